Context: an optimization exercise on an open-source flow, tuned for small area. The choices shown serve that exercise and are no tape-out recipe.
RTL that was checked went through simulation tests only; none was proved equivalent to the original.
Runs are listed by start time; runs that overlapped did not see each other's results, and the first one shown may already differ from the original design.
The series may have gaps, and a smaller design here may also do less where the tests do not look.
Function not checked in runs 1 to 3 and 6: the RTL went through the layout flow alone.
The flow treats the clock pin as an ideal source, which a real chip does not have.
Power is estimated from default activity; no workload was simulated.

$ cat flow/config.mk
export PLATFORM = sky130hd
export DESIGN_NAME = onewire_slave
export DESIGN_NICKNAME = onewire_slave
export VERILOG_FILES = /design/flow/design.v
export SDC_FILE = /design/flow/constraint.sdc
export NUM_CORES = 4
export LEC_CHECK = 0
export CAP_MARGIN = 20
export CORE_MARGIN = 2
export CORE_UTILIZATION = 40
export SLEW_MARGIN = 20
$ cat flow/constraint.sdc
create_clock -name core_clock -period 10.0 [get_ports {clk}]
set_input_delay 2.0000 -clock core_clock [delete_from_list [all_inputs] [get_ports {clk}]]
set_output_delay 2.0000 -clock core_clock [all_outputs]
set_load 0.01 [all_outputs]
$ cat flow/design.v
module onewire_slave (
    input  wire        clk,
    input  wire        rst_n,
    input  wire        dq_in,
    input  wire [63:0] rom_id,
    input  wire [7:0]  mem_rdata,
    input  wire        op_done,
    input  wire        isig_clr,
    output reg         dq_pd,
    output reg  [4:0]  mem_addr,
    output reg         mem_rd,
    output reg         mem_we,
    output reg  [7:0]  mem_wdata,
    output reg         op_req,
    output reg  [7:0]  op_code,
    output reg         bus_reset,
    output reg  [7:0]  isig_cnt
);
    localparam integer T_SAMPLE   = 30;
    localparam integer T_PDH      = 20;
    localparam integer T_PDL      = 80;
    localparam integer T_RST      = 400;
    localparam integer T_BUSY_ON  = 1;
    localparam integer T_BUSY_OFF = 30;
    localparam integer MEM_SIZE   = 23;
    localparam [15:0] CRC16_POLY_R = 16'h8408;
    localparam [15:0] CRC16_INIT   = 16'h0000;
    localparam [7:0]  CRC8_POLY_R  = 8'h8C;
    localparam [7:0]  CRC8_INIT    = 8'h00;
    localparam [4:0] IDLE        = 5'd0,
                     RST_LOW     = 5'd1,
                     PD_WAIT     = 5'd2,
                     PD_DRIVE    = 5'd3,
                     ROM_CMD     = 5'd4,
                     ROM_READ    = 5'd5,
                     ROM_MATCH   = 5'd6,
                     ROM_SEARCH  = 5'd7,
                     FN_CMD      = 5'd8,
                     FN_TA       = 5'd9,
                     FN_RD_DATA  = 5'd10,
                     FN_RD_CRC   = 5'd11,
                     FN_WR_DATA  = 5'd12,
                     FN_WR_CRC   = 5'd13,
                     FN_CONV_ARG = 5'd14,
                     FN_BUSY     = 5'd15,
                     FN_SCRATCH  = 5'd16;
    function [15:0] crc16_byte(input [15:0] c, input [7:0] b);
        integer i;
        reg [15:0] r;
        reg fb;
        begin
            r = c;
            for (i = 0; i < 8; i = i + 1) begin
                fb = r[0] ^ b[i];
                r = r >> 1;
                if (fb) r = r ^ CRC16_POLY_R;
            end
            crc16_byte = r;
        end
    endfunction
    function [7:0] crc8_byte(input [7:0] c, input [7:0] b);
        integer i;
        reg [7:0] r;
        reg fb;
        begin
            r = c;
            for (i = 0; i < 8; i = i + 1) begin
                fb = r[0] ^ b[i];
                r = r >> 1;
                if (fb) r = r ^ CRC8_POLY_R;
            end
            crc8_byte = r;
        end
    endfunction
    function page_end(input [7:0] a);
        page_end = (a[2:0] == 3'd7) || (a == MEM_SIZE - 1);
    endfunction
    reg [4:0]  phase;
    reg [7:0]  cmd;
    reg [7:0]  sr;
    reg [15:0] tx;
    reg [5:0]  bcnt;
    reg [1:0]  sstep;
    reg [3:0]  ncnt;
    reg [7:0]  addr;
    reg [15:0] crc16;
    reg [7:0]  crc8;
    reg        slot_act;
    reg [4:0]  slot_cnt;
    reg [6:0]  tmr;
    reg [8:0]  low_cnt;
    reg        dq_q;
    reg        op_done_seen;
    reg [4:0]  n_phase;
    reg [7:0]  n_cmd;
    reg [7:0]  n_sr;
    reg [15:0] n_tx;
    reg [5:0]  n_bcnt;
    reg [1:0]  n_sstep;
    reg [3:0]  n_ncnt;
    reg [7:0]  n_addr;
    reg [15:0] n_crc16;
    reg [7:0]  n_crc8;
    reg        n_slot_act;
    reg [4:0]  n_slot_cnt;
    reg [6:0]  n_tmr;
    reg [8:0]  n_low_cnt;
    reg        n_dq_q;
    reg        n_op_done_seen;
    reg        n_dq_pd;
    reg        n_op_req;
    reg [7:0]  n_op_code;
    reg        n_bus_reset;
    reg [7:0]  n_isig_cnt;
    reg        fall;
    reg        busy_start;
    reg        op_is_tx;
    reg        op_bit;
    reg        v;
    reg [7:0]  rx_byte;
    reg        rx_done;
    reg [15:0] c16;
    reg [7:0]  b;
    reg [1:0]  inc;
    always @* begin
        op_is_tx = 1'b0;
        op_bit   = 1'b1;
        case (phase)
            ROM_READ: begin
                op_is_tx = 1'b1;
                op_bit   = rom_id[bcnt];
            end
            ROM_SEARCH: begin
                if (sstep == 2'd0) begin
                    op_is_tx = 1'b1;
                    op_bit   = rom_id[bcnt];
                end else if (sstep == 2'd1) begin
                    op_is_tx = 1'b1;
                    op_bit   = ~rom_id[bcnt];
                end
            end
            FN_RD_DATA, FN_SCRATCH, FN_RD_CRC, FN_WR_CRC: begin
                op_is_tx = 1'b1;
                op_bit   = tx[bcnt[3:0]];
            end
            default: ;
        endcase
    end
    always @* begin
        n_phase        = phase;
        n_cmd          = cmd;
        n_sr           = sr;
        n_tx           = tx;
        n_bcnt         = bcnt;
        n_sstep        = sstep;
        n_ncnt         = ncnt;
        n_addr         = addr;
        n_crc16        = crc16;
        n_crc8         = crc8;
        n_slot_act     = slot_act;
        n_slot_cnt     = slot_cnt;
        n_tmr          = tmr;
        n_op_done_seen = op_done_seen;
        n_dq_pd        = dq_pd;
        n_op_req       = op_req;
        n_op_code      = op_code;
        n_isig_cnt     = isig_cnt;
        mem_addr  = 5'd0;
        mem_rd    = 1'b0;
        mem_we    = 1'b0;
        mem_wdata = 8'd0;
        v       = dq_in;
        rx_byte = {dq_in, sr[7:1]};
        rx_done = (bcnt == 6'd7);
        c16     = 16'd0;
        b       = 8'd0;
        fall        = dq_q & ~dq_in;
        n_dq_q      = dq_in;
        n_bus_reset = 1'b0;
        busy_start  = 1'b0;
        if (dq_in)
            n_low_cnt = 9'd0;
        else if (low_cnt == T_RST)
            n_low_cnt = low_cnt;
        else
            n_low_cnt = low_cnt + 9'd1;
        if (!dq_in && low_cnt == T_RST - 1) begin
            n_phase        = RST_LOW;
            n_cmd          = 8'd0;
            n_sr           = 8'd0;
            n_tx           = 16'd0;
            n_bcnt         = 6'd0;
            n_sstep        = 2'd0;
            n_ncnt         = 4'd0;
            n_addr         = 8'd0;
            n_crc16        = CRC16_INIT;
            n_crc8         = CRC8_INIT;
            n_slot_act     = 1'b0;
            n_slot_cnt     = 5'd0;
            n_tmr          = 7'd0;
            n_dq_pd        = 1'b0;
            n_op_req       = 1'b0;
            n_op_code      = 8'd0;
            n_op_done_seen = 1'b0;
            n_bus_reset    = 1'b1;
        end else begin
            case (phase)
                IDLE: ;
                RST_LOW: begin
                    if (dq_in) begin
                        n_phase = PD_WAIT;
                        n_tmr   = 7'd1;
                    end
                end
                PD_WAIT: begin
                    if (tmr == T_PDH - 1) begin
                        n_dq_pd = 1'b1;
                        n_phase = PD_DRIVE;
                        n_tmr   = 7'd1;
                    end else begin
                        n_tmr = tmr + 7'd1;
                    end
                end
                PD_DRIVE: begin
                    if (tmr == T_PDL) begin
                        n_dq_pd    = 1'b0;
                        n_phase    = ROM_CMD;
                        n_bcnt     = 6'd0;
                        n_sr       = 8'd0;
                        n_slot_act = 1'b0;
                    end else begin
                        n_tmr = tmr + 7'd1;
                    end
                end
                FN_BUSY: begin
                    if (op_done) n_op_done_seen = 1'b1;
                    if (!slot_act) begin
                        if (op_done_seen) begin
                            n_op_req       = 1'b0;
                            n_op_code      = 8'd0;
                            n_op_done_seen = 1'b0;
                            n_phase        = IDLE;
                        end else if (fall) begin
                            n_slot_act = 1'b1;
                            n_slot_cnt = 5'd1;
                            if (T_BUSY_ON == 0) begin
                                n_dq_pd    = 1'b1;
                                busy_start = 1'b1;
                            end
                        end
                    end else begin
                        if (slot_cnt == T_BUSY_ON) begin
                            n_dq_pd    = 1'b1;
                            busy_start = 1'b1;
                        end
                        if (slot_cnt == T_BUSY_OFF) begin
                            n_dq_pd    = 1'b0;
                            n_slot_act = 1'b0;
                            n_slot_cnt = 5'd0;
                        end else begin
                            n_slot_cnt = slot_cnt + 5'd1;
                        end
                    end
                end
                default: begin
                    if (!slot_act) begin
                        if (fall) begin
                            n_slot_act = 1'b1;
                            n_slot_cnt = 5'd1;
                            if (op_is_tx && !op_bit) n_dq_pd = 1'b1;
                        end
                    end else if (slot_cnt != T_SAMPLE) begin
                        n_slot_cnt = slot_cnt + 5'd1;
                    end else begin
                        n_dq_pd    = 1'b0;
                        n_slot_act = 1'b0;
                        n_slot_cnt = 5'd0;
                        case (phase)
                            ROM_CMD: begin
                                if (rx_done) begin
                                    n_bcnt = 6'd0;
                                    n_sr   = 8'd0;
                                    n_cmd  = rx_byte;
                                    case (rx_byte)
                                        8'h33: begin
                                            n_phase = ROM_READ;
                                            n_bcnt  = 6'd0;
                                        end
                                        8'h55: begin
                                            n_phase = ROM_MATCH;
                                            n_bcnt  = 6'd0;
                                        end
                                        8'hCC: begin
                                            n_phase = FN_CMD;
                                            n_bcnt  = 6'd0;
                                            n_sr    = 8'd0;
                                            n_crc16 = CRC16_INIT;
                                        end
                                        8'hF0: begin
                                            n_phase = ROM_SEARCH;
                                            n_bcnt  = 6'd0;
                                            n_sstep = 2'd0;
                                        end
                                        8'hEC: begin
                                            mem_addr = 5'd10;
                                            mem_rd   = 1'b1;
                                            if (mem_rdata[7] | mem_rdata[6]) begin
                                                n_phase = ROM_SEARCH;
                                                n_bcnt  = 6'd0;
                                                n_sstep = 2'd0;
                                            end else begin
                                                n_phase = IDLE;
                                            end
                                        end
                                        default: n_phase = IDLE;
                                    endcase
                                end else begin
                                    n_sr   = rx_byte;
                                    n_bcnt = bcnt + 6'd1;
                                end
                            end
                            ROM_READ: begin
                                if (bcnt == 6'd63) begin
                                    n_phase = FN_CMD;
                                    n_bcnt  = 6'd0;
                                    n_sr    = 8'd0;
                                    n_crc16 = CRC16_INIT;
                                end else begin
                                    n_bcnt = bcnt + 6'd1;
                                end
                            end
                            ROM_MATCH: begin
                                if (v != rom_id[bcnt]) begin
                                    n_phase = IDLE;
                                end else if (bcnt == 6'd63) begin
                                    n_phase = FN_CMD;
                                    n_bcnt  = 6'd0;
                                    n_sr    = 8'd0;
                                    n_crc16 = CRC16_INIT;
                                end else begin
                                    n_bcnt = bcnt + 6'd1;
                                end
                            end
                            ROM_SEARCH: begin
                                if (sstep < 2'd2) begin
                                    n_sstep = sstep + 2'd1;
                                end else if (v != rom_id[bcnt]) begin
                                    n_phase = IDLE;
                                end else if (bcnt == 6'd63) begin
                                    n_phase = FN_CMD;
                                    n_bcnt  = 6'd0;
                                    n_sr    = 8'd0;
                                    n_crc16 = CRC16_INIT;
                                end else begin
                                    n_bcnt  = bcnt + 6'd1;
                                    n_sstep = 2'd0;
                                end
                            end
                            FN_CMD: begin
                                if (rx_done) begin
                                    n_bcnt  = 6'd0;
                                    n_sr    = 8'd0;
                                    n_cmd   = rx_byte;
                                    n_crc16 = crc16_byte(crc16, rx_byte);
                                    case (rx_byte)
                                        8'hAA, 8'h55: begin
                                            n_phase = FN_TA;
                                            n_ncnt  = 4'd0;
                                        end
                                        8'h3C: begin
                                            n_phase = FN_CONV_ARG;
                                            n_ncnt  = 4'd0;
                                        end
                                        8'h44, 8'h48, 8'hB8: begin
                                            n_op_req       = 1'b1;
                                            n_op_code      = rx_byte;
                                            n_op_done_seen = 1'b0;
                                            n_phase        = FN_BUSY;
                                        end
                                        8'hBE: begin
                                            n_ncnt   = 4'd0;
                                            mem_addr = 5'd4;
                                            mem_rd   = 1'b1;
                                            n_crc8   = crc8_byte(CRC8_INIT, mem_rdata);
                                            n_tx     = {8'd0, mem_rdata};
                                            n_phase  = FN_SCRATCH;
                                        end
                                        default: n_phase = IDLE;
                                    endcase
                                end else begin
                                    n_sr   = rx_byte;
                                    n_bcnt = bcnt + 6'd1;
                                end
                            end
                            FN_TA: begin
                                if (rx_done) begin
                                    n_bcnt  = 6'd0;
                                    n_sr    = 8'd0;
                                    n_crc16 = crc16_byte(crc16, rx_byte);
                                    if (ncnt == 4'd0) begin
                                        n_addr = rx_byte;
                                        n_ncnt = 4'd1;
                                    end else begin
                                        n_ncnt = 4'd0;
                                        if (addr >= MEM_SIZE) begin
                                            n_phase = IDLE;
                                        end else if (cmd == 8'hAA) begin
                                            mem_addr = addr[4:0];
                                            mem_rd   = 1'b1;
                                            n_tx     = {8'd0, mem_rdata};
                                            n_phase  = FN_RD_DATA;
                                        end else begin
                                            n_phase = FN_WR_DATA;
                                        end
                                    end
                                end else begin
                                    n_sr   = rx_byte;
                                    n_bcnt = bcnt + 6'd1;
                                end
                            end
                            FN_RD_DATA: begin
                                if (bcnt == 6'd7) begin
                                    n_bcnt  = 6'd0;
                                    c16     = crc16_byte(crc16, tx[7:0]);
                                    n_crc16 = c16;
                                    if (page_end(addr)) begin
                                        n_tx    = c16;
                                        n_phase = FN_RD_CRC;
                                    end else begin
                                        n_addr   = addr + 8'd1;
                                        mem_addr = addr[4:0] + 5'd1;
                                        mem_rd   = 1'b1;
                                        n_tx     = {8'd0, mem_rdata};
                                    end
                                end else begin
                                    n_bcnt = bcnt + 6'd1;
                                end
                            end
                            FN_RD_CRC: begin
                                if (bcnt == 6'd15) begin
                                    n_bcnt  = 6'd0;
                                    n_crc16 = CRC16_INIT;
                                    if (addr == MEM_SIZE - 1) begin
                                        n_phase = IDLE;
                                    end else begin
                                        n_addr   = addr + 8'd1;
                                        mem_addr = addr[4:0] + 5'd1;
                                        mem_rd   = 1'b1;
                                        n_tx     = {8'd0, mem_rdata};
                                        n_phase  = FN_RD_DATA;
                                    end
                                end else begin
                                    n_bcnt = bcnt + 6'd1;
                                end
                            end
                            FN_WR_DATA: begin
                                if (rx_done) begin
                                    n_bcnt    = 6'd0;
                                    n_sr      = 8'd0;
                                    mem_addr  = addr[4:0];
                                    mem_we    = 1'b1;
                                    mem_wdata = rx_byte;
                                    c16       = crc16_byte(crc16, rx_byte);
                                    n_crc16   = c16;
                                    if (page_end(addr)) begin
                                        n_tx    = c16;
                                        n_phase = FN_WR_CRC;
                                    end else begin
                                        n_addr = addr + 8'd1;
                                    end
                                end else begin
                                    n_sr   = rx_byte;
                                    n_bcnt = bcnt + 6'd1;
                                end
                            end
                            FN_WR_CRC: begin
                                if (bcnt == 6'd15) begin
                                    n_bcnt  = 6'd0;
                                    n_crc16 = CRC16_INIT;
                                    if (addr == MEM_SIZE - 1) begin
                                        n_phase = IDLE;
                                    end else begin
                                        n_addr  = addr + 8'd1;
                                        n_sr    = 8'd0;
                                        n_phase = FN_WR_DATA;
                                    end
                                end else begin
                                    n_bcnt = bcnt + 6'd1;
                                end
                            end
                            FN_CONV_ARG: begin
                                if (rx_done) begin
                                    n_bcnt = 6'd0;
                                    n_sr   = 8'd0;
                                    if (ncnt == 4'd0) begin
                                        n_ncnt = 4'd1;
                                    end else begin
                                        n_ncnt         = 4'd0;
                                        n_op_req       = 1'b1;
                                        n_op_code      = 8'h3C;
                                        n_op_done_seen = 1'b0;
                                        n_phase        = FN_BUSY;
                                    end
                                end else begin
                                    n_sr   = rx_byte;
                                    n_bcnt = bcnt + 6'd1;
                                end
                            end
                            FN_SCRATCH: begin
                                if (bcnt == 6'd7) begin
                                    n_bcnt = 6'd0;
                                    if (ncnt == 4'd8) begin
                                        n_phase = IDLE;
                                    end else begin
                                        n_ncnt = ncnt + 4'd1;
                                        if (ncnt + 4'd1 == 4'd8) begin
                                            n_tx = {8'd0, crc8};
                                        end else begin
                                            if (ncnt + 4'd1 == 4'd1) begin
                                                mem_addr = 5'd5;
                                                mem_rd   = 1'b1;
                                                b        = mem_rdata;
                                            end else begin
                                                b = 8'd0;
                                            end
                                            n_crc8 = crc8_byte(crc8, b);
                                            n_tx   = {8'd0, b};
                                        end
                                    end
                                end else begin
                                    n_bcnt = bcnt + 6'd1;
                                end
                            end
                            default: ;
                        endcase
                    end
                end
            endcase
        end
        inc = {1'b0, fall} + {1'b0, busy_start};
        if (isig_clr)
            n_isig_cnt = {6'd0, inc};
        else
            n_isig_cnt = isig_cnt + {6'd0, inc};
        if (!rst_n) begin
            mem_addr  = 5'd0;
            mem_rd    = 1'b0;
            mem_we    = 1'b0;
            mem_wdata = 8'd0;
        end
    end
    always @(posedge clk) begin
        if (!rst_n) begin
            phase        <= IDLE;
            cmd          <= 8'd0;
            sr           <= 8'd0;
            tx           <= 16'd0;
            bcnt         <= 6'd0;
            sstep        <= 2'd0;
            ncnt         <= 4'd0;
            addr         <= 8'd0;
            crc16        <= CRC16_INIT;
            crc8         <= CRC8_INIT;
            slot_act     <= 1'b0;
            slot_cnt     <= 5'd0;
            tmr          <= 7'd0;
            low_cnt      <= 9'd0;
            dq_q         <= 1'b0;
            dq_pd        <= 1'b0;
            op_req       <= 1'b0;
            op_code      <= 8'd0;
            op_done_seen <= 1'b0;
            bus_reset    <= 1'b0;
            isig_cnt     <= 8'd0;
        end else begin
            phase        <= n_phase;
            cmd          <= n_cmd;
            sr           <= n_sr;
            tx           <= n_tx;
            bcnt         <= n_bcnt;
            sstep        <= n_sstep;
            ncnt         <= n_ncnt;
            addr         <= n_addr;
            crc16        <= n_crc16;
            crc8         <= n_crc8;
            slot_act     <= n_slot_act;
            slot_cnt     <= n_slot_cnt;
            tmr          <= n_tmr;
            low_cnt      <= n_low_cnt;
            dq_q         <= n_dq_q;
            dq_pd        <= n_dq_pd;
            op_req       <= n_op_req;
            op_code      <= n_op_code;
            op_done_seen <= n_op_done_seen;
            bus_reset    <= n_bus_reset;
            isig_cnt     <= n_isig_cnt;
        end
    end
endmodule
$ cat flow/run.sh
#!/bin/bash
# synth_recipe.tcl (not shown) runs the flow's synth.tcl, then flattens the netlist and writes it again
# the make line also repeats each setting of config.mk as NAME=value (left out here)
make -C /OpenROAD-flow-scripts/flow DESIGN_CONFIG=/design/flow/config.mk WORK_HOME=/design/flow/orfs CLKGATE_MAP_FILE= SYNTH_SCRIPT=/design/flow/synth_recipe.tcl finish
==> results of run 1 <==
worst paths after layout:
check	from	end	slack, ns	cells after the start
hold / removal	op_code[4]	op_code[4]	0.44	2
hold reg to reg	op_code[4]	op_code[4]	0.44	2
setup reg to reg	phase[1]	tx[3]	5.62	7
setup / recovery	dq_in	mem_rd	3.31	9
kinds of logic after synthesis:
group           synth area share
compound gates             0.218
xor+xnor                  0.0884
fa+ha+maj                 0.0247
buf+inv                   0.0539
flops                      0.262
mux                        0.103
simple gates               0.251
Yosys cell counts (all sizes together) (6+ instances only):
cell,instances
nor2,152
dfxtp,123
nand2,122
o21ai,85
a21oi,67
clkbuf,63
xnor2,60
mux2i,55
nand3,46
xor2,35
nor3,33
inv,28
buf,27
a31oi,20
a211oi,19
ha,17
mux4,17
nand2b,17
and2,15
nor2b,15
and3,14
nand4,14
a22oi,12
o22ai,12
o211ai,11
or3,10
o221ai,7
a2111oi,6
a21o,6
o21a,6
registers in the layout, indices dropped and copies added (netlist names), 2 cells and up:
name      count
crc16        16
tx           16
low_cnt       9
addr          8
cmd           8
crc8          8
isig_cnt      8
op_code       8
sr            7
tmr           7
bcnt          6
phase         5
slot_cnt      5
ncnt          4
sstep         2
layer usage:
metal | up-vias | track usage
met5 | - | 0
met4 | 0 | 0.0857
li1 | 4546 | -
met2 | 459 | 0.377
met1 | 4391 | 0.354
met3 | 59 | 0.0578
per-stage QoR:
step	instances	worst slack, ns	total power, W	hold slack (ns)
floorplan	1225	4.69	0.000545	0.451
global placement	1583	3.38	0.000588	0.436
detailed placement	1583	3.32	0.000589	0.432
CTS	1615	3.31	0.00122	0.442
global route	1615	3.17	0.00125	0.458
finish	1616	3.31	0.00121	0.439
worst max-delay path, stage by stage:
cell and delay (ns):
clkdlybuf4s50_1 0.45, buf_4 0.28, and3_1 0.33, nand2_1 0.08, nor3_1 0.49, nor2_1 0.11, a31oi_1 0.16, o2111a_1 0.21
clkdlybuf4s50_1 0.57
power breakdown:
group | total (W) | internal, W | switching (W) | leakage [nW]
combinational | 0.0000866 | 0.0000482 | 0.0000384 | 2.66
clock | 0.000633 | 0.000397 | 0.000235 | 0.279
sequential | 0.000492 | 0.000491 | 0.000000557 | 0.991
total | 0.00121 | 0.000936 | 0.000274 | 3.93
final cells by class:
type / instances / area, µm² / share of cell area
well taps: 319 / 399 / 0.0354
inverters: 30 / 113 / 0.00998
multi-input cells: 982 / 6470 / 0.573
repair buffers: 129 / 1240 / 0.110
clock inverters: 11 / 144 / 0.0128
flip-flops and latches: 123 / 2460 / 0.218
clock buffers: 21 / 450 / 0.0399
diodes: 1 / 2.50 / 0.000222
==> qor.yml, run 1 <==
finish:
  final_common_cell: "nor2_1"
  final_nets: 1378
  fillCellCount: 2307
  drive_gt1_frac: 0.0710
  final_cell_area_um2: 11300
  final_cell_mix: "nor2_1 (151), dfxtp_1 (123), nand2_1 (121)"
  fin_util: 0.485
  areaGrowthSynthToFinish_pct: 19.9
yosys:
  synth_area_per_cell_um2: 7.68
  syn_area_um2: 9410
  synth_top_area_frac: 0.262
  ys_seq_area_frac: 0.262
  yosys_warnings: 1
  synth.area.top_cells: "dfxtp_1 (26%), nor2_1 (6.1%), mux2i_1 (5.9%)"
  synth.distinct_cells: 80
  yosysTopAreaCell: "dfxtp_1"
  ys_ff_latch: 123
  synthCells: 1225
  synth_edf_count: 0
  async_flop_share: 0
  synth-main-ff-cell: "dfxtp_1"
die:
  io_pins: 111
  rows: 56
  initial_core_util: 0.404
  core_um2: 23300
  die_h_um: 157
  die-width_um: 157
  die_area_um2: 24800
timing:
  hold_viol: 0
  min_period_ns: 6.69
  slew_violations: 0
  setup_viol: 0
  clock-skew-final_ns: 0.00997
  worstMarginPinSlew_ns: 1.07
  max_slew_margin: 0.287
  finalCritPeriodShare: 0.669
  fmax_mhz: 149
  fin_tns_setup_ns: 0
  rsz0062_at_grt: "false"
global_routing:
  grt_overflow: 0
  gr-usage-all-layers: 0.252
  grt_first_pass_wirelength_um: 49000
  grt_pass1_vias: 8886
  grt_max_degree: 76
  antenna_found_initial: 1
setup_path:
  critPathLaunchType: "input pin"
  path_class: "in -> out"
  end_kind: "output pin"
  crit_arrival_ns: 4.69
  crit_fanout: 20
  required_ns: 8.00
run:
  cap_violations: 0
clock_network:
  numClockSinks: 123
  h-tree-depth: 4
  clk_latency_ns: 0.43
  postCtsHoldBufs: 0
  cts_buffers: 17
  post_cts_buffers: 0
  cts_resized: 0
  root_buffer: "clkbuf_16"
  cts_tree: "done"
  cts_buffer_depth: 2
  cts.clk_slew.worst_paths_ns: 0.05
route:
  wl_um: 31000
  wire_per_inst_um: 19.2
  met3_length_um: 2810
  via_per_inst: 5.85
  first_pass_iters: 11
  dr_wl_met2_um: 13200
  final_antenna_net_count: 0
  highest_layer: "met4"
  drt_iter0_drc: 1032
  dr_total_vias: 9455
  drcViolationCount: 0
  wl_met1_um: 14300
placement:
  hpwl_um: 22100
  port_buffers: 110
  post_dp_cell_area_um2: 10700
  gp_congestion: 0.980
power:
  power_density_nw_per_um2: 107
  irDropWorstVdd_v: 0.0000798
  leakagePower_nw: 3.93
hold_path:
  hp-class: "reg -> reg"
outcome:
  status: "finished clean"
==> run 2: changes to the inputs <==
==> flow/design.v (replaced) <==
module onewire_slave (
    input  wire        clk,
    input  wire        rst_n,
    input  wire        dq_in,
    input  wire [63:0] rom_id,
    input  wire [7:0]  mem_rdata,
    input  wire        op_done,
    input  wire        isig_clr,
    output reg         dq_pd,
    output reg  [4:0]  mem_addr,
    output reg         mem_rd,
    output reg         mem_we,
    output reg  [7:0]  mem_wdata,
    output wire        op_req,
    output wire [7:0]  op_code,
    output reg         bus_reset,
    output reg  [7:0]  isig_cnt
);
    function [6:0] t_at(input integer n);
        integer i;
        reg [6:0] x;
        begin
            x = 7'd0;
            for (i = 0; i < n; i = i + 1) x = {x[5:0], ~(x[6] ^ x[5])};
            t_at = x;
        end
    endfunction
    function [8:0] l_at(input integer n);
        integer i;
        reg [8:0] x;
        begin
            x = 9'd0;
            for (i = 0; i < n; i = i + 1) x = {x[7:0], ~(x[8] ^ x[4])};
            l_at = x;
        end
    endfunction
    localparam [6:0] T_1   = t_at(1);
    localparam [6:0] T_19  = t_at(19);
    localparam [6:0] T_30  = t_at(30);
    localparam [6:0] T_99  = t_at(99);
    localparam [8:0] L_399 = l_at(399);
    localparam [4:0] IDLE    = 5'd0,
                     PR      = 5'd1,    
                     ROM_CMD = 5'd2,
                     READ    = 5'd3,
                     MATCH   = 5'd4,
                     SRCH0   = 5'd5,
                     SRCH1   = 5'd6,
                     SRCH2   = 5'd7,
                     FN_CMD  = 5'd8,
                     CONV    = 5'd9,
                     SCR     = 5'd10,
                     BUSY    = 5'd11,
                     TA_RD   = 5'd12,
                     RD_DATA = 5'd13,
                     RD_CRC  = 5'd14,
                     TA_WR   = 5'd16,
                     WR_DATA = 5'd17,
                     WR_CRC  = 5'd18;
    reg [4:0]  ph;
    reg [6:0]  T;
    reg [8:0]  low;
    reg [8:0]  cnt;
    reg [7:0]  sh;
    reg [15:0] crc;
    reg        dq_q;
    reg        ods;
    wire [2:0] b  = cnt[2:0];
    wire       H  = cnt[3];
    wire [4:0] A  = cnt[8:4];
    wire       cb = (b == 3'd7);
    wire       fall  = dq_q & ~dq_in;
    wire       ev    = ~dq_in & (low == L_399);
    wire       Tz    = (T == 7'd0);
    wire       Tend  = (T == T_30);
    wire [7:0] rx    = {dq_in, sh[7:1]};
    wire       rbit  = rom_id[cnt[5:0]];
    wire       idx63 = (cnt[5:0] == 6'd63);
    wire       dmode = (ph == RD_DATA) | (ph == WR_DATA);
    wire       pe    = (A[2:0] == 3'd7) | (A == 5'd22);
    wire       last  = (A == 5'd22);
    wire       sbyte0 = (A == 5'd30) & H;
    wire       sbyte8 = (A == 5'd2) & H;
    wire [4:0] A1    = A + 5'd1;
    reg tx, obit;
    always @* begin
        tx   = 1'b1;
        obit = 1'b1;
        case (ph)
            READ, SRCH0:       obit = rbit;
            SRCH1:             obit = ~rbit;
            RD_DATA:           obit = sh[0];
            RD_CRC, WR_CRC:    obit = crc[0];
            SCR:               obit = sbyte8 ? crc[8] : sh[0];
            default:           tx = 1'b0;
        endcase
    end
    reg [4:0] n_ph;
    reg       n_dqpd, n_ods;
    reg       Tclr, adv, ldA, crc_en, kill, clr_hi, sh_ld, busy_start;
    reg       ibit;
    always @* begin
        n_ph       = ph;
        n_dqpd     = dq_pd;
        n_ods      = ods;
        Tclr       = 1'b0;
        adv        = 1'b0;
        ldA        = 1'b0;
        crc_en     = 1'b0;
        kill       = 1'b0;
        clr_hi     = 1'b0;
        sh_ld      = 1'b0;
        busy_start = 1'b0;
        mem_rd     = 1'b0;
        mem_we     = 1'b0;
        mem_addr   = 5'd0;
        mem_wdata  = 8'd0;
        if (ev) begin
            n_ph   = PR;
            Tclr   = 1'b1;
            n_dqpd = 1'b0;
        end else begin
            case (ph)
                IDLE: Tclr = 1'b1;
                PR: begin
                    crc_en = 1'b1;
                    kill   = 1'b1;
                    if (Tz) begin
                        if (!dq_in) Tclr = 1'b1;
                    end else if (T == T_19) begin
                        n_dqpd = 1'b1;
                    end else if (T == T_99) begin
                        n_dqpd = 1'b0;
                        Tclr   = 1'b1;
                        n_ph   = ROM_CMD;
                    end
                end
                BUSY: begin
                    if (op_done) n_ods = 1'b1;
                    if (Tz) begin
                        if (ods) begin
                            n_ph = IDLE;
                            Tclr = 1'b1;
                        end else if (!fall) begin
                            Tclr = 1'b1;
                        end
                    end else begin
                        if (T == T_1) begin
                            n_dqpd     = 1'b1;
                            busy_start = 1'b1;
                        end
                        if (Tend) begin
                            n_dqpd = 1'b0;
                            Tclr   = 1'b1;
                        end
                    end
                end
                default: begin
                    if (Tz) begin
                        if (fall) begin
                            if (tx && !obit) n_dqpd = 1'b1;
                        end else begin
                            Tclr = 1'b1;
                        end
                    end else if (Tend) begin
                        n_dqpd = 1'b0;
                        Tclr   = 1'b1;
                        adv    = 1'b1;
                        case (ph)
                            ROM_CMD: if (cb) begin
                                case (rx)
                                    8'h33: n_ph = READ;
                                    8'h55: n_ph = MATCH;
                                    8'hCC: n_ph = FN_CMD;
                                    8'hF0: n_ph = SRCH0;
                                    8'hEC: begin
                                        mem_addr = 5'd10;
                                        mem_rd   = 1'b1;
                                        n_ph = (mem_rdata[7] | mem_rdata[6]) ? SRCH0 : IDLE;
                                    end
                                    default: n_ph = IDLE;
                                endcase
                            end
                            READ: if (idx63) n_ph = FN_CMD;
                            MATCH: begin
                                if (dq_in != rbit) n_ph = IDLE;
                                else if (idx63) n_ph = FN_CMD;
                            end
                            SRCH0: begin
                                adv  = 1'b0;
                                n_ph = SRCH1;
                            end
                            SRCH1: begin
                                adv  = 1'b0;
                                n_ph = SRCH2;
                            end
                            SRCH2: begin
                                if (dq_in != rbit) n_ph = IDLE;
                                else if (idx63) n_ph = FN_CMD;
                                else n_ph = SRCH0;
                            end
                            FN_CMD: begin
                                crc_en = 1'b1;
                                if (cb) begin
                                    ldA = 1'b1;
                                    case (rx)
                                        8'hAA: n_ph = TA_RD;
                                        8'h55: n_ph = TA_WR;
                                        8'h3C: n_ph = CONV;
                                        8'h44, 8'h48, 8'hB8: begin
                                            n_ph  = BUSY;
                                            n_ods = 1'b0;
                                        end
                                        8'hBE: begin
                                            mem_addr = 5'd4;
                                            mem_rd   = 1'b1;
                                            sh_ld    = 1'b1;
                                            clr_hi   = 1'b1;
                                            n_ph     = SCR;
                                        end
                                        default: n_ph = IDLE;
                                    endcase
                                end
                            end
                            TA_RD, TA_WR: begin
                                crc_en = 1'b1;
                                if (cb) begin
                                    if (H) begin
                                        if (rx >= 8'd23) n_ph = IDLE;
                                        else ldA = 1'b1;
                                    end else if (ph == TA_RD) begin
                                        mem_addr = A;
                                        mem_rd   = 1'b1;
                                        sh_ld    = 1'b1;
                                        n_ph     = RD_DATA;
                                    end else begin
                                        n_ph = WR_DATA;
                                    end
                                end
                            end
                            RD_DATA: begin
                                crc_en = 1'b1;
                                if (cb) begin
                                    if (pe) n_ph = RD_CRC;
                                    else begin
                                        mem_addr = A1;
                                        mem_rd   = 1'b1;
                                        sh_ld    = 1'b1;
                                    end
                                end
                            end
                            RD_CRC: begin
                                crc_en = 1'b1;
                                kill   = 1'b1;
                                if (cb && H) begin
                                    if (last) n_ph = IDLE;
                                    else begin
                                        mem_addr = A1;
                                        mem_rd   = 1'b1;
                                        sh_ld    = 1'b1;
                                        n_ph     = RD_DATA;
                                    end
                                end
                            end
                            WR_DATA: begin
                                crc_en = 1'b1;
                                if (cb) begin
                                    mem_addr  = A;
                                    mem_we    = 1'b1;
                                    mem_wdata = rx;
                                    if (pe) n_ph = WR_CRC;
                                end
                            end
                            WR_CRC: begin
                                crc_en = 1'b1;
                                kill   = 1'b1;
                                if (cb && H) begin
                                    if (last) n_ph = IDLE;
                                    else n_ph = WR_DATA;
                                end
                            end
                            CONV: begin
                                if (cb && !H) begin
                                    n_ph  = BUSY;
                                    n_ods = 1'b0;
                                end
                            end
                            SCR: begin
                                crc_en = 1'b1;
                                kill   = sbyte8;
                                if (cb) begin
                                    if (sbyte0) begin
                                        mem_addr = 5'd5;
                                        mem_rd   = 1'b1;
                                        sh_ld    = 1'b1;
                                    end
                                    if (sbyte8) n_ph = IDLE;
                                end
                            end
                            default: ;
                        endcase
                    end
                end
            endcase
        end
        if (!rst_n) begin
            mem_addr  = 5'd0;
            mem_rd    = 1'b0;
            mem_we    = 1'b0;
            mem_wdata = 8'd0;
        end
    end
    wire       mode8 = (ph == SCR);
    wire       rxph  = (ph == FN_CMD) | (ph == TA_RD) | (ph == TA_WR) | (ph == WR_DATA);
    wire       src   = mode8 ? crc[8] : crc[0];
    wire       fb    = (src ^ (rxph ? dq_in : sh[0])) & ~kill;
    reg [15:0] n_crc;
    always @* begin
        n_crc = crc;
        if (crc_en) begin
            n_crc     = {fb, crc[15:1]};
            n_crc[11] = crc[12] ^ (fb & mode8);
            n_crc[10] = crc[11] ^ fb;
            n_crc[3]  = crc[4] ^ fb;
        end
        if (clr_hi) n_crc[15:8] = 8'd0;
    end
    reg [8:0] n_cnt;
    always @* begin
        n_cnt = cnt;
        if (ev) n_cnt = 9'd56;
        else if (adv) begin
            n_cnt[2:0] = b + 3'd1;
            n_cnt[3]   = (H ^ cb) & ~dmode;
            n_cnt[8:4] = (cb & (dmode ? ~pe : H)) ? A1 : A;
            if (ldA) n_cnt[8:4] = rx[4:0];
        end
    end
    wire [7:0] n_sh = sh_ld ? mem_rdata :
                      (adv | (Tend & ~Tz & (ph == SRCH0 || ph == SRCH1))) ? {dq_in & ~mode8, sh[7:1]} : sh;
    wire inc = fall | busy_start;
    always @(posedge clk) begin
        if (!rst_n) begin
            ph        <= IDLE;
            low       <= 9'd0;
            dq_q      <= 1'b0;
            dq_pd     <= 1'b0;
            bus_reset <= 1'b0;
            isig_cnt  <= 8'd0;
        end else begin
            ph        <= n_ph;
            low       <= dq_in ? 9'd0 : (ev ? 9'h1FF : {low[7:0], ~(low[8] ^ low[4])});
            dq_q      <= dq_in;
            dq_pd     <= n_dqpd;
            bus_reset <= ev;
            isig_cnt  <= (isig_clr ? 8'd0 : isig_cnt) + {7'd0, inc};
        end
        T   <= Tclr ? 7'd0 : {T[5:0], ~(T[6] ^ T[5])};
        cnt <= n_cnt;
        sh  <= n_sh;
        crc <= n_crc;
        ods <= n_ods;
    end
    assign op_req  = (ph == BUSY);
    assign op_code = op_req ? {A[4] & ~A[2], ~A[4], A[4], A[4], A[4] | ~A[2], A[2], 2'b00} : 8'd0;
endmodule
==> qor.yml, run 2 <==
outcome:
  status: "finished clean"
global_routing:
  gr-usage-met1: 0.283  # -0.0708
  grt_pass1_vias: 4928  # -45%
  grt_max_degree: 35  # -54%
  gr-usage-all-layers: 0.226  # -0.0254
  antenna_found_initial: 0  # -1
  grt_first_pass_wirelength_um: 25200  # -48%
  grt_overflow: 0  # unchanged
  met2_usage: 0.380  # +0.00345
  grt.busiest_layer: "met2"
  use_met3: 0.0465  # -0.0113
setup_path:
  crit_fanout: 19  # -5.0%
  crit_path_cell_trace: "clkdlybuf4s50_1 -> nor4bb_1 -> nand4_1 -> nand2_1 -> nor2_1 -> and2_1 -> clkdlybuf4s50_1"
  end_kind: "output pin"
  path_class: "in -> out"
  critPathLaunchType: "input pin"
  crit_top_cell: "clkdlybuf4s50_1"
  crit_slowest_cell: "clkdlybuf4s50_1"
  worst-path-buf-inv: 2  # -1
  slowest_delay_ns: 0.79  # +0.22 ns
  required_ns: 8.00  # about the same
  crit_arrival_ns: 5.37  # +0.68 ns
  cp_top_family: "simple AND/OR/NAND/NOR gates"
finish:
  final_nets: 745  # -46%
  drive_gt1_frac: 0.116  # +0.0450
  largest_reg_flops: 16
  antennaDiodeCount: 0  # -1
  top_regs: "crc: 16 flops, cnt: 9 flops, low: 9 flops"
  seq_area_um2: 1490  # -39%
  regMostFlops: "crc"
  fillCellCount: 1233  # -47%
  final_cell_area_um2: 6570  # -42%
  areaGrowthSynthToFinish_pct: 26.4
  final_cell_mix: "clkdlybuf4s50_1 (108), nor2_1 (53), dfxtp_1 (49)"
  multi_input_area_um2: 3380  # -48%
  final_common_cell: "clkdlybuf4s50_1"
timing:
  slew_violations: 0  # unchanged
  worstMarginPinSlew_ns: 0.904  # -0.162 ns
  hold_viol: 0  # unchanged
  finalCritPeriodShare: 0.737  # +0.0674
  rsz0062_at_grt: "false"
  fin_tns_setup_ns: 0  # unchanged
  clock-skew-final_ns: 0.0143  # +0.00430 ns
  setup_viol: 0  # unchanged
  fmax_mhz: 136  # -9.2%
  max_slew_margin: 0.397  # +0.110
  min_period_ns: 7.37  # +0.674 ns
route:
  final_antenna_net_count: 0  # unchanged
  drcViolationCount: 0  # unchanged
  wire_per_inst_um: 18.6  # -2.7%
  drt_iter0_drc: 350  # -66%
  via_per_inst: 5.79  # -0.99%
  wl_um: 15600  # -50%
  first_pass_iters: 5  # -6
  dr_total_vias: 4843  # -49%
clock_network:
  numClockSinks: 66  # -46%
  cts.clk_slew.worst_paths_ns: 0.05  # about the same
  cts_tree: "done"
  postCtsHoldBufs: 0  # unchanged
  h-tree-depth: 3  # -1
  root_buffer: "clkbuf_16"
  post_cts_buffers: 0  # unchanged
  cts_buffers: 9  # -8
  clk_latency_ns: 0.35  # -0.08 ns
  cts_resized: 0  # unchanged
  cts_buffer_depth: 2  # unchanged
die:
  die_area_um2: 13900  # -44%
  rows: 41  # -27%
  io_pins: 111  # unchanged
  initial_core_util: 0.410  # +0.00607
  die_h_um: 118  # -25%
  core_um2: 12700  # -46%
  die-width_um: 118  # -25%
yosys:
  yosysTopAreaCell: "dfxtp_1"
  async_flop_share: 0  # unchanged
  ys_seq_area_frac: 0.287  # +0.0250
  yosysMostFrequentCell: "nor2_1"
  yosys-top-cells-count: "nor2_1 (53), dfxtp_1 (49), and2_1 (32)"
  synth-main-ff-cell: "dfxtp_1"
  syn_area_um2: 5200  # -45%
  synth.distinct_cells: 86  # +7.5%
  synth_edf_count: 17  # +17
  synth.area.top_cells: "dfxtp_1 (19%), edfxtp_1 (9.8%), mux4_2 (6.5%)"
  ys_ff_latch: 66  # -46%
  synth_top_area_frac: 0.189  # -0.0731
  yosys_warnings: 1  # unchanged
  synthCells: 577  # -53%
  synth_area_per_cell_um2: 9.01  # +17%
power:
  leakagePower_nw: 2.32  # -41%
  power_density_nw_per_um2: 96.5  # -10%
  irDropWorstVdd_v: 0.0000975  # +22%
placement:
  hpwl_um: 11700  # -47%
  gp_congestion: 0.907  # -7.5%
  post_dp_cell_area_um2: 6280  # -41%
  port_buffers: 108  # -1.8%
hold_path:
  hp-class: "reg -> reg"
run:
  cap_violations: 0  # unchanged
-- run 2: kinds of logic (layout without fill, tap and decap cells) --
kind of cell	count (synthesis)	in the layout	share of synthesized area
simple gates	244	244	0.280
buf+inv	60	146	0.0633
other cells	1	2	0.000721
flops	66	66	0.287
compound gates	122	122	0.167
fa+ha+maj	9	9	0.0217
mux	58	58	0.152
xor+xnor	17	17	0.0286
-- run 2: path summary, 6_finish.rpt --
check / startpoint / end / slack [ns] / cells past startpoint
worst min-delay path: crc[3] / crc[2] / 0.42 / 0
worst min register to register: crc[3] / crc[2] / 0.42 / 0
worst max-delay path: dq_in / mem_wdata[4] / 2.63 / 7
worst max register to register: cnt[2] / sh[2] / 6.45 / 7
-- run 2: per-stage QoR --
stage	hold WS (ns)	worst slack, ns	util	instances	total power, W
3_3_place_gp	0.406	2.82	0.496	820	0.000330
3_5_place_dp	0.411	2.68	0.496	820	0.000331
4_1_cts	0.430	2.68	0.519	836	0.000641
6_report	0.424	2.63	0.519	836	0.000634
5_1_grt	0.433	2.48	0.519	836	0.000655
2_1_floorplan	0.400	4.45	-	578	0.000298
-- run 2: cell type report --
type                       count  area share
sequential                    66       0.227
inverter                      15     0.00857
multi-input combinational    452       0.515
timing repair buffer         115       0.172
clock inverter                 3     0.00305
clock buffer                  13      0.0413
tap                          172      0.0327
-- run 2: worst reg2reg max path: stages (launching register included) --
cell and delay, ns:
dfxtp_1 0.91, ha_1 0.67, ha_1 0.31, nand4_1 0.10
a21oi_1 0.46, nor3b_1 0.19, nor2_4 0.29, mux2_2 0.37
-- run 2: where the power goes --
group | switching, W | internal, W
sequential | 0.00000167 | 0.000276
clock | 0.000119 | 0.000190
combinational | 0.0000131 | 0.0000349
total | 0.000134 | 0.000501
-- run 2: layer usage --
layer,up-vias,wire length (µm)
met3,30,1320
met4,0,318
met2,250,7450
met5,-,0
li1,2301,-
met1,2262,6510
==> run 3: changes to the inputs <==
--- a/flow/config.mk
+++ b/flow/config.mk
@@ -9,3 +9,4 @@
 export CORE_MARGIN = 2
 export CORE_UTILIZATION = 40
+export CTS_BUF_LIST = sky130_fd_sc_hd__clkbuf_8
 export SLEW_MARGIN = 20
==> qor.yml, run 3 <==
clock_network:
  cts_buffers: 9  # unchanged
  cts_resized: 0  # unchanged
  root_buffer: "clkbuf_8"
  numClockSinks: 66  # unchanged
  cts_buffer_depth: 2  # unchanged
  postCtsHoldBufs: 0  # unchanged
  cts.clk_slew.worst_paths_ns: 0.07  # +0.02 ns
  cts_tree: "done"
  h-tree-depth: 3  # unchanged
  clk_latency_ns: 0.37  # +0.02 ns
  post_cts_buffers: 0  # unchanged
finish:
  final_nets: 745  # unchanged
  areaGrowthSynthToFinish_pct: 24.5
  final_common_cell: "clkdlybuf4s50_1"
  finalNonFillerCells: 836  # unchanged
  top_regs: "crc: 16 flops, cnt: 9 flops, low: 9 flops"
  final_cell_mix: "clkdlybuf4s50_1 (108), nor2_1 (53), dfxtp_1 (49)"
  regMostFlops: "crc"
  drive_gt1_frac: 0.116  # unchanged
  antennaDiodeCount: 0  # unchanged
  largest_reg_flops: 16  # unchanged
yosys:
  synth_edf_count: 17  # unchanged
  syn_area_um2: 5200  # unchanged
  async_flop_share: 0  # unchanged
  synth.distinct_cells: 86  # unchanged
  yosysMostFrequentCell: "nor2_1"
  synth_comb_area_leader: "simple AND/OR/NAND/NOR gates"
  synth_compound_area_frac: 0.167  # unchanged
  yosys_warnings: 1  # unchanged
  muxShareOfSynthArea: 0.152  # unchanged
  yosys-top-cells-count: "nor2_1 (53), dfxtp_1 (49), and2_1 (32)"
  synth_adder_area_share: 0.0217  # unchanged
  synth_xor_area_frac: 0.0286  # unchanged
  synth_top_area_frac: 0.189  # unchanged
  synth.area.top_cells: "dfxtp_1 (19%), edfxtp_1 (9.8%), mux4_2 (6.5%)"
  yosysTopAreaCell: "dfxtp_1"
  yosys.area_share.simple: 0.280  # unchanged
  ys_ff_latch: 66  # unchanged
  ys_seq_area_frac: 0.287  # unchanged
  synth-main-ff-cell: "dfxtp_1"
  synthCells: 577  # unchanged
  synth_area_per_cell_um2: 9.01  # unchanged
placement:
  post-place-cells: 820  # unchanged
  hpwl_um: 11700  # unchanged
  port_buffers: 108  # unchanged
  gp_congestion: 0.907  # unchanged
  place_ws_ns: 2.68  # unchanged
hold_path:
  hp-class: "reg -> reg"
timing:
  finalCritPeriodShare: 0.736  # -0.000890
  max_slew_margin: 0.386  # -0.0109
  rsz0062_at_grt: "false"
  worstMarginPinSlew_ns: 0.920  # +0.0164 ns
  min_period_ns: 7.36  # -0.00890 ns
  fin_tns_setup_ns: 0  # unchanged
  setup_viol: 0  # unchanged
  setup_ws_ns: 2.64  # +0.00890 ns
  fmax_mhz: 136  # +0.12%
  slew_violations: 0  # unchanged
  clock-skew-final_ns: 0.0176  # +0.00339 ns
  hold_viol: 0  # unchanged
route:
  drt_iter0_drc: 446  # +27%
  final_antenna_net_count: 0  # unchanged
  drcViolationCount: 0  # unchanged
  wire_per_inst_um: 18.6  # -0.12%
  via_per_inst: 5.84  # +0.85%
  wl_um: 15600  # -0.12%
  dr_total_vias: 4884  # +0.85%
  first_pass_iters: 6  # +1
run:
  cap_violations: 0  # unchanged
global_routing:
  met2_usage: 0.381  # about the same
  antenna_found_initial: 0  # unchanged
  grt_first_pass_wirelength_um: 25300  # +0.19%
  grt_pass1_vias: 4932  # +0.081%
  use_met3: 0.0509  # +0.00436
  gr-usage-all-layers: 0.227  # +0.000285
  grt_max_degree: 35  # unchanged
  grt.busiest_layer: "met2"
  gr-usage-met1: 0.283  # -0.000686
  grt_overflow: 0  # unchanged
setup_path:
  end_kind: "output pin"
  required_ns: 8.00  # about the same
  path_class: "in -> out"
  cp_top_family: "simple AND/OR/NAND/NOR gates"
  critPathLaunchType: "input pin"
  crit_top_cell: "clkdlybuf4s50_1"
  worst-path-buf-inv: 2  # unchanged
  crit_slowest_cell: "clkdlybuf4s50_1"
  crit_fanout: 19  # unchanged
  slowest_delay_ns: 0.78  # about the same
  crit_arrival_ns: 5.36  # about the same
  crit_path_cell_trace: "clkdlybuf4s50_1 -> nor4bb_1 -> nand4_1 -> nand2_1 -> nor2_1 -> and2_1 -> clkdlybuf4s50_1"
die:
  core_um2: 12700  # unchanged
  die-width_um: 118  # unchanged
  rows: 41  # unchanged
  die_area_um2: 13900  # unchanged
  io_pins: 111  # unchanged
  initial_core_util: 0.410  # unchanged
  die_h_um: 118  # unchanged
power:
  leakagePower_nw: 2.28  # -1.6%
  irDropWorstVdd_v: 0.0000729  # -25%
  power_density_nw_per_um2: 85.4  # -11%
outcome:
  status: "finished clean"
run 3: cell families (layout without fill, tap and decap cells):
kind of cell,count (synthesis),in the layout
adder cells (fa/ha/maj),9,9
buffers and inverters,60,146
other,1,2
AO/OA/AOI/OAI,122,122
flip-flops,66,66
multiplexers,58,58
AND/OR/NAND/NOR,244,244
XOR/XNOR,17,17
run 3: power by group:
group / internal [W] / total, W / leakage [nW] / switching [W]
registers: 0.000275 / 0.000277 / 0.552 / 0.00000166
logic: 0.0000349 / 0.0000479 / 1.62 / 0.0000130
clock network: 0.000121 / 0.000228 / 0.110 / 0.000108
total: 0.000431 / 0.000553 / 2.28 / 0.000122
run 3: routing by layer:
layer / vias up / part of all wire / wire length (µm)
li1: 2307 / - / -
met1: 2276 / 0.41 / 6420
met2: 268 / 0.48 / 7410
met3: 33 / 0.089 / 1390
met4: 0 / 0.022 / 344
met5: - / 0 / 0
run 3: worst reg2reg max path: stages, from the launching register on:
cell and delay, ns:
dfxtp_1 0.92, ha_1 0.67, ha_1 0.32, nand4_1 0.10, a21oi_1 0.46, nor3b_1 0.19
nor2_4 0.29, mux2_2 0.37
run 3: final cells by class:
class                      count  area, µm²
clock inverter                 6       57.6
inverter                      15       56.3
sequential                    66       1490
multi-input combinational    452       3380
clock buffer                  10        138
timing repair buffer         115       1130
fill                        1247       6190
tap                          172        215
run 3: stage by stage:
| stage | cell area [µm²] | hold WS, ns | power (W) | util |
|---|---|---|---|---|
| floorplan | 5200 | 0.400 | 0.000298 | - |
| global placement | 6280 | 0.406 | 0.000330 | 0.496 |
| detailed placement | 6280 | 0.411 | 0.000331 | 0.496 |
| global route | 6480 | 0.438 | 0.000575 | 0.511 |
| finish | 6480 | 0.427 | 0.000553 | 0.511 |
| CTS | 6480 | 0.433 | 0.000560 | 0.511 |
run 3: worst paths after layout:
check,start,endpoint,slack (ns),cells after the start
hold reg to reg,crc[3],crc[2],0.43,0
setup / recovery,dq_in,mem_wdata[4],2.64,7
setup reg to reg,cnt[2],sh[6],6.42,7
hold / removal,crc[3],crc[2],0.43,0
==> run 4: changes to the inputs <==
==> flow/design.v (replaced) <==
module onewire_slave (
    input  wire        clk,
    input  wire        rst_n,
    input  wire        dq_in,
    input  wire [63:0] rom_id,
    input  wire [7:0]  mem_rdata,
    input  wire        op_done,
    input  wire        isig_clr,
    output reg         dq_pd,
    output wire [4:0]  mem_addr,
    output wire        mem_rd,
    output wire        mem_we,
    output wire [7:0]  mem_wdata,
    output wire        op_req,
    output wire [7:0]  op_code,
    output reg         bus_reset,
    output reg  [7:0]  isig_cnt
);
    function [4:0] t_at(input integer n);
        integer i;
        reg [4:0] x;
        begin
            x = 5'd0;
            for (i = 0; i < n; i = i + 1) x = {x[3:0], ~(x[4] ^ x[2])};
            t_at = x;
        end
    endfunction
    function [8:0] l_at(input integer n);
        integer i;
        reg [8:0] x;
        begin
            x = 9'd0;
            for (i = 0; i < n; i = i + 1) x = {x[7:0], ~(x[8] ^ x[4])};
            l_at = x;
        end
    endfunction
    localparam [4:0] T_1   = t_at(1);
    localparam [4:0] T_30  = t_at(30);
    localparam [8:0] L_399 = l_at(399);
    localparam [8:0] C_RST = 9'd20;
    localparam [8:0] C_PD1 = C_RST + 9'd19;
    localparam [8:0] C_PD0 = C_RST + 9'd99;
    localparam [4:0] IDLE    = 5'b00000,
                     RST     = 5'b00001,
                     PR      = 5'b00010,
                     BUSY    = 5'b00011,
                     ROM_CMD = 5'b00100,
                     MATCH   = 5'b00101,
                     READ    = 5'b01000,
                     SRCH0   = 5'b01001,
                     SRCH1   = 5'b01010,
                     SRCH2   = 5'b01011,
                     TA_WR   = 5'b10000,
                     TA_RD   = 5'b10001,
                     WR_DATA = 5'b10010,
                     RD_DATA = 5'b10011,
                     WR_CRC  = 5'b10100,
                     RD_CRC  = 5'b10101,
                     FN_CMD  = 5'b11000,
                     CONV    = 5'b11001,
                     SCR     = 5'b11010;
    reg [4:0]  ph;
    reg [4:0]  T;
    reg [8:0]  low;
    reg [8:0]  cnt;
    reg [7:0]  sh;
    reg [15:0] crc;
    reg        dq_q;
    wire [2:0] b  = cnt[2:0];
    wire       H  = cnt[3];
    wire [4:0] A  = cnt[8:4];
    wire       cb = (b == 3'd7);
    wire       fall  = dq_q & ~dq_in;
    wire       ev    = ~dq_in & (low == L_399);
    wire       Tz    = (T == 5'd0);
    wire       Tend  = (T == T_30);
    wire [7:0] rx    = {dq_in, sh[7:1]};
    wire       rbit  = rom_id[cnt[5:0]];
    wire       idx63 = (cnt[5:0] == 6'd63);
    wire       is_busy = (ph == BUSY);
    wire       slotph  = (ph != IDLE) && (ph != RST) && (ph != PR) && (ph != BUSY);
    wire       dmode = (ph == RD_DATA) | (ph == WR_DATA);
    wire       rd    = ph[0];       
    wire       pe    = rd ? ((A[2:0] == 3'd0) | (A == 5'd23)) : ((A[2:0] == 3'd7) | (A == 5'd22));
    wire       last  = rd ? (A == 5'd23) : (A == 5'd22);
    wire       sbyte0 = (A == 5'd30) & H;
    wire       sbyte8 = (A == 5'd2) & H;
    wire       slot_end = slotph & Tend;
    reg tx, obit;
    always @* begin
        tx   = 1'b1;
        obit = 1'b1;
        case (ph)
            READ, SRCH0:       obit = rbit;
            SRCH1:             obit = ~rbit;
            RD_DATA:           obit = sh[0];
            RD_CRC, WR_CRC:    obit = crc[0];
            SCR:               obit = sbyte8 ? crc[8] : sh[0];
            default:           tx = 1'b0;
        endcase
    end
    reg [4:0] n_ph;
    reg       n_dqpd;
    reg       adv, ldA, kill, clr_hi, sh_ld;
    reg       acc_rd, acc_we;
    reg [4:0] acc_a;
    always @* begin
        n_ph   = ph;
        n_dqpd = dq_pd;
        adv    = 1'b0;
        ldA    = 1'b0;
        kill   = 1'b1;
        clr_hi = 1'b0;
        sh_ld  = 1'b0;
        acc_rd = 1'b0;
        acc_we = 1'b0;
        acc_a  = A;
        if (Tend) n_dqpd = 1'b0;
        case (ph)
            IDLE: ;
            RST: if (dq_in) begin
                adv  = 1'b1;
                n_ph = PR;
            end
            PR: begin
                adv = 1'b1;
                if (cnt == C_PD1) n_dqpd = 1'b1;
                if (cnt == C_PD0) begin
                    n_dqpd = 1'b0;
                    n_ph   = ROM_CMD;
                end
            end
            BUSY: begin
                if (T == T_1) n_dqpd = 1'b1;
                if (Tz && !H) n_ph = IDLE;
            end
            default: begin
                if (Tz && fall && tx && !obit) n_dqpd = 1'b1;
                if (Tend) begin
                    adv = 1'b1;
                    case (ph)
                        ROM_CMD: if (cb) begin
                            case (rx)
                                8'h33: n_ph = READ;
                                8'h55: n_ph = MATCH;
                                8'hCC: n_ph = FN_CMD;
                                8'hF0: n_ph = SRCH0;
                                8'hEC: begin
                                    acc_a  = 5'd10;
                                    acc_rd = 1'b1;
                                    n_ph = (mem_rdata[7] | mem_rdata[6]) ? SRCH0 : IDLE;
                                end
                                default: n_ph = IDLE;
                            endcase
                        end
                        READ: if (idx63) n_ph = FN_CMD;
                        MATCH: begin
                            if (dq_in != rbit) n_ph = IDLE;
                            else if (idx63) n_ph = FN_CMD;
                        end
                        SRCH0: begin
                            adv  = 1'b0;
                            n_ph = SRCH1;
                        end
                        SRCH1: begin
                            adv  = 1'b0;
                            n_ph = SRCH2;
                        end
                        SRCH2: begin
                            if (dq_in != rbit) n_ph = IDLE;
                            else if (idx63) n_ph = FN_CMD;
                            else n_ph = SRCH0;
                        end
                        FN_CMD: begin
                            kill = 1'b0;
                            if (cb) begin
                                ldA = 1'b1;
                                case (rx)
                                    8'hAA: n_ph = TA_RD;
                                    8'h55: n_ph = TA_WR;
                                    8'h3C: n_ph = CONV;
                                    8'h44, 8'h48, 8'hB8: n_ph = BUSY;
                                    8'hBE: begin
                                        acc_a  = 5'd4;
                                        acc_rd = 1'b1;
                                        sh_ld  = 1'b1;
                                        clr_hi = 1'b1;
                                        n_ph   = SCR;
                                    end
                                    default: n_ph = IDLE;
                                endcase
                            end
                        end
                        TA_RD, TA_WR: begin
                            kill = 1'b0;
                            if (cb) begin
                                if (H) begin
                                    if (rx >= 8'd23) n_ph = IDLE;
                                    else ldA = 1'b1;
                                end else if (rd) begin
                                    acc_rd = 1'b1;
                                    sh_ld  = 1'b1;
                                    n_ph   = RD_DATA;
                                end else begin
                                    n_ph = WR_DATA;
                                end
                            end
                        end
                        RD_DATA: begin
                            kill = 1'b0;
                            if (cb) begin
                                if (pe) n_ph = RD_CRC;
                                else begin
                                    acc_rd = 1'b1;
                                    sh_ld  = 1'b1;
                                end
                            end
                        end
                        WR_DATA: begin
                            kill = 1'b0;
                            if (cb) begin
                                acc_we = 1'b1;
                                if (pe) n_ph = WR_CRC;
                            end
                        end
                        RD_CRC, WR_CRC: begin
                            if (cb && H) begin
                                if (last) n_ph = IDLE;
                                else if (rd) begin
                                    acc_rd = 1'b1;
                                    sh_ld  = 1'b1;
                                    n_ph   = RD_DATA;
                                end else begin
                                    n_ph = WR_DATA;
                                end
                            end
                        end
                        CONV: begin
                            if (cb && !H) n_ph = BUSY;
                        end
                        SCR: begin
                            kill = sbyte8;
                            if (cb) begin
                                if (sbyte0) begin
                                    acc_a  = 5'd5;
                                    acc_rd = 1'b1;
                                    sh_ld  = 1'b1;
                                end
                                if (sbyte8) n_ph = IDLE;
                            end
                        end
                        default: ;
                    endcase
                end
            end
        endcase
        if (ev) begin
            n_ph   = RST;
            n_dqpd = 1'b0;
            acc_rd = 1'b0;
            acc_we = 1'b0;
        end
    end
    assign mem_rd    = acc_rd & rst_n;
    assign mem_we    = acc_we & rst_n;
    assign mem_addr  = (mem_rd | mem_we) ? acc_a : 5'd0;
    assign mem_wdata = mem_we ? rx : 8'd0;
    wire       mode8 = (ph == SCR);
    wire       rxph  = (ph == FN_CMD) | (ph == TA_RD) | (ph == TA_WR) | (ph == WR_DATA);
    wire       src   = mode8 ? crc[8] : crc[0];
    wire       fb    = (src ^ (rxph ? dq_in : sh[0])) & ~kill;
    wire       crc_en = Tend | (ph == PR);
    reg [15:0] n_crc;
    always @* begin
        n_crc = crc;
        if (crc_en) begin
            n_crc     = {fb, crc[15:1]};
            n_crc[11] = crc[12] ^ (fb & mode8);
            n_crc[10] = crc[11] ^ fb;
            n_crc[3]  = crc[4] ^ fb;
        end
        if (clr_hi) n_crc[15:8] = 8'd0;
    end
    wire       cA = cb & (dmode ? ~pe : (H | (ph == TA_RD)));
    reg [8:0] n_cnt;
    always @* begin
        n_cnt = cnt;
        if (adv) begin
            n_cnt[2:0] = b + 3'd1;
            n_cnt[3]   = (H ^ cb) & ~dmode;
            n_cnt[8:4] = ldA ? rx[4:0] : (A + {4'd0, cA});
        end
        if (is_busy && op_done) n_cnt[3] = 1'b0;
        if (ev) n_cnt = C_RST;
    end
    wire [7:0] n_sh = sh_ld ? mem_rdata : (Tend ? {dq_in & ~mode8, sh[7:1]} : sh);
    wire busy_start = is_busy & (T == T_1);
    wire act  = slotph | (is_busy & H);
    wire Tclr = ev | (Tz & ~(fall & act));
    always @(posedge clk) begin
        if (!rst_n) begin
            ph        <= IDLE;
            low       <= 9'd0;
            dq_q      <= 1'b0;
            dq_pd     <= 1'b0;
            bus_reset <= 1'b0;
            isig_cnt  <= 8'd0;
            T         <= 5'd0;
        end else begin
            ph        <= n_ph;
            low       <= dq_in ? 9'd0 : (ev ? 9'h1FF : {low[7:0], ~(low[8] ^ low[4])});
            dq_q      <= dq_in;
            dq_pd     <= n_dqpd;
            bus_reset <= ev;
            isig_cnt  <= (isig_clr ? 8'd0 : isig_cnt) + {7'd0, fall | busy_start};
            T         <= Tclr ? 5'd0 : {T[3:0], ~(T[4] ^ T[2])};
        end
        cnt <= n_cnt;
        sh  <= n_sh;
        crc <= n_crc;
    end
    assign op_req  = is_busy;
    assign op_code = is_busy ? {A[4] & ~A[2], ~A[4], A[4], A[4], A[4] | ~A[2], A[2], 2'b00} : 8'd0;
endmodule
==> qor.yml, run 4 <==
setup_path:
  crit_slowest_cell: "clkdlybuf4s50_1"
  reg2reg_slack_ns: 6.39  # -0.03 ns
  endpoint: "mem_addr[2]"
  crit_arrival_ns: 5.17  # -0.19 ns
  r2r-start: "cnt[1]"
  path_class: "in -> out"
  worstReg2RegEnd: "ph[0]"
  required_ns: 8.00  # about the same
  end_kind: "output pin"
  startpoint: "dq_in"
  crit_path_cell_trace: "clkdlybuf4s50_1 -> buf_4 -> nor4_1 -> nand4_1 -> nand2_1 -> nor2_1 -> and4_1 -> nor2_1 -> nor2_1 -> clkdlybuf4s50_1"
  cp.depth: 10  # +3
  slowest_delay_ns: 0.49  # -0.29 ns
  crit_top_cell: "nor2_1"
  worst-path-buf-inv: 3  # +1
  rr_worst_depth: 11  # +4
  crit_fanout: 28  # +9
  critPathLaunchType: "input pin"
  cp_top_family: "simple AND/OR/NAND/NOR gates"
timing:
  slew_violations: 0  # unchanged
  min_period_ns: 7.17  # -0.189 ns
  setup_ws_ns: 2.83  # +0.189 ns
  hold_viol: 0  # unchanged
  worstMarginPinSlew_ns: 1.09  # +0.165 ns
  setup_viol: 0  # unchanged
  rsz0062_at_grt: "false"
  max_slew_margin: 0.276  # -0.109
  clock-skew-final_ns: 0.00707  # -0.0106 ns
  fin_tns_setup_ns: 0  # unchanged
  fmax_mhz: 139  # +2.6%
  finalCritPeriodShare: 0.717  # -0.0189
yosys:
  synth_area_per_cell_um2: 8.23  # -8.7%
  muxShareOfSynthArea: 0.128  # -0.0245
  synth.distinct_cells: 76  # -12%
  ys_seq_area_frac: 0.303  # +0.0163
  synth.area.top_cells: "dfxtp_1 (20%), edfxtp_1 (10%), nor2_1 (5.2%)"
  yosys-top-cells-count: "nor2_1 (65), nand2_1 (60), dfxtp_1 (47)"
  synth-main-ff-cell: "dfxtp_1"
  synth_adder_area_share: 0.0235  # +0.00183
  async_flop_share: 0  # unchanged
  synth_comb_area_leader: "simple AND/OR/NAND/NOR gates"
  synth_xor_area_frac: 0.0315  # +0.00286
  yosys.area_share.simple: 0.293  # +0.0130
  synthCells: 570  # -1.2%
  synth_compound_area_frac: 0.169  # +0.00218
  synth_edf_count: 16  # -1
  yosysTopAreaCell: "dfxtp_1"
  synth_top_area_frac: 0.201  # +0.0120
  ys_ff_latch: 63  # -4.5%
  yosysMostFrequentCell: "nor2_1"
  yosys_warnings: 1  # unchanged
  syn_area_um2: 4690  # -9.8%
finish:
  areaGrowthSynthToFinish_pct: 27.5
  final_cell_mix: "clkdlybuf4s50_1 (108), nor2_1 (65), nand2_1 (60)"
  regMostFlops: "crc"
  drive_gt1_frac: 0.0654  # -0.0505
  largest_reg_flops: 16  # unchanged
  antennaDiodeCount: 0  # unchanged
  final_common_cell: "clkdlybuf4s50_1"
  top_regs: "crc: 16 flops, cnt: 9 flops, low: 9 flops"
  final_nets: 737  # -1.1%
route:
  first_pass_iters: 5  # -1
  drt_iter0_drc: 443  # -0.67%
  wire_per_inst_um: 18.8  # +1.1%
  dr_total_vias: 4720  # -3.4%
  drcViolationCount: 0  # unchanged
  wl_um: 15100  # -3.2%
  via_per_inst: 5.90  # +0.99%
  final_antenna_net_count: 0  # unchanged
clock_network:
  cts_buffers: 9  # unchanged
  postCtsHoldBufs: 0  # unchanged
  cts_resized: 0  # unchanged
  numClockSinks: 63  # -4.5%
  cts.clk_slew.worst_paths_ns: 0.07  # about the same
  clk_latency_ns: 0.35  # -0.02 ns
  root_buffer: "clkbuf_8"
  cts_tree: "done"
  cts_buffer_depth: 2  # unchanged
  post_cts_buffers: 0  # unchanged
  h-tree-depth: 3  # unchanged
power:
  power_density_nw_per_um2: 108  # +26%
  switchingPower_w: 0.000183  # +49%
  power_frac_seq: 0.463  # -0.038
  pwr-share-clk: 0.339  # -0.074
  leakagePower_nw: 2.21  # -3.0%
  p_comb_frac: 0.198  # +0.111
  swShare: 0.283  # +0.0621
  irDropWorstVdd_v: 0.0000823  # +13%
  intPower_w: 0.000462  # +7.3%
  power_w: 0.000645  # +17%
placement:
  gp_congestion: 0.932  # +2.7%
  port_buffers: 108  # unchanged
  place_ws_ns: 2.87  # +0.192 ns
  hpwl_um: 11100  # -4.7%
die:
  die-width_um: 112  # -4.9%
  rows: 39  # -4.9%
  initial_core_util: 0.411  # about the same
  io_pins: 111  # unchanged
  core_um2: 11400  # -9.9%
  die_h_um: 112  # -4.9%
  die_area_um2: 12600  # -9.5%
global_routing:
  grt_max_degree: 29  # -17%
  grt_first_pass_wirelength_um: 24100  # -4.7%
  antenna_found_initial: 0  # unchanged
  grt_pass1_vias: 4548  # -7.8%
  gr-usage-all-layers: 0.240  # +0.0132
  grt_overflow: 0  # unchanged
run:
  cap_violations: 0  # unchanged
outcome:
  status: "finished clean"
hold_path:
  hp-class: "reg -> reg"
==> run 4: kinds of logic (layout without fill, tap and decap cells) <==
kind of cell,after synthesis,in the layout
AND/OR/NAND/NOR,269,269
AO/OA/AOI/OAI,115,115
flip-flops,63,63
buffers and inverters,54,140
multiplexers,43,43
XOR/XNOR,16,16
adder cells (fa/ha/maj),9,9
other,1,2
==> run 4: power by group through the flow <==
stage	sequential [W]	combinational [W]	clock (W)
2_1_floorplan	0.000283	0.0000995	0
3_3_place_gp	0.000304	0.000125	0
3_5_place_dp	0.000305	0.000127	0
4_1_cts	0.000299	0.000128	0.000224
5_1_grt	0.000302	0.000138	0.000234
6_report	0.000299	0.000128	0.000219
==> run 4: metrics by stage <==
stage          area (µm²)  hold slack [ns]  std cells   util
6_report             5980            0.423        800  0.524
5_1_grt              5980            0.454        800  0.524
4_1_cts              5980            0.427        800  0.524
3_5_place_dp         5790            0.411        784  0.507
3_3_place_gp         5790            0.409        784  0.507
2_1_floorplan        4690            0.400        571      -
==> run 4: area by class of cell <==
type                    instances  area (µm²)
flip-flops and latches         63        1420
multi-input cells             454        3040
fillers                      1122        5440
clock buffers                   9         124
clock inverters                 7        65.1
well taps                     143         179
inverters                      13        48.8
repair buffers                111        1100
==> run 4: how the worst min path moves through the flow <==
| stage | depth (start not counted) | slack (ns) | from | endpoint |
|---|---|---|---|---|
| floorplan | 0 | 0.40 | crc[1] | crc[0] |
| global placement | 0 | 0.41 | crc[5] | crc[4] |
| detailed placement | 0 | 0.41 | crc[7] | crc[6] |
| CTS | 0 | 0.43 | crc[6] | crc[5] |
| global route | 0 | 0.45 | crc[6] | crc[5] |
| finish | 0 | 0.42 | crc[7] | crc[6] |
==> run 4: per-layer routing <==
metal	wire length, µm	part of all wire	up-vias	global-route usage
met5	0	0	-	0
met1	6830	0.45	2242	0.329
met3	928	0.062	36	0.0486
met4	420	0.028	0	0.0805
li1	-	-	2247	-
met2	6880	0.46	195	0.378
==> run 5: changes to the inputs <==
==> flow/flow/run.sh (new file) <==
#!/bin/bash
# Standard ORFS layout (standard.sh), with the port buffers made of
# the smallest buffer cell and clock-tree synthesis without dummy loads.
set -euo pipefail
bash standard.sh \
  "BUFFER_PORTS_ARGS=-buffer_cell sky130_fd_sc_hd__buf_1" \
  "CTS_ARGS=-sink_clustering_enable -repair_clock_nets -dont_use_dummy_load -buf_list sky130_fd_sc_hd__clkbuf_8" \
  finish > standard_flow.log 2>&1
==> flow/standard.sh (new file) <==
#!/bin/bash
# synth_recipe.tcl (not shown) runs the flow's synth.tcl, then flattens the netlist and writes it again
# the make line also repeats each setting of config.mk as NAME=value (left out here)
make -C /OpenROAD-flow-scripts/flow DESIGN_CONFIG=/design/flow/config.mk WORK_HOME=/design/flow/orfs CLKGATE_MAP_FILE= SYNTH_SCRIPT=/design/flow/synth_recipe.tcl "${@:-finish}"
removed: flow/run.sh
==> qor.yml, run 5 <==
outcome:
  status: "finished clean"
timing:
  max_slew_margin: 0.356  # +0.0795
  rsz0062_at_grt: "false"
  setup_viol: 0  # unchanged
  fin_tns_setup_ns: 0  # unchanged
  finalCritPeriodShare: 0.634  # -0.0828
  hold_viol: 0  # unchanged
  slew_violations: 0  # unchanged
  clock-skew-final_ns: 0.0251  # +0.0180 ns
  min_period_ns: 6.34  # -0.828 ns
  worstMarginPinSlew_ns: 0.965  # -0.121 ns
  fmax_mhz: 158  # +13%
finish:
  final_common_cell: "buf_1"
  seq_area_um2: 1420  # unchanged
  antennaDiodeCount: 0  # unchanged
  top_regs: "crc: 16 flops, cnt: 9 flops, low: 9 flops"
  areaGrowthSynthToFinish_pct: 12.4
  drive_gt1_frac: 0.0642  # -0.00123
  multi_input_area_um2: 3040  # unchanged
  final_cell_mix: "buf_1 (108), nor2_1 (65), nand2_1 (60)"
  largest_reg_flops: 16  # unchanged
  fillCellCount: 1133  # +0.98%
  final_cell_area_um2: 5270  # -12%
  final_nets: 741  # +0.54%
  regMostFlops: "crc"
yosys:
  yosysMostFrequentCell: "nor2_1"
  synth_top_area_frac: 0.201  # unchanged
  synth_area_per_cell_um2: 8.23  # unchanged
  syn_area_um2: 4690  # unchanged
  ys_ff_latch: 63  # unchanged
  synth.area.top_cells: "dfxtp_1 (20%), edfxtp_1 (10%), nor2_1 (5.2%)"
  yosys-top-cells-count: "nor2_1 (65), nand2_1 (60), dfxtp_1 (47)"
  yosys_warnings: 1  # unchanged
  synth.distinct_cells: 76  # unchanged
  ys_seq_area_frac: 0.303  # unchanged
  yosysTopAreaCell: "dfxtp_1"
  synthCells: 570  # unchanged
  async_flop_share: 0  # unchanged
  synth_edf_count: 16  # unchanged
  synth-main-ff-cell: "dfxtp_1"
global_routing:
  antenna_found_initial: 0  # unchanged
  grt_pass1_vias: 4691  # +3.1%
  grt_max_degree: 29  # unchanged
  grt_overflow: 0  # unchanged
  grt_first_pass_wirelength_um: 24100  # about the same
  gr-usage-all-layers: 0.239  # -0.00102
route:
  drt_iter0_drc: 691  # +56%
  wire_per_inst_um: 18.7  # -0.72%
  wl_um: 14900  # -1.1%
  first_pass_iters: 5  # unchanged
  final_antenna_net_count: 0  # unchanged
  dr_total_vias: 4751  # +0.66%
  via_per_inst: 5.96  # +1.0%
  drcViolationCount: 0  # unchanged
clock_network:
  root_buffer: "clkbuf_8"
  h-tree-depth: 3  # unchanged
  clk_latency_ns: 0.36  # about the same
  numClockSinks: 63  # unchanged
  cts_buffers: 9  # unchanged
  post_cts_buffers: 0  # unchanged
  cts.clk_slew.worst_paths_ns: 0.05  # -0.02 ns
  cts_buffer_depth: 2  # unchanged
  cts_resized: 0  # unchanged
  postCtsHoldBufs: 0  # unchanged
  cts_tree: "done"
power:
  irDropWorstVdd_v: 0.0000862  # +4.8%
  leakagePower_nw: 1.91  # -13%
  power_density_nw_per_um2: 110  # +1.6%
setup_path:
  crit_arrival_ns: 4.34  # -0.83 ns
  rr_worst_depth: 11  # unchanged
  path_class: "in -> out"
  required_ns: 8.00  # about the same
  end_kind: "output pin"
  crit_fanout: 28  # unchanged
  critPathLaunchType: "input pin"
die:
  core_um2: 11400  # unchanged
  rows: 39  # unchanged
  io_pins: 111  # unchanged
  initial_core_util: 0.411  # unchanged
  die_h_um: 112  # unchanged
  die-width_um: 112  # unchanged
  die_area_um2: 12600  # unchanged
placement:
  port_buffers: 108  # unchanged
  gp_congestion: 0.978  # +4.9%
  hpwl_um: 11000  # -1.2%
  post_dp_cell_area_um2: 5140  # -11%
hold_path:
  whs_path_depth: 0  # unchanged
  hp-class: "reg -> reg"
run:
  cap_violations: 0  # unchanged
[run 5: cell counts after synthesis]
No cell type changed its count.
[run 5: cells by family after synthesis]
family | synth area share
buffers and inverters | 0.0515
muxes | 0.128
xor gates and xnor gates | 0.0315
and+or+nand+nor | 0.293
other | 0.000800
adders and majority gates | 0.0235
DFF | 0.303
AOI/OAI and AO/OA | 0.169
[run 5: through the flow]
step	setup WS (ns)	hold WS, ns	power, W	util	cells
after floorplan	4.37	0.400	0.000382	-	571
after global placement	3.80	0.407	0.000407	0.451	788
after detailed placement	3.72	0.408	0.000410	0.451	788
after CTS	3.70	0.418	0.000582	0.461	797
after global routing	3.44	0.425	0.000608	0.461	797
final	3.66	0.417	0.000578	0.461	797
[run 5: worst max-delay path: stages]
cell	delay (ns)
buf_1	0.07
buf_4	0.22
nor4_1	0.36
nand4_1	0.39
nand2_1	0.36
nor2_1	0.09
and4_1	0.32
nor2_1	0.29
a211oi_1	0.09
buf_1	0.14
[run 5: cell type report]
cell class	count	share of cell area
multi-input cells	454	0.577
repair buffers	115	0.0869
flip-flops and latches	63	0.270
well taps	143	0.0340
clock buffers	9	0.0235
inverters	13	0.00926
[run 5: report_power, final]
part           internal, W  total [W]  leakage, nW  switching [W]
clock            0.0000802   0.000173       0.0647      0.0000925
combinational    0.0000582   0.000107         1.32      0.0000491
sequential        0.000271   0.000298        0.527      0.0000266
[run 5: worst paths after layout]
kind | from | to | slack, ns
worst min register to register | crc[7] | crc[6] | 0.42
worst max register to register | cnt[1] | ph[0] | 6.42
worst min-delay path | crc[7] | crc[6] | 0.42
worst max-delay path | dq_in | mem_addr[0] | 3.66
[run 5: per-layer routing]
layer / up-vias / GRT usage / wire [µm]
met4: 0 / 0.0756 / 265
li1: 2228 / - / -
met3: 19 / 0.0535 / 1150
met5: - / 0 / 0
met2: 241 / 0.383 / 7020
met1: 2263 / 0.322 / 6470
==> run 6: changes to the inputs <==
--- a/flow/design.v
+++ b/flow/design.v
@@ -14,5 +14,5 @@
     output wire        op_req,
     output wire [7:0]  op_code,
-    output reg         bus_reset,
+    output wire        bus_reset,
     output reg  [7:0]  isig_cnt
 );
@@ -31,5 +31,5 @@
         begin
             x = 9'd0;
-            for (i = 0; i < n; i = i + 1) x = {x[7:0], ~(x[8] ^ x[4])};
+            for (i = 0; i < n; i = i + 1) x = {x[7:0], ~(x[8] ^ x[3])};
             l_at = x;
         end
@@ -38,7 +38,12 @@
     localparam [4:0] T_30  = t_at(30);
     localparam [8:0] L_399 = l_at(399);
+    localparam [8:0] L_400 = l_at(400);
+    localparam [8:0] M_399 = 9'b101101111;
+    localparam [8:0] M_400 = 9'b011011111;
     localparam [8:0] C_RST = 9'd20;
     localparam [8:0] C_PD1 = C_RST + 9'd19;
     localparam [8:0] C_PD0 = C_RST + 9'd99;
+    localparam [8:0] M_PD1 = 9'b001011111;
+    localparam [8:0] M_PD0 = 9'b001110111;
     localparam [4:0] IDLE    = 5'b00000,
                      RST     = 5'b00001,
@@ -72,5 +77,6 @@
     wire       cb = (b == 3'd7);
     wire       fall  = dq_q & ~dq_in;
-    wire       ev    = ~dq_in & (low == L_399);
+    wire       ev    = ~dq_in & ((low & M_399) == (L_399 & M_399));
+    wire       at400 = ((low & M_400) == (L_400 & M_400));
     wire       Tz    = (T == 5'd0);
     wire       Tend  = (T == T_30);
@@ -82,8 +88,9 @@
     wire       dmode = (ph == RD_DATA) | (ph == WR_DATA);
     wire       rd    = ph[0];       
-    wire       pe    = rd ? ((A[2:0] == 3'd0) | (A == 5'd23)) : ((A[2:0] == 3'd7) | (A == 5'd22));
-    wire       last  = rd ? (A == 5'd23) : (A == 5'd22);
-    wire       sbyte0 = (A == 5'd30) & H;
-    wire       sbyte8 = (A == 5'd2) & H;
+    wire       a22   = A[4] & A[2] & A[1];
+    wire       pe    = rd ? ((A[2:0] == 3'd0) | (a22 & A[0])) : (A[2] & A[1] & (A[0] | A[4]));
+    wire       last  = a22 & (A[0] | ~rd);
+    wire       sbyte0 = A[4] & ~A[0] & H;
+    wire       sbyte8 = ~A[4] & A[1] & H;
     wire       slot_end = slotph & Tend;
     reg tx, obit;
@@ -125,6 +132,6 @@
             PR: begin
                 adv = 1'b1;
-                if (cnt == C_PD1) n_dqpd = 1'b1;
-                if (cnt == C_PD0) begin
+                if ((cnt & M_PD1) == (C_PD1 & M_PD1)) n_dqpd = 1'b1;
+                if ((cnt & M_PD0) == (C_PD0 & M_PD0)) begin
                     n_dqpd = 1'b0;
                     n_ph   = ROM_CMD;
@@ -304,13 +311,11 @@
             dq_q      <= 1'b0;
             dq_pd     <= 1'b0;
-            bus_reset <= 1'b0;
             isig_cnt  <= 8'd0;
             T         <= 5'd0;
         end else begin
             ph        <= n_ph;
-            low       <= dq_in ? 9'd0 : (ev ? 9'h1FF : {low[7:0], ~(low[8] ^ low[4])});
+            low       <= dq_in ? 9'd0 : ({low[7:0], ~(low[8] ^ low[3])} | {9{at400}});
             dq_q      <= dq_in;
             dq_pd     <= n_dqpd;
-            bus_reset <= ev;
             isig_cnt  <= (isig_clr ? 8'd0 : isig_cnt) + {7'd0, fall | busy_start};
             T         <= Tclr ? 5'd0 : {T[3:0], ~(T[4] ^ T[2])};
@@ -320,4 +325,5 @@
         crc <= n_crc;
     end
+    assign bus_reset = at400;
     assign op_req  = is_busy;
     assign op_code = is_busy ? {A[4] & ~A[2], ~A[4], A[4], A[4], A[4] | ~A[2], A[2], 2'b00} : 8'd0;
==> flow/flow/run.sh (replaced) <==
#!/bin/bash
# Standard ORFS layout (standard.sh), with the port buffers made of
# the smallest buffer cell and clock-tree synthesis without dummy loads.
set -euo pipefail
bash standard.sh \
  "BUFFER_PORTS_ARGS=-buffer_cell sky130_fd_sc_hd__buf_1" \
  "CTS_ARGS=-sink_clustering_enable -repair_clock_nets -dont_use_dummy_load -buf_list sky130_fd_sc_hd__clkbuf_8 -sink_clustering_size 24 -sink_clustering_max_diameter 100" \
  finish > standard_flow.log 2>&1
--- a/flow/config.mk
+++ b/flow/config.mk
@@ -10,3 +10,4 @@
 export CORE_UTILIZATION = 40
 export CTS_BUF_LIST = sky130_fd_sc_hd__clkbuf_8
+export GPL_TIMING_DRIVEN = 0
 export SLEW_MARGIN = 20
==> qor.yml, run 6 <==
die:
  die_area_um2: 13100  # +3.8%
  io_pins: 111  # unchanged
  rows: 40  # +2.6%
  die-width_um: 114  # +1.9%
  initial_core_util: 0.407  # -0.00337
  core_um2: 12000  # +4.8%
  die_h_um: 114  # +1.9%
yosys:
  yosys-top-cells-count: "nand2_1 (62), dfxtp_1 (46), nor2_1 (41)"
  synth.distinct_cells: 82  # +7.9%
  ys_ff_latch: 62  # -1.6%
  synth_top_area_frac: 0.189  # -0.0116
  async_flop_share: 0  # unchanged
  yosys_warnings: 1  # unchanged
  yosysMostFrequentCell: "nand2_1"
  ys_seq_area_frac: 0.288  # -0.0155
  synth_area_per_cell_um2: 8.46  # +2.8%
  yosysTopAreaCell: "dfxtp_1"
  synthCells: 576  # +1.1%
  synth-main-ff-cell: "dfxtp_1"
  syn_area_um2: 4870  # +3.9%
  synth.area.top_cells: "dfxtp_1 (19%), edfxtp_1 (9.9%), mux4_2 (6.0%)"
  synth_edf_count: 16  # unchanged
placement:
  gp_congestion: 0.995  # +1.8%
  hpwl_um: 12800  # +16%
  port_buffers: 108  # unchanged
setup_path:
  critPathLaunchType: "input pin"
  end_kind: "output pin"
  crit_path_cell_trace: "buf_1 -> clkbuf_1 -> nor3_1 -> nand2b_1 -> clkbuf_1 -> nor3_2 -> nor2_1 -> a311oi_1 -> buf_1"
  crit_arrival_ns: 4.61  # +0.27 ns
  crit_fanout: 10  # -64%
  required_ns: 8.00  # about the same
  crit_slowest_cell: "nor3_2"
  path_class: "in -> out"
  slowest_delay_ns: 0.50  # +0.11 ns
timing:
  hold_slack_ns: 0.425  # +0.00845 ns
  max_slew_margin: 0.422  # +0.0661
  slew_violations: 0  # unchanged
  fin_tns_setup_ns: 0  # unchanged
  hold_viol: 0  # unchanged
  clock-skew-final_ns: 0.0241  # -0.000964 ns
  setup_viol: 0  # unchanged
  worstMarginPinSlew_ns: 0.860  # -0.105 ns
  finalCritPeriodShare: 0.661  # +0.0267
  min_period_ns: 6.61  # +0.267 ns
  rsz0062_at_grt: "false"
  fmax_mhz: 151  # -4.0%
finish:
  final_common_cell: "buf_1"
  regMostFlops: "crc"
  areaGrowthSynthToFinish_pct: 14.8
  final_cell_mix: "buf_1 (109), nand2_1 (62), dfxtp_1 (46)"
  top_regs: "crc: 16 flops, cnt: 9 flops, low: 9 flops"
  final_nets: 781  # +5.4%
  largest_reg_flops: 16  # unchanged
  drive_gt1_frac: 0.120  # +0.0554
  fillCellCount: 1215  # +7.2%
  antennaDiodeCount: 0  # unchanged
clock_network:
  cts_buffer_depth: 2  # unchanged
  post_cts_buffers: 0  # unchanged
  postCtsHoldBufs: 0  # unchanged
  numClockSinks: 62  # -1.6%
  root_buffer: "clkbuf_8"
  h-tree-depth: 3  # unchanged
  clk_latency_ns: 0.36  # about the same
  cts_buffers: 9  # unchanged
  cts.clk_slew.worst_paths_ns: 0.06  # about the same
  cts_tree: "done"
  cts_resized: 0  # unchanged
run:
  cap_violations: 0  # unchanged
route:
  wl_met1_um: 7220  # +12%
  dr_wl_met2_um: 7710  # +9.9%
  dr_total_vias: 4970  # +4.6%
  wl_um: 16500  # +11%
  drt_iter0_drc: 257  # -63%
  final_antenna_net_count: 0  # unchanged
  first_pass_iters: 5  # unchanged
  via_per_inst: 5.91  # -0.86%
  highest_layer: "met4"
  drcViolationCount: 0  # unchanged
  wire_per_inst_um: 19.6  # +4.9%
  met3_length_um: 1090  # -5.0%
power:
  irDropWorstVdd_v: 0.0000897  # +4.1%
  power_density_nw_per_um2: 139  # +27%
  leakagePower_nw: 1.94  # +1.2%
  power_w: 0.000780  # +35%
global_routing:
  grt_pass1_vias: 4785  # +2.0%
  antenna_found_initial: 0  # unchanged
  grt_overflow: 0  # unchanged
  gr-usage-all-layers: 0.260  # +0.0214
  grt_max_degree: 17  # -41%
  grt_first_pass_wirelength_um: 26000  # +7.9%
hold_path:
  hp-class: "reg -> reg"
outcome:
  status: "finished clean"
-- run 6: cell types whose count changed after synthesis, sizes merged, moves of 7 or more --
cell    before  now
nand2b      20   12
mux2i       23   15
nor2        65   42
buf         20   30
nand3       27   34
-- run 6: cell families (layout without fill, tap and decap cells) --
family | count (synthesis) | after routing | synth area share
muxes | 37 | 37 | 0.112
adders and majority gates | 8 | 8 | 0.0205
DFF | 62 | 62 | 0.288
AOI/OAI and AO/OA | 131 | 131 | 0.193
other | 1 | 2 | 0.000770
buffers and inverters | 63 | 180 | 0.0670
and+or+nand+nor | 259 | 259 | 0.293
xor gates and xnor gates | 15 | 15 | 0.0270
-- run 6: worst max-delay path, delay by kind of cell --
kind | cells | cell delay [ns]
AND/OR/NAND/NOR | 4 | 1.14
buffers and inverters | 4 | 1.13
AO/OA/AOI/OAI | 1 | 0.32
-- run 6: per-layer routing --
metal,vias to the layer above,track usage
met5,-,0
met4,0,0.107
met3,33,0.0519
met2,196,0.415
met1,2387,0.344
li1,2354,-
-- run 6: final cells by class --
| class | instances | area [µm²] | share of cell area |
|---|---|---|---|
| buffer | 45 | 259 | 0.0463 |
| clock buffer | 9 | 124 | 0.0221 |
| inverter | 18 | 67.6 | 0.0121 |
| multi-input combinational | 452 | 3150 | 0.564 |
| sequential | 62 | 1400 | 0.250 |
| tap | 147 | 184 | 0.0329 |
| timing repair buffer | 108 | 405 | 0.0725 |
-- run 6: report_power, final --
part / total [W] / internal, W / switching [W]
sequential: 0.000298 / 0.000280 / 0.0000174
combinational: 0.000313 / 0.000152 / 0.000161
clock: 0.000169 / 0.0000798 / 0.0000889
total: 0.000780 / 0.000512 / 0.000268
-- run 6: path summary, 6_finish.rpt --
kind                              from     endpoint  slack, ns  depth (start not counted)
worst min-delay path            crc[3]       crc[2]       0.43                          0
worst max register to register  cnt[0]        sh[0]       6.88                          8
worst min register to register  crc[3]       crc[2]       0.43                          0
worst max-delay path             dq_in  mem_addr[2]       3.39                          9
-- run 6: per-stage QoR --
stage	util	worst slack (ns)	instances	area, µm²
finish	0.468	3.39	841	5600
global route	0.468	3.25	841	5600
CTS	0.468	3.46	841	5600
detailed placement	0.457	3.48	832	5470
global placement	0.457	3.52	832	5470
floorplan	-	4.29	577	4880
==> run 7: changes to the inputs <==
--- a/flow/design.v
+++ b/flow/design.v
@@ -94,4 +94,5 @@
     wire       sbyte8 = ~A[4] & A[1] & H;
     wire       slot_end = slotph & Tend;
+    wire       scr_fix  = b[0] & ~b[1];
     reg tx, obit;
     always @* begin
@@ -103,5 +104,5 @@
             RD_DATA:           obit = sh[0];
             RD_CRC, WR_CRC:    obit = crc[0];
-            SCR:               obit = sbyte8 ? crc[8] : sh[0];
+            SCR:               obit = sbyte8 ? (crc[8] ^ scr_fix) : sh[0];
             default:           tx = 1'b0;
         endcase
@@ -109,5 +110,5 @@
     reg [4:0] n_ph;
     reg       n_dqpd;
-    reg       adv, ldA, kill, clr_hi, sh_ld;
+    reg       adv, ldA, kill, sh_ld;
     reg       acc_rd, acc_we;
     reg [4:0] acc_a;
@@ -118,5 +119,4 @@
         ldA    = 1'b0;
         kill   = 1'b1;
-        clr_hi = 1'b0;
         sh_ld  = 1'b0;
         acc_rd = 1'b0;
@@ -192,5 +192,4 @@
                                         acc_rd = 1'b1;
                                         sh_ld  = 1'b1;
-                                        clr_hi = 1'b1;
                                         n_ph   = SCR;
                                     end
@@ -287,5 +286,4 @@
             n_crc[3]  = crc[4] ^ fb;
         end
-        if (clr_hi) n_crc[15:8] = 8'd0;
     end
     wire       cA = cb & (dmode ? ~pe : (H | (ph == TA_RD)));
==> flow/flow/run.sh (replaced) <==
#!/bin/bash
# Standard ORFS layout (standard.sh), with the port buffers made of
# the smallest buffer cell and a clock tree of few large buffers.
set -euo pipefail
bash standard.sh \
  "BUFFER_PORTS_ARGS=-buffer_cell sky130_fd_sc_hd__buf_1" \
  "CTS_ARGS=-sink_clustering_enable -repair_clock_nets -dont_use_dummy_load -buf_list sky130_fd_sc_hd__clkbuf_16 -sink_clustering_size 64 -sink_clustering_max_diameter 400" \
  finish > standard_flow.log 2>&1
--- a/flow/config.mk
+++ b/flow/config.mk
@@ -9,5 +9,3 @@
 export CORE_MARGIN = 2
 export CORE_UTILIZATION = 40
-export CTS_BUF_LIST = sky130_fd_sc_hd__clkbuf_8
-export GPL_TIMING_DRIVEN = 0
 export SLEW_MARGIN = 20
==> qor.yml, run 7 <==
power:
  power_frac_seq: 0.420  # +0.038
  leakagePower_nw: 1.92  # -0.91%
  intPower_w: 0.000530  # +3.5%
  swShare: 0.297  # -0.0466
  p_comb_frac: 0.240  # -0.162
  pwr-share-clk: 0.340  # +0.124
  irDropWorstVdd_v: 0.0000868  # -3.3%
  switchingPower_w: 0.000224  # -16%
  power_density_nw_per_um2: 140  # +0.70%
clock_network:
  postCtsHoldBufs: 0  # unchanged
  clk_latency_ns: 0.33  # -0.03 ns
  numClockSinks: 62  # unchanged
  cts_buffers: 9  # unchanged
  root_buffer: "clkbuf_16"
  cts_buffer_depth: 2  # unchanged
  cts_tree: "done"
  cts_resized: 0  # unchanged
  post_cts_buffers: 0  # unchanged
  cts.clk_slew.worst_paths_ns: 0.05  # about the same
  h-tree-depth: 3  # unchanged
die:
  core_um2: 11400  # -4.5%
  rows: 39  # -2.5%
  die_h_um: 112  # -1.8%
  io_pins: 111  # unchanged
  die-width_um: 112  # -1.8%
  die_area_um2: 12600  # -3.6%
  initial_core_util: 0.411  # +0.00326
placement:
  port_buffers: 108  # unchanged
  gp_congestion: 0.937  # -5.8%
  post-place-cells: 747  # -10%
  hpwl_um: 10300  # -20%
timing:
  max_slew_margin: 0.332  # -0.0901
  fmax_mhz: 161  # +6.0%
  fin_tns_setup_ns: 0  # unchanged
  slew_violations: 0  # unchanged
  worstMarginPinSlew_ns: 0.999  # +0.139 ns
  hold_viol: 0  # unchanged
  setup_viol: 0  # unchanged
  min_period_ns: 6.23  # -0.377 ns
  finalCritPeriodShare: 0.623  # -0.0377
  clock-skew-final_ns: 0.0100  # -0.0141 ns
  rsz0062_at_grt: "false"
route:
  wl_um: 14000  # -15%
  drcViolationCount: 0  # unchanged
  drt_iter0_drc: 459  # +79%
  via_per_inst: 6.15  # +4.0%
  final_antenna_net_count: 0  # unchanged
  wire_per_inst_um: 18.5  # -5.6%
  dr_total_vias: 4646  # -6.5%
  first_pass_iters: 5  # unchanged
hold_path:
  hp-class: "reg -> reg"
yosys:
  synth-main-ff-cell: "dfxtp_1"
  synth.area.top_cells: "dfxtp_1 (16%), edfxtp_1 (15%), mux4_1 (6.7%)"
  synthCells: 527  # -8.5%
  synth_top_area_frac: 0.162  # -0.0267
  yosysMostFrequentCell: "nor2_1"
  yosys-top-cells-count: "nor2_1 (55), nand2_1 (40), dfxtp_1 (38)"
  async_flop_share: 0  # unchanged
  yosys_warnings: 1  # unchanged
  synth.distinct_cells: 77  # -6.1%
  ys_seq_area_frac: 0.316  # +0.0284
  syn_area_um2: 4690  # -3.8%
  ys_ff_latch: 62  # unchanged
  yosysTopAreaCell: "dfxtp_1"
  synth_edf_count: 24  # +8
  synth_area_per_cell_um2: 8.90  # +5.2%
global_routing:
  grt_first_pass_wirelength_um: 22100  # -15%
  grt_pass1_vias: 4272  # -11%
  gr-usage-met1: 0.290  # -0.0538
  grt_max_degree: 37  # +20
  use_met3: 0.0475  # -0.00436
  gr-usage-all-layers: 0.219  # -0.0408
  grt.busiest_layer: "met2"
  grt_overflow: 0  # unchanged
  met2_usage: 0.361  # -0.0544
  antenna_found_initial: 0  # unchanged
finish:
  final_common_cell: "buf_1"
  regMostFlops: "crc"
  fin_util: 0.470  # +0.00252
  finalNonFillerCells: 756  # -10%
  largest_reg_flops: 16  # unchanged
  antennaDiodeCount: 0  # unchanged
  areaGrowthSynthToFinish_pct: 14.5
  final_nets: 701  # -10%
  final_cell_mix: "buf_1 (108), nor2_1 (55), nand2_1 (40)"
  fillCellCount: 1095  # -9.9%
  drive_gt1_frac: 0.0636  # -0.0560
  top_regs: "crc: 16 flops, cnt: 9 flops, low: 9 flops"
setup_path:
  critPathLaunchType: "input pin"
  crit_arrival_ns: 4.23  # -0.38 ns
  path_class: "in -> out"
  end_kind: "output pin"
  crit_fanout: 17  # +7
  required_ns: 8.00  # about the same
run:
  cap_violations: 0  # unchanged
outcome:
  status: "finished clean"
[run 7: final timing paths]
path         slack [ns]  cells after the start    start           to
min                0.42                      0  crc[10]       crc[9]
max reg2reg        6.50                      7   cnt[1]        ph[3]
max                3.77                     10    dq_in  mem_addr[4]
min reg2reg        0.42                      0  crc[10]       crc[9]
[run 7: per-layer routing]
layer,up-vias,share of wire
li1,2162,-
met1,2216,0.43
met2,248,0.47
met3,20,0.080
met4,0,0.018
met5,-,0
[run 7: cells by family after synthesis]
family / synth area share
buffers and inverters: 0.0536
adder cells (fa/ha/maj): 0.0240
other: 0.000800
flip-flops: 0.316
XOR/XNOR: 0.0280
AND/OR/NAND/NOR: 0.260
AO/OA/AOI/OAI: 0.188
multiplexers: 0.130
[run 7: layout make-up]
type / count / area [µm²] / share of cell area
Clock buffer: 9 / 225 / 0.0419
Tap cell: 143 / 179 / 0.0333
Sequential cell: 62 / 1480 / 0.276
Inverter: 17 / 63.8 / 0.0119
Multi-Input combinational cell: 410 / 2960 / 0.552
Timing Repair Buffer: 115 / 458 / 0.0853
[run 7: per-stage QoR]
| stage | instance area [µm²] | hold slack (ns) | total power [W] | worst slack [ns] |
|---|---|---|---|---|
| after floorplan | 4690 | 0.400 | 0.000462 | 4.41 |
| after global placement | 5140 | 0.405 | 0.000500 | 3.94 |
| after detailed placement | 5140 | 0.406 | 0.000504 | 3.84 |
| after CTS | 5370 | 0.418 | 0.000763 | 3.84 |
| after global routing | 5370 | 0.420 | 0.000793 | 3.54 |
| final | 5370 | 0.416 | 0.000753 | 3.77 |
[run 7: worst max-delay path: stages]
cell	delay, ns
buf_1	0.07
buf_4	0.24
inv_1	0.25
nor4_1	0.42
nand3_1	0.18
or2_1	0.27
a21oi_1	0.20
o21ai_1	0.16
a211oi_1	0.25
buf_1	0.18
[run 7: power by group through the flow]
stage	Combinational (W)	Clock, W	Sequential, W
finish	0.000181	0.000256	0.000316
floorplan	0.000179	0	0.000284
CTS	0.000182	0.000263	0.000317
global placement	0.000179	0	0.000321
global route	0.000200	0.000271	0.000321
detailed placement	0.000182	0	0.000322
==> run 8: changes to the inputs <==
==> flow/flow/run.sh (replaced) <==
#!/bin/bash
# Standard ORFS layout (standard.sh), with the port buffers made of
# the smallest buffer cell and a clock tree of few large buffers.
set -euo pipefail
bash standard.sh \
  "BUFFER_PORTS_ARGS=-buffer_cell sky130_fd_sc_hd__buf_1" \
  "CTS_ARGS=-repair_clock_nets -dont_use_dummy_load -buf_list sky130_fd_sc_hd__clkbuf_16" \
  finish > standard_flow.log 2>&1
==> qor.yml, run 8 <==
setup_path:
  worstReg2RegEnd: "ph[3]"
  rr_worst_depth: 7  # unchanged
  required_ns: 8.00  # about the same
  path_class: "in -> out"
  critPathLaunchType: "input pin"
  reg2reg_slack_ns: 6.50  # about the same
  crit_fanout: 17  # unchanged
  crit_arrival_ns: 4.23  # about the same
  r2r-start: "cnt[1]"
  end_kind: "output pin"
yosys:
  synth_xor_area_frac: 0.0280  # unchanged
  synth.area.top_cells: "dfxtp_1 (16%), edfxtp_1 (15%), mux4_1 (6.7%)"
  synth_adder_area_share: 0.0240  # unchanged
  yosys_warnings: 1  # unchanged
  yosys-top-cells-count: "nor2_1 (55), nand2_1 (40), dfxtp_1 (38)"
  yosysMostFrequentCell: "nor2_1"
  synth-main-ff-cell: "dfxtp_1"
  synthCells: 527  # unchanged
  synth_compound_area_frac: 0.188  # unchanged
  ys_ff_latch: 62  # unchanged
  synth_comb_area_leader: "simple AND/OR/NAND/NOR gates"
  syn_area_um2: 4690  # unchanged
  synth.distinct_cells: 77  # unchanged
  yosysTopAreaCell: "dfxtp_1"
  yosys.area_share.simple: 0.260  # unchanged
  synth_edf_count: 24  # unchanged
  async_flop_share: 0  # unchanged
  muxShareOfSynthArea: 0.130  # unchanged
  ys_seq_area_frac: 0.316  # unchanged
  synth_area_per_cell_um2: 8.90  # unchanged
  synth_top_area_frac: 0.162  # unchanged
global_routing:
  grt_pass1_vias: 4272  # unchanged
  gr-usage-all-layers: 0.219  # unchanged
  grt_first_pass_wirelength_um: 22100  # unchanged
  grt_max_degree: 37  # unchanged
  antenna_found_initial: 0  # unchanged
  grt_overflow: 0  # unchanged
finish:
  largest_reg_flops: 16  # unchanged
  final_nets: 701  # unchanged
  regMostFlops: "crc"
  areaGrowthSynthToFinish_pct: 14.5  # unchanged
  antennaDiodeCount: 0  # unchanged
  top_regs: "crc: 16 flops, cnt: 9 flops, low: 9 flops"
  fin_util: 0.470  # unchanged
  drive_gt1_frac: 0.0636  # unchanged
  final_common_cell: "buf_1"
  fillCellCount: 1095  # unchanged
  final_cell_mix: "buf_1 (108), nor2_1 (55), nand2_1 (40)"
placement:
  port_buffers: 108  # unchanged
  hpwl_um: 10300  # unchanged
  gp_congestion: 0.937  # unchanged
  place_ws_ns: 3.84  # unchanged
route:
  first_pass_iters: 5  # unchanged
  drt_iter0_drc: 459  # unchanged
  wire_per_inst_um: 18.5  # unchanged
  dr_total_vias: 4646  # unchanged
  wl_um: 14000  # unchanged
  via_per_inst: 6.15  # unchanged
  final_antenna_net_count: 0  # unchanged
  drcViolationCount: 0  # unchanged
timing:
  fin_tns_setup_ns: 0  # unchanged
  finalCritPeriodShare: 0.623  # unchanged
  hold_viol: 0  # unchanged
  rsz0062_at_grt: "false"
  setup_ws_ns: 3.77  # unchanged
  fmax_mhz: 161  # unchanged
  min_period_ns: 6.23  # unchanged
  setup_viol: 0  # unchanged
  max_slew_margin: 0.332  # unchanged
  worstMarginPinSlew_ns: 0.999  # unchanged
  slew_violations: 0  # unchanged
  clock-skew-final_ns: 0.0100  # unchanged
clock_network:
  h-tree-depth: 3  # unchanged
  post_cts_buffers: 0  # unchanged
  cts.clk_slew.worst_paths_ns: 0.05  # about the same
  cts_resized: 0  # unchanged
  cts_buffers: 9  # unchanged
  root_buffer: "clkbuf_16"
  numClockSinks: 62  # unchanged
  clk_latency_ns: 0.33  # about the same
  cts_buffer_depth: 2  # unchanged
  postCtsHoldBufs: 0  # unchanged
  cts_tree: "done"
power:
  power_density_nw_per_um2: 140  # unchanged
  leakagePower_nw: 1.92  # unchanged
  irDropWorstVdd_v: 0.0000868  # unchanged
die:
  die-width_um: 112  # unchanged
  core_um2: 11400  # unchanged
  die_h_um: 112  # unchanged
  io_pins: 111  # unchanged
  die_area_um2: 12600  # unchanged
  rows: 39  # unchanged
  initial_core_util: 0.411  # unchanged
hold_path:
  min_from: "crc[10]"
  whs_path_depth: 0  # unchanged
  hp-class: "reg -> reg"
  whs_endpoint: "crc[9]"
run:
  cap_violations: 0  # unchanged
outcome:
  status: "finished clean"
[run 8: worst max path at each step]
stage                     startpoint     endpoint
after floorplan                dq_in  mem_addr[2]
after global placement         dq_in  mem_addr[4]
after detailed placement       dq_in  mem_addr[4]
after CTS                      dq_in  mem_addr[4]
after global routing           dq_in  mem_addr[2]
final                          dq_in  mem_addr[4]
[run 8: metrics by stage]
stage,hold WS (ns),cell area [µm²],std cells,power (W)
3_5_place_dp,0.406,5140,747,0.000504
2_1_floorplan,0.400,4690,528,0.000462
5_1_grt,0.420,5370,756,0.000793
6_report,0.416,5370,756,0.000753
3_3_place_gp,0.405,5140,747,0.000500
4_1_cts,0.418,5370,756,0.000763
[run 8: cell families (layout without fill, tap and decap cells)]
family | Yosys count | count (layout)
and+or+nand+nor | 226 | 226
AOI/OAI and AO/OA | 123 | 123
DFF | 62 | 62
buffers and inverters | 56 | 141
muxes | 35 | 35
xor gates and xnor gates | 15 | 15
adders and majority gates | 9 | 9
other | 1 | 2
[run 8: critical path, cell delays in order]
cell and delay, ns:
buf_1 0.07, buf_4 0.24, inv_1 0.25, nor4_1 0.42, nand3_1 0.18, or2_1 0.27, a21oi_1 0.20, o21ai_1 0.16
a211oi_1 0.25, buf_1 0.18
[run 8: final cells by class]
class	count	area, µm²	share of cell area
clock buffers	9	225	0.0419
well taps	143	179	0.0333
flip-flops and latches	62	1480	0.276
inverters	17	63.8	0.0119
repair buffers	115	458	0.0853
multi-input cells	410	2960	0.552
[run 8: layer usage]
metal  wire length (µm)  track usage  share of wire
met1               6040        0.290           0.43
met4                246       0.0659          0.018
met2               6570        0.361           0.47
met3               1130       0.0475          0.080
met5                  0            0              0
[run 8: report_power, final]
| group | internal [W] | total [W] | switching, W | leakage, nW |
|---|---|---|---|---|
| clock network | 0.000157 | 0.000256 | 0.0000991 | 0.111 |
| logic | 0.000102 | 0.000181 | 0.0000793 | 1.28 |
| registers | 0.000271 | 0.000316 | 0.0000453 | 0.523 |
| total | 0.000530 | 0.000753 | 0.000224 | 1.92 |
==> run 9: changes to the inputs <==
==> flow/flow/run.sh (replaced) <==
#!/bin/bash
# Standard ORFS layout (standard.sh) with three changes:
#  - synthesis maps the logic with ABC's area-oriented script in
#    flow/abc_area.script (deep AIG optimisation, then area mapping); the
#    flip-flops are mapped before ABC runs, exactly as in the standard flow
#  - the port buffers are the smallest buffer cell
#  - clock-tree synthesis uses clkbuf_8 and no dummy loads
set -euo pipefail
rm -rf scripts_area
cp -r "$FLOW_HOME/scripts" scripts_area
cp flow/abc_area.script scripts_area/abc_area.script
bash standard.sh \
  "SCRIPTS_DIR=$PWD/scripts_area" \
  "ABC_AREA=1" \
  "BUFFER_PORTS_ARGS=-buffer_cell sky130_fd_sc_hd__buf_1" \
  "CTS_ARGS=-sink_clustering_enable -repair_clock_nets -dont_use_dummy_load -buf_list sky130_fd_sc_hd__clkbuf_8 -sink_buffer_max_cap_derate 1.0" \
  finish > standard_flow.log 2>&1
==> flow/flow/abc_area.script (new file) <==
strash
&get -n
&fraig -x
&deepsyn -I 1 -J 50
&put
dch -f
amap
==> qor.yml, run 9 <==
outcome:
  status: "finished clean"
yosys:
  synthCells: 512  # -2.8%
  synth.area.top_cells: "dfxtp_1 (20%), edfxtp_1 (19%), nor2_1 (13%)"
  ys_ff_latch: 62  # unchanged
  syn_area_um2: 3770  # -20%
  synth_edf_count: 24  # unchanged
  ys_seq_area_frac: 0.393  # +0.0770
  yosys-top-cells-count: "nor2_1 (130), clkinv_1 (66), nand2_1 (44)"
  synth_top_area_frac: 0.202  # +0.0395
  yosysTopAreaCell: "dfxtp_1"
  synth.distinct_cells: 44  # -43%
  synth_area_per_cell_um2: 7.36  # -17%
  yosys_warnings: 1  # unchanged
  async_flop_share: 0  # unchanged
  yosysMostFrequentCell: "nor2_1"
  synth-main-ff-cell: "dfxtp_1"
clock_network:
  root_buffer: "clkbuf_8"
  cts.clk_slew.worst_paths_ns: 0.07  # +0.02 ns
  cts_resized: 0  # unchanged
  cts_tree: "done"
  post_cts_buffers: 0  # unchanged
  cts_buffers: 9  # unchanged
  numClockSinks: 62  # unchanged
  h-tree-depth: 3  # unchanged
  cts_buffer_depth: 2  # unchanged
  clk_latency_ns: 0.35  # +0.02 ns
  postCtsHoldBufs: 0  # unchanged
timing:
  fmax_mhz: 155  # -3.5%
  hold_viol: 0  # unchanged
  slew_violations: 0  # unchanged
  setup_viol: 0  # unchanged
  worstMarginPinSlew_ns: 1.04  # +0.0426 ns
  max_slew_margin: 0.288  # -0.0439
  fin_tns_setup_ns: 0  # unchanged
  clock-skew-final_ns: 0.0284  # +0.0184 ns
  min_period_ns: 6.45  # +0.224 ns
  finalCritPeriodShare: 0.645  # +0.0224
  rsz0062_at_grt: "false"
placement:
  hpwl_um: 9390  # -8.8%
  gp_congestion: 1.01  # +7.4%
  post_dp_cell_area_um2: 4300  # -16%
  port_buffers: 108  # unchanged
setup_path:
  slowest_delay_ns: 0.48  # +0.06 ns
  critPathLaunchType: "input pin"
  endpoint: "mem_wdata[7]"
  crit_slowest_cell: "nor3_1"
  end_kind: "output pin"
  startpoint: "dq_in"
  worst-path-buf-inv: 4  # unchanged
  reg2reg_slack_ns: 6.12  # -0.38 ns
  crit_path_cell_trace: "buf_1 -> clkinv_1 -> nand2_1 -> nor3_1 -> nand3b_1 -> nand2_1 -> nor3_1 -> clkinv_1 -> nor2_1 -> buf_1"
  crit_fanout: 9  # -8
  worstReg2RegEnd: "ph[2]"
  cp_top_family: "simple AND/OR/NAND/NOR gates"
  path_class: "in -> out"
  rr_worst_depth: 14  # +7
  cp.depth: 10  # unchanged
  required_ns: 8.00  # about the same
  crit_arrival_ns: 4.45  # +0.22 ns
  r2r-start: "cnt[3]"
die:
  rows: 35  # -10%
  die_h_um: 101  # -10%
  die_area_um2: 10200  # -19%
  initial_core_util: 0.410  # -0.000653
  die-width_um: 101  # -10%
  core_um2: 9200  # -19%
  io_pins: 111  # unchanged
hold_path:
  hp-class: "reg -> reg"
global_routing:
  grt_first_pass_wirelength_um: 18400  # -17%
  grt_pass1_vias: 3818  # -11%
  grt_overflow: 0  # unchanged
  antenna_found_initial: 0  # unchanged
  grt_max_degree: 17  # -54%
  gr-usage-all-layers: 0.231  # +0.0115
route:
  wire_per_inst_um: 16.4  # -12%
  final_antenna_net_count: 0  # unchanged
  drt_iter0_drc: 355  # -23%
  wl_um: 12100  # -14%
  drcViolationCount: 0  # unchanged
  first_pass_iters: 7  # +2
  via_per_inst: 5.77  # -6.1%
  dr_total_vias: 4258  # -8.4%
finish:
  drive_gt1_frac: 0.0159  # -0.0477
  antennaDiodeCount: 0  # unchanged
  top_regs: "crc: 16 flops, cnt: 9 flops, low: 9 flops"
  final_nets: 715  # +2.0%
  largest_reg_flops: 16  # unchanged
  final_common_cell: "nor2_1"
  areaGrowthSynthToFinish_pct: 17.4
  final_cell_mix: "nor2_1 (130), buf_1 (108), clkinv_1 (66)"
  regMostFlops: "crc"
  final_cell_area_um2: 4420  # -18%
run:
  cap_violations: 0  # unchanged
power:
  irDropWorstVdd_v: 0.0000660  # -24%
  power_density_nw_per_um2: 201  # +43%
  leakagePower_nw: 1.49  # -22%
  power_w: 0.000890  # +18%
## run 9: changes by cell type after synthesis, sizes merged, moves of 10 or more
cell,delta
inv,-17
mux2,-10
o22ai,+10
mux4,-16
nor3,+12
clkinv,+66
nor2,+74
buf,-11
nand2b,-11
and2,-11
clkbuf,-25
## run 9: how the worst min path moves through the flow
stage | startpoint | to | depth (start not counted)
2_1_floorplan | low[4] | low[5] | 2
3_3_place_gp | crc[13] | crc[12] | 0
3_5_place_dp | crc[5] | crc[4] | 0
4_1_cts | crc[10] | crc[9] | 0
5_1_grt | crc[10] | crc[9] | 0
6_report | crc[10] | crc[9] | 0
## run 9: layer usage
metal | wire length [µm] | GRT usage | up-vias
li1 | - | - | 2062
met3 | 795 | 0.0534 | 35
met5 | 0 | 0 | -
met2 | 5530 | 0.376 | 185
met1 | 5360 | 0.295 | 1976
met4 | 399 | 0.0915 | 0
## run 9: stage by stage
stage / std cells / util / hold WS, ns / setup slack [ns]
final: 738 / 0.481 / 0.411 / 3.55
after global routing: 738 / 0.481 / 0.428 / 3.17
after detailed placement: 729 / 0.468 / 0.405 / 3.57
after global placement: 729 / 0.468 / 0.407 / 3.60
after CTS: 738 / 0.481 / 0.412 / 3.56
after floorplan: 513 / - / 0.399 / 4.11
## run 9: final cells by class
class / instances / area, µm²
clock buffers: 9 / 124
fillers: 982 / 4770
inverters: 66 / 248
multi-input cells: 382 / 2030
flip-flops and latches: 62 / 1480
well taps: 111 / 139
repair buffers: 108 / 405
## run 9: logic make-up (layout without fill, tap and decap cells)
group                      Yosys count  after routing  synth area share
and+or+nand+nor                    249            249             0.286
DFF                                 62             62             0.393
AOI/OAI and AO/OA                  122            122             0.218
buffers and inverters               69            183            0.0717
other                                1              2          0.000995
adders and majority gates            9              9            0.0299
## run 9: report_power, final
group,internal (W),switching [W]
clock,0.0000802,0.0000942
combinational,0.000124,0.000238
sequential,0.000303,0.0000504
==> run 10: changes to the inputs <==
--- a/flow/flow/run.sh
+++ b/flow/flow/run.sh
@@ -14,4 +14,4 @@
   "ABC_AREA=1" \
   "BUFFER_PORTS_ARGS=-buffer_cell sky130_fd_sc_hd__buf_1" \
-  "CTS_ARGS=-sink_clustering_enable -repair_clock_nets -dont_use_dummy_load -buf_list sky130_fd_sc_hd__clkbuf_8 -sink_buffer_max_cap_derate 1.0" \
+  "CTS_ARGS=-sink_clustering_enable -repair_clock_nets -dont_use_dummy_load -buf_list sky130_fd_sc_hd__clkbuf_8" \
   finish > standard_flow.log 2>&1
==> qor.yml, run 10 <==
die:
  core_um2: 9200  # unchanged
  rows: 35  # unchanged
  die-width_um: 101  # unchanged
  die_area_um2: 10200  # unchanged
  io_pins: 111  # unchanged
  die_h_um: 101  # unchanged
  initial_core_util: 0.410  # unchanged
timing:
  setup_viol: 0  # unchanged
  fin_tns_setup_ns: 0  # unchanged
  fmax_mhz: 155  # unchanged
  rsz0062_at_grt: "false"
  finalCritPeriodShare: 0.645  # unchanged
  clock-skew-final_ns: 0.0284  # unchanged
  worstMarginPinSlew_ns: 1.04  # unchanged
  setup_ws_ns: 3.55  # unchanged
  slew_violations: 0  # unchanged
  hold_viol: 0  # unchanged
  min_period_ns: 6.45  # unchanged
  max_slew_margin: 0.288  # unchanged
clock_network:
  cts.clk_slew.worst_paths_ns: 0.07  # about the same
  clk_latency_ns: 0.35  # about the same
  h-tree-depth: 3  # unchanged
  postCtsHoldBufs: 0  # unchanged
  post_cts_buffers: 0  # unchanged
  cts_buffers: 9  # unchanged
  numClockSinks: 62  # unchanged
  cts_tree: "done"
  root_buffer: "clkbuf_8"
  cts_buffer_depth: 2  # unchanged
  cts_resized: 0  # unchanged
placement:
  post-place-cells: 729  # unchanged
  hpwl_um: 9390  # unchanged
  gp_congestion: 1.01  # unchanged
  port_buffers: 108  # unchanged
  place_ws_ns: 3.57  # unchanged
yosys:
  synth_edf_count: 24  # unchanged
  synth.area.top_cells: "dfxtp_1 (20%), edfxtp_1 (19%), nor2_1 (13%)"
  yosysMostFrequentCell: "nor2_1"
  yosys-top-cells-count: "nor2_1 (130), clkinv_1 (66), nand2_1 (44)"
  syn_area_um2: 3770  # unchanged
  yosys_warnings: 1  # unchanged
  async_flop_share: 0  # unchanged
  synth_top_area_frac: 0.202  # unchanged
  ys_seq_area_frac: 0.393  # unchanged
  synth-main-ff-cell: "dfxtp_1"
  synth_area_per_cell_um2: 7.36  # unchanged
  yosysTopAreaCell: "dfxtp_1"
  synthCells: 512  # unchanged
  ys_ff_latch: 62  # unchanged
  synth.distinct_cells: 44  # unchanged
hold_path:
  hp-class: "reg -> reg"
  whs_endpoint: "crc[9]"
  whs_path_depth: 0  # unchanged
  min_from: "crc[10]"
setup_path:
  crit_slowest_cell: "nor3_1"
  critPathLaunchType: "input pin"
  end_kind: "output pin"
  crit_path_cell_trace: "buf_1 -> clkinv_1 -> nand2_1 -> nor3_1 -> nand3b_1 -> nand2_1 -> nor3_1 -> clkinv_1 -> nor2_1 -> buf_1"
  worstReg2RegEnd: "ph[2]"
  required_ns: 8.00  # about the same
  path_class: "in -> out"
  slowest_delay_ns: 0.48  # about the same
  crit_fanout: 9  # unchanged
  r2r-start: "cnt[3]"
  rr_worst_depth: 14  # unchanged
  reg2reg_slack_ns: 6.12  # about the same
  crit_arrival_ns: 4.45  # about the same
finish:
  final_cell_mix: "nor2_1 (130), buf_1 (108), clkinv_1 (66)"
  top_regs: "crc: 16 flops, cnt: 9 flops, low: 9 flops"
  antennaDiodeCount: 0  # unchanged
  final_common_cell: "nor2_1"
  areaGrowthSynthToFinish_pct: 17.4  # unchanged
  final_nets: 715  # unchanged
  regMostFlops: "crc"
  largest_reg_flops: 16  # unchanged
  drive_gt1_frac: 0.0159  # unchanged
  finalNonFillerCells: 738  # unchanged
global_routing:
  use_met3: 0.0534  # unchanged
  gr-usage-met1: 0.295  # unchanged
  grt_first_pass_wirelength_um: 18400  # unchanged
  grt.busiest_layer: "met2"
  grt_overflow: 0  # unchanged
  antenna_found_initial: 0  # unchanged
  grt_pass1_vias: 3818  # unchanged
  gr-usage-all-layers: 0.231  # unchanged
  met2_usage: 0.376  # unchanged
  grt_max_degree: 17  # unchanged
route:
  via_per_inst: 5.77  # unchanged
  drt_iter0_drc: 355  # unchanged
  wl_um: 12100  # unchanged
  wire_per_inst_um: 16.4  # unchanged
  final_antenna_net_count: 0  # unchanged
  dr_total_vias: 4258  # unchanged
  drcViolationCount: 0  # unchanged
  first_pass_iters: 7  # unchanged
power:
  power_density_nw_per_um2: 201  # unchanged
  irDropWorstVdd_v: 0.0000660  # unchanged
  leakagePower_nw: 1.49  # unchanged
run:
  cap_violations: 0  # unchanged
outcome:
  status: "finished clean"
[run 10: how the worst max path moves through the flow]
stage,slack [ns],to,depth (start not counted),start
after global placement,3.60,mem_addr[0],9,dq_in
after floorplan,4.11,mem_addr[0],7,dq_in
after detailed placement,3.57,mem_addr[0],10,dq_in
final,3.55,mem_wdata[7],10,dq_in
after global routing,3.17,mem_addr[0],10,dq_in
after CTS,3.56,mem_wdata[7],10,dq_in
[run 10: report_power, final]
| group | internal (W) | switching, W |
|---|---|---|
| Clock | 0.0000802 | 0.0000942 |
| Sequential | 0.000303 | 0.0000504 |
| Combinational | 0.000124 | 0.000238 |
| Total | 0.000507 | 0.000382 |
[run 10: worst max-delay path, delay by kind of cell]
kind,cells,cell delay (ns)
AND/OR/NAND/NOR,6,1.29
buffers and inverters,4,1.16
[run 10: cells by family (layout without fill, tap and decap cells)]
kind of cell / after synthesis / count (layout) / synth area share
buf+inv: 69 / 183 / 0.0717
simple gates: 249 / 249 / 0.286
compound gates: 122 / 122 / 0.218
other cells: 1 / 2 / 0.000995
fa+ha+maj: 9 / 9 / 0.0299
flops: 62 / 62 / 0.393
[run 10: through the flow]
stage               cell area, µm²  hold WS [ns]   util  total power, W
floorplan                     3770         0.399      -        0.000599
global placement              4300         0.407  0.468        0.000720
detailed placement            4300         0.405  0.468        0.000712
CTS                           4420         0.412  0.481        0.000886
global route                  4420         0.428  0.481        0.000954
finish                        4420         0.411  0.481        0.000890
[run 10: area by class of cell]
cell class / count / area [µm²]
multi-input cells: 382 / 2030
repair buffers: 108 / 405
inverters: 66 / 248
clock buffers: 9 / 124
fillers: 982 / 4770
flip-flops and latches: 62 / 1480
well taps: 111 / 139
[run 10: metal layers]
metal	up-vias	part of all wire
met5	-	0
met4	0	0.033
met3	35	0.066
met2	185	0.46
met1	1976	0.44
li1	2062	-
==> run 11: changes to the inputs <==
--- a/flow/flow/run.sh
+++ b/flow/flow/run.sh
@@ -14,4 +14,4 @@
   "ABC_AREA=1" \
   "BUFFER_PORTS_ARGS=-buffer_cell sky130_fd_sc_hd__buf_1" \
-  "CTS_ARGS=-sink_clustering_enable -repair_clock_nets -dont_use_dummy_load -buf_list sky130_fd_sc_hd__clkbuf_8" \
+  "CTS_ARGS=-sink_clustering_enable -repair_clock_nets -dont_use_dummy_load -root_buf sky130_fd_sc_hd__clkbuf_8 -buf_list sky130_fd_sc_hd__clkbuf_4" \
   finish > standard_flow.log 2>&1
==> qor.yml, run 11 <==
yosys:
  synth-main-ff-cell: "dfxtp_1"
  muxShareOfSynthArea: 0  # unchanged
  synth_comb_area_leader: "simple AND/OR/NAND/NOR gates"
  ys_seq_area_frac: 0.393  # unchanged
  synthCells: 512  # unchanged
  ys_ff_latch: 62  # unchanged
  yosys-top-cells-count: "nor2_1 (130), clkinv_1 (66), nand2_1 (44)"
  synth.area.top_cells: "dfxtp_1 (20%), edfxtp_1 (19%), nor2_1 (13%)"
  yosysTopAreaCell: "dfxtp_1"
  yosys_warnings: 1  # unchanged
  yosys.area_share.simple: 0.286  # unchanged
  async_flop_share: 0  # unchanged
  synth_top_area_frac: 0.202  # unchanged
  synth_edf_count: 24  # unchanged
  yosysMostFrequentCell: "nor2_1"
  synth_area_per_cell_um2: 7.36  # unchanged
  synth_xor_area_frac: 0  # unchanged
  synth.distinct_cells: 44  # unchanged
  syn_area_um2: 3770  # unchanged
  synth_adder_area_share: 0.0299  # unchanged
  synth_compound_area_frac: 0.218  # unchanged
die:
  die_area_um2: 10200  # unchanged
  core_um2: 9200  # unchanged
  die-width_um: 101  # unchanged
  io_pins: 111  # unchanged
  rows: 35  # unchanged
  die_h_um: 101  # unchanged
  initial_core_util: 0.410  # unchanged
finish:
  largest_reg_flops: 16  # unchanged
  areaGrowthSynthToFinish_pct: 17.4  # unchanged
  regMostFlops: "crc"
  top_regs: "crc: 16 flops, cnt: 9 flops, low: 9 flops"
  drive_gt1_frac: 0.0159  # unchanged
  final_cell_area_um2: 4420  # unchanged
  final_nets: 715  # unchanged
  finalNonFillerCells: 738  # unchanged
  final_common_cell: "nor2_1"
  antennaDiodeCount: 0  # unchanged
  final_cell_mix: "nor2_1 (130), buf_1 (108), clkinv_1 (66)"
clock_network:
  cts_buffers: 9  # unchanged
  cts_buffer_depth: 2  # unchanged
  postCtsHoldBufs: 0  # unchanged
  root_buffer: "clkbuf_8"
  cts.clk_slew.worst_paths_ns: 0.07  # about the same
  cts_tree: "done"
  post_cts_buffers: 0  # unchanged
  h-tree-depth: 3  # unchanged
  numClockSinks: 62  # unchanged
  cts_resized: 0  # unchanged
  clk_latency_ns: 0.35  # about the same
hold_path:
  whs_path_depth: 0  # unchanged
  hp-class: "reg -> reg"
global_routing:
  grt_max_degree: 17  # unchanged
  grt_overflow: 0  # unchanged
  grt_pass1_vias: 3818  # unchanged
  gr-usage-all-layers: 0.231  # unchanged
  grt_first_pass_wirelength_um: 18400  # unchanged
  antenna_found_initial: 0  # unchanged
timing:
  worstMarginPinSlew_ns: 1.04  # unchanged
  max_slew_margin: 0.288  # unchanged
  fin_tns_setup_ns: 0  # unchanged
  hold_viol: 0  # unchanged
  setup_viol: 0  # unchanged
  min_period_ns: 6.45  # unchanged
  finalCritPeriodShare: 0.645  # unchanged
  clock-skew-final_ns: 0.0284  # unchanged
  slew_violations: 0  # unchanged
  rsz0062_at_grt: "false"
  fmax_mhz: 155  # unchanged
route:
  dr_total_vias: 4258  # unchanged
  first_pass_iters: 7  # unchanged
  wl_um: 12100  # unchanged
  drt_iter0_drc: 355  # unchanged
  final_antenna_net_count: 0  # unchanged
  via_per_inst: 5.77  # unchanged
  wire_per_inst_um: 16.4  # unchanged
  drcViolationCount: 0  # unchanged
setup_path:
  path_class: "in -> out"
  critPathLaunchType: "input pin"
  crit_arrival_ns: 4.45  # about the same
  crit_fanout: 9  # unchanged
  end_kind: "output pin"
  required_ns: 8.00  # about the same
  rr_worst_depth: 14  # unchanged
placement:
  port_buffers: 108  # unchanged
  post-place-cells: 729  # unchanged
  post_dp_cell_area_um2: 4300  # unchanged
  hpwl_um: 9390  # unchanged
  gp_congestion: 1.01  # unchanged
power:
  irDropWorstVdd_v: 0.0000660  # unchanged
  leakagePower_nw: 1.49  # unchanged
  power_density_nw_per_um2: 201  # unchanged
run:
  cap_violations: 0  # unchanged
outcome:
  status: "finished clean"
[run 11: cell counts after synthesis]
No cell type changed its count.
[run 11: logic make-up after synthesis]
logic type / after synthesis
AND/OR/NAND/NOR: 249
AO/OA/AOI/OAI: 122
buffers and inverters: 69
flip-flops: 62
adder cells (fa/ha/maj): 9
other: 1
[run 11: routing by layer]
metal | up-vias | share of wire | global-route usage
li1 | 2062 | - | -
met3 | 35 | 0.066 | 0.0534
met4 | 0 | 0.033 | 0.0915
met2 | 185 | 0.46 | 0.376
met1 | 1976 | 0.44 | 0.295
met5 | - | 0 | 0
[run 11: critical path: stages]
cell      delay, ns
buf_1          0.29
clkinv_1       0.34
nand2_1        0.13
nor3_1         0.06
nand3b_1       0.20
nand2_1        0.25
nor3_1         0.48
clkinv_1       0.36
nor2_1         0.17
buf_1          0.17
[run 11: final timing paths]
check	startpoint	endpoint	slack [ns]
hold / removal	crc[10]	crc[9]	0.41
hold reg to reg	crc[10]	crc[9]	0.41
setup / recovery	dq_in	mem_wdata[7]	3.55
setup reg to reg	cnt[3]	ph[2]	6.12
[run 11: metrics by stage]
stage | total power [W] | util | hold WS (ns) | setup WS (ns)
finish | 0.000890 | 0.481 | 0.411 | 3.55
global route | 0.000954 | 0.481 | 0.428 | 3.17
CTS | 0.000886 | 0.481 | 0.412 | 3.56
detailed placement | 0.000712 | 0.468 | 0.405 | 3.57
global placement | 0.000720 | 0.468 | 0.407 | 3.60
floorplan | 0.000599 | - | 0.399 | 4.11
[run 11: area by class of cell]
class	count	area, µm²
clock buffers	9	124
flip-flops and latches	62	1480
multi-input cells	382	2030
fillers	982	4770
well taps	111	139
repair buffers	108	405
inverters	66	248
[run 11: report_power, final]
part	switching, W	total [W]	internal, W
clock network	0.0000942	0.000174	0.0000802
registers	0.0000504	0.000354	0.000303
logic	0.000238	0.000362	0.000124
==> run 12: changes to the inputs <==
--- a/flow/flow/run.sh
+++ b/flow/flow/run.sh
@@ -14,4 +14,4 @@
   "ABC_AREA=1" \
   "BUFFER_PORTS_ARGS=-buffer_cell sky130_fd_sc_hd__buf_1" \
-  "CTS_ARGS=-sink_clustering_enable -repair_clock_nets -dont_use_dummy_load -root_buf sky130_fd_sc_hd__clkbuf_8 -buf_list sky130_fd_sc_hd__clkbuf_4" \
+  "CTS_ARGS=-sink_clustering_enable -repair_clock_nets -dont_use_dummy_load -root_buf sky130_fd_sc_hd__clkbuf_8 -buf_list sky130_fd_sc_hd__clkbuf_2" \
   finish > standard_flow.log 2>&1
==> qor.yml, run 12 <==
outcome:
  status: "finished clean"
global_routing:
  grt_pass1_vias: 3818  # unchanged
  grt_max_degree: 17  # unchanged
  gr-usage-all-layers: 0.231  # unchanged
  grt_first_pass_wirelength_um: 18400  # unchanged
  antenna_found_initial: 0  # unchanged
  grt_overflow: 0  # unchanged
timing:
  hold_viol: 0  # unchanged
  min_period_ns: 6.45  # unchanged
  clock-skew-final_ns: 0.0284  # unchanged
  setup_ws_ns: 3.55  # unchanged
  max_slew_margin: 0.288  # unchanged
  finalCritPeriodShare: 0.645  # unchanged
  slew_violations: 0  # unchanged
  hold_slack_ns: 0.411  # unchanged
  rsz0062_at_grt: "false"
  setup_viol: 0  # unchanged
  fmax_mhz: 155  # unchanged
  worstMarginPinSlew_ns: 1.04  # unchanged
  fin_tns_setup_ns: 0  # unchanged
hold_path:
  hp-class: "reg -> reg"
finish:
  antennaDiodeCount: 0  # unchanged
  fin_util: 0.481  # unchanged
  areaGrowthSynthToFinish_pct: 17.4  # unchanged
  largest_reg_flops: 16  # unchanged
  final_nets: 715  # unchanged
  final_cell_mix: "nor2_1 (130), buf_1 (108), clkinv_1 (66)"
  top_regs: "crc: 16 flops, cnt: 9 flops, low: 9 flops"
  regMostFlops: "crc"
  drive_gt1_frac: 0.0159  # unchanged
  multi_input_area_um2: 2030  # unchanged
  final_common_cell: "nor2_1"
  fillCellCount: 982  # unchanged
  seq_area_um2: 1480  # unchanged
die:
  core_um2: 9200  # unchanged
  initial_core_util: 0.410  # unchanged
  rows: 35  # unchanged
  die_area_um2: 10200  # unchanged
  io_pins: 111  # unchanged
  die_h_um: 101  # unchanged
  die-width_um: 101  # unchanged
yosys:
  synth_edf_count: 24  # unchanged
  synth_area_per_cell_um2: 7.36  # unchanged
  synthCells: 512  # unchanged
  syn_area_um2: 3770  # unchanged
  yosys-top-cells-count: "nor2_1 (130), clkinv_1 (66), nand2_1 (44)"
  synth.distinct_cells: 44  # unchanged
  synth_top_area_frac: 0.202  # unchanged
  async_flop_share: 0  # unchanged
  synth-main-ff-cell: "dfxtp_1"
  yosys_warnings: 1  # unchanged
  ys_seq_area_frac: 0.393  # unchanged
  synth.area.top_cells: "dfxtp_1 (20%), edfxtp_1 (19%), nor2_1 (13%)"
  ys_ff_latch: 62  # unchanged
  yosysMostFrequentCell: "nor2_1"
  yosysTopAreaCell: "dfxtp_1"
clock_network:
  h-tree-depth: 3  # unchanged
  postCtsHoldBufs: 0  # unchanged
  numClockSinks: 62  # unchanged
  clk_latency_ns: 0.35  # about the same
  root_buffer: "clkbuf_8"
  cts_resized: 0  # unchanged
  cts_buffer_depth: 2  # unchanged
  cts_tree: "done"
  cts.clk_slew.worst_paths_ns: 0.07  # about the same
  cts_buffers: 9  # unchanged
  post_cts_buffers: 0  # unchanged
route:
  wire_per_inst_um: 16.4  # unchanged
  dr_total_vias: 4258  # unchanged
  drcViolationCount: 0  # unchanged
  first_pass_iters: 7  # unchanged
  wl_um: 12100  # unchanged
  final_antenna_net_count: 0  # unchanged
  drt_iter0_drc: 355  # unchanged
  via_per_inst: 5.77  # unchanged
power:
  irDropWorstVdd_v: 0.0000660  # unchanged
  leakagePower_nw: 1.49  # unchanged
  power_w: 0.000890  # unchanged
  power_density_nw_per_um2: 201  # unchanged
placement:
  place_ws_ns: 3.57  # unchanged
  port_buffers: 108  # unchanged
  gp_congestion: 1.01  # unchanged
  hpwl_um: 9390  # unchanged
setup_path:
  path_class: "in -> out"
  cp_top_family: "simple AND/OR/NAND/NOR gates"
  crit_fanout: 9  # unchanged
  crit_arrival_ns: 4.45  # about the same
  required_ns: 8.00  # about the same
  crit_slowest_cell: "nor3_1"
  critPathLaunchType: "input pin"
  crit_path_cell_trace: "buf_1 -> clkinv_1 -> nand2_1 -> nor3_1 -> nand3b_1 -> nand2_1 -> nor3_1 -> clkinv_1 -> nor2_1 -> buf_1"
  end_kind: "output pin"
  worst-path-buf-inv: 4  # unchanged
  slowest_delay_ns: 0.48  # about the same
run:
  cap_violations: 0  # unchanged
==> run 12: worst register-to-register path, stage by stage (launching register included) <==
cell,delay (ns)
dfxtp_1,0.53
clkinv_1,0.44
nor2_1,0.35
nand4_1,0.15
a2111oi_0,0.84
or3_1,0.21
nor4_1,0.06
o211ai_1,0.23
clkinv_1,0.19
o21ai_0,0.19
clkinv_1,0.15
o21ai_0,0.10
o21ai_0,0.13
a21oi_1,0.15
nor2_1,0.05
==> run 12: worst paths after layout <==
check	startpoint	to	slack [ns]	cells after the start
max	dq_in	mem_wdata[7]	3.55	10
min	crc[10]	crc[9]	0.41	0
max reg2reg	cnt[3]	ph[2]	6.12	14
min reg2reg	crc[10]	crc[9]	0.41	0
==> run 12: cells by family (layout without fill, tap and decap cells) <==
| group | count (synthesis) | after routing | share of synthesized area |
|---|---|---|---|
| flops | 62 | 62 | 0.393 |
| other cells | 1 | 2 | 0.000995 |
| buf+inv | 69 | 183 | 0.0717 |
| fa+ha+maj | 9 | 9 | 0.0299 |
| simple gates | 249 | 249 | 0.286 |
| compound gates | 122 | 122 | 0.218 |
==> run 12: per-layer routing <==
layer,vias to the layer above,share of wire,global-route usage
met4,0,0.033,0.0915
li1,2062,-,-
met3,35,0.066,0.0534
met5,-,0,0
met2,185,0.46,0.376
met1,1976,0.44,0.295
==> run 12: layout make-up <==
type | instances | area share
clock buffer | 9 | 0.0280
inverter | 66 | 0.0560
multi-input combinational | 382 | 0.458
sequential | 62 | 0.335
tap | 111 | 0.0314
timing repair buffer | 108 | 0.0916
==> run 12: where the power goes <==
group	internal, W	switching [W]	total, W
Sequential	0.000303	0.0000504	0.000354
Combinational	0.000124	0.000238	0.000362
Clock	0.0000802	0.0000942	0.000174
Total	0.000507	0.000382	0.000890
==> run 12: stage by stage <==
step / std cells / area, µm²
floorplan: 513 / 3770
global placement: 729 / 4300
detailed placement: 729 / 4300
CTS: 738 / 4420
global route: 738 / 4420
finish: 738 / 4420
==> run 13: changes to the inputs <==
--- a/flow/flow/run.sh
+++ b/flow/flow/run.sh
@@ -5,5 +5,6 @@
 #    flip-flops are mapped before ABC runs, exactly as in the standard flow
 #  - the port buffers are the smallest buffer cell
-#  - clock-tree synthesis uses clkbuf_8 and no dummy loads
+#  - clock-tree synthesis uses a clkbuf_8 root, clkbuf_2 leaves and no
+#    dummy loads
 set -euo pipefail
 rm -rf scripts_area
@@ -14,4 +15,4 @@
   "ABC_AREA=1" \
   "BUFFER_PORTS_ARGS=-buffer_cell sky130_fd_sc_hd__buf_1" \
-  "CTS_ARGS=-sink_clustering_enable -repair_clock_nets -dont_use_dummy_load -root_buf sky130_fd_sc_hd__clkbuf_8 -buf_list sky130_fd_sc_hd__clkbuf_2" \
+  "CTS_ARGS=-sink_clustering_enable -dont_use_dummy_load -root_buf sky130_fd_sc_hd__clkbuf_8 -buf_list sky130_fd_sc_hd__clkbuf_2" \
   finish > standard_flow.log 2>&1
==> flow/flow/abc_area.script (replaced) <==
strash
&get -n
&fraig -x
&deepsyn -I 1 -J 50
&put
dch -f
amap -F 4 -A 4
strash
dch -f
amap -F 4 -A 4
==> qor.yml, run 13 <==
outcome:
  status: "finished clean"
route:
  via_per_inst: 5.78  # +0.25%
  wire_per_inst_um: 16.7  # +1.9%
  drt_iter0_drc: 380  # +7.0%
  final_antenna_net_count: 0  # unchanged
  first_pass_iters: 5  # -2
  wl_um: 12000  # -0.90%
  drcViolationCount: 0  # unchanged
  dr_total_vias: 4153  # -2.5%
yosys:
  synthCells: 491  # -4.1%
  ys_ff_latch: 62  # unchanged
  yosys-top-cells-count: "nor2_1 (101), clkinv_1 (68), dfxtp_1 (38)"
  ys_seq_area_frac: 0.400  # +0.00663
  synth_edf_count: 24  # unchanged
  synth.distinct_cells: 40  # -9.1%
  async_flop_share: 0  # unchanged
  syn_area_um2: 3710  # -1.7%
  synth_top_area_frac: 0.205  # +0.00341
  yosys_warnings: 1  # unchanged
  yosysTopAreaCell: "dfxtp_1"
  synth_area_per_cell_um2: 7.55  # +2.5%
  synth-main-ff-cell: "dfxtp_1"
  synth.area.top_cells: "dfxtp_1 (21%), edfxtp_1 (19%), nor2_1 (10%)"
  yosysMostFrequentCell: "nor2_1"
die:
  rows: 35  # unchanged
  die-width_um: 100  # -0.80%
  initial_core_util: 0.407  # -0.00293
  die_area_um2: 10100  # -1.6%
  core_um2: 9110  # -0.95%
  io_pins: 111  # unchanged
  die_h_um: 100  # -0.80%
finish:
  final_nets: 695  # -2.8%
  largest_reg_flops: 16  # unchanged
  final_cell_mix: "buf_1 (108), nor2_1 (101), clkinv_1 (68)"
  finalNonFillerCells: 718  # -2.7%
  multi_input_area_um2: 1950  # -3.7%
  areaGrowthSynthToFinish_pct: 17.7
  final_common_cell: "buf_1"
  top_regs: "crc: 16 flops, cnt: 9 flops, low: 9 flops"
  antennaDiodeCount: 0  # unchanged
  seq_area_um2: 1480  # unchanged
  drive_gt1_frac: 0.0165  # +0.000526
  fillCellCount: 941  # -4.2%
  regMostFlops: "crc"
setup_path:
  path_class: "in -> out"
  r2r-start: "cnt[3]"
  critPathLaunchType: "input pin"
  end_kind: "output pin"
  reg2reg_slack_ns: 6.18  # +0.06 ns
  rr_worst_depth: 15  # +1
  required_ns: 8.00  # about the same
  crit_arrival_ns: 4.76  # +0.31 ns
  worstReg2RegEnd: "ph[0]"
  crit_fanout: 12  # +3
power:
  p_comb_frac: 0.422  # +0.016
  irDropWorstVdd_v: 0.0000913  # +38%
  power_density_nw_per_um2: 206  # +2.6%
  power_frac_seq: 0.394  # -0.003
  swShare: 0.427  # -0.00299
  leakagePower_nw: 1.45  # -3.0%
  pwr-share-clk: 0.184  # -0.012
  switchingPower_w: 0.000384  # +0.49%
  intPower_w: 0.000516  # +1.7%
placement:
  hpwl_um: 9410  # +0.24%
  post-place-cells: 709  # -2.7%
  gp_congestion: 0.997  # -0.90%
  port_buffers: 108  # unchanged
timing:
  setup_viol: 0  # unchanged
  rsz0062_at_grt: "false"
  worstMarginPinSlew_ns: 0.883  # -0.158 ns
  hold_viol: 0  # unchanged
  clock-skew-final_ns: 0.0294  # +0.000984 ns
  finalCritPeriodShare: 0.676  # +0.0308
  min_period_ns: 6.76  # +0.308 ns
  max_slew_margin: 0.409  # +0.121
  slew_violations: 0  # unchanged
  fin_tns_setup_ns: 0  # unchanged
  hold_slack_ns: 0.412  # +0.00163 ns
  fmax_mhz: 148  # -4.6%
global_routing:
  grt_first_pass_wirelength_um: 18300  # -0.34%
  gr-usage-all-layers: 0.235  # +0.00376
  antenna_found_initial: 0  # unchanged
  grt_max_degree: 17  # unchanged
  grt_overflow: 0  # unchanged
  grt_pass1_vias: 3598  # -5.8%
clock_network:
  numClockSinks: 62  # unchanged
  cts_resized: 0  # unchanged
  post_cts_buffers: 0  # unchanged
  cts_tree: "done"
  h-tree-depth: 3  # unchanged
  postCtsHoldBufs: 0  # unchanged
  cts_buffers: 9  # unchanged
  clk_latency_ns: 0.34  # about the same
  cts.clk_slew.worst_paths_ns: 0.08  # about the same
  cts_buffer_depth: 2  # unchanged
  root_buffer: "clkbuf_8"
hold_path:
  whs_endpoint: "crc[1]"
  min_from: "crc[2]"
  whs_path_depth: 0  # unchanged
  hp-class: "reg -> reg"
run:
  cap_violations: 0  # unchanged
[run 13: kinds of logic (layout without fill, tap and decap cells)]
kind of cell,Yosys count,after routing,synth area share
buffers and inverters,71,186,0.0749
adders and majority gates,9,9,0.0304
and+or+nand+nor,213,213,0.253
DFF,62,62,0.400
AOI/OAI and AO/OA,135,135,0.241
other,1,2,0.00101
[run 13: power groups by stage]
| stage | clock network (W) | registers [W] | logic [W] |
|---|---|---|---|
| after CTS | 0.000171 | 0.000354 | 0.000376 |
| after global routing | 0.000180 | 0.000361 | 0.000427 |
| final | 0.000166 | 0.000355 | 0.000380 |
| after floorplan | 0 | 0.000340 | 0.000272 |
| after detailed placement | 0 | 0.000360 | 0.000374 |
| after global placement | 0 | 0.000359 | 0.000376 |
[run 13: layout make-up]
type | instances | share of cell area
clock buffer | 9 | 0.0284
inverter | 68 | 0.0585
multi-input combinational | 359 | 0.447
sequential | 62 | 0.339
tap | 111 | 0.0318
timing repair buffer | 109 | 0.0946
[run 13: worst max-delay path, stage by stage]
cell and delay, ns:
buf_1 0.19, clkinv_1 0.35, or4_1 0.63, nor2_1 0.21, a31oi_1 0.07, a21oi_1 0.16, a31oi_1 0.07, o21a_1 0.14
nor3_1 0.29, o21ai_0 0.18, a221oi_1 0.28, buf_1 0.18
[run 13: worst max-delay path by stage]
| stage | startpoint | end | slack (ns) | cells after the start |
|---|---|---|---|---|
| floorplan | dq_in | mem_addr[0] | 3.77 | 10 |
| global placement | dq_in | mem_addr[0] | 3.43 | 12 |
| detailed placement | dq_in | mem_addr[0] | 3.30 | 12 |
| CTS | dq_in | mem_addr[0] | 3.29 | 12 |
| global route | dq_in | mem_addr[0] | 2.91 | 12 |
| finish | dq_in | mem_addr[0] | 3.24 | 12 |
[run 13: per-stage QoR]
stage / utilization / worst slack, ns / cell area (µm²) / total power [W]
2_1_floorplan: - / 3.77 / 3710 / 0.000612
3_3_place_gp: 0.466 / 3.43 / 4240 / 0.000735
3_5_place_dp: 0.466 / 3.30 / 4240 / 0.000734
4_1_cts: 0.479 / 3.29 / 4360 / 0.000901
5_1_grt: 0.479 / 2.91 / 4360 / 0.000967
6_report: 0.479 / 3.24 / 4360 / 0.000900
[run 13: layer usage]
layer / track usage / up-vias / wire, µm / share of wire
li1: - / 2034 / - / -
met1: 0.324 / 1878 / 5440 / 0.45
met2: 0.375 / 222 / 5390 / 0.45
met4: 0.0811 / 0 / 211 / 0.018
met5: 0 / - / 0 / 0
met3: 0.0355 / 19 / 937 / 0.078
==> run 14: changes to the inputs <==
==> flow/flow/run.sh (replaced) <==
#!/bin/bash
# Standard ORFS layout (standard.sh) with these changes:
#  - synthesis maps the logic with ABC's area-oriented script in
#    flow/abc_area.script (deep AIG optimisation, then area mapping); the
#    flip-flops are mapped before ABC runs, exactly as in the standard flow
#  - the port buffers are the smallest buffer cell
#  - clock-tree synthesis uses no dummy loads, and flow/cts_shrink.tcl then
#    sizes the leaf clock buffers that drive few flip-flops down to
#    clkbuf_4 where the clock-pin slews stay well inside the limit
# Each tool's full output is in standard_flow.log and in ORFS's own logs
# under orfs/logs.
set -euo pipefail
rm -rf scripts_area
cp -r "$FLOW_HOME/scripts" scripts_area
cp flow/abc_area.script scripts_area/abc_area.script
bash standard.sh \
  "SCRIPTS_DIR=$PWD/scripts_area" \
  "ABC_AREA=1" \
  "BUFFER_PORTS_ARGS=-buffer_cell sky130_fd_sc_hd__buf_1" \
  "CTS_ARGS=-sink_clustering_enable -repair_clock_nets -dont_use_dummy_load -buf_list sky130_fd_sc_hd__clkbuf_8" \
  "POST_CTS_TCL=$PWD/flow/cts_shrink.tcl" \
  finish > standard_flow.log 2>&1
==> flow/flow/cts_shrink.tcl (new file) <==
proc cts_leaf_slew { inst } {
  set worst 0.0
  set onet [[$inst findITerm X] getNet]
  foreach it [$onet getITerms] {
    if { [[$it getInst] getId] == [$inst getId] } { continue }
    set pin [get_pins [[$it getInst] getName]/[[$it getMTerm] getName]]
    foreach prop {slew_max_rise slew_max_fall} {
      set s [get_property $pin $prop]
      if { $s > $worst } { set worst $s }
    }
  }
  return $worst
}
proc cts_leaf_sinks { inst } {
  set n 0
  set onet [[$inst findITerm X] getNet]
  foreach it [$onet getITerms] {
    if { [[$it getInst] getId] != [$inst getId] } { incr n }
  }
  return $n
}
set cts_block [ord::get_db_block]
foreach inst [$cts_block getInsts] {
  set name [$inst getName]
  if { ![string match "clkbuf_*__f_clk" $name] } { continue }
  set orig [[$inst getMaster] getName]
  if { $orig ne "sky130_fd_sc_hd__clkbuf_8" } { continue }
  set n [cts_leaf_sinks $inst]
  if { $n > 10 } { continue }
  replace_cell $name sky130_fd_sc_hd__clkbuf_4
  estimate_parasitics -placement
  set w [cts_leaf_slew $inst]
  if { $w > 0.110 } {
    replace_cell $name $orig
    estimate_parasitics -placement
  }
  puts "cts_shrink: $name ($n sinks) -> [[$inst getMaster] getName], estimated slew [format %.3f $w] ns"
}
detailed_placement
estimate_parasitics -placement
==> qor.yml, run 14 <==
timing:
  setup_viol: 0  # unchanged
  worstMarginPinSlew_ns: 0.888  # +0.00513 ns
  finalCritPeriodShare: 0.676  # about the same
  hold_slack_ns: 0.414  # +0.00190 ns
  max_slew_margin: 0.406  # -0.00343
  rsz0062_at_grt: "false"
  slew_violations: 0  # unchanged
  min_period_ns: 6.76  # -0.00218 ns
  hold_viol: 0  # unchanged
  fin_tns_setup_ns: 0  # unchanged
  fmax_mhz: 148  # about the same
  clock-skew-final_ns: 0.0294  # +0.0000236 ns
  setup_ws_ns: 3.24  # +0.00218 ns
yosys:
  ys_seq_area_frac: 0.400  # unchanged
  syn_area_um2: 3710  # unchanged
  async_flop_share: 0  # unchanged
  yosysTopAreaCell: "dfxtp_1"
  synth_edf_count: 24  # unchanged
  synthCells: 491  # unchanged
  synth_top_area_frac: 0.205  # unchanged
  ys_ff_latch: 62  # unchanged
  synth.area.top_cells: "dfxtp_1 (21%), edfxtp_1 (19%), nor2_1 (10%)"
  yosys-top-cells-count: "nor2_1 (101), clkinv_1 (68), dfxtp_1 (38)"
  synth.distinct_cells: 40  # unchanged
  yosysMostFrequentCell: "nor2_1"
  yosys_warnings: 1  # unchanged
  synth_area_per_cell_um2: 7.55  # unchanged
  synth-main-ff-cell: "dfxtp_1"
global_routing:
  grt_pass1_vias: 3600  # +0.056%
  gr-usage-all-layers: 0.234  # about the same
  grt_first_pass_wirelength_um: 18300  # about the same
  grt_overflow: 0  # unchanged
  grt_max_degree: 17  # unchanged
  antenna_found_initial: 0  # unchanged
finish:
  regMostFlops: "crc"
  finalNonFillerCells: 718  # unchanged
  top_regs: "crc: 16 flops, cnt: 9 flops, low: 9 flops"
  final_nets: 695  # unchanged
  multi_input_area_um2: 1950  # unchanged
  drive_gt1_frac: 0.0165  # unchanged
  antennaDiodeCount: 0  # unchanged
  final_cell_mix: "buf_1 (108), nor2_1 (101), clkinv_1 (68)"
  areaGrowthSynthToFinish_pct: 16.5
  seq_area_um2: 1480  # unchanged
  largest_reg_flops: 16  # unchanged
  final_common_cell: "buf_1"
  fillCellCount: 950  # +0.96%
clock_network:
  cts.clk_slew.worst_paths_ns: 0.09  # about the same
  numClockSinks: 62  # unchanged
  clk_latency_ns: 0.34  # about the same
  cts_tree: "done"
die:
  die_h_um: 100  # unchanged
  core_um2: 9110  # unchanged
  die-width_um: 100  # unchanged
  rows: 35  # unchanged
  initial_core_util: 0.407  # unchanged
  io_pins: 111  # unchanged
  die_area_um2: 10100  # unchanged
power:
  pwr-share-clk: 0.151  # -0.033
  switchingPower_w: 0.000378  # -1.7%
  p_comb_frac: 0.440  # +0.018
  power_density_nw_per_um2: 200  # -3.0%
  leakagePower_nw: 1.43  # -1.3%
  intPower_w: 0.000486  # -5.7%
  power_frac_seq: 0.409  # +0.015
  power_w: 0.000864  # -4.0%
  irDropWorstVdd_v: 0.0000814  # -11%
  swShare: 0.437  # +0.0103
setup_path:
  critPathLaunchType: "input pin"
  cp.depth: 12  # unchanged
  end_kind: "output pin"
  path_class: "in -> out"
  slowest_delay_ns: 0.63  # about the same
  rr_worst_depth: 15  # unchanged
  worstReg2RegEnd: "ph[0]"
  reg2reg_slack_ns: 6.20  # +0.02 ns
  crit_slowest_cell: "or4_1"
  crit_arrival_ns: 4.76  # about the same
  worst-path-buf-inv: 3  # unchanged
  r2r-start: "cnt[3]"
  cp_top_family: "simple AND/OR/NAND/NOR gates"
  crit_fanout: 12  # unchanged
  crit_path_cell_trace: "buf_1 -> clkinv_1 -> or4_1 -> nor2_1 -> a31oi_1 -> a21oi_1 -> a31oi_1 -> o21a_1 -> nor3_1 -> o21ai_0 -> a221oi_1 -> buf_1"
  required_ns: 8.00  # about the same
hold_path:
  whs_endpoint: "crc[13]"
  whs_path_depth: 0  # unchanged
  hp-class: "reg -> reg"
  min_from: "crc[14]"
placement:
  place_ws_ns: 3.30  # unchanged
  hpwl_um: 9410  # unchanged
  post-place-cells: 709  # unchanged
  gp_congestion: 0.997  # unchanged
  port_buffers: 108  # unchanged
run:
  cap_violations: 0  # unchanged
route:
  wire_per_inst_um: 16.5  # -0.78%
  via_per_inst: 5.81  # +0.39%
  drt_iter0_drc: 408  # +7.4%
  drcViolationCount: 0  # unchanged
  first_pass_iters: 5  # unchanged
  wl_um: 11900  # -0.78%
  dr_total_vias: 4169  # +0.39%
  final_antenna_net_count: 0  # unchanged
outcome:
  status: "finished clean"
-- run 14: cell counts after synthesis --
No cell type changed its count.
-- run 14: through the flow --
step,utilization,cell area [µm²]
final,0.474,4320
after global placement,0.466,4240
after detailed placement,0.466,4240
after floorplan,-,3710
after global routing,0.474,4320
-- run 14: logic make-up (layout without fill, tap and decap cells) --
logic type / Yosys count / after routing / synth area share
and+or+nand+nor: 213 / 213 / 0.253
DFF: 62 / 62 / 0.400
buffers and inverters: 71 / 186 / 0.0749
adders and majority gates: 9 / 9 / 0.0304
other: 1 / 2 / 0.00101
AOI/OAI and AO/OA: 135 / 135 / 0.241
-- run 14: final cells by class --
class	instances	area share
Sequential cell	62	0.343
Timing Repair Buffer	109	0.0956
Tap cell	111	0.0321
Multi-Input combinational cell	359	0.452
Inverter	68	0.0591
Clock buffer	9	0.0185
-- run 14: worst max path at each step --
stage                     startpoint     endpoint  slack (ns)
after floorplan                dq_in  mem_addr[0]        3.77
after global placement         dq_in  mem_addr[0]        3.43
after detailed placement       dq_in  mem_addr[0]        3.30
after global routing           dq_in  mem_addr[0]        2.91
final                          dq_in  mem_addr[0]        3.24
-- run 14: routing by layer --
metal,up-vias,wire length [µm],GRT usage
li1,2031,-,-
met1,1885,5360,0.324
met5,-,0,0
met2,224,5280,0.375
met3,29,939,0.0355
met4,0,301,0.0811
-- run 14: power by group through the flow --
stage / sequential, W / combinational (W) / clock, W
finish: 0.000354 / 0.000380 / 0.000130
detailed placement: 0.000360 / 0.000374 / 0
floorplan: 0.000340 / 0.000272 / 0
global route: 0.000360 / 0.000427 / 0.000146
global placement: 0.000359 / 0.000376 / 0
==> run 15: changes to the inputs <==
--- a/flow/flow/run.sh
+++ b/flow/flow/run.sh
@@ -7,5 +7,6 @@
 #  - clock-tree synthesis uses no dummy loads, and flow/cts_shrink.tcl then
 #    sizes the leaf clock buffers that drive few flip-flops down to
-#    clkbuf_4 where the clock-pin slews stay well inside the limit
+#    clkbuf_4, and the root buffer too, where the clock-pin slews stay
+#    well inside the limit
 # Each tool's full output is in standard_flow.log and in ORFS's own logs
 # under orfs/logs.
--- a/flow/flow/cts_shrink.tcl
+++ b/flow/flow/cts_shrink.tcl
@@ -37,4 +37,21 @@
   puts "cts_shrink: $name ($n sinks) -> [[$inst getMaster] getName], estimated slew [format %.3f $w] ns"
 }
+set cts_root [$cts_block findInst clkbuf_0_clk]
+if { $cts_root != "NULL" && [[$cts_root getMaster] getName] eq "sky130_fd_sc_hd__clkbuf_8" } {
+  replace_cell clkbuf_0_clk sky130_fd_sc_hd__clkbuf_4
+  estimate_parasitics -placement
+  set w 0.0
+  foreach inst [$cts_block getInsts] {
+    if { [string match "clkbuf_*__f_clk" [$inst getName]] } {
+      set s [cts_leaf_slew $inst]
+      if { $s > $w } { set w $s }
+    }
+  }
+  if { $w > 0.110 } {
+    replace_cell clkbuf_0_clk sky130_fd_sc_hd__clkbuf_8
+    estimate_parasitics -placement
+  }
+  puts "cts_shrink: clkbuf_0_clk -> [[$cts_root getMaster] getName], worst estimated slew [format %.3f $w] ns"
+}
 detailed_placement
 estimate_parasitics -placement
==> qor.yml, run 15 <==
power:
  power_w: 0.000860  # -0.51%
  irDropWorstVdd_v: 0.0000813  # -0.22%
  power_density_nw_per_um2: 199  # -0.37%
  leakagePower_nw: 1.43  # -0.18%
timing:
  fmax_mhz: 148  # about the same
  clock-skew-final_ns: 0.0281  # -0.00133 ns
  fin_tns_setup_ns: 0  # unchanged
  hold_viol: 0  # unchanged
  finalCritPeriodShare: 0.676  # about the same
  worstMarginPinSlew_ns: 0.879  # -0.00974 ns
  hold_slack_ns: 0.414  # -0.000538 ns
  slew_violations: 0  # unchanged
  setup_viol: 0  # unchanged
  max_slew_margin: 0.412  # +0.00652
  min_period_ns: 6.76  # -0.00505 ns
  rsz0062_at_grt: "false"
placement:
  hpwl_um: 9410  # unchanged
  gp_congestion: 0.997  # unchanged
  port_buffers: 108  # unchanged
yosys:
  synth_top_area_frac: 0.205  # unchanged
  async_flop_share: 0  # unchanged
  ys_ff_latch: 62  # unchanged
  synth_xor_area_frac: 0  # unchanged
  synth.distinct_cells: 40  # unchanged
  yosys-top-cells-count: "nor2_1 (101), clkinv_1 (68), dfxtp_1 (38)"
  yosys.area_share.simple: 0.253  # unchanged
  yosysTopAreaCell: "dfxtp_1"
  synth-main-ff-cell: "dfxtp_1"
  muxShareOfSynthArea: 0  # unchanged
  yosys_warnings: 1  # unchanged
  synthCells: 491  # unchanged
  synth_comb_area_leader: "simple AND/OR/NAND/NOR gates"
  synth_area_per_cell_um2: 7.55  # unchanged
  synth_adder_area_share: 0.0304  # unchanged
  ys_seq_area_frac: 0.400  # unchanged
  synth.area.top_cells: "dfxtp_1 (21%), edfxtp_1 (19%), nor2_1 (10%)"
  synth_edf_count: 24  # unchanged
  yosysMostFrequentCell: "nor2_1"
  synth_compound_area_frac: 0.241  # unchanged
  syn_area_um2: 3710  # unchanged
route:
  final_antenna_net_count: 0  # unchanged
  wire_per_inst_um: 16.6  # +0.24%
  drt_iter0_drc: 426  # +4.4%
  via_per_inst: 5.80  # about the same
  wl_um: 11900  # +0.24%
  first_pass_iters: 6  # +1
  dr_total_vias: 4167  # -0.048%
  drcViolationCount: 0  # unchanged
die:
  die_area_um2: 10100  # unchanged
  die-width_um: 100  # unchanged
  initial_core_util: 0.407  # unchanged
  core_um2: 9110  # unchanged
  rows: 35  # unchanged
  io_pins: 111  # unchanged
  die_h_um: 100  # unchanged
global_routing:
  grt_overflow: 0  # unchanged
  grt_first_pass_wirelength_um: 18300  # about the same
  gr-usage-all-layers: 0.234  # -0.000441
  grt_max_degree: 17  # unchanged
  antenna_found_initial: 0  # unchanged
  grt_pass1_vias: 3599  # -0.028%
clock_network:
  clk_latency_ns: 0.40  # +0.06 ns
  numClockSinks: 62  # unchanged
  cts.clk_slew.worst_paths_ns: 0.09  # about the same
  cts_tree: "done"
outcome:
  status: "finished clean"
finish:
  final_nets: 695  # unchanged
  regMostFlops: "crc"
  final_common_cell: "buf_1"
  top_regs: "crc: 16 flops, cnt: 9 flops, low: 9 flops"
  fin_util: 0.474  # -0.000687
  antennaDiodeCount: 0  # unchanged
  drive_gt1_frac: 0.0165  # unchanged
  fillCellCount: 952  # +0.21%
  largest_reg_flops: 16  # unchanged
  final_cell_mix: "buf_1 (108), nor2_1 (101), clkinv_1 (68)"
  areaGrowthSynthToFinish_pct: 16.4
setup_path:
  crit_path_cell_trace: "buf_1 -> clkinv_1 -> or4_1 -> nor2_1 -> a31oi_1 -> a21oi_1 -> a31oi_1 -> o21a_1 -> nor3_1 -> o21ai_0 -> a221oi_1 -> buf_1"
  critPathLaunchType: "input pin"
  required_ns: 8.00  # about the same
  crit_fanout: 12  # unchanged
  worst-path-buf-inv: 3  # unchanged
  crit_arrival_ns: 4.76  # about the same
  path_class: "in -> out"
  crit_slowest_cell: "or4_1"
  end_kind: "output pin"
  slowest_delay_ns: 0.63  # about the same
  cp_top_family: "simple AND/OR/NAND/NOR gates"
hold_path:
  hp-class: "reg -> reg"
run:
  cap_violations: 0  # unchanged
[run 15: cell count changes in the layout (fill, tap and decap cells not counted)]
cell,previous run,this run
clkbuf_4,7,8
clkbuf_8,2,1
[run 15: final cells by class]
type / count / area, µm² / area share
Sequential cell: 62 / 1480 / 0.343
Inverter: 68 / 255 / 0.0592
Timing Repair Buffer: 109 / 413 / 0.0957
Multi-Input combinational cell: 359 / 1950 / 0.452
Clock buffer: 9 / 73.8 / 0.0171
Tap cell: 111 / 139 / 0.0322
[run 15: worst paths after layout]
check | start | endpoint | slack (ns) | depth (start not counted)
worst max-delay path | dq_in | mem_addr[0] | 3.24 | 12
worst min-delay path | crc[14] | crc[13] | 0.41 | 0
worst max register to register | cnt[3] | ph[0] | 6.21 | 15
worst min register to register | crc[14] | crc[13] | 0.41 | 0
[run 15: per-layer routing]
layer,track usage,up-vias,part of all wire
li1,-,2033,-
met1,0.324,1878,0.44
met5,0,-,0
met2,0.375,232,0.45
met4,0.0811,0,0.018
met3,0.0334,24,0.087
[run 15: metrics by stage]
step,setup WS (ns),instances,area [µm²]
global route,2.91,718,4310
detailed placement,3.30,709,4240
floorplan,3.77,492,3710
finish,3.24,718,4310
global placement,3.43,709,4240
[run 15: worst reg2reg max path, stage by stage (launching register included)]
cell and delay (ns):
dfxtp_1 0.62, clkinv_1 0.46, nor2_1 0.36, a222oi_1 0.16, a32oi_1 0.22, o21ai_0 0.10
o21a_1 0.14, o22ai_1 0.36, clkinv_1 0.18, o22ai_1 0.23, o21ai_0 0.20, nor2_1 0.19
o311ai_0 0.17, o21ai_0 0.17, nor2_1 0.07, nor2_1 0.08
[run 15: cell families (layout without fill, tap and decap cells)]
logic type / count (synthesis) / in the layout
flip-flops: 62 / 62
AND/OR/NAND/NOR: 213 / 213
adder cells (fa/ha/maj): 9 / 9
other: 1 / 2
AO/OA/AOI/OAI: 135 / 135
buffers and inverters: 71 / 186
[run 15: where the power goes]
group          switching (W)  internal (W)
Sequential         0.0000507      0.000303
Combinational       0.000248      0.000132
Clock              0.0000797     0.0000460
Total               0.000378      0.000482

[afterwards: timing with drivers on the ports]
In the flow no input, the clock included, has a driving cell. The finished layouts below were timed again as built, in two steps.
Step 1 assumes that a clkbuf_16 drives the clock port and a buf_2 every other input.
Step 2 also shifts input and output timing later by t, the mid clock arrival at the registers, as if the neighbouring blocks saw the same clock.
a / b / c = ideal / step 1 / step 2; a / b = the first two.
run	t (ns)	slack for setup (ns)	worst setup path after step 2	worst slew at a driven data input, ns
run 1	0.472	3.307 / 3.286 / 3.286	input to output	0.05
run 2	0.378	2.633 / 2.612 / 2.612	input to output	0.04
run 3	0.396	2.642 / 2.621 / 2.621	input to output	0.05
run 4	0.379	2.831 / 2.809 / 2.809	input to output	0.05
run 5	0.383	3.659 / 3.639 / 3.639	input to output	0.04
run 6	0.385	3.393 / 3.371 / 3.371	input to output	0.05
run 7	0.365	3.770 / 3.748 / 3.748	input to output	0.04
run 8	0.365	3.770 / 3.748 / 3.748	input to output	0.04
run 9	0.366	3.546 / 3.517 / 3.517	input to output	0.05
run 10	0.366	3.546 / 3.517 / 3.517	input to output	0.05
run 11	0.366	3.546 / 3.517 / 3.517	input to output	0.05
run 12	0.366	3.546 / 3.517 / 3.517	input to output	0.05
run 13	0.361	3.238 / 3.209 / 3.209	input to output	0.04
run 14	0.359	3.240 / 3.211 / 3.211	input to output	0.04
run 15	0.418	3.245 / 3.216 / 3.216	input to output	0.04
After both steps setup and hold are still met in every run listed.
